This design comes from an exercise in tuning for small area on the open sky130 flow, not from production work. Where RTL was checked, it was by simulation tests only, not by an equivalence proof against the original. Runs are listed by start time; runs that overlapped did not see each other's results, and the first one shown may already differ from the original design. Not every run is shown, and edits may drop behaviour that the tests do not exercise. Function not checked in runs 1, 3 and 4: the RTL went through the layout flow alone. The flow treats the clock pin as an ideal source, which a real chip does not have. Power is estimated from default activity; no workload was simulated.

==> design.v <==
`default_nettype none
module bc211_slot (
    input  wire       clk,
    input  wire       rst,
    input  wire       en,           
    input  wire [1:0] pair,         
    input  wire [7:0] debounce_n,
    output reg  [2:0] commit,       
    output wire       commit_now,   
    output reg  [2:0] dec           
);
    localparam [2:0] ST_UNKNOWN = 3'd0, ST_EMPTY = 3'd1, ST_CHARGING = 3'd2,
                     ST_FULL = 3'd3, ST_ERROR = 3'd4;
    reg [2:0] cand;
    reg [7:0] cnt;
    reg [7:0] n;
    always @(*) begin
        case (pair)
            2'b11:   dec = ST_EMPTY;
            2'b10:   dec = ST_CHARGING;
            2'b01:   dec = ST_FULL;
            default: dec = ST_ERROR;
        endcase
    end
    always @(*) begin
        if (dec == cand && cnt != 8'd0)
            n = cnt + 8'd1;
        else
            n = 8'd1;
    end
    assign commit_now = en && (dec != commit) && (n >= debounce_n);
    always @(posedge clk) begin
        if (rst) begin
            commit <= ST_UNKNOWN;
            cand   <= ST_UNKNOWN;
            cnt    <= 8'd0;
        end else if (en) begin
            if (dec == commit) begin
                cand <= dec;
                cnt  <= 8'd0;
            end else if (n >= debounce_n) begin
                commit <= dec;
                cand   <= dec;
                cnt    <= 8'd0;
            end else begin
                cand <= dec;
                cnt  <= n;
            end
        end
    end
endmodule
module bc211_core (
    input  wire        clk,
    input  wire        rst,
    input  wire [7:0]  cfg_debounce_n,
    input  wire        cfg_notify_en,
    input  wire        tick,
    input  wire        stop,
    input  wire [31:0] now,
    output reg         hid_open,
    input  wire        hid_open_done,
    input  wire        hid_open_ok,
    output reg         hid_close,
    output wire        tx_valid,
    output wire [7:0]  tx_data,
    output wire        tx_last,
    input  wire        tx_ready,
    input  wire        tx_done,
    input  wire [1:0]  tx_status,
    output reg         rx_req,
    input  wire        rx_valid,
    input  wire [7:0]  rx_data,
    input  wire        rx_timeout,
    output wire [50:0] snap,        
    output wire [5:0]  err,         
    output wire [2:0]  link_sst,
    output wire        link_rc,
    output wire [2:0]  link_bst,
    output reg  [5:0]  ev_valid,
    output reg  [17:0] ev_prev,
    output reg  [17:0] ev_new,
    output reg  [31:0] ev_ts,
    output reg  [5:0]  nt_valid,
    output reg  [17:0] nt_summary
);
    localparam [31:0] BUS_SPEED_HZ = 32'd100000;
    localparam [6:0]  EXP_ADDR     = 7'h20;
    localparam [7:0]  REG_DIR      = 8'h00;
    localparam [7:0]  REG_PULLUP   = 8'h0C;
    localparam [7:0]  REG_PORT     = 8'h12;
    localparam [5:0]  STATUS_POLL_MAX = 6'd50;
    localparam [2:0] S_OPEN = 3'd0, S_CONFIG = 3'd1, S_INIT_DIR = 3'd2, S_INIT_PU = 3'd3,
                     S_IDLE = 3'd4, S_READ = 3'd5, S_DEAD = 3'd6, S_OFF = 3'd7;
    localparam [2:0] B_CLOSED = 3'd0, B_IDLE = 3'd1, B_CMD = 3'd2, B_STAT = 3'd3, B_DATA = 3'd4;
    localparam [2:0] X_NONE = 3'd0, X_LOAD = 3'd1, X_SEND = 3'd2, X_SWAIT = 3'd3,
                     X_RWAIT = 3'd4, X_CLASS = 3'd5;
    localparam [1:0] OP_CONFIGURE = 2'd0, OP_WRITE = 2'd1, OP_READ = 2'd2, OP_WRITEREAD = 2'd3;
    localparam [2:0] O_OK = 3'd0, O_LEN = 3'd1, O_TIMEOUT = 3'd2, O_BUSY = 3'd3, O_NACK = 3'd4,
                     O_IOERR = 3'd5, O_BADSIZE = 3'd6, O_BADARG = 3'd7;
    localparam [2:0] E_NONE = 3'd0, E_DEVNF = 3'd1, E_BUSTIMEOUT = 3'd2, E_BUSERROR = 3'd3,
                     E_INIT = 3'd4, E_BADSIZE = 3'd5, E_IOERROR = 3'd6, E_BADARG = 3'd7;
    localparam [2:0] XR_NOANS = 3'd0, XR_ACC = 3'd1, XR_BUSY = 3'd2, XR_STATUS = 3'd3,
                     XR_DATA = 3'd4, XR_NODATA = 3'd5, XR_IOERR = 3'd6, XR_BADSIZE = 3'd7;
    localparam [2:0] ST_FULL = 3'd3;
    reg [2:0]  sst;
    reg        rc;
    reg        open_wait;
    reg [2:0]  err_cls, err_det;
    reg [2:0]  bst;
    reg [2:0]  xph;
    reg [1:0]  op;
    reg [6:0]  ta;
    reg [5:0]  wl;
    reg [5:0]  rl;
    reg [7:0]  wd [0:3];
    reg        try_cnt;
    reg [5:0]  k;
    reg [2:0]  res;
    reg [7:0]  txbuf [0:63];    
    reg [7:0]  rxbuf [0:63];    
    reg [5:0]  tidx;
    reg [5:0]  ridx;
    reg [17:0] snap_st;
    reg        snap_stale;
    reg [31:0] snap_ts;
    integer j;
    assign snap     = {snap_ts, snap_stale, snap_st};
    assign err      = {err_det, err_cls};
    assign link_sst = sst;
    assign link_rc  = rc;
    assign link_bst = bst;
    assign tx_valid = (xph == X_SEND);
    assign tx_data  = txbuf[tidx];
    assign tx_last  = (tidx == 6'd63);
    function [7:0] cmd_code;
        input [1:0] o;
        case (o)
            OP_CONFIGURE: cmd_code = 8'h10;
            OP_WRITE:     cmd_code = 8'h20;
            OP_READ:      cmd_code = 8'h21;
            default:      cmd_code = 8'h22;
        endcase
    endfunction
    wire has_read = (op == OP_READ) || (op == OP_WRITEREAD);
    reg [7:0] xcode;
    always @(*) begin
        case (bst)
            B_STAT:  xcode = 8'h30;
            B_DATA:  xcode = 8'h31;
            default: xcode = cmd_code(op);
        endcase
    end
    wire sw_done = (xph == X_SWAIT) && tx_done;
    wire sw_fail = sw_done && (tx_status != 2'd0);
    wire rw_to   = (xph == X_RWAIT) && rx_timeout;
    wire cls_now = (xph == X_CLASS);
    wire ex_fire = sw_fail || rw_to || cls_now;
    reg [2:0] ex_res;
    always @(*) begin
        if (sw_fail)
            ex_res = tx_status[1] ? XR_BADSIZE : XR_IOERR;
        else if (rw_to || rxbuf[0] != xcode)
            ex_res = XR_NOANS;
        else if (bst == B_STAT)
            ex_res = (rxbuf[1] == 8'h00 && rxbuf[2] >= 8'h01 && rxbuf[2] <= 8'h04)
                     ? XR_STATUS : XR_NOANS;
        else if (bst == B_DATA)
            ex_res = (rxbuf[1] == 8'h00) ? XR_DATA :
                     (rxbuf[1] == 8'h02) ? XR_NODATA : XR_NOANS;
        else
            ex_res = (rxbuf[1] == 8'h00) ? XR_ACC :
                     (rxbuf[1] == 8'h01) ? XR_BUSY : XR_NOANS;
    end
    reg       go_stat, go_data, poll_again, retry, fin;
    reg [2:0] fin_out;
    reg       af;           
    reg [2:0] af_out;
    always @(*) begin
        go_stat = 1'b0; go_data = 1'b0; poll_again = 1'b0; retry = 1'b0;
        fin = 1'b0; fin_out = O_OK; af = 1'b0; af_out = O_TIMEOUT;
        if (ex_fire) begin
            if (ex_res == XR_IOERR) begin
                fin = 1'b1; fin_out = O_IOERR;
            end else if (ex_res == XR_BADSIZE) begin
                fin = 1'b1; fin_out = O_BADSIZE;
            end else begin
                case (bst)
                    B_CMD: begin
                        if (ex_res == XR_ACC) go_stat = 1'b1;
                        else if (ex_res == XR_BUSY) begin af = 1'b1; af_out = O_BUSY; end
                        else begin af = 1'b1; af_out = O_TIMEOUT; end
                    end
                    B_STAT: begin
                        if (ex_res == XR_STATUS && rxbuf[2] == 8'h02) begin
                            if (has_read) go_data = 1'b1;
                            else begin fin = 1'b1; fin_out = O_OK; end
                        end else if (ex_res == XR_STATUS && rxbuf[2] == 8'h03) begin
                            af = 1'b1; af_out = O_NACK;
                        end else if (ex_res == XR_STATUS && rxbuf[2] == 8'h04) begin
                            af = 1'b1; af_out = O_TIMEOUT;
                        end else if (k == STATUS_POLL_MAX) begin
                            af = 1'b1; af_out = O_TIMEOUT;
                        end else begin
                            poll_again = 1'b1;
                        end
                    end
                    default: begin  
                        if (ex_res == XR_DATA && rxbuf[3] == {2'b00, rl}) begin
                            fin = 1'b1; fin_out = O_OK;
                        end else if (ex_res == XR_DATA || ex_res == XR_NODATA) begin
                            af = 1'b1; af_out = O_LEN;
                        end else begin
                            af = 1'b1; af_out = O_TIMEOUT;
                        end
                    end
                endcase
                if (af) begin
                    if ((af_out == O_TIMEOUT || af_out == O_NACK) && !try_cnt)
                        retry = 1'b1;
                    else begin
                        fin = 1'b1; fin_out = af_out;
                    end
                end
            end
        end
    end
    wire [15:0] port = {rxbuf[5], rxbuf[4]};    
    wire        poll_ok = fin && (fin_out == O_OK) && (sst == S_READ);
    wire [2:0] commit [0:5];
    wire [2:0] dec    [0:5];
    wire [5:0] commit_now;
    genvar gi;
    generate
        for (gi = 0; gi < 6; gi = gi + 1) begin : g_slot
            bc211_slot u_slot (
                .clk        (clk),
                .rst        (rst),
                .en         (poll_ok),
                .pair       (port[2*gi+1:2*gi]),
                .debounce_n (cfg_debounce_n),
                .commit     (commit[gi]),
                .commit_now (commit_now[gi]),
                .dec        (dec[gi])
            );
        end
    endgenerate
    reg [17:0] st_after;
    reg [17:0] st_before;
    reg [17:0] dec_all;
    reg [5:0]  full_edge;
    always @(*) begin
        for (j = 0; j < 6; j = j + 1) begin
            st_before[3*j +: 3] = commit[j];
            dec_all[3*j +: 3]   = dec[j];
            st_after[3*j +: 3]  = commit_now[j] ? dec[j] : commit[j];
            full_edge[j]        = commit_now[j] && (dec[j] == ST_FULL);
        end
    end
    task load_report;
        begin
            for (j = 0; j < 64; j = j + 1)
                txbuf[j] <= 8'h00;
            case (bst)
                B_STAT: txbuf[0] <= 8'h30;
                B_DATA: txbuf[0] <= 8'h31;
                default: begin
                    txbuf[0] <= cmd_code(op);
                    txbuf[1] <= {1'b0, ta};
                    txbuf[2] <= {2'b00, wl};
                    txbuf[3] <= {2'b00, rl};
                    for (j = 0; j < 4; j = j + 1)
                        if (j < wl) txbuf[4 + j] <= wd[j];
                end
            endcase
        end
    endtask
    always @(posedge clk) begin
        if (rst) begin
            sst        <= S_OPEN;
            rc         <= 1'b0;
            open_wait  <= 1'b0;
            err_cls    <= E_NONE;
            err_det    <= O_OK;
            bst        <= B_CLOSED;
            xph        <= X_NONE;
            try_cnt    <= 1'b0;
            k          <= 6'd0;
            res        <= O_OK;
            snap_st    <= 18'd0;
            snap_stale <= 1'b1;
            snap_ts    <= 32'd0;
            hid_open   <= 1'b0;
            hid_close  <= 1'b0;
            rx_req     <= 1'b0;
            ev_valid   <= 6'd0;
            nt_valid   <= 6'd0;
        end else begin
            hid_open  <= 1'b0;
            hid_close <= 1'b0;
            rx_req    <= 1'b0;
            ev_valid  <= 6'd0;
            nt_valid  <= 6'd0;
            case (xph)
                X_LOAD: begin
                    load_report;
                    tidx <= 6'd0;
                    xph  <= X_SEND;
                    if (bst == B_STAT) k <= k + 6'd1;
                end
                X_SEND: begin
                    if (tx_ready) begin
                        tidx <= tidx + 6'd1;
                        if (tidx == 6'd63) xph <= X_SWAIT;
                    end
                end
                X_SWAIT: begin
                    if (tx_done && tx_status == 2'd0) begin
                        rx_req <= 1'b1;
                        ridx   <= 6'd0;
                        xph    <= X_RWAIT;
                    end
                end
                X_RWAIT: begin
                    if (!rx_timeout && rx_valid) begin
                        rxbuf[ridx] <= rx_data;
                        ridx <= ridx + 6'd1;
                        if (ridx == 6'd63) xph <= X_CLASS;
                    end
                end
                default: ;
            endcase
            if (go_stat) begin
                bst <= B_STAT;
                k   <= 6'd0;
                xph <= X_LOAD;
            end else if (poll_again) begin
                xph <= X_LOAD;
            end else if (go_data) begin
                bst <= B_DATA;
                xph <= X_LOAD;
            end else if (retry) begin
                try_cnt <= 1'b1;
                bst     <= B_CMD;
                xph     <= X_LOAD;
            end else if (fin) begin
                res <= fin_out;
                bst <= B_IDLE;
                xph <= X_NONE;
            end
            case (sst)
                S_OPEN: begin
                    if (!open_wait) begin
                        hid_open  <= 1'b1;
                        open_wait <= 1'b1;
                    end else if (hid_open_done) begin
                        open_wait <= 1'b0;
                        if (hid_open_ok) begin
                            bst <= B_IDLE;
                            sst <= S_CONFIG;
                        end else begin
                            snap_stale <= 1'b1;
                            err_cls    <= E_DEVNF;
                            err_det    <= O_OK;
                            sst        <= S_DEAD;
                        end
                    end
                end
                S_CONFIG, S_INIT_DIR, S_INIT_PU: begin
                    if (bst == B_IDLE && xph == X_NONE) begin
                        try_cnt <= 1'b0;
                        bst     <= B_CMD;
                        xph     <= X_LOAD;
                        if (sst == S_CONFIG) begin
                            op    <= OP_CONFIGURE;
                            ta    <= 7'h00;
                            wl    <= 6'd4;
                            rl    <= 6'd0;
                            wd[0] <= BUS_SPEED_HZ[7:0];
                            wd[1] <= BUS_SPEED_HZ[15:8];
                            wd[2] <= BUS_SPEED_HZ[23:16];
                            wd[3] <= BUS_SPEED_HZ[31:24];
                        end else begin
                            op    <= OP_WRITE;
                            ta    <= EXP_ADDR;
                            wl    <= 6'd3;
                            rl    <= 6'd0;
                            wd[0] <= (sst == S_INIT_DIR) ? REG_DIR : REG_PULLUP;
                            wd[1] <= 8'hFF;
                            wd[2] <= 8'hFF;
                            wd[3] <= 8'h00;
                        end
                    end else if (fin) begin
                        if (fin_out == O_OK) begin
                            if (sst == S_CONFIG) sst <= S_INIT_DIR;
                            else if (sst == S_INIT_DIR) sst <= S_INIT_PU;
                            else begin
                                rc  <= 1'b0;
                                sst <= S_IDLE;
                            end
                        end else if (fin_out == O_IOERR) begin
                            snap_stale <= 1'b1;
                            err_cls    <= E_IOERROR;
                            err_det    <= O_IOERR;
                            hid_close  <= 1'b1;
                            bst        <= B_CLOSED;
                            if (rc) sst <= S_DEAD;
                            else begin
                                rc  <= 1'b1;
                                sst <= S_OPEN;
                            end
                        end else begin
                            snap_stale <= 1'b1;
                            err_cls    <= (fin_out == O_BADSIZE) ? E_BADSIZE : E_INIT;
                            err_det    <= fin_out;
                            hid_close  <= 1'b1;
                            bst        <= B_CLOSED;
                            sst        <= S_DEAD;
                        end
                    end
                end
                S_IDLE: begin
                    if (stop) begin
                        hid_close <= 1'b1;
                        bst       <= B_CLOSED;
                        sst       <= S_OFF;
                    end else if (tick) begin
                        sst     <= S_READ;
                        op      <= OP_WRITEREAD;
                        ta      <= EXP_ADDR;
                        wl      <= 6'd1;
                        rl      <= 6'd2;
                        wd[0]   <= REG_PORT;
                        wd[1]   <= 8'h00;
                        wd[2]   <= 8'h00;
                        wd[3]   <= 8'h00;
                        try_cnt <= 1'b0;
                        bst     <= B_CMD;
                        xph     <= X_LOAD;
                    end
                end
                S_READ: begin
                    if (fin) begin
                        case (fin_out)
                            O_OK: begin
                                snap_st    <= st_after;
                                snap_ts    <= now;
                                snap_stale <= 1'b0;
                                err_cls    <= E_NONE;
                                err_det    <= O_OK;
                                ev_valid   <= commit_now;
                                ev_prev    <= st_before;
                                ev_new     <= dec_all;
                                ev_ts      <= now;
                                nt_valid   <= cfg_notify_en ? full_edge : 6'd0;
                                nt_summary <= st_after;
                                sst        <= S_IDLE;
                            end
                            O_TIMEOUT: begin
                                snap_stale <= 1'b1;
                                err_cls    <= E_BUSTIMEOUT;
                                err_det    <= O_TIMEOUT;
                                sst        <= S_IDLE;
                            end
                            O_IOERR: begin
                                snap_stale <= 1'b1;
                                err_cls    <= E_IOERROR;
                                err_det    <= O_IOERR;
                                hid_close  <= 1'b1;
                                bst        <= B_CLOSED;
                                rc         <= 1'b1;
                                sst        <= S_OPEN;
                            end
                            O_BADSIZE: begin
                                snap_stale <= 1'b1;
                                err_cls    <= E_BADSIZE;
                                err_det    <= O_BADSIZE;
                                hid_close  <= 1'b1;
                                bst        <= B_CLOSED;
                                sst        <= S_DEAD;
                            end
                            default: begin
                                snap_stale <= 1'b1;
                                err_cls    <= E_BUSERROR;
                                err_det    <= fin_out;
                                sst        <= S_IDLE;
                            end
                        endcase
                    end
                end
                default: ;  
            endcase
        end
    end
endmodule
`default_nettype wire
==> run.sh <==
#!/bin/bash
# synth_recipe.tcl (not shown) runs the flow's synth.tcl, then flattens the netlist and writes it again
# the make line also repeats each setting of config.mk as NAME=value (left out here)
make -C /OpenROAD-flow-scripts/flow DESIGN_CONFIG=/design/flow/config.mk WORK_HOME=/design/flow/orfs CLKGATE_MAP_FILE= SYNTH_SCRIPT=/design/flow/synth_recipe.tcl finish
==> config.mk <==
export PLATFORM = sky130hd
export DESIGN_NAME = bc211_core
export DESIGN_NICKNAME = bc211_core
export VERILOG_FILES = /design/flow/design.v
export SDC_FILE = /design/flow/constraint.sdc
export NUM_CORES = 4
export LEC_CHECK = 0
export CAP_MARGIN = 20
export CORE_MARGIN = 2
export CORE_UTILIZATION = 40
export SLEW_MARGIN = 20
==> constraint.sdc <==
create_clock -name core_clock -period 10.0 [get_ports {clk}]
set_input_delay 2.0000 -clock core_clock [delete_from_list [all_inputs] [get_ports {clk}]]
set_output_delay 2.0000 -clock core_clock [all_outputs]
set_load 0.01 [all_outputs]
==> flow_metrics.env, run 1 <==
export IMPL_status="no timing/DRC/antenna violations"
export IMPL_ys_seq_elements=338
export IMPL_hpwl_mm=29.3
export IMPL_p_comb_share_pct=7.9
export IMPL_vdd_drop_max_mv=0.108
export IMPL_routed_wl_mm=42.1
export IMPL_cts_tree="done"
export IMPL_worst_path_max_delay_cell="nor2b_1"
export IMPL_drv_slew=0
export IMPL_fin_cells=2352
export IMPL_async_reset_ff_share_pct=0
export IMPL_root_buffer="clkbuf_16"
export IMPL_stdcell_area_um2=20000
export IMPL_yosys_warnings=6
export IMPL_crit_chain="clkdlybuf4s50_1 -> and4b_1 -> nor2b_1 -> a2111oi_2 -> nor4_1 -> o2111ai_1 -> o2111a_1 -> and3_1 -> a211oi_4 -> buf_4 -> and2_4 -> buf_4"
export IMPL_worst_path_largest_cell_delay_ns=0.85
export IMPL_crit_required_ns=10.17
export IMPL_syn_nets=1736
export IMPL_die_area_um2=41400
export IMPL_place_ws_ns=3.06
export IMPL_critPathKind="in2reg"
export IMPL_grt_pass1_wl_mm=65.5
export IMPL_relSlewSlack_pct=29.3
export IMPL_nets=1944
export IMPL_rows=73
export IMPL_n_antenna_cell=0
export IMPL_p_seq_share_pct=47.2
export IMPL_htreeDepth=2
export IMPL_start_util_pct=40.3
export IMPL_fin_crit_ns=6.45
export IMPL_worst_slack_ns=3.55
export IMPL_cts_setup_buffers=0
export IMPL_syn_area_um2=15900
export IMPL_pin_count=236
export IMPL_drive_gt1_share_pct=5.58
export IMPL_ys_seq_area_share_pct=52.9
export IMPL_maxClockFrequency_mhz=155
export IMPL_firstDrtPassIters=4
export IMPL_p_clk_share_pct=44.9
export IMPL_synth_edf_count=164
export IMPL_p_int_uw=2440
export IMPL_grt_antenna_before_repair=0
export IMPL_rsz0062_at_grt="no"
export IMPL_routed_via_count=12300
export IMPL_dpl_cell_area_um2=18700
export IMPL_die_h_um=203
export IMPL_layout_commonest_cell="clkdlybuf4s50_1"
export IMPL_numClockSinks=338
export IMPL_dp_cells=2281
export IMPL_portBuffers=235
export IMPL_timing_hold_ws_ns=0.449
export IMPL_cp_common_cell="buf_4"
export IMPL_clk_insertion_delay_late_ns=0.55
export IMPL_cts_resized_gates=0
export IMPL_finClkSkew_ns=0.0134
export IMPL_hold_viol_final=0
export IMPL_finalSetupTns_ns=0
export IMPL_die_x_um=203
export IMPL_powerDensity_nw_per_um2=160
export IMPL_p_sw_share_pct=23.7
export IMPL_path_max_fanout=56
export IMPL_syn_area_per_cell_um2=10.0
export IMPL_switching_power_uw=759
export IMPL_grt_usage_pct=20.0
export IMPL_worst_pin_slew_ns=1.06
export IMPL_vias_per_cell=5.21
export IMPL_place_congestion=0.892
export IMPL_p_leak_uw=0.00719
export IMPL_postSynthCellCount=1589
export IMPL_holdBufCountCts=0
export IMPL_r2r_cells=11
export IMPL_setup_violations=0
export IMPL_crit_path_end_kind="register"
export IMPL_crit_arrival_ns=6.62
export IMPL_critPathLaunchType="input port"
export IMPL_ant_nets=0
export IMPL_fin_crit_sh_pct=64.5
export IMPL_clkTransAtPathRegs_ns=0.06
export IMPL_gr_total_overflow=0
export IMPL_core_area_um2=39500
export IMPL_grt_max_degree=99
export IMPL_yosys_cell_types_count=69
export IMPL_syn_to_final_growth_pct=25.6
export IMPL_clock_tree_buffer_depth=3
export IMPL_maxCapViolations=0
export IMPL_hold_class="reg2reg"
export IMPL_drt_initial_drc_count=764
export IMPL_wl_per_cell_um=17.9
export IMPL_holdPathStages=2
export IMPL_final_cell_mix="clkdlybuf4s50_1, nand2_1, dfxtp_1"
export IMPL_route_detailed_drc=0
export IMPL_cts_buffers_inserted=39
export IMPL_synth_main_ff_cell="dfxtp_1"
export IMPL_grt_pass1_vias=11900
[worst paths after layout]
kind	end	slack, ns	startpoint
hold reg to reg	snap_ts[8]	0.45	snap_ts[8]
setup reg to reg	ev_ts[14]	4.81	xph[1]
setup / recovery	ev_ts[14]	3.55	tx_done
hold / removal	snap_ts[8]	0.45	snap_ts[8]
[critical path, delay by kind of cell]
kind | cells | cell delay, ns
buffers and inverters | 3 | 1.58
AO/OA/AOI/OAI | 4 | 0.76
AND/OR/NAND/NOR | 5 | 2.22
[power groups by stage]
stage	Clock (uW)	Sequential (uW)	Combinational (uW)
2_1_floorplan	0	1510	165
3_3_place_gp	0	1540	249
4_1_cts	1470	1510	252
5_1_grt	1520	1510	278
6_report	1430	1510	252
3_5_place_dp	0	1540	249
[layout make-up]
cell class | instances | area (um^2)
clock inverters | 15 | 163
repair buffers | 242 | 2410
multi-input cells | 1122 | 7010
well taps | 525 | 657
inverters | 54 | 203
flip-flops and latches | 338 | 8410
fillers | 3625 | 19500
clock buffers | 56 | 1130
[flip-flops by register name, summed over array words and instances (netlist names), 32 cells and up]
name,flops
g_slot.u_slot.cnt,48
ev_ts,32
rxbuf,44
snap_ts,32
[synth_stat cells, types with 3 or more instances]
library cell    n  area, um^2
a21o_1         30         225
a21oi_1       151         756
a221oi_1        3        26.3
a22oi_1         6        45.0
a31oi_1         8        50.1
a32o_1          5        50.1
and2_1         23         144
and3_1         33         206
and4_1          7        61.3
buf_1           3        11.3
buf_2          11        55.1
buf_4           4        30.0
clkbuf_1       57         214
dfxtp_1       174        3480
edfxtp_1      164        4920
ha_1           86        1080
inv_1          54         203
mux2_2         18         203
mux2i_1        19         190
nand2_1       205         769
nand2b_1       13        81.3
nand3_1        92         460
nand3b_1        9        67.6
nand4_1        13        81.3
nor2_1        129         484
nor2b_1        14        87.6
nor3_1         30         150
nor3b_1         4        30.0
nor4_1         15        93.8
nor4b_1         8        70.1
o211ai_1        6        45.0
o21a_1          7        52.6
o21ai_0        28         140
o21ai_1        21         105
o31a_1          3        26.3
or3_1           8        50.1
or4_1           3        22.5
xnor2_1        47         412
xor2_1         40         350
[metal layers]
metal | share of wire, % | track usage, % | up-vias
met3 | 5.7 | 3.82 | 82
met2 | 46 | 32.7 | 356
met1 | 45 | 26.5 | 5767
met4 | 3.1 | 7.48 | 0
li1 | - | - | 6060
met5 | 0 | 0 | -
[metrics by stage]
step           util [%]  total power, uW
6_report           50.6             3200
3_5_place_dp       47.3             1790
5_1_grt            50.6             3310
4_1_cts            50.6             3230
2_1_floorplan         -             1680
3_3_place_gp       47.3             1790
[logic make-up (layout without fill, tap and decap cells)]
group	count (synthesis)	count (layout)	synth area share (%)
simple gates	615	615	18.5
flops	338	338	52.9
compound gates	297	297	11.4
buf+inv	129	367	3.23
xor+xnor	87	87	4.79
fa+ha+maj	86	86	6.77
mux	37	37	2.47
==> inputs of run 2 (changes only) <==
==> design.v (replaced) <==
`default_nettype none
module bc211_core (
    input  wire        clk,
    input  wire        rst,
    input  wire [7:0]  cfg_debounce_n,
    input  wire        cfg_notify_en,
    input  wire        tick,
    input  wire        stop,
    input  wire [31:0] now,
    output reg         hid_open,
    input  wire        hid_open_done,
    input  wire        hid_open_ok,
    output reg         hid_close,
    output wire        tx_valid,
    output reg  [7:0]  tx_data,
    output wire        tx_last,
    input  wire        tx_ready,
    input  wire        tx_done,
    input  wire [1:0]  tx_status,
    output reg         rx_req,
    input  wire        rx_valid,
    input  wire [7:0]  rx_data,
    input  wire        rx_timeout,
    output wire [50:0] snap,        
    output wire [5:0]  err,         
    output wire [2:0]  link_sst,
    output wire        link_rc,
    output wire [2:0]  link_bst,
    output reg  [5:0]  ev_valid,
    output wire [17:0] ev_prev,
    output wire [17:0] ev_new,
    output wire [31:0] ev_ts,
    output reg  [5:0]  nt_valid,
    output wire [17:0] nt_summary
);
    localparam [5:0]  STATUS_POLL_MAX = 6'd50;
    localparam [2:0] S_OPEN = 3'd0, S_CONFIG = 3'd1, S_INIT_DIR = 3'd2, S_INIT_PU = 3'd3,
                     S_IDLE = 3'd4, S_READ = 3'd5, S_DEAD = 3'd6, S_OFF = 3'd7;
    localparam [2:0] B_CLOSED = 3'd0, B_IDLE = 3'd1, B_CMD = 3'd2, B_STAT = 3'd3, B_DATA = 3'd4;
    localparam [2:0] X_NONE = 3'd0, X_LOAD = 3'd1, X_SEND = 3'd2, X_SWAIT = 3'd3,
                     X_RWAIT = 3'd4, X_CLASS = 3'd5;
    localparam [2:0] O_OK = 3'd0, O_LEN = 3'd1, O_TIMEOUT = 3'd2, O_BUSY = 3'd3, O_NACK = 3'd4,
                     O_IOERR = 3'd5, O_BADSIZE = 3'd6;
    localparam [2:0] E_NONE = 3'd0, E_DEVNF = 3'd1, E_BUSTIMEOUT = 3'd2, E_BUSERROR = 3'd3,
                     E_INIT = 3'd4, E_BADSIZE = 3'd5, E_IOERROR = 3'd6;
    localparam [2:0] ST_UNKNOWN = 3'd0, ST_EMPTY = 3'd1, ST_CHARGING = 3'd2,
                     ST_FULL = 3'd3, ST_ERROR = 3'd4;
    reg [2:0]  sst;
    reg        rc;
    reg        open_wait;
    reg [2:0]  err_cls, err_det;
    reg [2:0]  bst;
    reg [2:0]  xph;
    reg        try_cnt;
    reg [5:0]  k;
    reg [5:0]  idx;         
    reg [1:0]  q;           
    reg [11:0] pt;          
    reg [17:0] cm;          
    reg [7:0]  rem [0:5];   
    reg        snap_stale;
    reg [31:0] snap_ts;
    integer j;
    function [2:0] dec;
        input [1:0] pair;
        case (pair)
            2'b11:   dec = ST_EMPTY;
            2'b10:   dec = ST_CHARGING;
            2'b01:   dec = ST_FULL;
            default: dec = ST_ERROR;
        endcase
    endfunction
    reg [17:0] dec_all;
    reg [17:0] snap_st;
    always @(*) begin
        for (j = 0; j < 6; j = j + 1) begin
            dec_all[3*j +: 3] = dec(pt[2*j +: 2]);
            snap_st[3*j +: 3] = ev_valid[j] ? dec_all[3*j +: 3] : cm[3*j +: 3];
        end
    end
    assign snap       = {snap_ts, snap_stale, snap_st};
    assign err        = {err_det, err_cls};
    assign link_sst   = sst;
    assign link_rc    = rc;
    assign link_bst   = bst;
    assign ev_prev    = cm;
    assign ev_new     = snap_st;
    assign ev_ts      = snap_ts;
    assign nt_summary = snap_st;
    assign tx_valid = (xph == X_SEND);
    assign tx_last  = (idx == 6'd63);
    always @(*) begin
        tx_data = 8'h00;
        if (idx[5:3] == 3'd0) begin
            if (bst == B_STAT)
                tx_data = (idx[2:0] == 3'd0) ? 8'h30 : 8'h00;
            else if (bst == B_DATA)
                tx_data = (idx[2:0] == 3'd0) ? 8'h31 : 8'h00;
            else begin
                case (sst)
                    S_CONFIG:
                        case (idx[2:0])
                            3'd0: tx_data = 8'h10;
                            3'd2: tx_data = 8'h04;
                            3'd4: tx_data = 8'hA0;
                            3'd5: tx_data = 8'h86;
                            3'd6: tx_data = 8'h01;
                            default: tx_data = 8'h00;
                        endcase
                    S_READ:
                        case (idx[2:0])
                            3'd0: tx_data = 8'h22;
                            3'd1: tx_data = 8'h20;
                            3'd2: tx_data = 8'h01;
                            3'd3: tx_data = 8'h02;
                            3'd4: tx_data = 8'h12;
                            default: tx_data = 8'h00;
                        endcase
                    default:
                        case (idx[2:0])
                            3'd0: tx_data = 8'h20;
                            3'd1: tx_data = 8'h20;
                            3'd2: tx_data = 8'h03;
                            3'd4: tx_data = (sst == S_INIT_DIR) ? 8'h00 : 8'h0C;
                            3'd5: tx_data = 8'hFF;
                            3'd6: tx_data = 8'hFF;
                            default: tx_data = 8'h00;
                        endcase
                endcase
            end
        end
    end
    reg [7:0] xcode;
    always @(*) begin
        case (bst)
            B_STAT:  xcode = 8'h30;
            B_DATA:  xcode = 8'h31;
            default: xcode = (sst == S_CONFIG) ? 8'h10 :
                             (sst == S_READ)   ? 8'h22 : 8'h20;
        endcase
    end
    wire rx_byte = (xph == X_RWAIT) && !rx_timeout && rx_valid;
    wire d_is0   = (rx_data == 8'h00);
    wire d_is1   = (rx_data == 8'h01);
    wire d_is2   = (rx_data == 8'h02);
    wire d_is3   = (rx_data == 8'h03);
    wire d_is4   = (rx_data == 8'h04);
    wire good    = (q == 2'b01);
    wire pt_lo   = rx_byte && (idx == 6'd4) && (bst == B_DATA) && good;
    wire pt_hi   = rx_byte && (idx == 6'd5) && (bst == B_DATA) && good;
    wire sw_done = (xph == X_SWAIT) && tx_done;
    wire sw_fail = sw_done && (tx_status != 2'd0);
    wire rw_to   = (xph == X_RWAIT) && rx_timeout;
    wire cls_now = (xph == X_CLASS);
    wire ex_fire = sw_fail || rw_to || cls_now;
    wire [1:0] qq = cls_now ? q : 2'b00;
    reg       go_stat, go_data, poll_again, retry, fin;
    reg [2:0] fin_out;
    reg       af;           
    reg [2:0] af_out;
    always @(*) begin
        go_stat = 1'b0; go_data = 1'b0; poll_again = 1'b0; retry = 1'b0;
        fin = 1'b0; fin_out = O_OK; af = 1'b0; af_out = O_TIMEOUT;
        if (ex_fire) begin
            if (sw_fail) begin
                fin = 1'b1; fin_out = tx_status[1] ? O_BADSIZE : O_IOERR;
            end else begin
                case (bst)
                    B_CMD: begin
                        if (qq == 2'b01) go_stat = 1'b1;
                        else if (qq == 2'b10) begin af = 1'b1; af_out = O_BUSY; end
                        else begin af = 1'b1; af_out = O_TIMEOUT; end
                    end
                    B_STAT: begin
                        if (qq == 2'b01) begin
                            if (sst == S_READ) go_data = 1'b1;
                            else begin fin = 1'b1; fin_out = O_OK; end
                        end else if (qq == 2'b10) begin
                            af = 1'b1; af_out = O_NACK;
                        end else if (qq == 2'b11) begin
                            af = 1'b1; af_out = O_TIMEOUT;
                        end else if (k == STATUS_POLL_MAX) begin
                            af = 1'b1; af_out = O_TIMEOUT;
                        end else begin
                            poll_again = 1'b1;
                        end
                    end
                    default: begin  
                        if (qq == 2'b01) begin
                            fin = 1'b1; fin_out = O_OK;
                        end else if (qq == 2'b11) begin
                            af = 1'b1; af_out = O_LEN;
                        end else begin
                            af = 1'b1; af_out = O_TIMEOUT;
                        end
                    end
                endcase
                if (af) begin
                    if ((af_out == O_TIMEOUT || af_out == O_NACK) && !try_cnt)
                        retry = 1'b1;
                    else begin
                        fin = 1'b1; fin_out = af_out;
                    end
                end
            end
        end
    end
    wire       poll_ok = fin && (fin_out == O_OK) && (sst == S_READ);
    wire       d_le1   = (cfg_debounce_n[7:1] == 7'd0);
    wire [7:0] d_m1    = cfg_debounce_n - 8'd1;
    reg [5:0] commit_now;
    reg [5:0] full_now;
    reg [7:0] rem_nx [0:5];
    always @(*) begin
        for (j = 0; j < 6; j = j + 1) begin
            commit_now[j] = 1'b0;
            rem_nx[j]     = 8'd0;
            if (dec_all[3*j +: 3] != cm[3*j +: 3]) begin
                if (rem[j] == 8'd0 ? d_le1 : (rem[j] == 8'd1))
                    commit_now[j] = 1'b1;
                else
                    rem_nx[j] = (rem[j] == 8'd0) ? d_m1 : rem[j] - 8'd1;
            end
            full_now[j] = commit_now[j] && (pt[2*j +: 2] == 2'b01);
        end
    end
    always @(posedge clk) begin
        if (rx_byte) begin
            case (idx)
                6'd0: q <= (rx_data == xcode) ? 2'b01 : 2'b00;
                6'd1: q <= !good ? 2'b00 : d_is0 ? 2'b01 : d_is1 ? 2'b10 : d_is2 ? 2'b11 : 2'b00;
                6'd2: if (bst == B_STAT)
                          q <= !good ? 2'b00 : d_is2 ? 2'b01 : d_is3 ? 2'b10 : d_is4 ? 2'b11 : 2'b00;
                6'd3: if (bst == B_DATA)
                          q <= good ? (d_is2 ? 2'b01 : 2'b11) : (q == 2'b11) ? 2'b11 : 2'b00;
                default: ;
            endcase
        end
        if (pt_lo) pt[7:0]  <= rx_data;
        if (pt_hi) pt[11:8] <= rx_data[3:0];
        case (xph)
            X_LOAD: idx <= 6'd0;
            X_SEND: if (tx_ready) idx <= idx + 6'd1;
            X_RWAIT: if (rx_byte) idx <= idx + 6'd1;
            default: ;
        endcase
        if (rst) begin
            sst        <= S_OPEN;
            rc         <= 1'b0;
            open_wait  <= 1'b0;
            err_cls    <= E_NONE;
            err_det    <= O_OK;
            bst        <= B_CLOSED;
            xph        <= X_NONE;
            try_cnt    <= 1'b0;
            snap_stale <= 1'b1;
            snap_ts    <= 32'd0;
            hid_open   <= 1'b0;
            hid_close  <= 1'b0;
            rx_req     <= 1'b0;
            ev_valid   <= 6'd0;
            nt_valid   <= 6'd0;
            cm         <= 18'd0;
            for (j = 0; j < 6; j = j + 1)
                rem[j] <= 8'd0;
        end else begin
            hid_open  <= 1'b0;
            hid_close <= 1'b0;
            rx_req    <= 1'b0;
            ev_valid  <= 6'd0;
            nt_valid  <= 6'd0;
            for (j = 0; j < 6; j = j + 1) begin
                if (j < 4 ? (pt_lo && rx_data[2*j +: 2] != pt[2*j +: 2])
                          : (pt_hi && rx_data[2*j-8 +: 2] != pt[2*j +: 2]))
                    rem[j] <= 8'd0;
                if (poll_ok)
                    rem[j] <= rem_nx[j];
                if (ev_valid[j])
                    cm[3*j +: 3] <= dec_all[3*j +: 3];
            end
            case (xph)
                X_LOAD: begin
                    xph  <= X_SEND;
                    if (bst == B_STAT) k <= k + 6'd1;
                end
                X_SEND: begin
                    if (tx_ready && idx == 6'd63) xph <= X_SWAIT;
                end
                X_SWAIT: begin
                    if (tx_done && tx_status == 2'd0) begin
                        rx_req <= 1'b1;
                        xph    <= X_RWAIT;
                    end
                end
                X_RWAIT: begin
                    if (rx_byte && idx == 6'd63) xph <= X_CLASS;
                end
                default: ;
            endcase
            if (go_stat) begin
                bst <= B_STAT;
                k   <= 6'd0;
                xph <= X_LOAD;
            end else if (poll_again) begin
                xph <= X_LOAD;
            end else if (go_data) begin
                bst <= B_DATA;
                xph <= X_LOAD;
            end else if (retry) begin
                try_cnt <= 1'b1;
                bst     <= B_CMD;
                xph     <= X_LOAD;
            end else if (fin) begin
                bst <= B_IDLE;
                xph <= X_NONE;
            end
            case (sst)
                S_OPEN: begin
                    if (!open_wait) begin
                        hid_open  <= 1'b1;
                        open_wait <= 1'b1;
                    end else if (hid_open_done) begin
                        open_wait <= 1'b0;
                        if (hid_open_ok) begin
                            bst <= B_IDLE;
                            sst <= S_CONFIG;
                        end else begin
                            snap_stale <= 1'b1;
                            err_cls    <= E_DEVNF;
                            err_det    <= O_OK;
                            sst        <= S_DEAD;
                        end
                    end
                end
                S_CONFIG, S_INIT_DIR, S_INIT_PU: begin
                    if (bst == B_IDLE && xph == X_NONE) begin
                        try_cnt <= 1'b0;
                        bst     <= B_CMD;
                        xph     <= X_LOAD;
                    end else if (fin) begin
                        if (fin_out == O_OK) begin
                            if (sst == S_CONFIG) sst <= S_INIT_DIR;
                            else if (sst == S_INIT_DIR) sst <= S_INIT_PU;
                            else begin
                                rc  <= 1'b0;
                                sst <= S_IDLE;
                            end
                        end else if (fin_out == O_IOERR) begin
                            snap_stale <= 1'b1;
                            err_cls    <= E_IOERROR;
                            err_det    <= O_IOERR;
                            hid_close  <= 1'b1;
                            bst        <= B_CLOSED;
                            if (rc) sst <= S_DEAD;
                            else begin
                                rc  <= 1'b1;
                                sst <= S_OPEN;
                            end
                        end else begin
                            snap_stale <= 1'b1;
                            err_cls    <= (fin_out == O_BADSIZE) ? E_BADSIZE : E_INIT;
                            err_det    <= fin_out;
                            hid_close  <= 1'b1;
                            bst        <= B_CLOSED;
                            sst        <= S_DEAD;
                        end
                    end
                end
                S_IDLE: begin
                    if (stop) begin
                        hid_close <= 1'b1;
                        bst       <= B_CLOSED;
                        sst       <= S_OFF;
                    end else if (tick) begin
                        sst     <= S_READ;
                        try_cnt <= 1'b0;
                        bst     <= B_CMD;
                        xph     <= X_LOAD;
                    end
                end
                S_READ: begin
                    if (fin) begin
                        case (fin_out)
                            O_OK: begin
                                snap_ts    <= now;
                                snap_stale <= 1'b0;
                                err_cls    <= E_NONE;
                                err_det    <= O_OK;
                                ev_valid   <= commit_now;
                                nt_valid   <= cfg_notify_en ? full_now : 6'd0;
                                sst        <= S_IDLE;
                            end
                            O_TIMEOUT: begin
                                snap_stale <= 1'b1;
                                err_cls    <= E_BUSTIMEOUT;
                                err_det    <= O_TIMEOUT;
                                sst        <= S_IDLE;
                            end
                            O_IOERR: begin
                                snap_stale <= 1'b1;
                                err_cls    <= E_IOERROR;
                                err_det    <= O_IOERR;
                                hid_close  <= 1'b1;
                                bst        <= B_CLOSED;
                                rc         <= 1'b1;
                                sst        <= S_OPEN;
                            end
                            O_BADSIZE: begin
                                snap_stale <= 1'b1;
                                err_cls    <= E_BADSIZE;
                                err_det    <= O_BADSIZE;
                                hid_close  <= 1'b1;
                                bst        <= B_CLOSED;
                                sst        <= S_DEAD;
                            end
                            default: begin
                                snap_stale <= 1'b1;
                                err_cls    <= E_BUSERROR;
                                err_det    <= fin_out;
                                sst        <= S_IDLE;
                            end
                        endcase
                    end
                end
                default: ;
            endcase
        end
    end
endmodule
`default_nettype wire
==> flow_metrics.env, run 2 <==
export IMPL_status="no timing/DRC/antenna violations"
export IMPL_drive_gt1_share_pct=5.08
export IMPL_root_buffer="clkbuf_16"
export IMPL_setup_violations=0
export IMPL_netlist_top_cells_count="nand2_1, dfxtp_1, a21oi_1"
export IMPL_ys_seq_area_share_pct=34.8
export IMPL_place_congestion=0.871
export IMPL_worst_pin_slew_ns=0.992
export IMPL_fin_crit_sh_pct=50.4
export IMPL_ant_nets=0
export IMPL_portBuffers=235
export IMPL_critPathKind="reg2out"
export IMPL_nets=1430
export IMPL_drt_initial_drc_count=538
export IMPL_firstDrtPassIters=5
export IMPL_yosysMostFrequentCell="nand2_1"
export IMPL_grt_antenna_before_repair=0
export IMPL_grt_usage_pct=21.0
export IMPL_die_x_um=161
export IMPL_p_comb_share_pct=18.6
export IMPL_r2r_cells=8
export IMPL_relSlewSlack_pct=33.6
export IMPL_start_util_pct=40.5
export IMPL_grt_max_degree=72
export IMPL_met1_length_mm=12.6
export IMPL_routed_wl_mm=28.1
export IMPL_routed_wl_met2_mm=13.4
export IMPL_rows=57
export IMPL_synth_main_ff_cell="dfxtp_1"
export IMPL_rsz0062_at_grt="no"
export IMPL_syn_to_final_growth_pct=27.0
export IMPL_powerDensity_nw_per_um2=138
export IMPL_synth_edf_count=26
export IMPL_ys_seq_elements=158
export IMPL_grt_pass1_wl_mm=44.0
export IMPL_yosys_warnings=3
export IMPL_grt_pass1_vias=8248
export IMPL_holdBufCountCts=0
export IMPL_crit_required_ns=8.00
export IMPL_crit_arrival_ns=3.04
export IMPL_hold_class="reg2reg"
export IMPL_syn_nets=1300
export IMPL_worst_path_largest_cell_delay_ns=0.81
export IMPL_top_layer_used="met4"
export IMPL_n_antenna_cell=0
export IMPL_p_sw_share_pct=30.3
export IMPL_maxClockFrequency_mhz=199
export IMPL_finClkSkew_ns=0.0210
export IMPL_vdd_drop_max_mv=0.100
export IMPL_p_int_uw=1200
export IMPL_largest_register_ffs=48
export IMPL_top_regs="rem (48), snap_ts (32), cm (18)"
export IMPL_worst_path_max_delay_cell="dfxtp_1"
export IMPL_syn_area_per_cell_um2=8.22
export IMPL_path_max_fanout=21
export IMPL_p_leak_uw=0.00483
export IMPL_syn_area_um2=9820
export IMPL_cts_tree="done"
export IMPL_clock_tree_buffer_depth=2
export IMPL_final_cell_mix="clkdlybuf4s50_1, nand2_1, dfxtp_1"
export IMPL_vias_per_cell=5.45
export IMPL_switching_power_uw=522
export IMPL_wl_met3_mm=1.68
export IMPL_route_detailed_drc=0
export IMPL_die_h_um=161
export IMPL_cts_resized_gates=0
export IMPL_cp_common_cell="nor2_1"
export IMPL_cts_buffers_inserted=17
export IMPL_holdPathStages=2
export IMPL_critPathLaunchType="register"
export IMPL_async_reset_ff_share_pct=0
export IMPL_yosys_cell_types_count=79
export IMPL_drv_slew=0
export IMPL_maxCapViolations=0
export IMPL_finalSetupTns_ns=0
export IMPL_layout_commonest_cell="clkdlybuf4s50_1"
export IMPL_regMostFlops="rem"
export IMPL_postSynthCellCount=1195
export IMPL_gr_total_overflow=0
export IMPL_die_area_um2=25800
export IMPL_wl_per_cell_um=16.9
export IMPL_n_fill_cell=2283
export IMPL_htreeDepth=4
export IMPL_crit_chain="nand2b_1 -> nor2_1 -> nand2_1 -> mux2i_1 -> a21oi_1 -> nor2_1 -> clkdlybuf4s50_1"
export IMPL_p_clk_share_pct=41.1
export IMPL_clkTransAtPathRegs_ns=0.07
export IMPL_timing_hold_ws_ns=0.474
export IMPL_synth_top_area_share_pct=26.9
export IMPL_numClockSinks=158
export IMPL_clk_insertion_delay_late_ns=0.43
export IMPL_cts_setup_buffers=0
export IMPL_core_area_um2=24200
export IMPL_hpwl_mm=20.1
export IMPL_crit_path_end_kind="primary output"
export IMPL_pin_count=236
export IMPL_yosysTopAreaCell="dfxtp_1"
export IMPL_synthTopCellsByArea="dfxtp_1, edfxtp_1, a21oi_1"
export IMPL_fin_crit_ns=5.04
export IMPL_p_seq_share_pct=40.2
export IMPL_routed_via_count=9055
export IMPL_hold_viol_final=0
-- run 2: cell types whose count changed in the layout (fill, tap and decap cells not counted), moves of 23 or more --
cell / before / now
nand2_1: 204 / 145
and3_1: 33 / 10
ha_1: 86 / 44
o2111ai_1: 1 / 24
a21oi_1: 151 / 112
dfxtp_1: 174 / 132
edfxtp_1: 164 / 26
nand3_1: 92 / 50
-- run 2: final timing paths --
| path | slack, ns | end | startpoint |
|---|---|---|---|
| worst max-delay path | 4.96 | tx_data[5] | sst[0] |
| worst min-delay path | 0.47 | err_cls[1] | err_cls[1] |
| worst max register to register | 6.33 | rem[1][2] | sst[0] |
| worst min register to register | 0.47 | err_cls[1] | err_cls[1] |
-- run 2: power by group through the flow --
stage          registers, uW  logic, uW  clock network, uW
5_1_grt                  697        353                739
3_5_place_dp             706        315                  0
3_3_place_gp             708        318                  0
4_1_cts                  692        317                720
2_1_floorplan            692        213                  0
6_report                 693        321                709
-- run 2: final cells by class --
cell class	instances	area (um^2)	share of cell area (%)
Clock buffer	19	475	3.81
Clock inverter	13	160	1.28
Inverter	41	154	1.23
Multi-Input combinational cell	867	5470	43.9
Sequential cell	158	3420	27.4
Tap cell	324	405	3.25
Timing Repair Buffer	240	2380	19.1
-- run 2: layer usage --
layer,vias to the layer above,GRT usage (%)
met5,-,0
met4,0,5.07
met3,24,3.49
met2,308,34.7
met1,4289,28.6
li1,4434,-
-- run 2: stage by stage --
step	setup slack (ns)	area [um^2]	utilization [%]	cells	total power [uW]
after global placement	4.78	11800	48.8	1630	1030
final	4.96	12500	51.4	1662	1720
after detailed placement	4.81	11800	48.8	1630	1020
after floorplan	6.12	9820	-	1195	905
after CTS	4.95	12500	51.4	1662	1730
after global routing	4.70	12500	51.4	1662	1790
-- run 2: cell families (layout without fill, tap and decap cells) --
family	count (synthesis)	count (layout)	synth area share, %
DFF	158	158	34.8
and+or+nand+nor	460	460	23.2
xor gates and xnor gates	61	61	5.44
adders and majority gates	44	44	5.60
AOI/OAI and AO/OA	277	277	18.6
buffers and inverters	170	313	9.48
muxes	25	25	2.75
-- run 2: worst max-delay path: cells and delay by family (launching register included) --
kind	cells	cell delay, ns
AND/OR/NAND/NOR	4	1.01
flip-flops	1	0.81
buffers and inverters	1	0.55
multiplexers	1	0.15
AO/OA/AOI/OAI	1	0.08
==> inputs of run 3 (changes only) <==
--- a/design.v
+++ b/design.v
@@ -26,11 +26,11 @@
     output wire [2:0]  link_sst,
     output wire        link_rc,
     output wire [2:0]  link_bst,
-    output reg  [5:0]  ev_valid,
+    output wire [5:0]  ev_valid,
     output wire [17:0] ev_prev,
     output wire [17:0] ev_new,
     output wire [31:0] ev_ts,
-    output reg  [5:0]  nt_valid,
+    output wire [5:0]  nt_valid,
     output wire [17:0] nt_summary
 );
     localparam [5:0]  STATUS_POLL_MAX = 6'd50;
@@ -38,7 +38,7 @@
                      S_IDLE = 3'd4, S_READ = 3'd5, S_DEAD = 3'd6, S_OFF = 3'd7;
     localparam [2:0] B_CLOSED = 3'd0, B_IDLE = 3'd1, B_CMD = 3'd2, B_STAT = 3'd3, B_DATA = 3'd4;
     localparam [2:0] X_NONE = 3'd0, X_LOAD = 3'd1, X_SEND = 3'd2, X_SWAIT = 3'd3,
-                     X_RWAIT = 3'd4, X_CLASS = 3'd5;
+                     X_RWAIT = 3'd4, X_CLASS = 3'd5, X_POST = 3'd6;
     localparam [2:0] O_OK = 3'd0, O_LEN = 3'd1, O_TIMEOUT = 3'd2, O_BUSY = 3'd3, O_NACK = 3'd4,
                      O_IOERR = 3'd5, O_BADSIZE = 3'd6;
     localparam [2:0] E_NONE = 3'd0, E_DEVNF = 3'd1, E_BUSTIMEOUT = 3'd2, E_BUSERROR = 3'd3,
@@ -57,7 +57,12 @@
     reg [1:0]  q;           
     reg [11:0] pt;          
     reg [17:0] cm;          
-    reg [7:0]  rem [0:5];   
+    reg [7:0]  ring [0:5];
+    reg [2:0]  ph;
+    reg [2:0]  todo;        
+    reg [5:0]  sm;          
+    reg [5:0]  cf;          
+    reg        first;       
     reg        snap_stale;
     reg [31:0] snap_ts;
     integer j;
@@ -206,24 +211,23 @@
         end
     end
     wire       poll_ok = fin && (fin_out == O_OK) && (sst == S_READ);
-    wire       d_le1   = (cfg_debounce_n[7:1] == 7'd0);
-    wire [7:0] d_m1    = cfg_debounce_n - 8'd1;
-    reg [5:0] commit_now;
-    reg [5:0] full_now;
-    reg [7:0] rem_nx [0:5];
-    always @(*) begin
-        for (j = 0; j < 6; j = j + 1) begin
-            commit_now[j] = 1'b0;
-            rem_nx[j]     = 8'd0;
-            if (dec_all[3*j +: 3] != cm[3*j +: 3]) begin
-                if (rem[j] == 8'd0 ? d_le1 : (rem[j] == 8'd1))
-                    commit_now[j] = 1'b1;
-                else
-                    rem_nx[j] = (rem[j] == 8'd0) ? d_m1 : rem[j] - 8'd1;
-            end
-            full_now[j] = commit_now[j] && (pt[2*j +: 2] == 2'b01);
-        end
-    end
+    wire       post    = (xph == X_POST);
+    wire       upd     = (todo != 3'd0);
+    reg  [5:0] dcm;         
+    always @(*)
+        for (j = 0; j < 6; j = j + 1)
+            dcm[j] = (dec_all[3*j +: 3] != cm[3*j +: 3]);
+    wire [7:0] c0  = sm[ph] ? ring[0] : 8'd0;
+    wire [8:0] n   = {1'b0, c0} + 9'd1;
+    wire       cmt = dcm[ph] && (n >= {1'b0, cfg_debounce_n});
+    wire [7:0] c_nx = (dcm[ph] && !cmt) ? n[7:0] : 8'd0;
+    wire [5:0] commit_now = post ? cf : 6'd0;
+    reg  [5:0] full_now;
+    always @(*)
+        for (j = 0; j < 6; j = j + 1)
+            full_now[j] = (pt[2*j +: 2] == 2'b01);
+    assign ev_valid = commit_now;
+    assign nt_valid = cfg_notify_en ? (commit_now & full_now) : 6'd0;
     always @(posedge clk) begin
         if (rx_byte) begin
             case (idx)
@@ -236,8 +240,19 @@
                 default: ;
             endcase
         end
-        if (pt_lo) pt[7:0]  <= rx_data;
-        if (pt_hi) pt[11:8] <= rx_data[3:0];
+        if (pt_lo) begin
+            pt[7:0] <= rx_data;
+            for (j = 0; j < 4; j = j + 1)
+                sm[j] <= !first && (rx_data[2*j +: 2] == pt[2*j +: 2]);
+        end
+        if (pt_hi) begin
+            pt[11:8] <= rx_data[3:0];
+            sm[4] <= !first && (rx_data[1:0] == pt[9:8]);
+            sm[5] <= !first && (rx_data[3:2] == pt[11:10]);
+        end
+        for (j = 0; j < 5; j = j + 1)
+            ring[j] <= ring[j + 1];
+        ring[5] <= upd ? c_nx : ring[0];
         case (xph)
             X_LOAD: idx <= 6'd0;
             X_SEND: if (tx_ready) idx <= idx + 6'd1;
@@ -258,26 +273,25 @@
             hid_open   <= 1'b0;
             hid_close  <= 1'b0;
             rx_req     <= 1'b0;
-            ev_valid   <= 6'd0;
-            nt_valid   <= 6'd0;
             cm         <= 18'd0;
-            for (j = 0; j < 6; j = j + 1)
-                rem[j] <= 8'd0;
+            ph         <= 3'd0;
+            todo       <= 3'd0;
+            first      <= 1'b1;
         end else begin
             hid_open  <= 1'b0;
             hid_close <= 1'b0;
             rx_req    <= 1'b0;
-            ev_valid  <= 6'd0;
-            nt_valid  <= 6'd0;
-            for (j = 0; j < 6; j = j + 1) begin
-                if (j < 4 ? (pt_lo && rx_data[2*j +: 2] != pt[2*j +: 2])
-                          : (pt_hi && rx_data[2*j-8 +: 2] != pt[2*j +: 2]))
-                    rem[j] <= 8'd0;
-                if (poll_ok)
-                    rem[j] <= rem_nx[j];
-                if (ev_valid[j])
+            ph <= (ph == 3'd5) ? 3'd0 : ph + 3'd1;
+            if (pt_hi) begin
+                todo  <= 3'd6;
+                first <= 1'b0;
+            end else if (upd)
+                todo <= todo - 3'd1;
+            if (upd)
+                cf[ph] <= cmt;
+            for (j = 0; j < 6; j = j + 1)
+                if (commit_now[j])
                     cm[3*j +: 3] <= dec_all[3*j +: 3];
-            end
             case (xph)
                 X_LOAD: begin
                     xph  <= X_SEND;
@@ -295,6 +309,7 @@
                 X_RWAIT: begin
                     if (rx_byte && idx == 6'd63) xph <= X_CLASS;
                 end
+                X_POST: xph <= X_NONE;
                 default: ;
             endcase
             if (go_stat) begin
@@ -312,7 +327,7 @@
                 xph     <= X_LOAD;
             end else if (fin) begin
                 bst <= B_IDLE;
-                xph <= X_NONE;
+                xph <= poll_ok ? X_POST : X_NONE;
             end
             case (sst)
                 S_OPEN: begin
@@ -386,8 +401,6 @@
                                 snap_stale <= 1'b0;
                                 err_cls    <= E_NONE;
                                 err_det    <= O_OK;
-                                ev_valid   <= commit_now;
-                                nt_valid   <= cfg_notify_en ? full_now : 6'd0;
                                 sst        <= S_IDLE;
                             end
                             O_TIMEOUT: begin
==> flow/run.sh (new file) <==
#!/bin/bash
# Standard layout, with the port buffers made from the smallest buffer cell
# (resizing still upsizes any that timing or slew needs).
set -euo pipefail
bash standard.sh synth > synth.log 2>&1
export BUFFER_PORTS_ARGS="-buffer_cell sky130_fd_sc_hd__buf_1"
bash standard.sh finish > finish.log 2>&1
==> standard.sh (new file) <==
#!/bin/bash
# synth_recipe.tcl (not shown) runs the flow's synth.tcl, then flattens the netlist and writes it again
# the make line also repeats each setting of config.mk as NAME=value (left out here)
make -C /OpenROAD-flow-scripts/flow DESIGN_CONFIG=/design/flow/config.mk WORK_HOME=/design/flow/orfs CLKGATE_MAP_FILE= SYNTH_SCRIPT=/design/flow/synth_recipe.tcl "${@:-finish}"
--- a/config.mk
+++ b/config.mk
@@ -8,4 +8,5 @@
 export CAP_MARGIN = 20
 export CORE_MARGIN = 2
 export CORE_UTILIZATION = 40
+export CTS_BUF_LIST = sky130_fd_sc_hd__clkbuf_8
 export SLEW_MARGIN = 20
removed: run.sh
==> flow_metrics.env, run 3 <==
export IMPL_syn_area_per_cell_um2=8.93
export IMPL_critPathLaunchType="register"
export IMPL_grt_pass1_vias=6414
export IMPL_synthTopCellsByArea="dfxtp_1, edfxtp_1, buf_4"
export IMPL_powerDensity_nw_per_um2=168
export IMPL_n_antenna_cell=0
export IMPL_hold_viol_final=0
export IMPL_layout_commonest_cell="buf_1"
export IMPL_clk_insertion_delay_late_ns=0.45
export IMPL_cts_setup_buffers=0
export IMPL_crit_path_end_kind="primary output"
export IMPL_vias_per_cell=5.13
export IMPL_utilization_pct=45.5
export IMPL_maxCapViolations=0
export IMPL_core_area_um2=21100
export IMPL_yosysMostFrequentCell="dfxtp_1"
export IMPL_final_cell_mix="buf_1, dfxtp_1, nand2_1"
export IMPL_critPathKind="reg2out"
export IMPL_clkTransAtPathRegs_ns=0.10
export IMPL_p_leak_uw=0.00360
export IMPL_crit_required_ns=8.00
export IMPL_clock_tree_buffer_depth=2
export IMPL_path_max_fanout=14
export IMPL_yosys_warnings=2
export IMPL_wl_per_cell_um=15.2
export IMPL_setup_violations=0
export IMPL_finClkSkew_ns=0.0146
export IMPL_status="no timing/DRC/antenna violations"
export IMPL_ys_seq_area_share_pct=42.8
export IMPL_fin_crit_sh_pct=46.3
export IMPL_worst_slack_ns=5.37
export IMPL_finalSetupTns_ns=0
export IMPL_grt_pass1_wl_mm=33.1
export IMPL_largest_register_ffs=48
export IMPL_postSynthCellCount=964
export IMPL_vdd_drop_max_mv=0.0932
export IMPL_rsz0062_at_grt="no"
export IMPL_dp_cells=1368
export IMPL_synth_main_ff_cell="dfxtp_1"
export IMPL_firstDrtPassIters=7
export IMPL_grt_usage_pct=18.5
export IMPL_nets=1212
export IMPL_yosysTopAreaCell="dfxtp_1"
export IMPL_async_reset_ff_share_pct=0
export IMPL_crit_chain="nor2b_1 -> and2_1 -> nand2_1 -> o31ai_1 -> buf_1"
export IMPL_routed_wl_mm=21.3
export IMPL_numClockSinks=165
export IMPL_start_util_pct=40.8
export IMPL_regMostFlops="ring"
export IMPL_syn_to_final_growth_pct=11.4
export IMPL_place_ws_ns=5.44
export IMPL_cts_buffers_inserted=17
export IMPL_root_buffer="clkbuf_8"
export IMPL_netlist_top_cells_count="dfxtp_1, nand2_1, nor2_1"
export IMPL_rows=53
export IMPL_drv_slew=0
export IMPL_die_x_um=151
export IMPL_stdcell_area_um2=9600
export IMPL_worst_pin_slew_ns=1.00
export IMPL_relSlewSlack_pct=32.7
export IMPL_maxClockFrequency_mhz=216
export IMPL_routed_via_count=7181
export IMPL_ant_nets=0
export IMPL_yosys_cell_types_count=76
export IMPL_drt_initial_drc_count=400
export IMPL_syn_area_um2=8610
export IMPL_dpl_cell_area_um2=9190
export IMPL_grt_antenna_before_repair=0
export IMPL_fin_cells=1400
export IMPL_hpwl_mm=15.8
export IMPL_top_regs="ring (48), snap_ts (32), cm (18)"
export IMPL_worst_path_max_delay_cell="o31ai_1"
export IMPL_pin_count=236
export IMPL_crit_arrival_ns=2.63
export IMPL_ys_seq_elements=165
export IMPL_cts_tree="done"
export IMPL_place_congestion=0.911
export IMPL_syn_nets=1064
export IMPL_htreeDepth=4
export IMPL_die_area_um2=22700
export IMPL_worst_path_largest_cell_delay_ns=0.54
export IMPL_synth_edf_count=38
export IMPL_route_detailed_drc=0
export IMPL_holdBufCountCts=0
export IMPL_fin_crit_ns=4.63
export IMPL_cts_resized_gates=0
export IMPL_portBuffers=235
export IMPL_gr_total_overflow=0
export IMPL_drive_gt1_share_pct=5.60
export IMPL_die_h_um=151
export IMPL_hold_class="reg2reg"
export IMPL_synth_top_area_share_pct=29.5
export IMPL_grt_max_degree=58
==> run 3: changes by cell type in the layout (fill, tap and decap cells not counted), sizes merged, moves of 8 or more <==
cell and delta:
buf +232, clkdlybuf4s50 -234, nor3 -12, a21oi -50
nand2 -21, xnor2 -12, o2111ai -22, a21o -10
mux2i -8, nor2 -29, edfxtp +12, nand3 -25
==> run 3: final cells by class <==
| class | count | area, um^2 |
|---|---|---|
| clock buffer | 17 | 234 |
| sequential | 165 | 3680 |
| inverter | 44 | 165 |
| tap | 275 | 344 |
| multi-input combinational | 645 | 4090 |
| fill | 2116 | 11500 |
| clock inverter | 15 | 171 |
| timing repair buffer | 239 | 913 |
==> run 3: kinds of logic after synthesis <==
group | share of synthesized area, %
fa+ha+maj | 5.67
mux | 2.73
simple gates | 20.2
buf+inv | 9.89
compound gates | 14.0
xor+xnor | 4.68
flops | 42.8
==> run 3: routing by layer <==
| layer | share of wire [%] | track usage [%] |
|---|---|---|
| met5 | 0 | 0 |
| met4 | 1.5 | 4.95 |
| met3 | 6.0 | 4.27 |
| met2 | 46 | 30.0 |
| met1 | 46 | 24.7 |
==> run 3: worst paths after layout <==
check	startpoint	end	slack (ns)	depth (start not counted)
hold reg to reg	ring[5][0]	ring[4][0]	0.32	0
setup / recovery	xph[1]	nt_summary[15]	5.37	5
hold / removal	ring[5][0]	ring[4][0]	0.32	0
setup reg to reg	ph[0]	ring[5][6]	5.86	14
==> run 3: worst max-delay path, delay by kind of cell, from the launching register on <==
kind	cells	cell delay, ns
compound gates	1	0.54
simple gates	3	0.89
flops	1	0.53
buf+inv	1	0.21
==> run 3: metrics by stage <==
step | hold WS, ns | power, uW
after floorplan | 0.310 | 1040
after global placement | 0.311 | 1130
after detailed placement | 0.313 | 1140
after CTS | 0.320 | 1630
after global routing | 0.331 | 1710
final | 0.319 | 1610
==> run 3: power breakdown <==
group          internal (uW)  switching (uW)
Sequential               751            49.5
Clock                    228             261
Combinational            119             204
Total                   1100             515
==> inputs of run 4 (changes only) <==
--- a/config.mk
+++ b/config.mk
@@ -8,5 +8,5 @@
 export CAP_MARGIN = 20
 export CORE_MARGIN = 2
 export CORE_UTILIZATION = 40
-export CTS_BUF_LIST = sky130_fd_sc_hd__clkbuf_8
+export CTS_BUF_LIST = sky130_fd_sc_hd__clkbuf_2 sky130_fd_sc_hd__clkbuf_4 sky130_fd_sc_hd__clkbuf_8
 export SLEW_MARGIN = 20
==> flow_metrics.env, run 4 <==
export IMPL_vdd_drop_max_mv=0.0928
export IMPL_powerDensity_nw_per_um2=168
export IMPL_path_max_fanout=14
export IMPL_nets=1212
export IMPL_async_reset_ff_share_pct=0
export IMPL_portBuffers=235
export IMPL_crit_required_ns=8.00
export IMPL_yosysMostFrequentCell="dfxtp_1"
export IMPL_maxCapViolations=0
export IMPL_r2r_setup_slack_ns=5.86
export IMPL_fin_cells=1400
export IMPL_top_layer_used="met4"
export IMPL_largest_register_ffs=48
export IMPL_clk_insertion_delay_late_ns=0.45
export IMPL_p_int_uw=1100
export IMPL_synth_edf_count=38
export IMPL_routed_via_count=7182
export IMPL_vias_per_cell=5.13
export IMPL_start_util_pct=40.8
export IMPL_cts_setup_buffers=0
export IMPL_drv_slew=0
export IMPL_die_area_um2=22700
export IMPL_hold_class="reg2reg"
export IMPL_worst_slack_ns=5.38
export IMPL_clock_tree_buffer_depth=2
export IMPL_fin_crit_sh_pct=46.2
export IMPL_numClockSinks=165
export IMPL_syn_area_um2=8610
export IMPL_syn_to_final_growth_pct=11.5
export IMPL_rsz0062_at_grt="no"
export IMPL_route_detailed_drc=0
export IMPL_p_seq_share_pct=49.5
export IMPL_setup_violations=0
export IMPL_stdcell_area_um2=9600
export IMPL_worst_path_max_delay_cell="o31ai_1"
export IMPL_ys_seq_area_share_pct=42.8
export IMPL_top_regs="ring (48), snap_ts (32), cm (18)"
export IMPL_routed_wl_mm=21.3
export IMPL_rows=53
export IMPL_finalSetupTns_ns=0
export IMPL_yosys_warnings=2
export IMPL_pin_count=236
export IMPL_grt_max_degree=58
export IMPL_regMostFlops="ring"
export IMPL_p_clk_share_pct=30.4
export IMPL_holdBufCountCts=0
export IMPL_wl_per_cell_um=15.2
export IMPL_critPathCapture="nt_summary[15]"
export IMPL_netlist_top_cells_count="dfxtp_1, nand2_1, nor2_1"
export IMPL_status="no timing/DRC/antenna violations"
export IMPL_finClkSkew_ns=0.0147
export IMPL_synth_top_area_share_pct=29.5
export IMPL_layout_commonest_cell="buf_1"
export IMPL_synthTopCellsByArea="dfxtp_1, edfxtp_1, buf_4"
export IMPL_dp_cells=1368
export IMPL_p_sw_share_pct=31.8
export IMPL_yosys_cell_types_count=76
export IMPL_dpl_cell_area_um2=9190
export IMPL_clkTransAtPathRegs_ns=0.09
export IMPL_grt_pass1_vias=6407
export IMPL_place_ws_ns=5.44
export IMPL_syn_nets=1064
export IMPL_place_congestion=0.911
export IMPL_maxClockFrequency_mhz=216
export IMPL_grt_pass1_wl_mm=33.1
export IMPL_hold_viol_final=0
export IMPL_switching_power_uw=513
export IMPL_die_x_um=151
export IMPL_p_leak_uw=0.00360
export IMPL_ant_nets=0
export IMPL_grt_usage_pct=18.5
export IMPL_relSlewSlack_pct=33.3
export IMPL_firstDrtPassIters=5
export IMPL_critPathKind="reg2out"
export IMPL_yosysTopAreaCell="dfxtp_1"
export IMPL_crit_path_end_kind="primary output"
export IMPL_grt_antenna_before_repair=0
export IMPL_cts_resized_gates=0
export IMPL_r2r_end="ring[5][6]"
export IMPL_routed_wl_met2_mm=9.94
export IMPL_n_antenna_cell=0
export IMPL_worst_pin_slew_ns=0.994
export IMPL_hpwl_mm=15.8
export IMPL_cts_tree="done"
export IMPL_critPathLaunchType="register"
export IMPL_crit_chain="nor2b_1 -> and2_1 -> nand2_1 -> o31ai_1 -> buf_1"
export IMPL_postSynthCellCount=964
export IMPL_r2r_start="ph[0]"
export IMPL_synth_main_ff_cell="dfxtp_1"
export IMPL_drive_gt1_share_pct=5.69
export IMPL_core_area_um2=21100
export IMPL_utilization_pct=45.5
export IMPL_p_comb_share_pct=20.0
export IMPL_crit_arrival_ns=2.62
export IMPL_critPathLaunch="xph[1]"
export IMPL_gr_total_overflow=0
export IMPL_r2r_cells=14
export IMPL_wl_met3_mm=1.19
export IMPL_die_h_um=151
export IMPL_drt_initial_drc_count=412
export IMPL_ys_seq_elements=165
export IMPL_final_cell_mix="buf_1, dfxtp_1, nand2_1"
export IMPL_worst_path_largest_cell_delay_ns=0.54
export IMPL_htreeDepth=4
export IMPL_fin_crit_ns=4.62
export IMPL_root_buffer="clkbuf_8"
export IMPL_met1_length_mm=9.85
export IMPL_cts_buffers_inserted=17
export IMPL_syn_area_per_cell_um2=8.93
-- run 4: final cells by class --
type                            instances  area [um^2]
Timing Repair Buffer                  239          913
Sequential cell                       165         3680
Clock inverter                         14          168
Inverter                               44          165
Fill cell                            2114        11500
Clock buffer                           18          241
Tap cell                              275          344
Multi-Input combinational cell        645         4090
-- run 4: power by group through the flow --
| stage | clock network [uW] | registers [uW] | logic [uW] |
|---|---|---|---|
| after floorplan | 0 | 792 | 248 |
| after global placement | 0 | 814 | 320 |
| after detailed placement | 0 | 815 | 320 |
| after CTS | 509 | 801 | 321 |
| after global routing | 539 | 810 | 360 |
| final | 491 | 800 | 323 |
-- run 4: per-layer routing --
layer / global-route usage (%) / vias to the layer above
met2: 30.0 / 244
met4: 4.95 / 0
met1: 24.7 / 3334
li1: - / 3580
met3: 4.27 / 24
met5: 0 / -
-- run 4: cells by family after synthesis --
| logic type | synth area share (%) |
|---|---|
| xor+xnor | 4.68 |
| flops | 42.8 |
| fa+ha+maj | 5.67 |
| simple gates | 20.2 |
| mux | 2.73 |
| buf+inv | 9.89 |
| compound gates | 14.0 |
-- run 4: stage by stage --
stage	total power, uW	hold slack [ns]
floorplan	1040	0.310
global placement	1130	0.311
detailed placement	1140	0.313
CTS	1630	0.320
global route	1710	0.331
finish	1610	0.323
-- run 4: worst min-delay path by stage --
stage	startpoint	to	slack [ns]	depth (start not counted)
floorplan	ring[1][0]	ring[0][0]	0.31	0
global placement	ring[1][2]	ring[0][2]	0.31	0
detailed placement	ring[1][5]	ring[0][5]	0.31	0
CTS	ring[5][0]	ring[4][0]	0.32	0
global route	ring[5][0]	ring[4][0]	0.33	0
finish	ring[5][0]	ring[4][0]	0.32	0
-- run 4: critical path, delay by kind of cell (launching register included) --
kind | cells | cell delay, ns
buffers and inverters | 1 | 0.21
AND/OR/NAND/NOR | 3 | 0.89
flip-flops | 1 | 0.53
AO/OA/AOI/OAI | 1 | 0.54
==> inputs of run 5 (changes only) <==
--- a/design.v
+++ b/design.v
@@ -48,7 +48,8 @@
     reg [2:0]  sst;
     reg        rc;
     reg        open_wait;
-    reg [2:0]  err_cls, err_det;
+    reg [2:0]  err_det;
+    reg        err_m;       
     reg [2:0]  bst;
     reg [2:0]  xph;
     reg        try_cnt;
@@ -59,7 +60,8 @@
     reg [17:0] cm;          
     reg [7:0]  ring [0:5];
     reg [2:0]  ph;
-    reg [2:0]  todo;        
+    reg        wt;          
+    reg        act;         
     reg [5:0]  sm;          
     reg [5:0]  cf;          
     reg        first;       
@@ -84,6 +86,17 @@
         end
     end
     assign snap       = {snap_ts, snap_stale, snap_st};
+    reg [2:0] err_cls;
+    always @(*) begin
+        case (err_det)
+            O_OK:      err_cls = err_m ? E_DEVNF : E_NONE;
+            O_LEN:     err_cls = E_BUSERROR;
+            O_TIMEOUT: err_cls = err_m ? E_INIT : E_BUSTIMEOUT;
+            O_IOERR:   err_cls = E_IOERROR;
+            O_BADSIZE: err_cls = E_BADSIZE;
+            default:   err_cls = err_m ? E_INIT : E_BUSERROR;   
+        endcase
+    end
     assign err        = {err_det, err_cls};
     assign link_sst   = sst;
     assign link_rc    = rc;
@@ -212,7 +225,7 @@
     end
     wire       poll_ok = fin && (fin_out == O_OK) && (sst == S_READ);
     wire       post    = (xph == X_POST);
-    wire       upd     = (todo != 3'd0);
+    wire       upd     = act || (wt && ph == 3'd0);
     reg  [5:0] dcm;         
     always @(*)
         for (j = 0; j < 6; j = j + 1)
@@ -263,7 +276,7 @@
             sst        <= S_OPEN;
             rc         <= 1'b0;
             open_wait  <= 1'b0;
-            err_cls    <= E_NONE;
+            err_m      <= 1'b0;
             err_det    <= O_OK;
             bst        <= B_CLOSED;
             xph        <= X_NONE;
@@ -275,7 +288,8 @@
             rx_req     <= 1'b0;
             cm         <= 18'd0;
             ph         <= 3'd0;
-            todo       <= 3'd0;
+            wt         <= 1'b0;
+            act        <= 1'b0;
             first      <= 1'b1;
         end else begin
             hid_open  <= 1'b0;
@@ -283,12 +297,16 @@
             rx_req    <= 1'b0;
             ph <= (ph == 3'd5) ? 3'd0 : ph + 3'd1;
             if (pt_hi) begin
-                todo  <= 3'd6;
+                wt    <= 1'b1;
                 first <= 1'b0;
-            end else if (upd)
-                todo <= todo - 3'd1;
+            end else if (ph == 3'd0)
+                wt    <= 1'b0;
+            if (wt && ph == 3'd0)
+                act <= 1'b1;
+            else if (ph == 3'd5)
+                act <= 1'b0;
             if (upd)
-                cf[ph] <= cmt;
+                cf <= {cmt, cf[5:1]};
             for (j = 0; j < 6; j = j + 1)
                 if (commit_now[j])
                     cm[3*j +: 3] <= dec_all[3*j +: 3];
@@ -341,7 +359,7 @@
                             sst <= S_CONFIG;
                         end else begin
                             snap_stale <= 1'b1;
-                            err_cls    <= E_DEVNF;
+                            err_m      <= 1'b1;
                             err_det    <= O_OK;
                             sst        <= S_DEAD;
                         end
@@ -362,7 +380,7 @@
                             end
                         end else if (fin_out == O_IOERR) begin
                             snap_stale <= 1'b1;
-                            err_cls    <= E_IOERROR;
+                            err_m      <= 1'b1;
                             err_det    <= O_IOERR;
                             hid_close  <= 1'b1;
                             bst        <= B_CLOSED;
@@ -373,7 +391,7 @@
                             end
                         end else begin
                             snap_stale <= 1'b1;
-                            err_cls    <= (fin_out == O_BADSIZE) ? E_BADSIZE : E_INIT;
+                            err_m      <= 1'b1;
                             err_det    <= fin_out;
                             hid_close  <= 1'b1;
                             bst        <= B_CLOSED;
@@ -399,19 +417,19 @@
                             O_OK: begin
                                 snap_ts    <= now;
                                 snap_stale <= 1'b0;
-                                err_cls    <= E_NONE;
+                                err_m      <= 1'b0;
                                 err_det    <= O_OK;
                                 sst        <= S_IDLE;
                             end
                             O_TIMEOUT: begin
                                 snap_stale <= 1'b1;
-                                err_cls    <= E_BUSTIMEOUT;
+                                err_m      <= 1'b0;
                                 err_det    <= O_TIMEOUT;
                                 sst        <= S_IDLE;
                             end
                             O_IOERR: begin
                                 snap_stale <= 1'b1;
-                                err_cls    <= E_IOERROR;
+                                err_m      <= 1'b0;
                                 err_det    <= O_IOERR;
                                 hid_close  <= 1'b1;
                                 bst        <= B_CLOSED;
@@ -420,7 +438,7 @@
                             end
                             O_BADSIZE: begin
                                 snap_stale <= 1'b1;
-                                err_cls    <= E_BADSIZE;
+                                err_m      <= 1'b0;
                                 err_det    <= O_BADSIZE;
                                 hid_close  <= 1'b1;
                                 bst        <= B_CLOSED;
@@ -428,7 +446,7 @@
                             end
                             default: begin
                                 snap_stale <= 1'b1;
-                                err_cls    <= E_BUSERROR;
+                                err_m      <= 1'b0;
                                 err_det    <= fin_out;
                                 sst        <= S_IDLE;
                             end
--- a/config.mk
+++ b/config.mk
@@ -8,5 +8,5 @@
 export CAP_MARGIN = 20
 export CORE_MARGIN = 2
 export CORE_UTILIZATION = 40
-export CTS_BUF_LIST = sky130_fd_sc_hd__clkbuf_2 sky130_fd_sc_hd__clkbuf_4 sky130_fd_sc_hd__clkbuf_8
+export CTS_BUF_LIST = sky130_fd_sc_hd__clkbuf_8
 export SLEW_MARGIN = 20
==> flow_metrics.env, run 5 <==
export IMPL_synth_top_area_share_pct=28.7
export IMPL_status="no timing/DRC/antenna violations"
export IMPL_vdd_drop_max_mv=0.118
export IMPL_htreeDepth=4
export IMPL_numClockSinks=162
export IMPL_finalSetupTns_ns=0
export IMPL_worstSetupPathDepth=5
export IMPL_core_area_um2=21100
export IMPL_worst_path_max_delay_cell="o31ai_1"
export IMPL_critPathLaunch="xph[2]"
export IMPL_drive_gt1_share_pct=6.44
export IMPL_fin_cells=1377
export IMPL_netlist_top_cells_count="dfxtp_1, nand2_1, buf_4"
export IMPL_n_antenna_cell=0
export IMPL_worst_path_largest_cell_delay_ns=0.81
export IMPL_place_congestion=0.910
export IMPL_syn_area_per_cell_um2=9.17
export IMPL_nets=1186
export IMPL_use_met3_pct=3.89
export IMPL_maxClockFrequency_mhz=198
export IMPL_p_leak_uw=0.00362
export IMPL_top_usage_layer="met2"
export IMPL_crit_required_ns=8.00
export IMPL_gr_total_overflow=0
export IMPL_die_x_um=151
export IMPL_vias_per_cell=5.05
export IMPL_clk_insertion_delay_late_ns=0.46
export IMPL_yosysMostFrequentCell="dfxtp_1"
export IMPL_ys_seq_elements=162
export IMPL_r2r_setup_slack_ns=6.00
export IMPL_grt_usage_pct=17.9
export IMPL_ant_nets=0
export IMPL_ys_seq_area_share_pct=41.9
export IMPL_fin_crit_ns=5.04
export IMPL_yosys_warnings=2
export IMPL_wl_per_cell_um=14.9
export IMPL_holdBufCountCts=0
export IMPL_portBuffers=235
export IMPL_r2r_cells=15
export IMPL_path_max_fanout=13
export IMPL_hpwl_mm=15.3
export IMPL_cts_buffers_inserted=17
export IMPL_dp_cells=1345
export IMPL_routed_wl_mm=20.6
export IMPL_top_regs="ring (48), snap_ts (32), cm (18)"
export IMPL_layout_commonest_cell="buf_1"
export IMPL_routed_via_count=6947
export IMPL_yosysTopAreaCell="dfxtp_1"
export IMPL_finClkSkew_ns=0.0222
export IMPL_hold_viol_final=0
export IMPL_use_met1_pct=25.0
export IMPL_start_util_pct=41.0
export IMPL_yosys_cell_types_count=72
export IMPL_clkTransAtPathRegs_ns=0.10
export IMPL_final_cell_mix="buf_1, dfxtp_1, nand2_1"
export IMPL_r2r_start="ph[0]"
export IMPL_rows=53
export IMPL_grt_pass1_vias=6220
export IMPL_async_reset_ff_share_pct=0
export IMPL_syn_nets=1040
export IMPL_powerDensity_nw_per_um2=153
export IMPL_root_buffer="clkbuf_8"
export IMPL_syn_area_um2=8640
export IMPL_drt_initial_drc_count=345
export IMPL_grt_antenna_before_repair=0
export IMPL_die_area_um2=22800
export IMPL_die_h_um=151
export IMPL_synthTopCellsByArea="dfxtp_1, edfxtp_1, buf_4"
export IMPL_relSlewSlack_pct=28.7
export IMPL_n_fill_cell=2164
export IMPL_grt_pass1_wl_mm=32.3
export IMPL_fin_crit_sh_pct=50.4
export IMPL_worst_pin_slew_ns=1.06
export IMPL_clock_tree_buffer_depth=2
export IMPL_drv_slew=0
export IMPL_holdPathStages=0
export IMPL_synth_main_ff_cell="dfxtp_1"
export IMPL_maxCapViolations=0
export IMPL_pin_count=236
export IMPL_syn_to_final_growth_pct=10.6
export IMPL_grt_util_met2_pct=28.4
export IMPL_largest_register_ffs=48
export IMPL_cts_setup_buffers=0
export IMPL_rsz0062_at_grt="no"
export IMPL_critPathKind="reg2out"
export IMPL_firstDrtPassIters=5
export IMPL_crit_family="compound AO/OA/AOI/OAI gates"
export IMPL_crit_chain="inv_1 -> nor2_1 -> nand2_1 -> o31ai_1 -> buf_1"
export IMPL_crit_path_end_kind="primary output"
export IMPL_r2r_end="ring[5][4]"
export IMPL_synth_edf_count=38
export IMPL_regMostFlops="ring"
export IMPL_cts_resized_gates=0
export IMPL_hold_class="reg2reg"
export IMPL_crit_buf_inv=2
export IMPL_postSynthCellCount=943
export IMPL_critPathLaunchType="register"
export IMPL_grt_max_degree=72
export IMPL_setup_violations=0
export IMPL_crit_arrival_ns=3.04
export IMPL_cts_tree="done"
export IMPL_critPathCapture="ev_new[12]"
export IMPL_route_detailed_drc=0
[run 5: cell types whose count changed in the layout (fill, tap and decap cells not counted), moves of 7 or more]
cell / change
nor2_1: -7
mux2i_1: +32
o21ai_1: -11
or4_1: -7
a22o_1: +7
a31oi_1: -7
o21ai_0: +14
a21oi_1: -26
[run 5: worst min-delay path by stage]
stage / startpoint / endpoint / slack [ns]
floorplan: ring[1][0] / ring[0][0] / 0.31
global placement: ring[3][5] / ring[2][5] / 0.31
detailed placement: ring[3][5] / ring[2][5] / 0.31
CTS: ring[3][5] / ring[2][5] / 0.32
global route: ring[2][4] / ring[1][4] / 0.31
finish: ring[2][4] / ring[1][4] / 0.32
[run 5: cell families after synthesis]
group,Yosys count,synth area share [%]
muxes,49,5.99
DFF,162,41.9
buffers and inverters,164,11.1
adders and majority gates,36,5.21
xor gates and xnor gates,41,4.24
AOI/OAI and AO/OA,155,12.5
and+or+nand+nor,336,19.0
[run 5: where the power goes]
| group | internal [uW] | switching (uW) | total, uW |
|---|---|---|---|
| registers | 684 | 37.2 | 722 |
| logic | 98.4 | 160 | 259 |
| clock network | 196 | 284 | 480 |
[run 5: through the flow]
step	util [%]	setup slack [ns]	total power [uW]	hold WS, ns	cell area (um^2)
after floorplan	-	5.82	924	0.310	8640
after global placement	43.4	5.38	992	0.310	9150
after detailed placement	43.4	5.36	992	0.312	9150
after CTS	45.3	5.01	1480	0.320	9560
after global routing	45.3	4.77	1550	0.313	9560
final	45.3	4.96	1460	0.316	9560
[run 5: area by class of cell]
type | count | area, um^2 | share of cell area (%)
Clock buffer | 18 | 248 | 2.59
Clock inverter | 14 | 163 | 1.70
Inverter | 51 | 191 | 2.00
Multi-Input combinational cell | 617 | 4070 | 42.6
Sequential cell | 162 | 3620 | 37.9
Tap cell | 275 | 344 | 3.60
Timing Repair Buffer | 240 | 920 | 9.62
[run 5: per-layer routing]
metal / part of all wire (%) / vias up
met5: 0 / -
met3: 4.6 / 17
li1: - / 3478
met1: 48 / 3252
met2: 46 / 200
met4: 1.2 / 0
==> inputs of run 6 (changes only) <==
--- a/config.mk
+++ b/config.mk
@@ -9,4 +9,6 @@
 export CORE_MARGIN = 2
 export CORE_UTILIZATION = 40
 export CTS_BUF_LIST = sky130_fd_sc_hd__clkbuf_8
+export CTS_CLUSTER_DIAMETER = 100
+export CTS_CLUSTER_SIZE = 40
 export SLEW_MARGIN = 20
==> flow_metrics.env, run 6 <==
export IMPL_yosys_cell_types_count=72
export IMPL_synth_top_area_share_pct=28.7
export IMPL_vdd_drop_max_mv=0.118
export IMPL_hold_viol_final=0
export IMPL_crit_arrival_ns=3.04
export IMPL_finalSetupTns_ns=0
export IMPL_numClockSinks=162
export IMPL_place_congestion=0.910
export IMPL_crit_buf_inv=2
export IMPL_ys_seq_elements=162
export IMPL_crit_required_ns=8.00
export IMPL_finClkSkew_ns=0.0222
export IMPL_drt_initial_drc_count=345
export IMPL_grt_usage_pct=17.9
export IMPL_hold_class="reg2reg"
export IMPL_maxCapViolations=0
export IMPL_yosys_warnings=2
export IMPL_setup_violations=0
export IMPL_p_sw_share_pct=33.0
export IMPL_grt_pass1_vias=6220
export IMPL_switching_power_uw=481
export IMPL_timing_hold_ws_ns=0.316
export IMPL_syn_nets=1040
export IMPL_critPathLaunchType="register"
export IMPL_vias_per_cell=5.05
export IMPL_root_buffer="clkbuf_8"
export IMPL_crit_path_end_kind="primary output"
export IMPL_ant_nets=0
export IMPL_final_cell_mix="buf_1, dfxtp_1, nand2_1"
export IMPL_n_antenna_cell=0
export IMPL_cts_buffers_inserted=17
export IMPL_synth_main_ff_cell="dfxtp_1"
export IMPL_p_comb_share_pct=17.7
export IMPL_critPathKind="reg2out"
export IMPL_wl_per_cell_um=14.9
export IMPL_p_clk_share_pct=32.9
export IMPL_rows=53
export IMPL_gr_total_overflow=0
export IMPL_regArea_um2=3620
export IMPL_layout_commonest_cell="buf_1"
export IMPL_clock_tree_buffer_depth=2
export IMPL_core_area_um2=21100
export IMPL_path_max_fanout=13
export IMPL_p_leak_uw=0.00362
export IMPL_die_area_um2=22800
export IMPL_syn_area_um2=8640
export IMPL_largest_register_ffs=48
export IMPL_netlist_top_cells_count="dfxtp_1, nand2_1, buf_4"
export IMPL_start_util_pct=41.0
export IMPL_route_detailed_drc=0
export IMPL_die_h_um=151
export IMPL_drive_gt1_share_pct=6.44
export IMPL_crit_family="compound AO/OA/AOI/OAI gates"
export IMPL_worst_path_max_delay_cell="o31ai_1"
export IMPL_grt_antenna_before_repair=0
export IMPL_htreeDepth=4
export IMPL_relSlewSlack_pct=28.7
export IMPL_rsz0062_at_grt="no"
export IMPL_yosysMostFrequentCell="dfxtp_1"
export IMPL_fin_crit_ns=5.04
export IMPL_routed_via_count=6947
export IMPL_synthTopCellsByArea="dfxtp_1, edfxtp_1, buf_4"
export IMPL_routed_wl_mm=20.6
export IMPL_portBuffers=235
export IMPL_regMostFlops="ring"
export IMPL_status="no timing/DRC/antenna violations"
export IMPL_holdBufCountCts=0
export IMPL_synth_edf_count=38
export IMPL_ys_seq_area_share_pct=41.9
export IMPL_firstDrtPassIters=5
export IMPL_powerDensity_nw_per_um2=153
export IMPL_utilization_pct=45.3
export IMPL_maxClockFrequency_mhz=198
export IMPL_hpwl_mm=15.3
export IMPL_pin_count=236
export IMPL_clkTransAtPathRegs_ns=0.10
export IMPL_worst_path_largest_cell_delay_ns=0.81
export IMPL_n_fill_cell=2164
export IMPL_cts_tree="done"
export IMPL_cts_setup_buffers=0
export IMPL_yosysTopAreaCell="dfxtp_1"
export IMPL_syn_area_per_cell_um2=9.17
export IMPL_worst_pin_slew_ns=1.06
export IMPL_p_int_uw=979
export IMPL_async_reset_ff_share_pct=0
export IMPL_die_x_um=151
export IMPL_crit_chain="inv_1 -> nor2_1 -> nand2_1 -> o31ai_1 -> buf_1"
export IMPL_grt_max_degree=72
export IMPL_drv_slew=0
export IMPL_finalPower_uw=1460
export IMPL_grt_pass1_wl_mm=32.3
export IMPL_r2r_setup_slack_ns=6.00
export IMPL_multi_input_area_um2=4070
export IMPL_p_seq_share_pct=49.4
export IMPL_clk_insertion_delay_late_ns=0.46
export IMPL_top_regs="ring (48), snap_ts (32), cm (18)"
export IMPL_cts_resized_gates=0
export IMPL_postSynthCellCount=943
export IMPL_fin_crit_sh_pct=50.4
export IMPL_nets=1186
export IMPL_syn_to_final_growth_pct=10.6
[run 6: cell counts after synthesis]
Identical to the previous run, type by type.
[run 6: area by class of cell]
type                    instances  area share, %
multi-input cells             617           42.6
flip-flops and latches        162           37.9
clock inverters                14           1.70
repair buffers                240           9.62
well taps                     275           3.60
clock buffers                  18           2.59
inverters                      51           2.00
[run 6: worst paths after layout]
kind,startpoint,to,depth (start not counted)
hold reg to reg,ring[2][4],ring[1][4],0
setup reg to reg,ph[0],ring[5][4],15
setup / recovery,xph[2],ev_new[12],5
hold / removal,ring[2][4],ring[1][4],0
[run 6: logic make-up (layout without fill, tap and decap cells)]
logic type      after synthesis  in the layout  share of synthesized area [%]
compound gates              155            155                           12.5
xor+xnor                     41             41                           4.24
fa+ha+maj                    36             36                           5.21
buf+inv                     164            323                           11.1
flops                       162            162                           41.9
mux                          49             49                           5.99
simple gates                336            336                           19.0
[run 6: metal layers]
layer | track usage [%] | share of wire [%] | routed length [um]
met2 | 28.4 | 46 | 9520
met5 | 0 | 0 | 0
met4 | 4.25 | 1.2 | 240
met3 | 3.89 | 4.6 | 941
met1 | 25.0 | 48 | 9870
[run 6: power groups by stage]
stage / clock, uW / combinational, uW / sequential, uW
6_report: 480 / 259 / 722
3_3_place_gp: 0 / 257 / 735
2_1_floorplan: 0 / 208 / 716
5_1_grt: 528 / 293 / 726
3_5_place_dp: 0 / 257 / 736
4_1_cts: 498 / 258 / 720
[run 6: metrics by stage]
| stage | instance area, um^2 | cells | setup WS (ns) |
|---|---|---|---|
| after floorplan | 8640 | 943 | 5.82 |
| after global placement | 9150 | 1345 | 5.38 |
| after detailed placement | 9150 | 1345 | 5.36 |
| after CTS | 9560 | 1377 | 5.01 |
| after global routing | 9560 | 1377 | 4.77 |
| final | 9560 | 1377 | 4.96 |
==> inputs of run 7 (changes only) <==
==> flow/run.sh (replaced) <==
#!/bin/bash
# Standard layout, with the port buffers made from the smallest buffer cell
# (resizing still upsizes any that timing or slew needs) and a clock tree
# without the dummy balancing loads.
set -euo pipefail
bash standard.sh synth > synth.log 2>&1
export BUFFER_PORTS_ARGS="-buffer_cell sky130_fd_sc_hd__buf_1"
export CTS_ARGS="-sink_clustering_enable -repair_clock_nets -dont_use_dummy_load -buf_list sky130_fd_sc_hd__clkbuf_8"
bash standard.sh finish > finish.log 2>&1
--- a/config.mk
+++ b/config.mk
@@ -9,6 +9,4 @@
 export CORE_MARGIN = 2
 export CORE_UTILIZATION = 40
 export CTS_BUF_LIST = sky130_fd_sc_hd__clkbuf_8
-export CTS_CLUSTER_DIAMETER = 100
-export CTS_CLUSTER_SIZE = 40
 export SLEW_MARGIN = 20
==> flow_metrics.env, run 7 <==
export IMPL_r2r_setup_slack_ns=6.03
export IMPL_wl_per_cell_um=15.1
export IMPL_synth_main_ff_cell="dfxtp_1"
export IMPL_yosys_cell_types_count=72
export IMPL_worstSetupPathDepth=5
export IMPL_synth_edf_count=38
export IMPL_vdd_drop_max_mv=0.118
export IMPL_drt_initial_drc_count=364
export IMPL_htreeDepth=4
export IMPL_die_area_um2=22800
export IMPL_numClockSinks=162
export IMPL_r2r_end="ring[5][4]"
export IMPL_synth_top_area_share_pct=28.7
export IMPL_start_util_pct=41.0
export IMPL_largest_register_ffs=48
export IMPL_grt_usage_pct=17.7
export IMPL_cts_setup_buffers=0
export IMPL_stdcell_area_um2=9380
export IMPL_finClkSkew_ns=0.0410
export IMPL_status="no timing/DRC/antenna violations"
export IMPL_holdBufCountCts=0
export IMPL_finalSetupTns_ns=0
export IMPL_syn_to_final_growth_pct=8.51
export IMPL_p_leak_uw=0.00354
export IMPL_die_h_um=151
export IMPL_setup_violations=0
export IMPL_fin_crit_sh_pct=49.7
export IMPL_grt_max_degree=72
export IMPL_yosys_warnings=2
export IMPL_clk_insertion_delay_late_ns=0.45
export IMPL_n_fill_cell=2166
export IMPL_clock_tree_buffer_depth=2
export IMPL_critPathKind="reg2out"
export IMPL_hold_viol_final=0
export IMPL_synthTopCellsByArea="dfxtp_1, edfxtp_1, buf_4"
export IMPL_fin_crit_ns=4.97
export IMPL_worst_path_max_delay_cell="o31ai_1"
export IMPL_rsz0062_at_grt="no"
export IMPL_rows=53
export IMPL_syn_nets=1040
export IMPL_powerDensity_nw_per_um2=142
export IMPL_worst_pin_slew_ns=1.08
export IMPL_dpl_cell_area_um2=9150
export IMPL_crit_path_end_kind="primary output"
export IMPL_cts_buffers_inserted=17
export IMPL_clkTransAtPathRegs_ns=0.10
export IMPL_grt_pass1_wl_mm=32.1
export IMPL_grt_util_met2_pct=28.1
export IMPL_critPathLaunch="xph[2]"
export IMPL_gr_total_overflow=0
export IMPL_path_max_fanout=13
export IMPL_place_congestion=0.910
export IMPL_drv_slew=0
export IMPL_timing_hold_ws_ns=0.291
export IMPL_use_met3_pct=3.43
export IMPL_core_area_um2=21100
export IMPL_syn_area_um2=8640
export IMPL_r2r_cells=15
export IMPL_netlist_top_cells_count="dfxtp_1, nand2_1, buf_4"
export IMPL_die_x_um=151
export IMPL_final_cell_mix="buf_1, dfxtp_1, nand2_1"
export IMPL_routed_via_count=6899
export IMPL_crit_arrival_ns=2.97
export IMPL_nets=1186
export IMPL_hpwl_mm=15.3
export IMPL_hold_class="reg2reg"
export IMPL_r2r_start="ph[0]"
export IMPL_relSlewSlack_pct=27.9
export IMPL_worst_path_largest_cell_delay_ns=0.81
export IMPL_route_detailed_drc=0
export IMPL_firstDrtPassIters=5
export IMPL_vias_per_cell=5.07
export IMPL_critPathLaunchType="register"
export IMPL_ant_nets=0
export IMPL_routed_wl_mm=20.5
export IMPL_crit_family="compound AO/OA/AOI/OAI gates"
export IMPL_syn_area_per_cell_um2=9.17
export IMPL_use_met1_pct=24.8
export IMPL_crit_chain="inv_1 -> nor2_1 -> nand2_1 -> o31ai_1 -> buf_1"
export IMPL_top_usage_layer="met2"
export IMPL_grt_pass1_vias=6189
export IMPL_n_antenna_cell=0
export IMPL_ys_seq_elements=162
export IMPL_crit_required_ns=8.00
export IMPL_ys_seq_area_share_pct=41.9
export IMPL_yosysMostFrequentCell="dfxtp_1"
export IMPL_crit_buf_inv=2
export IMPL_regMostFlops="ring"
export IMPL_maxClockFrequency_mhz=201
export IMPL_utilization_pct=44.5
export IMPL_layout_commonest_cell="buf_1"
export IMPL_maxCapViolations=0
export IMPL_portBuffers=235
export IMPL_cts_resized_gates=0
export IMPL_root_buffer="clkbuf_8"
export IMPL_yosysTopAreaCell="dfxtp_1"
export IMPL_grt_antenna_before_repair=0
export IMPL_async_reset_ff_share_pct=0
export IMPL_pin_count=236
export IMPL_drive_gt1_share_pct=5.15
export IMPL_top_regs="ring (48), snap_ts (32), cm (18)"
export IMPL_postSynthCellCount=943
export IMPL_cts_tree="done"
export IMPL_critPathCapture="ev_new[12]"
## run 7: worst min path at each step
stage,startpoint,end,slack [ns],cells past startpoint
6_report,ring[2][4],ring[1][4],0.29,0
5_1_grt,ring[2][4],ring[1][4],0.29,0
4_1_cts,ring[2][4],ring[1][4],0.29,0
3_5_place_dp,ring[3][5],ring[2][5],0.31,0
3_3_place_gp,ring[3][5],ring[2][5],0.31,0
2_1_floorplan,ring[1][0],ring[0][0],0.31,0
## run 7: final cells by class
| cell class | count | area (um^2) | share of cell area (%) |
|---|---|---|---|
| multi-input cells | 617 | 4070 | 43.4 |
| flip-flops and latches | 162 | 3620 | 38.6 |
| repair buffers | 240 | 920 | 9.80 |
| well taps | 275 | 344 | 3.67 |
| clock buffers | 17 | 234 | 2.49 |
| inverters | 51 | 191 | 2.04 |
## run 7: kinds of logic (layout without fill, tap and decap cells)
family / after synthesis / in the layout / share of synthesized area [%]
simple gates: 336 / 336 / 19.0
buf+inv: 164 / 308 / 11.1
flops: 162 / 162 / 41.9
compound gates: 155 / 155 / 12.5
mux: 49 / 49 / 5.99
xor+xnor: 41 / 41 / 4.24
fa+ha+maj: 36 / 36 / 5.21
## run 7: per-stage QoR
step | std cells | setup slack, ns | power, uW
floorplan | 943 | 5.82 | 924
global placement | 1345 | 5.38 | 992
detailed placement | 1345 | 5.36 | 992
CTS | 1362 | 5.05 | 1350
global route | 1362 | 4.82 | 1420
finish | 1362 | 5.03 | 1340
## run 7: routing by layer
layer	part of all wire (%)	up-vias
met3	5.3	16
met4	1.1	0
met5	0	-
met2	46	200
met1	47	3223
li1	-	3460
## run 7: where the power goes
part | total [uW] | switching [uW] | internal [uW] | leakage (uW)
combinational | 259 | 160 | 98.4 | 0.00206
clock | 356 | 205 | 150 | 0.000122
sequential | 722 | 36.9 | 685 | 0.00135
==> inputs of run 8 (changes only) <==
--- a/flow/run.sh
+++ b/flow/run.sh
@@ -5,5 +5,5 @@
 set -euo pipefail
 bash standard.sh synth > synth.log 2>&1
 export BUFFER_PORTS_ARGS="-buffer_cell sky130_fd_sc_hd__buf_1"
-export CTS_ARGS="-sink_clustering_enable -repair_clock_nets -dont_use_dummy_load -buf_list sky130_fd_sc_hd__clkbuf_8"
+export CTS_ARGS="-sink_clustering_enable -repair_clock_nets -dont_use_dummy_load -buf_list sky130_fd_sc_hd__clkbuf_8 -sink_clustering_size 40 -sink_clustering_max_diameter 200 -sink_clustering_levels 1"
 bash standard.sh finish > finish.log 2>&1
==> flow_metrics.env, run 8 <==
export IMPL_nets=1186
export IMPL_grt_util_met2_pct=28.1
export IMPL_top_usage_layer="met2"
export IMPL_yosys_cell_types_count=72
export IMPL_cts_setup_buffers=0
export IMPL_critPathLaunchType="register"
export IMPL_gr_total_overflow=0
export IMPL_hold_viol_final=0
export IMPL_p_seq_share_pct=54.0
export IMPL_core_area_um2=21100
export IMPL_drt_initial_drc_count=364
export IMPL_finClkSkew_ns=0.0410
export IMPL_hold_class="reg2reg"
export IMPL_grt_usage_pct=17.7
export IMPL_n_antenna_cell=0
export IMPL_relSlewSlack_pct=27.9
export IMPL_start_util_pct=41.0
export IMPL_dp_cells=1345
export IMPL_cts_buffers_inserted=17
export IMPL_worst_slack_ns=5.03
export IMPL_die_x_um=151
export IMPL_pin_count=236
export IMPL_postSynthCellCount=943
export IMPL_yosysMostFrequentCell="dfxtp_1"
export IMPL_final_cell_mix="buf_1, dfxtp_1, nand2_1"
export IMPL_grt_pass1_vias=6189
export IMPL_rows=53
export IMPL_grt_antenna_before_repair=0
export IMPL_switching_power_uw=402
export IMPL_p_int_uw=934
export IMPL_die_h_um=151
export IMPL_crit_required_ns=8.00
export IMPL_ant_nets=0
export IMPL_htreeDepth=4
export IMPL_rsz0062_at_grt="no"
export IMPL_use_met1_pct=24.8
export IMPL_fin_cells=1362
export IMPL_numClockSinks=162
export IMPL_die_area_um2=22800
export IMPL_wl_per_cell_um=15.1
export IMPL_ys_seq_area_share_pct=41.9
export IMPL_vias_per_cell=5.07
export IMPL_layout_commonest_cell="buf_1"
export IMPL_firstDrtPassIters=5
export IMPL_cts_resized_gates=0
export IMPL_powerDensity_nw_per_um2=142
export IMPL_drive_gt1_share_pct=5.15
export IMPL_regMostFlops="ring"
export IMPL_finalPower_uw=1340
export IMPL_synth_top_area_share_pct=28.7
export IMPL_clkTransAtPathRegs_ns=0.10
export IMPL_route_detailed_drc=0
export IMPL_synthTopCellsByArea="dfxtp_1, edfxtp_1, buf_4"
export IMPL_maxClockFrequency_mhz=201
export IMPL_hpwl_mm=15.3
export IMPL_vdd_drop_max_mv=0.118
export IMPL_drv_slew=0
export IMPL_maxCapViolations=0
export IMPL_async_reset_ff_share_pct=0
export IMPL_use_met3_pct=3.43
export IMPL_status="no timing/DRC/antenna violations"
export IMPL_critPathKind="reg2out"
export IMPL_p_leak_uw=0.00354
export IMPL_portBuffers=235
export IMPL_place_congestion=0.910
export IMPL_p_clk_share_pct=26.6
export IMPL_synth_main_ff_cell="dfxtp_1"
export IMPL_largest_register_ffs=48
export IMPL_clk_insertion_delay_late_ns=0.45
export IMPL_fin_crit_sh_pct=49.7
export IMPL_path_max_fanout=13
export IMPL_grt_pass1_wl_mm=32.1
export IMPL_routed_wl_mm=20.5
export IMPL_dpl_cell_area_um2=9150
export IMPL_holdBufCountCts=0
export IMPL_routed_via_count=6899
export IMPL_p_comb_share_pct=19.3
export IMPL_clock_tree_buffer_depth=2
export IMPL_place_ws_ns=5.36
export IMPL_setup_violations=0
export IMPL_yosys_warnings=2
export IMPL_grt_max_degree=72
export IMPL_syn_to_final_growth_pct=8.51
export IMPL_cts_tree="done"
export IMPL_syn_area_per_cell_um2=9.17
export IMPL_top_regs="ring (48), snap_ts (32), cm (18)"
export IMPL_stdcell_area_um2=9380
export IMPL_yosysTopAreaCell="dfxtp_1"
export IMPL_crit_arrival_ns=2.97
export IMPL_synth_edf_count=38
export IMPL_syn_nets=1040
export IMPL_root_buffer="clkbuf_8"
export IMPL_netlist_top_cells_count="dfxtp_1, nand2_1, buf_4"
export IMPL_p_sw_share_pct=30.1
export IMPL_worst_pin_slew_ns=1.08
export IMPL_finalSetupTns_ns=0
export IMPL_syn_area_um2=8640
export IMPL_fin_crit_ns=4.97
export IMPL_ys_seq_elements=162
export IMPL_crit_path_end_kind="primary output"
[run 8: cells by family after synthesis]
group / share of synthesized area [%]
AND/OR/NAND/NOR: 19.0
buffers and inverters: 11.1
flip-flops: 41.9
AO/OA/AOI/OAI: 12.5
multiplexers: 5.99
XOR/XNOR: 4.24
adder cells (fa/ha/maj): 5.21
[run 8: stage by stage]
stage	utilization (%)	hold WS, ns
after global routing	44.5	0.288
after global placement	43.4	0.310
after CTS	44.5	0.294
after detailed placement	43.4	0.312
after floorplan	-	0.310
final	44.5	0.291
[run 8: final cells by class]
cell class / instances / area, um^2
clock buffers: 17 / 234
inverters: 51 / 191
repair buffers: 240 / 920
fillers: 2166 / 11700
well taps: 275 / 344
multi-input cells: 617 / 4070
flip-flops and latches: 162 / 3620
[run 8: path summary, 6_finish.rpt]
kind | cells after the start | end | slack (ns) | startpoint
setup / recovery | 5 | ev_new[12] | 5.03 | xph[2]
setup reg to reg | 15 | ring[5][4] | 6.03 | ph[0]
hold reg to reg | 0 | ring[1][4] | 0.29 | ring[2][4]
hold / removal | 0 | ring[1][4] | 0.29 | ring[2][4]
[run 8: worst max-delay path: stages, from the launching register on]
cell and delay, ns:
dfxtp_1 0.60, inv_1 0.17, nor2_1 0.49, nand2_1 0.26
o31ai_1 0.81, buf_1 0.23
[run 8: power groups by stage]
| stage | clock (uW) | sequential, uW | combinational [uW] |
|---|---|---|---|
| 3_5_place_dp | 0 | 736 | 257 |
| 6_report | 356 | 722 | 259 |
| 2_1_floorplan | 0 | 716 | 208 |
| 4_1_cts | 372 | 721 | 258 |
| 3_3_place_gp | 0 | 735 | 257 |
| 5_1_grt | 397 | 726 | 293 |
[run 8: layer usage]
metal	wire (um)	vias up	part of all wire, %
met3	1090	16	5.3
met4	216	0	1.1
met5	0	-	0
li1	-	3460	-
met2	9530	200	46
met1	9680	3223	47
==> inputs of run 9 (changes only) <==
==> flow/run.sh (replaced) <==
#!/bin/bash
# The standard layout with three changes:
#  - synthesis maps the logic with an area-oriented ABC script (flow/area.abc);
#    the flip-flops and every other synthesis step are the standard ones;
#  - the port buffers are made from the smallest buffer cell (resizing still
#    upsizes any that timing or slew needs);
#  - the clock tree is built without dummy balancing loads.
set -euo pipefail
here=$PWD
sed "s#SYNTH_SCRIPT=[^ ]*#SYNTH_SCRIPT=$here/flow/synth_area.tcl#" standard.sh > area_standard.sh
grep -q "SYNTH_SCRIPT=$here/flow/synth_area.tcl" area_standard.sh
export AREA_ABC_SCRIPT=$here/flow/area.abc
export BUFFER_PORTS_ARGS="-buffer_cell sky130_fd_sc_hd__buf_1"
export CTS_ARGS="-sink_clustering_enable -repair_clock_nets -dont_use_dummy_load -buf_list sky130_fd_sc_hd__clkbuf_8"
bash area_standard.sh synth > synth.log 2>&1
bash area_standard.sh finish > finish.log 2>&1
==> flow/area.abc (new file) <==
strash
dch -f
amap
mfs2
strash
dch -f
amap
mfs2
strash
dch -f
amap
topo
==> flow/synth_area.tcl (new file) <==
# synth_recipe.tcl with one change: the technology mapping of the logic uses
# an area-oriented ABC script (flow/area.abc) in place of ORFS's speed script.
# Everything else, including the flip-flop mapping, is the standard synthesis.
proc synth {args} { yosys synth -nofsm -noshare {*}$args }
proc abc {args} {
  set i [lsearch -exact $args -script]
  if {$i >= 0} { lset args [expr {$i + 1}] $::env(AREA_ABC_SCRIPT) }
  yosys abc {*}$args
}
source $::env(SCRIPTS_DIR)/synth.tcl
# left out here: clear keep_hierarchy, flatten, clean up, hide names made inside functions, write 1_2_yosys.v
==> flow_metrics.env, run 9 <==
export IMPL_synth_edf_count=38
export IMPL_use_met1_pct=26.2
export IMPL_layout_commonest_cell="buf_1"
export IMPL_ys_seq_elements=162
export IMPL_place_congestion=0.921
export IMPL_grt_util_met2_pct=30.8
export IMPL_grt_max_degree=39
export IMPL_synth_main_ff_cell="dfxtp_1"
export IMPL_critPathLaunchType="register"
export IMPL_crit_path_end_kind="register"
export IMPL_ys_seq_area_share_pct=47.2
export IMPL_async_reset_ff_share_pct=0
export IMPL_postSynthCellCount=861
export IMPL_grt_usage_pct=19.5
export IMPL_syn_area_um2=7680
export IMPL_finalSetupTns_ns=0
export IMPL_die_area_um2=20300
export IMPL_worst_pin_slew_ns=0.823
export IMPL_clock_tree_buffer_depth=2
export IMPL_dp_cells=1265
export IMPL_drive_gt1_share_pct=2.48
export IMPL_yosys_warnings=2
export IMPL_yosysTopAreaCell="dfxtp_1"
export IMPL_maxCapViolations=0
export IMPL_largest_register_ffs=48
export IMPL_setup_violations=0
export IMPL_die_h_um=143
export IMPL_yosysMostFrequentCell="clkinv_1"
export IMPL_die_x_um=143
export IMPL_maxClockFrequency_mhz=199
export IMPL_synth_top_area_share_pct=32.3
export IMPL_hold_class="reg2reg"
export IMPL_vias_per_cell=5.21
export IMPL_regMostFlops="ring"
export IMPL_fin_cells=1282
export IMPL_finalPower_uw=1320
export IMPL_r2r_end="ring[5][5]"
export IMPL_core_area_um2=18800
export IMPL_cts_buffers_inserted=17
export IMPL_final_cell_mix="buf_1, clkinv_1, nor2_1"
export IMPL_grt_pass1_wl_mm=30.7
export IMPL_nets=1147
export IMPL_top_regs="ring (48), snap_ts (32), cm (18)"
export IMPL_status="no timing/DRC/antenna violations"
export IMPL_cts_tree="done"
export IMPL_ant_nets=0
export IMPL_holdBufCountCts=0
export IMPL_yosys_cell_types_count=39
export IMPL_path_max_fanout=9
export IMPL_critPathCapture="ring[5][5]"
export IMPL_powerDensity_nw_per_um2=153
export IMPL_pin_count=236
export IMPL_numClockSinks=162
export IMPL_crit_required_ns=10.36
export IMPL_clk_insertion_delay_late_ns=0.46
export IMPL_top_usage_layer="met2"
export IMPL_route_detailed_drc=0
export IMPL_wl_per_cell_um=15.7
export IMPL_root_buffer="clkbuf_8"
export IMPL_cts_setup_buffers=0
export IMPL_syn_nets=958
export IMPL_p_leak_uw=0.00311
export IMPL_gr_total_overflow=0
export IMPL_rows=50
export IMPL_r2r_start="ph[0]"
export IMPL_r2r_cells=18
export IMPL_drv_slew=0
export IMPL_drt_initial_drc_count=466
export IMPL_fin_crit_ns=5.02
export IMPL_hold_viol_final=0
export IMPL_critPathLaunch="ph[0]"
export IMPL_r2r_setup_slack_ns=4.98
export IMPL_grt_antenna_before_repair=0
export IMPL_crit_arrival_ns=5.38
export IMPL_relSlewSlack_pct=43.7
export IMPL_finClkSkew_ns=0.0296
export IMPL_cts_resized_gates=0
export IMPL_synthTopCellsByArea="dfxtp_1, edfxtp_1, buf_4"
export IMPL_htreeDepth=4
export IMPL_n_antenna_cell=0
export IMPL_netlist_top_cells_count="clkinv_1, nor2_1, dfxtp_1"
export IMPL_hpwl_mm=15.2
export IMPL_syn_to_final_growth_pct=12.5
export IMPL_n_fill_cell=1920
export IMPL_critPathKind="reg2reg"
export IMPL_use_met3_pct=4.85
export IMPL_routed_wl_mm=20.1
export IMPL_clkTransAtPathRegs_ns=0.09
export IMPL_routed_via_count=6685
export IMPL_grt_pass1_vias=6008
export IMPL_vdd_drop_max_mv=0.0797
export IMPL_fin_crit_sh_pct=50.2
export IMPL_rsz0062_at_grt="no"
export IMPL_portBuffers=235
export IMPL_start_util_pct=40.9
export IMPL_syn_area_per_cell_um2=8.92
export IMPL_firstDrtPassIters=5
==> run 9: cell count changes after synthesis, sizes merged, moves of 17 or more <==
cell	previous run	this run
nor2	70	133
o221a	1	32
xor2	30	2
clkinv	0	136
clkbuf	27	0
nand2	121	37
buf	86	69
o22ai	3	35
inv	51	0
and2	21	0
nor3	26	47
mux2i	36	0
==> run 9: kinds of logic (layout without fill, tap and decap cells) <==
group | after synthesis | count (layout) | share of synthesized area (%)
adder cells (fa/ha/maj) | 36 | 36 | 5.87
XOR/XNOR | 2 | 2 | 0.228
buffers and inverters | 205 | 392 | 13.4
flip-flops | 162 | 162 | 47.2
AND/OR/NAND/NOR | 264 | 264 | 14.9
AO/OA/AOI/OAI | 192 | 192 | 18.4
==> run 9: cell type report <==
cell class / count / area, um^2 / share of cell area, %
Timing Repair Buffer: 239 / 933 / 10.8
Sequential cell: 162 / 3620 / 42.0
Clock buffer: 17 / 234 / 2.71
Multi-Input combinational cell: 494 / 3040 / 35.2
Inverter: 136 / 510 / 5.91
Tap cell: 234 / 293 / 3.39
==> run 9: layer usage <==
metal	wire length (um)	up-vias
met4	213	0
met3	1380	16
met2	9280	248
met5	0	-
met1	9200	3075
li1	-	3346
==> run 9: worst min path at each step <==
stage / from / end / slack (ns) / cells after the start
2_1_floorplan: ring[1][0] / ring[0][0] / 0.31 / 0
3_5_place_dp: ring[5][0] / ring[4][0] / 0.31 / 0
5_1_grt: ring[3][2] / ring[2][2] / 0.33 / 0
3_3_place_gp: ring[1][3] / ring[0][3] / 0.31 / 0
4_1_cts: ring[3][2] / ring[2][2] / 0.32 / 0
6_report: ring[3][2] / ring[2][2] / 0.32 / 0
==> run 9: critical path: stages, from the launching register on <==
cell and delay (ns):
dfxtp_1 0.51, clkinv_1 0.35, o22ai_1 0.27, o22ai_1 0.10, a21oi_1 0.59, nor2_1 0.17, ha_1 0.24, clkinv_1 0.06
nor3_1 0.05, o21ai_0 0.30, clkinv_1 0.13, ha_1 0.32, nand4_1 0.11, o22ai_1 0.09, a211oi_1 0.23, o21ai_0 0.13
a2111oi_0 0.61, nand2b_1 0.36, o32ai_1 0.33
==> run 9: report_power, final <==
| part | switching [uW] | internal, uW | leakage [uW] | total, uW |
|---|---|---|---|---|
| clock | 210 | 150 | 0.000122 | 360 |
| sequential | 20.2 | 687 | 0.00135 | 707 |
| combinational | 169 | 81.6 | 0.00164 | 251 |
==> run 9: through the flow <==
stage	util (%)	setup slack, ns	cell area [um^2]	hold WS [ns]
after floorplan	-	5.79	7680	0.310
after global placement	44.6	5.19	8360	0.310
after detailed placement	44.7	4.98	8390	0.312
after CTS	45.9	5.04	8620	0.321
after global routing	46.0	4.34	8640	0.329
final	46.0	4.98	8640	0.318
==> inputs of run 10 (changes only) <==
--- a/design.v
+++ b/design.v
@@ -17,7 +17,7 @@
     input  wire        tx_ready,
     input  wire        tx_done,
     input  wire [1:0]  tx_status,
-    output reg         rx_req,
+    output wire        rx_req,
     input  wire        rx_valid,
     input  wire [7:0]  rx_data,
     input  wire        rx_timeout,
@@ -38,7 +38,7 @@
                      S_IDLE = 3'd4, S_READ = 3'd5, S_DEAD = 3'd6, S_OFF = 3'd7;
     localparam [2:0] B_CLOSED = 3'd0, B_IDLE = 3'd1, B_CMD = 3'd2, B_STAT = 3'd3, B_DATA = 3'd4;
     localparam [2:0] X_NONE = 3'd0, X_LOAD = 3'd1, X_SEND = 3'd2, X_SWAIT = 3'd3,
-                     X_RWAIT = 3'd4, X_CLASS = 3'd5, X_POST = 3'd6;
+                     X_RWAIT = 3'd4, X_RREQ = 3'd5, X_POST = 3'd6, X_CLASS = 3'd7;
     localparam [2:0] O_OK = 3'd0, O_LEN = 3'd1, O_TIMEOUT = 3'd2, O_BUSY = 3'd3, O_NACK = 3'd4,
                      O_IOERR = 3'd5, O_BADSIZE = 3'd6;
     localparam [2:0] E_NONE = 3'd0, E_DEVNF = 3'd1, E_BUSTIMEOUT = 3'd2, E_BUSERROR = 3'd3,
@@ -106,6 +106,7 @@
     assign ev_ts      = snap_ts;
     assign nt_summary = snap_st;
     assign tx_valid = (xph == X_SEND);
+    assign rx_req   = (xph == X_RREQ);
     assign tx_last  = (idx == 6'd63);
     always @(*) begin
         tx_data = 8'h00;
@@ -157,7 +158,8 @@
                              (sst == S_READ)   ? 8'h22 : 8'h20;
         endcase
     end
-    wire rx_byte = (xph == X_RWAIT) && !rx_timeout && rx_valid;
+    wire rx_wait = (xph == X_RWAIT) || (xph == X_RREQ);
+    wire rx_byte = rx_wait && !rx_timeout && rx_valid;
     wire d_is0   = (rx_data == 8'h00);
     wire d_is1   = (rx_data == 8'h01);
     wire d_is2   = (rx_data == 8'h02);
@@ -168,7 +170,7 @@
     wire pt_hi   = rx_byte && (idx == 6'd5) && (bst == B_DATA) && good;
     wire sw_done = (xph == X_SWAIT) && tx_done;
     wire sw_fail = sw_done && (tx_status != 2'd0);
-    wire rw_to   = (xph == X_RWAIT) && rx_timeout;
+    wire rw_to   = rx_wait && rx_timeout;
     wire cls_now = (xph == X_CLASS);
     wire ex_fire = sw_fail || rw_to || cls_now;
     wire [1:0] qq = cls_now ? q : 2'b00;
@@ -233,7 +235,7 @@
     wire [7:0] c0  = sm[ph] ? ring[0] : 8'd0;
     wire [8:0] n   = {1'b0, c0} + 9'd1;
     wire       cmt = dcm[ph] && (n >= {1'b0, cfg_debounce_n});
-    wire [7:0] c_nx = (dcm[ph] && !cmt) ? n[7:0] : 8'd0;
+    wire [7:0] c_nx = dcm[ph] ? n[7:0] : 8'd0;
     wire [5:0] commit_now = post ? cf : 6'd0;
     reg  [5:0] full_now;
     always @(*)
@@ -269,7 +271,7 @@
         case (xph)
             X_LOAD: idx <= 6'd0;
             X_SEND: if (tx_ready) idx <= idx + 6'd1;
-            X_RWAIT: if (rx_byte) idx <= idx + 6'd1;
+            X_RWAIT, X_RREQ: if (rx_byte) idx <= idx + 6'd1;
             default: ;
         endcase
         if (rst) begin
@@ -285,7 +287,6 @@
             snap_ts    <= 32'd0;
             hid_open   <= 1'b0;
             hid_close  <= 1'b0;
-            rx_req     <= 1'b0;
             cm         <= 18'd0;
             ph         <= 3'd0;
             wt         <= 1'b0;
@@ -294,7 +295,6 @@
         end else begin
             hid_open  <= 1'b0;
             hid_close <= 1'b0;
-            rx_req    <= 1'b0;
             ph <= (ph == 3'd5) ? 3'd0 : ph + 3'd1;
             if (pt_hi) begin
                 wt    <= 1'b1;
@@ -319,13 +319,12 @@
                     if (tx_ready && idx == 6'd63) xph <= X_SWAIT;
                 end
                 X_SWAIT: begin
-                    if (tx_done && tx_status == 2'd0) begin
-                        rx_req <= 1'b1;
-                        xph    <= X_RWAIT;
-                    end
+                    if (tx_done && tx_status == 2'd0)
+                        xph    <= X_RREQ;
                 end
-                X_RWAIT: begin
+                X_RWAIT, X_RREQ: begin
                     if (rx_byte && idx == 6'd63) xph <= X_CLASS;
+                    else                         xph <= X_RWAIT;
                 end
                 X_POST: xph <= X_NONE;
                 default: ;
==> flow_metrics.env, run 10 <==
export IMPL_status="no timing/DRC/antenna violations"
export IMPL_yosys_warnings=2
export IMPL_hold_viol_final=0
export IMPL_yosysMostFrequentCell="nor2_1"
export IMPL_nets=1138
export IMPL_multi_input_area_um2=3060
export IMPL_async_reset_ff_share_pct=0
export IMPL_powerDensity_nw_per_um2=149
export IMPL_n_fill_cell=1863
export IMPL_grt_pass1_wl_mm=29.9
export IMPL_fin_crit_ns=4.78
export IMPL_n_antenna_cell=0
export IMPL_utilization_pct=45.7
export IMPL_clock_tree_buffer_depth=2
export IMPL_rsz0062_at_grt="no"
export IMPL_finClkSkew_ns=0.0323
export IMPL_drt_initial_drc_count=361
export IMPL_clkTransAtPathRegs_ns=0.07
export IMPL_vias_per_cell=5.18
export IMPL_p_comb_share_pct=17.7
export IMPL_p_sw_share_pct=29.2
export IMPL_crit_required_ns=8.00
export IMPL_drive_gt1_share_pct=2.12
export IMPL_cts_resized_gates=0
export IMPL_largest_register_ffs=48
export IMPL_syn_to_final_growth_pct=11.9
export IMPL_regArea_um2=3600
export IMPL_gr_total_overflow=0
export IMPL_dp_cells=1253
export IMPL_final_cell_mix="buf_1, nor2_1, clkinv_1"
export IMPL_maxClockFrequency_mhz=209
export IMPL_vdd_drop_max_mv=0.110
export IMPL_finalSetupTns_ns=0
export IMPL_die_x_um=142
export IMPL_relSlewSlack_pct=35.0
export IMPL_finalPower_uw=1280
export IMPL_crit_arrival_ns=2.78
export IMPL_start_util_pct=40.9
export IMPL_postSynthCellCount=851
export IMPL_htreeDepth=4
export IMPL_synthTopCellsByArea="dfxtp_1, edfxtp_1, buf_4"
export IMPL_p_int_uw=906
export IMPL_hold_class="reg2reg"
export IMPL_grt_usage_pct=18.9
export IMPL_layout_commonest_cell="buf_1"
export IMPL_synth_main_ff_cell="dfxtp_1"
export IMPL_top_regs="ring (48), snap_ts (32), cm (18)"
export IMPL_cts_setup_buffers=0
export IMPL_switching_power_uw=373
export IMPL_fin_cells=1270
export IMPL_firstDrtPassIters=5
export IMPL_core_area_um2=18700
export IMPL_grt_pass1_vias=5906
export IMPL_yosysTopAreaCell="dfxtp_1"
export IMPL_worst_pin_slew_ns=0.965
export IMPL_clk_insertion_delay_late_ns=0.45
export IMPL_syn_area_per_cell_um2=8.98
export IMPL_wl_per_cell_um=15.2
export IMPL_fin_crit_sh_pct=47.8
export IMPL_crit_path_end_kind="primary output"
export IMPL_pin_count=236
export IMPL_p_clk_share_pct=27.5
export IMPL_setup_violations=0
export IMPL_critPathKind="reg2out"
export IMPL_p_leak_uw=0.00305
export IMPL_drv_slew=0
export IMPL_portBuffers=235
export IMPL_grt_antenna_before_repair=0
export IMPL_p_seq_share_pct=54.7
export IMPL_path_max_fanout=6
export IMPL_route_detailed_drc=0
export IMPL_die_h_um=142
export IMPL_routed_wl_mm=19.2
export IMPL_routed_via_count=6579
export IMPL_die_area_um2=20200
export IMPL_cts_tree="done"
export IMPL_syn_area_um2=7640
export IMPL_synth_top_area_share_pct=32.2
export IMPL_netlist_top_cells_count="nor2_1, clkinv_1, dfxtp_1"
export IMPL_numClockSinks=161
export IMPL_cts_buffers_inserted=17
export IMPL_ant_nets=0
export IMPL_synth_edf_count=38
export IMPL_syn_nets=951
export IMPL_ys_seq_elements=161
export IMPL_place_congestion=0.953
export IMPL_root_buffer="clkbuf_8"
export IMPL_regMostFlops="ring"
export IMPL_holdBufCountCts=0
export IMPL_grt_max_degree=37
export IMPL_critPathLaunchType="register"
export IMPL_yosys_cell_types_count=40
export IMPL_rows=50
export IMPL_hpwl_mm=14.6
export IMPL_ys_seq_area_share_pct=47.1
export IMPL_maxCapViolations=0
## run 10: cell types whose count changed in the layout (fill, tap and decap cells not counted), moves of 4 or more
cell       delta
nor3_1       -18
o21ai_0      +13
clkinv_1     -10
o32ai_1      -10
o21a_1        +7
a2111oi_0     -5
a211oi_1      +5
or2_0         +4
## run 10: worst paths after layout
| path | startpoint | end | slack [ns] | depth (start not counted) |
|---|---|---|---|---|
| max | idx[4] | tx_data[2] | 5.22 | 7 |
| min | ring[4][1] | ring[3][1] | 0.30 | 0 |
| max reg2reg | ph[0] | cf[5] | 5.77 | 17 |
| min reg2reg | ring[4][1] | ring[3][1] | 0.30 | 0 |
## run 10: worst max-delay path: stages, from the launching register on
cell      delay, ns
edfxtp_1       0.46
nor3_1         0.47
clkinv_1       0.20
nor2_1         0.34
clkinv_1       0.16
nor4_1         0.40
a31o_1         0.17
buf_1          0.15
## run 10: area by class of cell
class                      instances  share of cell area, %
sequential                       161                   42.1
multi-input combinational        495                   35.7
timing repair buffer             237                   10.5
inverter                         126                   5.53
tap                              234                   3.42
clock buffer                      17                   2.73
## run 10: power groups by stage
stage / clock network (uW) / registers [uW] / logic (uW)
after floorplan: 0 / 713 / 152
after global placement: 0 / 714 / 224
after detailed placement: 0 / 714 / 223
after CTS: 368 / 699 / 225
after global routing: 387 / 703 / 260
final: 352 / 700 / 227
## run 10: per-layer routing
metal  global-route usage (%)  vias to the layer above  share of wire [%]
li1                         -                     3315                  -
met1                     24.8                     3006                 46
met2                     31.6                      246                 47
met3                     4.14                       12                6.2
met4                     5.32                        0                1.1
met5                        0                        -                  0
## run 10: per-stage QoR
stage	hold WS, ns	worst slack, ns	cell area [um^2]
after floorplan	0.310	5.81	7640
after global placement	0.310	5.35	8320
after detailed placement	0.313	5.33	8320
after CTS	0.305	5.20	8550
after global routing	0.306	4.94	8560
final	0.303	5.22	8560
## run 10: cells by family (layout without fill, tap and decap cells)
| family | Yosys count | after routing | synth area share [%] |
|---|---|---|---|
| AOI/OAI and AO/OA | 203 | 203 | 19.1 |
| xor gates and xnor gates | 2 | 2 | 0.229 |
| adders and majority gates | 39 | 39 | 6.38 |
| buffers and inverters | 195 | 380 | 13.0 |
| DFF | 161 | 161 | 47.1 |
| and+or+nand+nor | 251 | 251 | 14.2 |
==> inputs of run 11 (changes only) <==
--- a/flow/run.sh
+++ b/flow/run.sh
@@ -1,7 +1,8 @@
 #!/bin/bash
 # The standard layout with three changes:
-#  - synthesis maps the logic with an area-oriented ABC script (flow/area.abc);
-#    the flip-flops and every other synthesis step are the standard ones;
+#  - synthesis leaves the adders to ABC and maps the logic with an
+#    area-oriented ABC script (flow/area.abc); the flip-flops and every other
+#    synthesis step are the standard ones (flow/synth_area.tcl);
 #  - the port buffers are made from the smallest buffer cell (resizing still
 #    upsizes any that timing or slew needs);
 #  - the clock tree is built without dummy balancing loads.
==> flow/synth_area.tcl (replaced) <==
# synth_recipe.tcl with two changes: no half/full adder cells are extracted
# (extract_fa), so all the logic goes to ABC, and the technology mapping of
# the logic uses an area-oriented ABC script (flow/area.abc) in place of
# ORFS's speed script. Everything else, including the flip-flop mapping, is
# the standard synthesis.
proc synth {args} { yosys synth -nofsm -noshare {*}$args }
proc abc {args} {
  set i [lsearch -exact $args -script]
  if {$i >= 0} { lset args [expr {$i + 1}] $::env(AREA_ABC_SCRIPT) }
  yosys abc {*}$args
}
proc extract_fa {args} { }
source $::env(SCRIPTS_DIR)/synth.tcl
# left out here: clear keep_hierarchy, flatten, clean up, hide names made inside functions, write 1_2_yosys.v
==> flow_metrics.env, run 11 <==
export IMPL_place_congestion=0.950
export IMPL_n_fill_cell=1760
export IMPL_largest_register_ffs=48
export IMPL_wl_per_cell_um=15.6
export IMPL_syn_area_um2=7130
export IMPL_worst_pin_slew_ns=1.05
export IMPL_powerDensity_nw_per_um2=160
export IMPL_clkTransAtPathRegs_ns=0.09
export IMPL_vias_per_cell=5.28
export IMPL_grt_antenna_before_repair=0
export IMPL_grt_max_degree=40
export IMPL_yosys_warnings=2
export IMPL_layout_commonest_cell="buf_1"
export IMPL_grt_pass1_wl_mm=29.2
export IMPL_finalSetupTns_ns=0
export IMPL_drive_gt1_share_pct=2.53
export IMPL_hold_class="reg2reg"
export IMPL_setup_violations=0
export IMPL_n_antenna_cell=0
export IMPL_yosysMostFrequentCell="nor2_1"
export IMPL_crit_chain="buf_1 -> clkinv_1 -> nor3_1 -> buf_1"
export IMPL_maxCapViolations=0
export IMPL_cts_buffers_inserted=17
export IMPL_p_clk_share_pct=27.5
export IMPL_holdBufCountCts=0
export IMPL_grt_usage_pct=20.1
export IMPL_cts_resized_gates=0
export IMPL_switching_power_uw=382
export IMPL_dpl_cell_area_um2=7840
export IMPL_htreeDepth=4
export IMPL_fin_crit_ns=4.96
export IMPL_synth_top_area_share_pct=34.6
export IMPL_cp_common_cell="buf_1"
export IMPL_synth_main_ff_cell="dfxtp_1"
export IMPL_fin_crit_sh_pct=49.6
export IMPL_p_seq_share_pct=54.6
export IMPL_p_sw_share_pct=29.6
export IMPL_vdd_drop_max_mv=0.0779
export IMPL_drt_initial_drc_count=460
export IMPL_syn_to_final_growth_pct=13.3
export IMPL_rsz0062_at_grt="no"
export IMPL_core_area_um2=17400
export IMPL_top_regs="ring (48), snap_ts (32), cm (18)"
export IMPL_utilization_pct=46.5
export IMPL_crit_required_ns=8.00
export IMPL_finClkSkew_ns=0.0356
export IMPL_ys_seq_area_share_pct=50.6
export IMPL_drv_slew=0
export IMPL_status="no timing/DRC/antenna violations"
export IMPL_route_detailed_drc=0
export IMPL_hold_viol_final=0
export IMPL_pin_count=236
export IMPL_hpwl_mm=14.6
export IMPL_die_x_um=137
export IMPL_stdcell_area_um2=8080
export IMPL_routed_wl_mm=18.9
export IMPL_p_int_uw=908
export IMPL_syn_area_per_cell_um2=8.93
export IMPL_worst_path_largest_cell_delay_ns=0.41
export IMPL_postSynthCellCount=798
export IMPL_worst_path_max_delay_cell="nor3_1"
export IMPL_critPathLaunchType="input port"
export IMPL_ant_nets=0
export IMPL_r2r_setup_slack_ns=5.76
export IMPL_root_buffer="clkbuf_8"
export IMPL_p_leak_uw=0.00272
export IMPL_start_util_pct=41.1
export IMPL_numClockSinks=161
export IMPL_crit_arrival_ns=2.96
export IMPL_routed_via_count=6395
export IMPL_maxClockFrequency_mhz=202
export IMPL_die_h_um=137
export IMPL_p_comb_share_pct=17.9
export IMPL_synthTopCellsByArea="dfxtp_1, edfxtp_1, buf_4"
export IMPL_netlist_top_cells_count="nor2_1, dfxtp_1, clkinv_1"
export IMPL_grt_pass1_vias=5706
export IMPL_cts_setup_buffers=0
export IMPL_crit_path_end_kind="primary output"
export IMPL_yosys_cell_types_count=41
export IMPL_gr_total_overflow=0
export IMPL_relSlewSlack_pct=29.8
export IMPL_cts_tree="done"
export IMPL_clock_tree_buffer_depth=2
export IMPL_die_area_um2=18900
export IMPL_portBuffers=235
export IMPL_syn_nets=859
export IMPL_critPathKind="in2out"
export IMPL_clk_insertion_delay_late_ns=0.45
export IMPL_final_cell_mix="buf_1, nor2_1, dfxtp_1"
export IMPL_ys_seq_elements=161
export IMPL_rows=48
export IMPL_path_max_fanout=6
export IMPL_yosysTopAreaCell="dfxtp_1"
export IMPL_regMostFlops="ring"
export IMPL_async_reset_ff_share_pct=0
export IMPL_nets=1050
export IMPL_synth_edf_count=38
export IMPL_firstDrtPassIters=5
run 11: final cells by class:
cell class	count	area, um^2	area share, %
clock buffers	17	234	2.90
inverters	104	390	4.83
multi-input cells	464	2620	32.4
flip-flops and latches	161	3600	44.6
well taps	225	282	3.49
repair buffers	241	948	11.7
run 11: critical path, delay by kind of cell:
kind | cells | cell delay [ns]
buf+inv | 3 | 0.55
simple gates | 1 | 0.41
run 11: per-stage QoR:
step / std cells / worst slack (ns) / total power [uW] / hold WS, ns
final: 1212 / 5.04 / 1290 / 0.307
after global placement: 1194 / 4.26 / 947 / 0.310
after floorplan: 798 / 5.31 / 870 / 0.310
after CTS: 1212 / 4.76 / 1300 / 0.309
after global routing: 1212 / 4.85 / 1360 / 0.321
after detailed placement: 1195 / 4.29 / 945 / 0.312
run 11: path summary, 6_finish.rpt:
| path | start | to | cells after the start |
|---|---|---|---|
| worst min-delay path | ring[2][3] | ring[1][3] | 0 |
| worst max-delay path | cfg_notify_en | nt_valid[2] | 4 |
| worst min register to register | ring[2][3] | ring[1][3] | 0 |
| worst max register to register | sst[0] | snap_ts[1] | 11 |
run 11: routing by layer:
| layer | wire, um | track usage [%] | vias to the layer above |
|---|---|---|---|
| met5 | 0 | 0 | - |
| met4 | 436 | 6.93 | 0 |
| met3 | 1440 | 5.19 | 28 |
| met2 | 8520 | 31.5 | 279 |
| met1 | 8510 | 26.9 | 2909 |
| li1 | - | - | 3179 |
run 11: cell families after synthesis:
logic type                share of synthesized area [%]
buffers and inverters                              12.7
DFF                                                50.6
xor gates and xnor gates                          0.246
and+or+nand+nor                                    16.0
AOI/OAI and AO/OA                                  20.4
run 11: power by group through the flow:
stage	clock network (uW)	registers [uW]	logic [uW]
finish	354	704	231
detailed placement	0	717	228
floorplan	0	715	155
CTS	369	703	229
global placement	0	718	229
global route	394	706	261
==> inputs of run 12 (changes only) <==
--- a/config.mk
+++ b/config.mk
@@ -5,8 +5,8 @@
 export SDC_FILE = /design/flow/constraint.sdc
 export NUM_CORES = 4
 export LEC_CHECK = 0
-export CAP_MARGIN = 20
+export CAP_MARGIN = 0
 export CORE_MARGIN = 2
 export CORE_UTILIZATION = 40
 export CTS_BUF_LIST = sky130_fd_sc_hd__clkbuf_8
-export SLEW_MARGIN = 20
+export SLEW_MARGIN = 0
==> flow_metrics.env, run 12 <==
export IMPL_ant_nets=0
export IMPL_maxCapViolations=0
export IMPL_r2r_cells=11
export IMPL_top_regs="ring (48), snap_ts (32), cm (18)"
export IMPL_cts_resized_gates=0
export IMPL_cts_setup_buffers=0
export IMPL_grt_usage_pct=20.0
export IMPL_n_antenna_cell=0
export IMPL_dp_cells=1194
export IMPL_fin_crit_ns=5.34
export IMPL_syn_area_per_cell_um2=8.93
export IMPL_routed_wl_mm=18.8
export IMPL_worst_pin_slew_ns=1.10
export IMPL_yosysTopAreaCell="dfxtp_1"
export IMPL_htreeDepth=4
export IMPL_drv_slew=0
export IMPL_p_leak_uw=0.00271
export IMPL_crit_arrival_ns=5.64
export IMPL_synth_edf_count=38
export IMPL_hold_viol_final=0
export IMPL_min_from="ring[2][3]"
export IMPL_fin_cells=1211
export IMPL_gr_total_overflow=0
export IMPL_die_area_um2=18900
export IMPL_portBuffers=235
export IMPL_synth_main_ff_cell="dfxtp_1"
export IMPL_cts_tree="done"
export IMPL_yosys_area_share_simple_pct=16.0
export IMPL_powerDensity_nw_per_um2=160
export IMPL_syn_nets=859
export IMPL_finalSetupTns_ns=0
export IMPL_final_cell_mix="buf_1, nor2_1, dfxtp_1"
export IMPL_critPathLaunchType="input port"
export IMPL_holdBufCountCts=0
export IMPL_r2r_start="sst[0]"
export IMPL_fin_crit_sh_pct=53.4
export IMPL_rows=48
export IMPL_yosys_warnings=2
export IMPL_relSlewSlack_pct=26.2
export IMPL_ys_seq_elements=161
export IMPL_synth_compound_area_share_pct=20.4
export IMPL_nets=1049
export IMPL_hold_class="reg2reg"
export IMPL_yosys_cell_types_count=41
export IMPL_holdPathStages=0
export IMPL_die_h_um=137
export IMPL_core_area_um2=17400
export IMPL_synth_mux_area_share_pct=0
export IMPL_critPathKind="in2reg"
export IMPL_routed_via_count=6315
export IMPL_grt_antenna_before_repair=0
export IMPL_numClockSinks=161
export IMPL_crit_buf_inv=3
export IMPL_crit_required_ns=10.30
export IMPL_place_congestion=0.950
export IMPL_regMostFlops="ring"
export IMPL_postSynthCellCount=798
export IMPL_synth_adder_area_share_pct=0
export IMPL_clock_tree_buffer_depth=2
export IMPL_grt_max_degree=40
export IMPL_setup_violations=0
export IMPL_crit_chain="buf_1 -> nor3_1 -> nor3_1 -> nor2_1 -> clkinv_1 -> nor2_1 -> nand2_1 -> clkinv_1 -> o221a_1"
export IMPL_finClkSkew_ns=0.0367
export IMPL_crit_path_end_kind="register"
export IMPL_vias_per_cell=5.21
export IMPL_r2r_end="snap_ts[8]"
export IMPL_timing_hold_ws_ns=0.310
export IMPL_netlist_top_cells_count="nor2_1, dfxtp_1, clkinv_1"
export IMPL_syn_area_um2=7130
export IMPL_rsz0062_at_grt="no"
export IMPL_cts_buffers_inserted=17
export IMPL_clk_insertion_delay_late_ns=0.45
export IMPL_drive_gt1_share_pct=2.33
export IMPL_route_detailed_drc=0
export IMPL_die_x_um=137
export IMPL_synth_top_area_share_pct=34.6
export IMPL_hpwl_mm=14.5
export IMPL_drt_initial_drc_count=423
export IMPL_worst_path_max_delay_cell="clkinv_1"
export IMPL_async_reset_ff_share_pct=0
export IMPL_n_fill_cell=1767
export IMPL_min_to="ring[1][3]"
export IMPL_grt_pass1_wl_mm=28.9
export IMPL_vdd_drop_max_mv=0.0689
export IMPL_r2r_setup_slack_ns=5.31
export IMPL_synth_comb_area_leader="compound AO/OA/AOI/OAI gates"
export IMPL_synthTopCellsByArea="dfxtp_1, edfxtp_1, buf_4"
export IMPL_syn_to_final_growth_pct=12.9
export IMPL_finalPower_uw=1290
export IMPL_crit_family="simple AND/OR/NAND/NOR gates"
export IMPL_largest_register_ffs=48
export IMPL_layout_commonest_cell="buf_1"
export IMPL_root_buffer="clkbuf_8"
export IMPL_grt_pass1_vias=5680
export IMPL_clkTransAtPathRegs_ns=0.09
export IMPL_maxClockFrequency_mhz=187
export IMPL_worst_path_largest_cell_delay_ns=1.04
export IMPL_yosysMostFrequentCell="nor2_1"
export IMPL_synth_xor_area_share_pct=0.246
export IMPL_wl_per_cell_um=15.5
export IMPL_firstDrtPassIters=5
export IMPL_ys_seq_area_share_pct=50.6
export IMPL_path_max_fanout=33
export IMPL_start_util_pct=41.1
export IMPL_status="no timing/DRC/antenna violations"
export IMPL_pin_count=236
run 12: cell counts after synthesis:
No cell type changed its count.
run 12: worst max-delay path by stage:
stage | start | to | cells after the start
final | tx_status[1] | snap_ts[8] | 9
after global routing | tx_status[1] | snap_ts[7] | 9
after CTS | tx_status[1] | snap_ts[8] | 9
after detailed placement | tx_status[1] | snap_ts[15] | 9
after global placement | tx_status[1] | snap_ts[5] | 9
after floorplan | tx_done | snap_ts[0] | 9
run 12: final cells by class:
class,instances,area [um^2],share of cell area [%]
clock buffer,17,234,2.91
inverter,104,390,4.85
multi-input combinational,464,2620,32.5
sequential,161,3600,44.8
tap,225,282,3.50
timing repair buffer,240,921,11.4
run 12: metal layers:
metal	share of wire [%]	up-vias	track usage, %
li1	-	3178	-
met1	45	2860	26.1
met2	46	252	32.3
met3	6.5	25	5.26
met4	2.3	0	6.59
met5	0	-	0
run 12: power by group:
part / switching [uW] / internal (uW) / total, uW / leakage, uW
logic: 153 / 75.0 / 228 / 0.00124
clock network: 205 / 150 / 356 / 0.000122
registers: 21.6 / 681 / 703 / 0.00134
run 12: kinds of logic (layout without fill, tap and decap cells):
logic type	Yosys count	count (layout)
AOI/OAI and AO/OA	200	200
xor gates and xnor gates	2	2
buffers and inverters	173	361
DFF	161	161
and+or+nand+nor	262	262
run 12: metrics by stage:
step / worst slack, ns / cell area [um^2] / utilization [%]
floorplan: 5.31 / 7130 / -
global placement: 4.26 / 7810 / 45.0
detailed placement: 4.29 / 7810 / 45.0
CTS: 4.74 / 8050 / 46.4
global route: 4.19 / 8050 / 46.4
finish: 4.66 / 8050 / 46.4
==> inputs of run 13 (changes only) <==
==> flow/run.sh (replaced) <==
#!/bin/bash
# The standard layout with three changes:
#  - synthesis leaves the adders to ABC and maps the logic with an
#    area-oriented ABC script (flow/area.abc); the flip-flops and every other
#    synthesis step are the standard ones (flow/synth_area.tcl);
#  - the port buffers are made from the smallest buffer cell (resizing still
#    upsizes any that timing or slew needs);
#  - the clock tree is two levels of buffers built by flow/clock_tree.tcl
#    before CTS, in place of TritonCTS's H-tree.
set -euo pipefail
here=$PWD
sed "s#SYNTH_SCRIPT=[^ ]*#SYNTH_SCRIPT=$here/flow/synth_area.tcl#" standard.sh > area_standard.sh
grep -q "SYNTH_SCRIPT=$here/flow/synth_area.tcl" area_standard.sh
export AREA_ABC_SCRIPT=$here/flow/area.abc
export BUFFER_PORTS_ARGS="-buffer_cell sky130_fd_sc_hd__buf_1"
export PRE_CTS_TCL=$here/flow/clock_tree.tcl
export CTS_ARGS="-clk_nets clk -dont_use_dummy_load -buf_list sky130_fd_sc_hd__clkbuf_8"
bash area_standard.sh synth > synth.log 2>&1
bash area_standard.sh finish > finish.log 2>&1
==> flow/clock_tree.tcl (new file) <==
# Clock tree made before CTS (PRE_CTS_TCL): the clock port drives one root
# buffer, which drives 16 leaf buffers, each placed at the centre of a group
# of about ten flip-flops (the sinks split by recursive bisection along the
# longer side). Every register sees the same two buffers, so the tree is
# balanced; CTS then has no unbuffered clock net left to work on.
proc manual_clock_tree {K cell {root ""}} {
  set block [ord::get_db_block]
  set clknet [$block findNet clk]
  set sinks {}
  foreach it [$clknet getITerms] {
    set inst [$it getInst]
    set m [[$inst getMaster] getName]
    if {[$it isInputSignal] || [[$it getMTerm] getSigType] == "CLOCK" || [[$it getMTerm] getName] == "CLK"} {
      set loc [$inst getLocation]
      lappend sinks [list $it [lindex $loc 0] [lindex $loc 1]]
    }
  }
  # simple recursive bisection into K groups (K a power of two)
  set groups [list $sinks]
  while {[llength $groups] < $K} {
    set ng {}
    foreach g $groups {
      set xs [lmap s $g {lindex $s 1}]; set ys [lmap s $g {lindex $s 2}]
      set dx [expr {[tcl::mathfunc::max {*}$xs] - [tcl::mathfunc::min {*}$xs]}]
      set dy [expr {[tcl::mathfunc::max {*}$ys] - [tcl::mathfunc::min {*}$ys]}]
      set idx [expr {$dx >= $dy ? 1 : 2}]
      set gs [lsort -integer -index $idx $g]
      set h [expr {[llength $gs] / 2}]
      lappend ng [lrange $gs 0 [expr {$h - 1}]] [lrange $gs $h end]
    }
    set groups $ng
  }
  set master [[ord::get_db] findMaster $cell]
  set src $clknet
  if {$root != ""} {
    # one root buffer between the clock port and the cluster buffers
    set sx 0; set sy 0
    foreach s $sinks { incr sx [lindex $s 1]; incr sy [lindex $s 2] }
    set rb [odb::dbInst_create $block [[ord::get_db] findMaster $root] "clkbuf_manual_root"]
    set src [odb::dbNet_create $block "clk_manual_root"]
    $src setSigType CLOCK
    [$rb findITerm A] connect $clknet
    [$rb findITerm X] connect $src
    $rb setLocation [expr {$sx / [llength $sinks]}] [expr {$sy / [llength $sinks]}]
    $rb setPlacementStatus PLACED
  }
  set i 0
  foreach g $groups {
    set sx 0; set sy 0
    foreach s $g { incr sx [lindex $s 1]; incr sy [lindex $s 2] }
    set cx [expr {$sx / [llength $g]}]; set cy [expr {$sy / [llength $g]}]
    set buf [odb::dbInst_create $block $master "clkbuf_manual_$i"]
    set net [odb::dbNet_create $block "clk_manual_$i"]
    $net setSigType CLOCK
    foreach s $g { set it [lindex $s 0]; $it disconnect; $it connect $net }
    [$buf findITerm A] connect $src
    [$buf findITerm X] connect $net
    $buf setLocation $cx $cy
    $buf setPlacementStatus PLACED
    incr i
  }
  puts "manual clock tree: [llength $sinks] sinks in $K clusters of $cell"
}

manual_clock_tree 16 sky130_fd_sc_hd__clkbuf_4 sky130_fd_sc_hd__clkbuf_16
--- a/config.mk
+++ b/config.mk
@@ -5,8 +5,8 @@
 export SDC_FILE = /design/flow/constraint.sdc
 export NUM_CORES = 4
 export LEC_CHECK = 0
-export CAP_MARGIN = 0
+export CAP_MARGIN = 20
 export CORE_MARGIN = 2
 export CORE_UTILIZATION = 40
 export CTS_BUF_LIST = sky130_fd_sc_hd__clkbuf_8
-export SLEW_MARGIN = 0
+export SLEW_MARGIN = 20
==> flow_metrics.env, run 13 <==
export IMPL_crit_arrival_ns=2.98
export IMPL_critPathKind="in2out"
export IMPL_synth_comb_area_leader="compound AO/OA/AOI/OAI gates"
export IMPL_pin_count=236
export IMPL_n_antenna_cell=0
export IMPL_fin_crit_sh_pct=49.8
export IMPL_clkTransAtPathRegs_ns=0.10
export IMPL_fin_crit_ns=4.98
export IMPL_async_reset_ff_share_pct=0
export IMPL_firstDrtPassIters=5
export IMPL_timing_hold_ws_ns=0.331
export IMPL_rows=48
export IMPL_maxClockFrequency_mhz=201
export IMPL_clk_insertion_delay_late_ns=0.40
export IMPL_n_fill_cell=1778
export IMPL_ys_seq_area_share_pct=50.6
export IMPL_hpwl_mm=14.6
export IMPL_portBuffers=235
export IMPL_synth_top_area_share_pct=34.6
export IMPL_status="no timing/DRC/antenna violations"
export IMPL_r2r_start="sst[0]"
export IMPL_synthTopCellsByArea="dfxtp_1, edfxtp_1, buf_4"
export IMPL_grt_usage_pct=19.2
export IMPL_p_sw_share_pct=30.6
export IMPL_critPathLaunchType="input port"
export IMPL_final_cell_mix="buf_1, nor2_1, dfxtp_1"
export IMPL_die_area_um2=18900
export IMPL_yosys_area_share_simple_pct=16.0
export IMPL_p_clk_share_pct=23.7
export IMPL_vias_per_cell=5.28
export IMPL_hold_viol_final=0
export IMPL_largest_register_ffs=48
export IMPL_grt_antenna_before_repair=0
export IMPL_drv_slew=0
export IMPL_switching_power_uw=374
export IMPL_finalPower_uw=1220
export IMPL_start_util_pct=41.1
export IMPL_yosys_cell_types_count=41
export IMPL_setup_violations=0
export IMPL_syn_nets=859
export IMPL_yosysTopAreaCell="dfxtp_1"
export IMPL_layout_commonest_cell="buf_1"
export IMPL_drive_gt1_share_pct=2.53
export IMPL_yosys_warnings=2
export IMPL_synth_main_ff_cell="dfxtp_1"
export IMPL_synth_edf_count=38
export IMPL_p_seq_share_pct=57.4
export IMPL_cts_setup_buffers=0
export IMPL_netlist_top_cells_count="nor2_1, dfxtp_1, clkinv_1"
export IMPL_holdBufCountCts=0
export IMPL_worst_pin_slew_ns=1.02
export IMPL_path_max_fanout=6
export IMPL_synth_xor_area_share_pct=0.246
export IMPL_grt_max_degree=40
export IMPL_p_int_uw=850
export IMPL_syn_area_um2=7130
export IMPL_nets=1050
export IMPL_cts_resized_gates=0
export IMPL_syn_to_final_growth_pct=12.1
export IMPL_routed_wl_mm=18.9
export IMPL_p_leak_uw=0.00269
export IMPL_gr_total_overflow=0
export IMPL_critPathCapture="nt_valid[2]"
export IMPL_crit_path_end_kind="primary output"
export IMPL_powerDensity_nw_per_um2=153
export IMPL_ys_seq_elements=161
export IMPL_r2r_setup_slack_ns=5.78
export IMPL_core_area_um2=17400
export IMPL_routed_via_count=6404
export IMPL_synth_adder_area_share_pct=0
export IMPL_place_congestion=0.950
export IMPL_syn_area_per_cell_um2=8.93
export IMPL_grt_pass1_wl_mm=29.2
export IMPL_place_ws_ns=4.29
export IMPL_yosysMostFrequentCell="nor2_1"
export IMPL_grt_pass1_vias=5750
export IMPL_hold_class="reg2reg"
export IMPL_finClkSkew_ns=0.0177
export IMPL_route_detailed_drc=0
export IMPL_crit_required_ns=8.00
export IMPL_ant_nets=0
export IMPL_regMostFlops="ring"
export IMPL_synth_compound_area_share_pct=20.4
export IMPL_utilization_pct=46.0
export IMPL_relSlewSlack_pct=31.7
export IMPL_drt_initial_drc_count=416
export IMPL_p_comb_share_pct=18.9
export IMPL_finalSetupTns_ns=0
export IMPL_maxCapViolations=0
export IMPL_r2r_end="snap_ts[15]"
export IMPL_worst_slack_ns=5.02
export IMPL_rsz0062_at_grt="no"
export IMPL_wl_per_cell_um=15.6
export IMPL_critPathLaunch="cfg_notify_en"
export IMPL_postSynthCellCount=798
export IMPL_synth_mux_area_share_pct=0
export IMPL_vdd_drop_max_mv=0.0807
export IMPL_top_regs="ring (48), snap_ts (32), cm (18)"
export IMPL_die_x_um=137
export IMPL_r2r_cells=11
export IMPL_die_h_um=137
run 13: cell counts after synthesis:
Identical to the previous run, type by type.
run 13: worst min-delay path by stage:
| stage | startpoint | endpoint | slack, ns | depth (start not counted) |
|---|---|---|---|---|
| after global routing | ring[4][0] | ring[3][0] | 0.34 | 0 |
| final | ring[1][0] | ring[0][0] | 0.33 | 0 |
| after global placement | ring[4][3] | ring[3][3] | 0.31 | 0 |
| after CTS | ring[2][4] | ring[1][4] | 0.31 | 0 |
| after detailed placement | ring[1][3] | ring[0][3] | 0.31 | 0 |
| after floorplan | ring[1][0] | ring[0][0] | 0.31 | 0 |
run 13: logic make-up after synthesis:
logic type | count (synthesis)
AOI/OAI and AO/OA | 200
xor gates and xnor gates | 2
buffers and inverters | 173
DFF | 161
and+or+nand+nor | 262
run 13: per-stage QoR:
stage / cell area [um^2] / cells
global placement: 7810 / 1194
floorplan: 7130 / 798
detailed placement: 7840 / 1195
CTS: 7980 / 1212
finish: 7990 / 1212
global route: 7990 / 1212
run 13: area by class of cell:
cell class | count | area (um^2) | area share, %
Sequential cell | 161 | 3600 | 45.1
Multi-Input combinational cell | 464 | 2620 | 32.8
Timing Repair Buffer | 241 | 948 | 11.9
Inverter | 104 | 390 | 4.89
Tap cell | 225 | 282 | 3.52
Buffer | 17 | 145 | 1.82
run 13: critical path: stages:
cell and delay [ns]:
buf_1 0.07, clkinv_1 0.29, nor3_1 0.42, buf_1 0.20
run 13: power groups by stage:
stage	clock [uW]	combinational, uW	sequential, uW
2_1_floorplan	0	155	715
4_1_cts	203	229	718
6_report	290	231	703
3_3_place_gp	0	229	718
5_1_grt	332	261	706
3_5_place_dp	0	228	717
run 13: per-layer routing:
metal | share of wire [%] | global-route usage [%]
met5 | 0 | 0
met4 | 3.2 | 5.44
met3 | 7.4 | 2.76
met2 | 44 | 31.3
met1 | 45 | 26.7
==> inputs of run 14 (changes only) <==
--- a/config.mk
+++ b/config.mk
@@ -5,8 +5,8 @@
 export SDC_FILE = /design/flow/constraint.sdc
 export NUM_CORES = 4
 export LEC_CHECK = 0
-export CAP_MARGIN = 20
+export CAP_MARGIN = 0
 export CORE_MARGIN = 2
 export CORE_UTILIZATION = 40
 export CTS_BUF_LIST = sky130_fd_sc_hd__clkbuf_8
-export SLEW_MARGIN = 20
+export SLEW_MARGIN = 0
==> flow_metrics.env, run 14 <==
export IMPL_regMostFlops="ring"
export IMPL_critPathKind="in2reg"
export IMPL_relSlewSlack_pct=26.6
export IMPL_hpwl_mm=14.5
export IMPL_hold_viol_final=0
export IMPL_drt_initial_drc_count=457
export IMPL_pin_count=236
export IMPL_hold_class="reg2reg"
export IMPL_yosysMostFrequentCell="nor2_1"
export IMPL_start_util_pct=41.1
export IMPL_maxCapViolations=0
export IMPL_core_area_um2=17400
export IMPL_setup_violations=0
export IMPL_yosys_warnings=2
export IMPL_ant_nets=0
export IMPL_route_detailed_drc=0
export IMPL_crit_buf_inv=3
export IMPL_vias_per_cell=5.24
export IMPL_dpl_cell_area_um2=7810
export IMPL_grt_pass1_vias=5710
export IMPL_place_congestion=0.950
export IMPL_yosys_cell_types_count=41
export IMPL_path_max_fanout=33
export IMPL_fin_crit_sh_pct=53.6
export IMPL_die_h_um=137
export IMPL_clk_insertion_delay_late_ns=0.40
export IMPL_async_reset_ff_share_pct=0
export IMPL_powerDensity_nw_per_um2=154
export IMPL_worst_pin_slew_ns=1.10
export IMPL_rsz0062_at_grt="no"
export IMPL_die_area_um2=18900
export IMPL_netlist_top_cells_count="nor2_1, dfxtp_1, clkinv_1"
export IMPL_nets=1049
export IMPL_cts_setup_buffers=0
export IMPL_synth_edf_count=38
export IMPL_syn_area_per_cell_um2=8.93
export IMPL_stdcell_area_um2=7960
export IMPL_grt_max_degree=40
export IMPL_routed_via_count=6342
export IMPL_crit_family="simple AND/OR/NAND/NOR gates"
export IMPL_maxClockFrequency_mhz=187
export IMPL_finClkSkew_ns=0.0129
export IMPL_n_antenna_cell=0
export IMPL_gr_total_overflow=0
export IMPL_cts_resized_gates=0
export IMPL_die_x_um=137
export IMPL_vdd_drop_max_mv=0.0794
export IMPL_drive_gt1_share_pct=2.33
export IMPL_drv_slew=0
export IMPL_largest_register_ffs=48
export IMPL_layout_commonest_cell="buf_1"
export IMPL_grt_usage_pct=19.0
export IMPL_status="no timing/DRC/antenna violations"
export IMPL_holdBufCountCts=0
export IMPL_worst_path_largest_cell_delay_ns=1.04
export IMPL_top_regs="ring (48), snap_ts (32), cm (18)"
export IMPL_postSynthCellCount=798
export IMPL_ys_seq_elements=161
export IMPL_p_leak_uw=0.00267
export IMPL_syn_area_um2=7130
export IMPL_finalSetupTns_ns=0
export IMPL_critPathLaunchType="input port"
export IMPL_fin_crit_ns=5.36
export IMPL_syn_nets=859
export IMPL_synthTopCellsByArea="dfxtp_1, edfxtp_1, buf_4"
export IMPL_synth_top_area_share_pct=34.6
export IMPL_syn_to_final_growth_pct=11.6
export IMPL_wl_per_cell_um=15.6
export IMPL_yosysTopAreaCell="dfxtp_1"
export IMPL_grt_pass1_wl_mm=28.9
export IMPL_final_cell_mix="buf_1, nor2_1, dfxtp_1"
export IMPL_firstDrtPassIters=5
export IMPL_synth_main_ff_cell="dfxtp_1"
export IMPL_crit_chain="buf_1 -> nor3_1 -> nor3_1 -> nor2_1 -> clkinv_1 -> nor2_1 -> nand2_1 -> clkinv_1 -> o221a_1"
export IMPL_portBuffers=235
export IMPL_routed_wl_mm=18.9
export IMPL_grt_antenna_before_repair=0
export IMPL_crit_required_ns=10.29
export IMPL_worst_path_max_delay_cell="clkinv_1"
export IMPL_rows=48
export IMPL_ys_seq_area_share_pct=50.6
export IMPL_crit_path_end_kind="register"
export IMPL_crit_arrival_ns=5.65
export IMPL_clkTransAtPathRegs_ns=0.10
[run 14: cell counts after synthesis]
Identical to the previous run, type by type.
[run 14: cell type report]
cell class | instances | area (um^2)
multi-input cells | 464 | 2620
repair buffers | 240 | 921
flip-flops and latches | 161 | 3600
fillers | 1784 | 9400
well taps | 225 | 282
inverters | 104 | 390
plain buffers | 17 | 145
[run 14: report_power, final]
group          total, uW  leakage, uW  internal (uW)  switching (uW)
clock network        292    0.0000859           93.2             198
logic                228      0.00124           75.0             153
registers            703      0.00134            681            21.9
total               1220      0.00267            849             373
[run 14: logic make-up (layout without fill, tap and decap cells)]
group,Yosys count,after routing,share of synthesized area [%]
xor+xnor,2,2,0.246
compound gates,200,200,20.4
simple gates,262,262,16.0
flops,161,161,50.6
buf+inv,173,361,12.7
[run 14: through the flow]
step | util (%) | std cells | setup WS, ns | power (uW) | hold WS (ns)
after floorplan | - | 798 | 5.31 | 870 | 0.310
after global placement | 45.0 | 1194 | 4.26 | 947 | 0.310
after detailed placement | 45.0 | 1194 | 4.29 | 942 | 0.312
after CTS | 45.8 | 1211 | 4.27 | 1150 | 0.312
after global routing | 45.8 | 1211 | 4.15 | 1290 | 0.340
final | 45.8 | 1211 | 4.64 | 1220 | 0.334
[run 14: final timing paths]
kind | cells after the start | slack (ns) | endpoint | from
worst min register to register | 0 | 0.33 | ring[3][3] | ring[4][3]
worst max register to register | 11 | 5.24 | snap_ts[15] | sst[0]
worst max-delay path | 9 | 4.64 | snap_ts[15] | tx_status[1]
worst min-delay path | 0 | 0.33 | ring[3][3] | ring[4][3]
[run 14: worst register-to-register path, cell delays in order, from the launching register on]
cell and delay [ns]:
dfxtp_1 0.46, clkinv_1 0.12, nor2_1 0.26, clkinv_1 0.19
nor2_1 0.11, buf_4 0.20, clkinv_1 0.17, nor4_1 0.51
nor4_1 0.20, nand2_1 0.85, clkinv_1 1.06, o221a_1 0.52
[run 14: layer usage]
layer	up-vias	global-route usage, %	part of all wire [%]
li1	3172	-	-
met4	0	5.96	3.6
met5	-	0	0
met1	2845	26.0	45
met2	277	31.4	45
met3	48	2.35	7.1
==> inputs of run 15 (changes only) <==
--- a/design.v
+++ b/design.v
@@ -232,10 +232,9 @@
     always @(*)
         for (j = 0; j < 6; j = j + 1)
             dcm[j] = (dec_all[3*j +: 3] != cm[3*j +: 3]);
-    wire [7:0] c0  = sm[ph] ? ring[0] : 8'd0;
-    wire [8:0] n   = {1'b0, c0} + 9'd1;
-    wire       cmt = dcm[ph] && (n >= {1'b0, cfg_debounce_n});
-    wire [7:0] c_nx = dcm[ph] ? n[7:0] : 8'd0;
+    wire [7:0] c0  = sm[ph] ? ring[0] : ~cfg_debounce_n;
+    wire       cmt = dcm[ph] && (c0[7:1] == 7'h7F);
+    wire [7:0] c_nx = c0 + 8'd1;
     wire [5:0] commit_now = post ? cf : 6'd0;
     reg  [5:0] full_now;
     always @(*)
==> flow_metrics.env, run 15 <==
export IMPL_status="no timing/DRC/antenna violations"
export IMPL_switching_power_uw=426
export IMPL_portBuffers=235
export IMPL_yosysTopAreaCell="dfxtp_1"
export IMPL_drt_initial_drc_count=270
export IMPL_grt_max_degree=41
export IMPL_ant_nets=0
export IMPL_worst_pin_slew_ns=1.04
export IMPL_netlist_top_cells_count="nor2_1, dfxtp_1, clkinv_1"
export IMPL_holdPathStages=0
export IMPL_min_to="ring[0][6]"
export IMPL_vias_per_cell=5.16
export IMPL_grt_antenna_before_repair=1
export IMPL_p_leak_uw=0.00265
export IMPL_crit_required_ns=10.28
export IMPL_routed_wl_mm=19.2
export IMPL_worst_path_largest_cell_delay_ns=0.79
export IMPL_min_from="ring[1][6]"
export IMPL_firstDrtPassIters=4
export IMPL_p_int_uw=889
export IMPL_synthTopCellsByArea="dfxtp_1, edfxtp_1, buf_4"
export IMPL_drive_gt1_share_pct=2.35
export IMPL_layout_commonest_cell="buf_1"
export IMPL_clk_insertion_delay_late_ns=0.40
export IMPL_postSynthCellCount=792
export IMPL_crit_path_end_kind="register"
export IMPL_n_antenna_cell=0
export IMPL_synth_edf_count=38
export IMPL_synth_top_area_share_pct=34.8
export IMPL_yosys_cell_types_count=42
export IMPL_drv_slew=0
export IMPL_syn_area_um2=7080
export IMPL_grt_usage_pct=19.2
export IMPL_regMostFlops="ring"
export IMPL_die_x_um=137
export IMPL_wl_per_cell_um=15.9
export IMPL_core_area_um2=17300
export IMPL_place_congestion=0.870
export IMPL_yosysMostFrequentCell="nor2_1"
export IMPL_route_detailed_drc=0
export IMPL_worst_path_max_delay_cell="clkinv_1"
export IMPL_die_h_um=137
export IMPL_maxClockFrequency_mhz=185
export IMPL_fin_crit_sh_pct=54.0
export IMPL_syn_to_final_growth_pct=11.7
export IMPL_finalPower_uw=1320
export IMPL_r2r_cells=17
export IMPL_path_max_fanout=33
export IMPL_hpwl_mm=14.7
export IMPL_top_regs="ring (48), snap_ts (32), cm (18)"
export IMPL_crit_chain="buf_1 -> nor2_1 -> nor2_1 -> nand3_1 -> clkinv_1 -> o22ai_1 -> clkinv_1 -> nor3_1 -> clkinv_1 -> nor3_2 -> buf_4 -> clkinv_1 -> o221a_1"
export IMPL_grt_pass1_wl_mm=28.9
export IMPL_powerDensity_nw_per_um2=166
export IMPL_cts_setup_buffers=0
export IMPL_yosys_warnings=2
export IMPL_nets=1042
export IMPL_hold_class="reg2reg"
export IMPL_p_sw_share_pct=32.4
export IMPL_crit_family="buffers and inverters"
export IMPL_gr_total_overflow=0
export IMPL_final_cell_mix="buf_1, nor2_1, dfxtp_1"
export IMPL_finalSetupTns_ns=0
export IMPL_critPathKind="in2reg"
export IMPL_clkTransAtPathRegs_ns=0.11
export IMPL_syn_nets=853
export IMPL_largest_register_ffs=48
export IMPL_rsz0062_at_grt="no"
export IMPL_start_util_pct=40.9
export IMPL_cp_common_cell="clkinv_1"
export IMPL_n_fill_cell=1770
export IMPL_cts_resized_gates=0
export IMPL_ys_seq_area_share_pct=50.9
export IMPL_fin_crit_ns=5.40
export IMPL_p_comb_share_pct=23.2
export IMPL_r2r_start="bst[1]"
export IMPL_ys_seq_elements=161
export IMPL_r2r_end="snap_ts[22]"
export IMPL_p_clk_share_pct=21.8
export IMPL_syn_area_per_cell_um2=8.94
export IMPL_critPathLaunch="tx_status[1]"
export IMPL_p_seq_share_pct=55.0
export IMPL_critPathLaunchType="input port"
export IMPL_pin_count=236
export IMPL_relSlewSlack_pct=30.7
export IMPL_async_reset_ff_share_pct=0
export IMPL_setup_violations=0
export IMPL_r2r_setup_slack_ns=5.28
export IMPL_vdd_drop_max_mv=0.153
export IMPL_hold_viol_final=0
export IMPL_finClkSkew_ns=0.0262
export IMPL_maxCapViolations=0
export IMPL_die_area_um2=18800
export IMPL_crit_buf_inv=6
export IMPL_crit_arrival_ns=5.68
export IMPL_synth_main_ff_cell="dfxtp_1"
export IMPL_routed_via_count=6218
export IMPL_rows=48
export IMPL_holdBufCountCts=0
export IMPL_grt_pass1_vias=5614
-- run 15: cell types whose count changed in the layout (fill, tap and decap cells not counted), moves of 3 or more --
cell and change:
o21ai_0 -13, nand3_1 +4, o21a_1 -5, or3_1 -3, o22a_1 +4, a221oi_1 -3, nand2_1 -4, a21oi_1 +7
o32ai_1 +3, nor3_1 -6, clkinv_1 +8
-- run 15: area by class of cell --
class | instances | area [um^2] | area share [%]
sequential | 161 | 3600 | 45.6
tap | 225 | 282 | 3.56
inverter | 112 | 420 | 5.32
timing repair buffer | 239 | 913 | 11.6
multi-input combinational | 450 | 2540 | 32.1
buffer | 17 | 145 | 1.84
-- run 15: how the worst max path moves through the flow --
stage | endpoint | cells past startpoint
finish | snap_ts[22] | 13
CTS | snap_ts[22] | 13
floorplan | snap_ts[0] | 11
global placement | snap_ts[23] | 13
global route | snap_ts[22] | 13
detailed placement | snap_ts[22] | 13
-- run 15: layer usage --
metal	vias to the layer above	wire (um)	global-route usage, %
li1	3138	-	-
met1	2816	8180	24.7
met2	229	9340	34.4
met3	33	1250	2.44
met4	2	405	3.72
met5	-	13	0
-- run 15: power groups by stage --
| stage | registers (uW) | logic (uW) | clock network, uW |
|---|---|---|---|
| after floorplan | 735 | 214 | 0 |
| after global placement | 737 | 302 | 0 |
| after detailed placement | 738 | 301 | 0 |
| after CTS | 738 | 303 | 203 |
| after global routing | 728 | 344 | 329 |
| final | 723 | 305 | 287 |
-- run 15: kinds of logic after synthesis --
kind of cell / after synthesis / share of synthesized area (%)
AOI/OAI and AO/OA: 192 / 19.9
buffers and inverters: 181 / 13.3
DFF: 161 / 50.9
and+or+nand+nor: 258 / 15.9
-- run 15: per-stage QoR --
stage          std cells  hold WS, ns  util, %  cell area [um^2]  setup WS [ns]
2_1_floorplan        792        0.310        -              7080           3.02
3_3_place_gp        1187        0.310     44.9              7760           4.28
3_5_place_dp        1187        0.312     44.9              7760           4.16
4_1_cts             1204        0.312     45.7              7910           4.16
5_1_grt             1204        0.332     45.7              7910           4.24
6_report            1204        0.326     45.7              7910           4.60
==> inputs of run 16 (changes only) <==
--- a/flow/clock_tree.tcl
+++ b/flow/clock_tree.tcl
@@ -62,4 +62,29 @@
   puts "manual clock tree: [llength $sinks] sinks in $K clusters of $cell"
 }
 
+# after manual_clock_tree: upsize any leaf buffer whose flip-flops see a slow clock edge
+proc upsize_slow_leaves {limit bigcell} {
+  set_propagated_clock [all_clocks]
+  estimate_parasitics -placement
+  set n 0
+  foreach inst [get_cells clkbuf_manual_*] {
+    if {[get_name $inst] == "clkbuf_manual_root"} { continue }
+    set out [get_pins -of_objects $inst -filter "direction==output"]
+    set net [get_nets -of_objects $out]
+    set worst 0
+    foreach p [get_pins -of_objects $net -filter "direction==input"] {
+      set s [get_property $p slew_max]
+      if {$s > $worst} { set worst $s }
+    }
+    if {$worst > $limit} {
+      replace_cell $inst $bigcell
+      incr n
+    }
+    puts "leaf [get_name $inst] worst clock slew $worst"
+  }
+  puts "upsized $n leaf buffers to $bigcell"
+  unset_propagated_clock [all_clocks]
+}
+
 manual_clock_tree 16 sky130_fd_sc_hd__clkbuf_4 sky130_fd_sc_hd__clkbuf_16
+upsize_slow_leaves 0.110 sky130_fd_sc_hd__clkbuf_8
==> flow_metrics.env, run 16 <==
export IMPL_syn_area_per_cell_um2=8.94
export IMPL_crit_path_end_kind="register"
export IMPL_crit_buf_inv=6
export IMPL_p_leak_uw=0.00267
export IMPL_synthTopCellsByArea="dfxtp_1, edfxtp_1, buf_4"
export IMPL_holdBufCountCts=0
export IMPL_hold_class="reg2reg"
export IMPL_top_regs="ring (48), snap_ts (32), cm (18)"
export IMPL_die_area_um2=18800
export IMPL_n_antenna_cell=0
export IMPL_clk_insertion_delay_late_ns=0.41
export IMPL_core_area_um2=17300
export IMPL_cts_setup_buffers=0
export IMPL_drv_slew=0
export IMPL_finalSetupTns_ns=0
export IMPL_yosys_cell_types_count=42
export IMPL_critPathKind="in2reg"
export IMPL_ys_seq_area_share_pct=50.9
export IMPL_grt_antenna_before_repair=1
export IMPL_cp_common_cell="clkinv_1"
export IMPL_timing_hold_ws_ns=0.307
export IMPL_yosys_warnings=2
export IMPL_nets=1042
export IMPL_drt_initial_drc_count=255
export IMPL_netlist_top_cells_count="nor2_1, dfxtp_1, clkinv_1"
export IMPL_yosysMostFrequentCell="nor2_1"
export IMPL_pin_count=236
export IMPL_postSynthCellCount=792
export IMPL_path_max_fanout=33
export IMPL_finalPower_uw=1350
export IMPL_crit_required_ns=10.26
export IMPL_maxCapViolations=0
export IMPL_setup_violations=0
export IMPL_hold_viol_final=0
export IMPL_dp_cells=1187
export IMPL_hpwl_mm=14.7
export IMPL_syn_to_final_growth_pct=12.2
export IMPL_critPathLaunchType="input port"
export IMPL_routed_via_count=6211
export IMPL_worst_path_largest_cell_delay_ns=0.80
export IMPL_ant_nets=0
export IMPL_die_h_um=137
export IMPL_synth_main_ff_cell="dfxtp_1"
export IMPL_drive_gt1_share_pct=2.35
export IMPL_fin_crit_sh_pct=54.5
export IMPL_firstDrtPassIters=4
export IMPL_syn_area_um2=7080
export IMPL_route_detailed_drc=0
export IMPL_grt_max_degree=41
export IMPL_start_util_pct=40.9
export IMPL_finClkSkew_ns=0.0403
export IMPL_layout_commonest_cell="buf_1"
export IMPL_largest_register_ffs=48
export IMPL_worst_pin_slew_ns=1.05
export IMPL_crit_family="buffers and inverters"
export IMPL_regMostFlops="ring"
export IMPL_syn_nets=853
export IMPL_grt_pass1_vias=5622
export IMPL_rsz0062_at_grt="no"
export IMPL_fin_cells=1204
export IMPL_portBuffers=235
export IMPL_relSlewSlack_pct=29.5
export IMPL_die_x_um=137
export IMPL_utilization_pct=45.9
export IMPL_n_fill_cell=1767
export IMPL_synth_top_area_share_pct=34.8
export IMPL_place_congestion=0.870
export IMPL_worst_path_max_delay_cell="clkinv_1"
export IMPL_ys_seq_elements=161
export IMPL_fin_crit_ns=5.45
export IMPL_clkTransAtPathRegs_ns=0.10
export IMPL_maxClockFrequency_mhz=184
export IMPL_status="no timing/DRC/antenna violations"
export IMPL_synth_edf_count=38
export IMPL_crit_chain="buf_1 -> nor2_1 -> nor2_1 -> nand3_1 -> clkinv_1 -> o22ai_1 -> clkinv_1 -> nor3_1 -> clkinv_1 -> nor3_2 -> buf_4 -> clkinv_1 -> o221a_1"
export IMPL_vdd_drop_max_mv=0.153
export IMPL_multi_input_area_um2=2540
export IMPL_yosysTopAreaCell="dfxtp_1"
export IMPL_regArea_um2=3600
export IMPL_cts_resized_gates=0
export IMPL_wl_per_cell_um=16.0
export IMPL_crit_arrival_ns=5.70
export IMPL_vias_per_cell=5.16
export IMPL_gr_total_overflow=0
export IMPL_async_reset_ff_share_pct=0
export IMPL_powerDensity_nw_per_um2=169
export IMPL_routed_wl_mm=19.2
export IMPL_rows=48
export IMPL_final_cell_mix="buf_1, nor2_1, dfxtp_1"
export IMPL_grt_usage_pct=19.2
export IMPL_grt_pass1_wl_mm=28.9
run 16: cell count changes in the layout (fill, tap and decap cells not counted):
cell	delta
clkbuf_4	-6
clkbuf_8	+6
run 16: cells by family (layout without fill, tap and decap cells):
logic type | after synthesis | after routing | synth area share [%]
simple gates | 258 | 258 | 15.9
compound gates | 192 | 192 | 19.9
buf+inv | 181 | 368 | 13.3
flops | 161 | 161 | 50.9
run 16: worst reg2reg max path: stages, from the launching register on:
cell	delay [ns]
dfxtp_1	0.41
clkinv_1	0.11
nor2_1	0.16
clkinv_1	0.12
nor2_1	0.30
clkinv_1	0.23
nor2_1	0.15
o41ai_1	0.12
nand3_1	0.12
nor3_1	0.06
a21oi_1	0.16
nor2_1	0.07
nor3_1	0.38
clkinv_1	0.22
nor3_2	0.25
buf_4	0.38
clkinv_1	0.81
o221a_1	0.58
run 16: cell type report:
cell class,count,area share (%)
Buffer,17,2.30
Inverter,112,5.29
Multi-Input combinational cell,450,32.0
Sequential cell,161,45.4
Tap cell,225,3.54
Timing Repair Buffer,239,11.5
run 16: final timing paths:
| kind | depth (start not counted) | from | to | slack (ns) |
|---|---|---|---|---|
| max | 13 | tx_status[1] | snap_ts[22] | 4.55 |
| min | 0 | ring[2][6] | ring[1][6] | 0.31 |
| max reg2reg | 17 | bst[1] | snap_ts[22] | 5.22 |
| min reg2reg | 0 | ring[2][6] | ring[1][6] | 0.31 |
run 16: where the power goes:
part / internal [uW] / switching [uW] / total [uW]
combinational: 102 / 203 / 305
sequential: 694 / 28.6 / 723
clock: 118 / 199 / 317
total: 914 / 431 / 1350
run 16: stage by stage:
stage | instance area [um^2] | worst slack [ns]
floorplan | 7080 | 3.02
detailed placement | 7760 | 4.16
global placement | 7760 | 4.28
finish | 7940 | 4.55
global route | 7940 | 4.20
CTS | 7940 | 4.16
run 16: layer usage:
layer / wire length, um / up-vias / share of wire [%] / track usage [%]
li1: - / 3136 / - / -
met1: 8110 / 2816 / 42 / 24.8
met2: 9400 / 224 / 49 / 34.4
met3: 1280 / 33 / 6.7 / 2.48
met4: 398 / 2 / 2.1 / 3.78
met5: 13 / - / 0.068 / 0
==> inputs of run 17 (changes only) <==
==> flow/area.abc (replaced) <==
strash
dch -f
amap
mfs2
strash
dch -f
amap
mfs2
strash
dch -f
amap
mfs2
strash
dch -f
amap
mfs2
strash
dch -f
amap
topo
==> flow_metrics.env, run 17 <==
export IMPL_status="no timing/DRC/antenna violations"
export IMPL_firstDrtPassIters=5
export IMPL_synth_adder_area_share_pct=0
export IMPL_maxCapViolations=0
export IMPL_worst_path_largest_cell_delay_ns=0.62
export IMPL_finalPower_uw=1330
export IMPL_cts_resized_gates=0
export IMPL_pin_count=236
export IMPL_worst_slack_ns=4.95
export IMPL_portBuffers=235
export IMPL_rows=48
export IMPL_dpl_cell_area_um2=7760
export IMPL_n_fill_cell=1714
export IMPL_async_reset_ff_share_pct=0
export IMPL_grt_usage_pct=19.6
export IMPL_synthTopCellsByArea="dfxtp_1, edfxtp_1, buf_4"
export IMPL_yosysMostFrequentCell="nor2_1"
export IMPL_vias_per_cell=5.20
export IMPL_crit_arrival_ns=3.05
export IMPL_final_cell_mix="buf_1, nor2_1, dfxtp_1"
export IMPL_grt_antenna_before_repair=2
export IMPL_worst_path_max_delay_cell="nor2_1"
export IMPL_yosysTopAreaCell="dfxtp_1"
export IMPL_powerDensity_nw_per_um2=167
export IMPL_stdcell_area_um2=7940
export IMPL_syn_to_final_growth_pct=12.3
export IMPL_critPathKind="reg2out"
export IMPL_holdBufCountCts=0
export IMPL_r2r_end="sst[1]"
export IMPL_r2r_cells=22
export IMPL_syn_area_um2=7070
export IMPL_netlist_top_cells_count="nor2_1, dfxtp_1, clkinv_1"
export IMPL_ys_seq_area_share_pct=51.0
export IMPL_fin_cells=1205
export IMPL_critPathCapture="tx_data[5]"
export IMPL_relSlewSlack_pct=32.2
export IMPL_routed_wl_mm=19.5
export IMPL_path_max_fanout=11
export IMPL_fin_crit_sh_pct=50.5
export IMPL_drv_slew=0
export IMPL_finClkSkew_ns=0.0344
export IMPL_regArea_um2=3600
export IMPL_r2r_start="idx[0]"
export IMPL_layout_commonest_cell="buf_1"
export IMPL_clkTransAtPathRegs_ns=0.10
export IMPL_hold_class="reg2reg"
export IMPL_syn_area_per_cell_um2=8.95
export IMPL_grt_pass1_wl_mm=29.1
export IMPL_worst_pin_slew_ns=1.01
export IMPL_nets=1041
export IMPL_gr_total_overflow=0
export IMPL_regMostFlops="ring"
export IMPL_hold_viol_final=0
export IMPL_wl_per_cell_um=16.2
export IMPL_routed_via_count=6262
export IMPL_dp_cells=1186
export IMPL_die_h_um=137
export IMPL_synth_xor_area_share_pct=0.124
export IMPL_synth_top_area_share_pct=34.8
export IMPL_crit_chain="clkinv_1 -> or2_0 -> nor2_1 -> clkinv_1 -> nor2_1 -> nand2_1 -> a31oi_1 -> buf_1"
export IMPL_vdd_drop_max_mv=0.108
export IMPL_synth_compound_area_share_pct=19.3
export IMPL_grt_pass1_vias=5496
export IMPL_setup_violations=0
export IMPL_drt_initial_drc_count=335
export IMPL_route_detailed_drc=0
export IMPL_ant_nets=0
export IMPL_critPathLaunch="sst[0]"
export IMPL_rsz0062_at_grt="no"
export IMPL_start_util_pct=40.9
export IMPL_synth_main_ff_cell="dfxtp_1"
export IMPL_synth_comb_area_leader="compound AO/OA/AOI/OAI gates"
export IMPL_clk_insertion_delay_late_ns=0.40
export IMPL_drive_gt1_share_pct=2.45
export IMPL_hpwl_mm=14.9
export IMPL_maxClockFrequency_mhz=198
export IMPL_die_area_um2=18700
export IMPL_top_regs="ring (48), snap_ts (32), cm (18)"
export IMPL_multi_input_area_um2=2540
export IMPL_p_leak_uw=0.00265
export IMPL_syn_nets=851
export IMPL_yosys_cell_types_count=40
export IMPL_ys_seq_elements=161
export IMPL_place_congestion=0.882
export IMPL_crit_path_end_kind="primary output"
export IMPL_synth_mux_area_share_pct=0
export IMPL_place_ws_ns=4.84
export IMPL_largest_register_ffs=48
export IMPL_synth_edf_count=38
export IMPL_holdPathStages=0
export IMPL_core_area_um2=17300
export IMPL_grt_max_degree=37
export IMPL_finalSetupTns_ns=0
export IMPL_critPathLaunchType="register"
export IMPL_r2r_setup_slack_ns=5.59
export IMPL_fin_crit_ns=5.05
export IMPL_postSynthCellCount=790
export IMPL_crit_required_ns=8.00
export IMPL_yosys_area_share_simple_pct=16.4
export IMPL_die_x_um=137
export IMPL_yosys_warnings=2
export IMPL_cts_setup_buffers=0
[run 17: per-layer routing]
metal	GRT usage [%]	vias to the layer above	wire length [um]
met4	5.73	0	658
met1	26.7	2826	8750
met3	2.70	40	1290
met5	0	-	0
met2	32.4	254	8790
li1	-	3142	-
[run 17: power breakdown]
part | internal, uW | switching (uW)
combinational | 95.0 | 201
sequential | 687 | 26.8
clock | 114 | 202
[run 17: worst min-delay path by stage]
stage | from | slack (ns) | to
after global routing | ring[2][7] | 0.30 | ring[1][7]
after CTS | ring[2][4] | 0.31 | ring[1][4]
after floorplan | ring[1][0] | 0.31 | ring[0][0]
final | ring[4][6] | 0.29 | ring[3][6]
after global placement | ring[5][4] | 0.31 | ring[4][4]
after detailed placement | ring[2][4] | 0.31 | ring[1][4]
[run 17: final cells by class]
class / count / share of cell area, %
tap: 225 / 3.55
sequential: 161 / 45.4
antenna: 2 / 0.0631
multi-input combinational: 451 / 32.0
inverter: 109 / 5.15
buffer: 17 / 2.22
timing repair buffer: 240 / 11.6
[run 17: logic make-up after synthesis]
family / after synthesis
DFF: 161
buffers and inverters: 178
xor gates and xnor gates: 1
AOI/OAI and AO/OA: 184
and+or+nand+nor: 266
[run 17: per-stage QoR]
stage / hold WS, ns / utilization (%)
after floorplan: 0.310 / -
after global placement: 0.310 / 44.8
after detailed placement: 0.312 / 44.8
after CTS: 0.312 / 45.9
after global routing: 0.302 / 45.9
final: 0.293 / 45.9
[run 17: worst max-delay path: cells and delay by family, from the launching register on]
family | cells | cell delay [ns]
simple gates | 4 | 1.26
buf+inv | 3 | 0.69
flops | 1 | 0.45
compound gates | 1 | 0.27
==> inputs of run 18 (changes only) <==
--- a/config.mk
+++ b/config.mk
@@ -7,6 +7,6 @@
 export LEC_CHECK = 0
 export CAP_MARGIN = 0
 export CORE_MARGIN = 2
-export CORE_UTILIZATION = 40
+export CORE_UTILIZATION = 60
 export CTS_BUF_LIST = sky130_fd_sc_hd__clkbuf_8
 export SLEW_MARGIN = 0
==> flow_metrics.env, run 18 <==
export IMPL_status="no timing/DRC/antenna violations"
export IMPL_grt_pass1_vias=5683
export IMPL_nets=1038
export IMPL_die_h_um=113
export IMPL_critPathKind="in2out"
export IMPL_syn_to_final_growth_pct=10.3
export IMPL_routed_wl_mm=18.6
export IMPL_grt_usage_pct=27.7
export IMPL_ys_seq_elements=161
export IMPL_regMostFlops="ring"
export IMPL_clk_insertion_delay_late_ns=0.39
export IMPL_syn_area_um2=7070
export IMPL_path_max_fanout=6
export IMPL_vdd_drop_max_mv=0.109
export IMPL_hold_viol_final=0
export IMPL_cts_setup_buffers=0
export IMPL_relSlewSlack_pct=18.1
export IMPL_core_area_um2=11500
export IMPL_wl_per_cell_um=16.6
export IMPL_powerDensity_nw_per_um2=168
export IMPL_die_area_um2=12700
export IMPL_synth_main_ff_cell="dfxtp_1"
export IMPL_drt_initial_drc_count=496
export IMPL_vias_per_cell=5.69
export IMPL_grt_antenna_before_repair=0
export IMPL_pin_count=236
export IMPL_yosysTopAreaCell="dfxtp_1"
export IMPL_portBuffers=235
export IMPL_r2r_cells=22
export IMPL_hold_class="reg2reg"
export IMPL_r2r_start="idx[0]"
export IMPL_r2r_end="sst[1]"
export IMPL_start_util_pct=61.6
export IMPL_synth_edf_count=38
export IMPL_yosys_warnings=2
export IMPL_n_antenna_cell=0
export IMPL_timing_hold_ws_ns=0.334
export IMPL_critPathCapture="nt_valid[0]"
export IMPL_utilization_pct=68.0
export IMPL_crit_arrival_ns=3.09
export IMPL_p_leak_uw=0.00263
export IMPL_crit_required_ns=8.00
export IMPL_largest_register_ffs=48
export IMPL_clkTransAtPathRegs_ns=0.10
export IMPL_worst_pin_slew_ns=1.22
export IMPL_async_reset_ff_share_pct=0
export IMPL_layout_commonest_cell="buf_1"
export IMPL_fin_crit_sh_pct=50.9
export IMPL_hpwl_mm=14.4
export IMPL_yosysMostFrequentCell="nor2_1"
export IMPL_top_regs="ring (48), snap_ts (32), cm (18)"
export IMPL_crit_path_end_kind="primary output"
export IMPL_setup_violations=0
export IMPL_drive_gt1_share_pct=2.05
export IMPL_die_x_um=113
export IMPL_rsz0062_at_grt="no"
export IMPL_maxClockFrequency_mhz=196
export IMPL_synth_top_area_share_pct=34.8
export IMPL_grt_pass1_wl_mm=29.0
export IMPL_final_cell_mix="buf_1, nor2_1, dfxtp_1"
export IMPL_routed_via_count=6360
export IMPL_ys_seq_area_share_pct=51.0
export IMPL_syn_nets=851
export IMPL_fin_crit_ns=5.09
export IMPL_gr_total_overflow=0
export IMPL_postSynthCellCount=790
export IMPL_place_congestion=0.905
export IMPL_drv_slew=0
export IMPL_cts_resized_gates=0
export IMPL_r2r_setup_slack_ns=5.37
export IMPL_rows=39
export IMPL_critPathLaunchType="input port"
export IMPL_route_detailed_drc=0
export IMPL_firstDrtPassIters=5
export IMPL_maxCapViolations=0
export IMPL_holdBufCountCts=0
export IMPL_synthTopCellsByArea="dfxtp_1, edfxtp_1, buf_4"
export IMPL_finClkSkew_ns=0.0371
export IMPL_yosys_cell_types_count=40
export IMPL_syn_area_per_cell_um2=8.95
export IMPL_finalSetupTns_ns=0
export IMPL_critPathLaunch="cfg_notify_en"
export IMPL_ant_nets=0
export IMPL_netlist_top_cells_count="nor2_1, dfxtp_1, clkinv_1"
export IMPL_grt_max_degree=40
-- run 18: cell types whose count changed in the layout (fill, tap and decap cells not counted) --
cell	previous run	this run
clkbuf_8	5	3
clkbuf_2	1	0
clkbuf_4	11	13
diode_2	2	0
buf_4	5	2
buf_1	234	235
-- run 18: area by class of cell --
type / instances / area [um^2]
Inverter: 109 / 409
Timing Repair Buffer: 237 / 897
Multi-Input combinational cell: 451 / 2540
Tap cell: 143 / 179
Sequential cell: 161 / 3600
Buffer: 17 / 164
Fill cell: 969 / 3670
-- run 18: logic make-up after synthesis --
logic type / after synthesis / share of synthesized area [%]
AOI/OAI and AO/OA: 184 / 19.3
xor gates and xnor gates: 1 / 0.124
buffers and inverters: 178 / 13.1
and+or+nand+nor: 266 / 16.4
DFF: 161 / 51.0
-- run 18: worst min-delay path by stage --
stage,from,endpoint,slack (ns),cells after the start
CTS,ring[5][2],ring[4][2],0.31,0
global placement,ring[2][5],ring[1][5],0.31,0
floorplan,ring[1][0],ring[0][0],0.31,0
global route,ring[1][6],ring[0][6],0.34,0
finish,ring[1][6],ring[0][6],0.33,0
detailed placement,ring[5][2],ring[4][2],0.31,0
-- run 18: routing by layer --
layer	part of all wire, %	up-vias	track usage (%)	wire [um]
met2	47	273	47.6	8780
met5	0	-	0	0
met3	7.1	28	2.75	1310
li1	-	3114	-	-
met4	2.2	0	5.69	400
met1	43	2945	38.5	8060
-- run 18: where the power goes --
part	internal [uW]	total [uW]	switching [uW]
Clock	106	300	194
Combinational	94.8	297	202
Sequential	687	712	25.3
-- run 18: worst max-delay path, cell delays in order --
cell	delay (ns)
buf_1	0.07
clkinv_1	0.26
nor4_1	0.55
buf_1	0.20
-- run 18: per-stage QoR --
stage / instances / instance area, um^2 / setup slack, ns / power (uW)
5_1_grt: 1118 / 7790 / 4.69 / 1370
3_3_place_gp: 1101 / 7630 / 4.91 / 1010
4_1_cts: 1118 / 7790 / 4.68 / 1240
3_5_place_dp: 1101 / 7630 / 4.75 / 1020
6_report: 1118 / 7790 / 4.91 / 1310
2_1_floorplan: 790 / 7070 / 5.47 / 928
==> inputs of run 19 (changes only) <==
--- a/config.mk
+++ b/config.mk
@@ -7,6 +7,6 @@
 export LEC_CHECK = 0
 export CAP_MARGIN = 0
 export CORE_MARGIN = 2
-export CORE_UTILIZATION = 60
+export CORE_UTILIZATION = 88
 export CTS_BUF_LIST = sky130_fd_sc_hd__clkbuf_8
 export SLEW_MARGIN = 0
==> flow_metrics.env, run 19 <==
export IMPL_start_util_pct=91.0
export IMPL_synth_main_ff_cell="dfxtp_1"
export IMPL_yosys_cell_types_count=40
export IMPL_die_h_um=93.6
export IMPL_ys_seq_area_share_pct=51.0
export IMPL_yosysTopAreaCell="dfxtp_1"
export IMPL_rows=32
export IMPL_toolErrorMsg="[ERROR GPL-0301] Utilization 101.970 % exceeds 100%."
export IMPL_status="aborted with a tool error"
export IMPL_postSynthCellCount=790
export IMPL_yosys_warnings=2
export IMPL_syn_area_per_cell_um2=8.95
export IMPL_synth_edf_count=38
export IMPL_yosysMostFrequentCell="nor2_1"
export IMPL_synth_top_area_share_pct=34.8
export IMPL_syn_area_um2=7070
export IMPL_async_reset_ff_share_pct=0
export IMPL_die_x_um=93.6
export IMPL_lastStage="global placement without I/O (3_1_place_gp_skip_io)"
export IMPL_ys_seq_elements=161
export IMPL_synthTopCellsByArea="dfxtp_1, edfxtp_1, buf_4"
export IMPL_syn_nets=851
export IMPL_netlist_top_cells_count="nor2_1, dfxtp_1, clkinv_1"
run 19: cell counts after synthesis:
No cell type changed its count.
run 19: logic make-up after synthesis:
| kind of cell | after synthesis | share of synthesized area [%] |
|---|---|---|
| simple gates | 266 | 16.4 |
| compound gates | 184 | 19.3 |
| flops | 161 | 51.0 |
| buf+inv | 178 | 13.1 |
| xor+xnor | 1 | 0.124 |
==> inputs of run 20 (changes only) <==
--- a/config.mk
+++ b/config.mk
@@ -7,6 +7,6 @@
 export LEC_CHECK = 0
 export CAP_MARGIN = 0
 export CORE_MARGIN = 2
-export CORE_UTILIZATION = 88
+export CORE_UTILIZATION = 80
 export CTS_BUF_LIST = sky130_fd_sc_hd__clkbuf_8
 export SLEW_MARGIN = 0
==> flow_metrics.env, run 20 <==
export IMPL_switching_power_uw=426
export IMPL_fin_crit_sh_pct=51.3
export IMPL_worst_pin_slew_ns=1.13
export IMPL_yosysTopAreaCell="dfxtp_1"
export IMPL_die_h_um=98.0
export IMPL_synthTopCellsByArea="dfxtp_1, edfxtp_1, buf_4"
export IMPL_grt_pass1_vias=6485
export IMPL_path_max_fanout=11
export IMPL_gr_total_overflow=0
export IMPL_crit_path_end_kind="primary output"
export IMPL_async_reset_ff_share_pct=0
export IMPL_worst_path_max_delay_cell="nor2_1"
export IMPL_ys_seq_area_share_pct=51.0
export IMPL_pin_count=236
export IMPL_yosys_cell_types_count=40
export IMPL_vias_per_cell=6.36
export IMPL_top_regs="ring (48), snap_ts (32), cm (18)"
export IMPL_hold_class="reg2reg"
export IMPL_cts_setup_buffers=0
export IMPL_vdd_drop_max_mv=0.143
export IMPL_syn_nets=851
export IMPL_crit_chain="clkinv_1 -> or2_0 -> nor2_1 -> clkinv_1 -> nor2_1 -> nand2_1 -> a31oi_1 -> buf_1"
export IMPL_rows=34
export IMPL_rsz0062_at_grt="no"
export IMPL_clkTransAtPathRegs_ns=0.11
export IMPL_portBuffers=235
export IMPL_firstDrtPassIters=5
export IMPL_p_sw_share_pct=32.7
export IMPL_hpwl_mm=14.8
export IMPL_postSynthCellCount=790
export IMPL_p_int_uw=875
export IMPL_critPathLaunchType="register"
export IMPL_crit_required_ns=8.00
export IMPL_routed_via_count=6896
export IMPL_ant_nets=0
export IMPL_synth_edf_count=38
export IMPL_regMostFlops="ring"
export IMPL_powerDensity_nw_per_um2=168
export IMPL_netlist_top_cells_count="nor2_1, dfxtp_1, clkinv_1"
export IMPL_stdcell_area_um2=7750
export IMPL_route_detailed_drc=0
export IMPL_relSlewSlack_pct=24.1
export IMPL_finalSetupTns_ns=0
export IMPL_p_seq_share_pct=54.8
export IMPL_wl_per_cell_um=18.3
export IMPL_core_area_um2=8640
export IMPL_yosysMostFrequentCell="nor2_1"
export IMPL_clk_insertion_delay_late_ns=0.38
export IMPL_start_util_pct=81.8
export IMPL_n_antenna_cell=0
export IMPL_maxCapViolations=0
export IMPL_place_congestion=1.11
export IMPL_p_comb_share_pct=23.3
export IMPL_ys_seq_elements=161
export IMPL_syn_area_per_cell_um2=8.95
export IMPL_top_usage_layer="met2"
export IMPL_syn_area_um2=7070
export IMPL_cts_resized_gates=0
export IMPL_r2r_setup_slack_ns=5.34
export IMPL_drive_gt1_share_pct=2.25
export IMPL_holdBufCountCts=0
export IMPL_setup_violations=0
export IMPL_nets=1040
export IMPL_grt_usage_pct=38.9
export IMPL_finClkSkew_ns=0.0118
export IMPL_grt_util_met2_pct=69.8
export IMPL_worst_path_largest_cell_delay_ns=0.66
export IMPL_fin_cells=1085
export IMPL_use_met3_pct=7.44
export IMPL_layout_commonest_cell="buf_1"
export IMPL_p_leak_uw=0.00263
export IMPL_critPathKind="reg2out"
export IMPL_grt_pass1_wl_mm=31.1
export IMPL_dp_cells=1068
export IMPL_maxClockFrequency_mhz=195
export IMPL_p_clk_share_pct=21.9
export IMPL_synth_top_area_share_pct=34.8
export IMPL_status="no timing/DRC/antenna violations"
export IMPL_die_x_um=98.0
export IMPL_drt_initial_drc_count=674
export IMPL_grt_max_degree=40
export IMPL_dpl_cell_area_um2=7600
export IMPL_synth_main_ff_cell="dfxtp_1"
export IMPL_use_met1_pct=45.9
export IMPL_multi_input_area_um2=2540
export IMPL_regArea_um2=3600
export IMPL_largest_register_ffs=48
export IMPL_syn_to_final_growth_pct=9.61
export IMPL_die_area_um2=9600
export IMPL_routed_wl_mm=19.9
export IMPL_final_cell_mix="buf_1, nor2_1, dfxtp_1"
export IMPL_n_fill_cell=445
export IMPL_yosys_warnings=2
export IMPL_crit_arrival_ns=3.13
export IMPL_hold_viol_final=0
export IMPL_fin_crit_ns=5.13
export IMPL_drv_slew=0
export IMPL_grt_antenna_before_repair=0
## run 20: cell counts after synthesis
No cell type changed its count.
## run 20: power groups by stage
stage	sequential, uW	clock [uW]	combinational [uW]
after floorplan	725	0	203
after CTS	727	203	290
final	713	285	303
after global placement	724	0	272
after global routing	715	304	331
after detailed placement	726	0	284
## run 20: worst paths after layout
check | from | to | cells past startpoint
setup / recovery | sst[0] | tx_data[5] | 8
hold / removal | ring[2][6] | ring[1][6] | 0
setup reg to reg | idx[0] | sst[1] | 22
hold reg to reg | ring[2][6] | ring[1][6] | 0
## run 20: per-stage QoR
stage | power (uW) | hold slack, ns | utilization [%] | worst slack, ns
CTS | 1220 | 0.315 | 89.7 | 4.84
detailed placement | 1010 | 0.312 | 88.0 | 4.86
floorplan | 928 | 0.310 | - | 5.47
global placement | 996 | 0.313 | 88.0 | 5.17
global route | 1350 | 0.327 | 89.7 | 4.65
finish | 1300 | 0.334 | 89.7 | 4.87
## run 20: cells by family (layout without fill, tap and decap cells)
kind of cell / Yosys count / count (layout) / synth area share [%]
AND/OR/NAND/NOR: 266 / 266 / 16.4
AO/OA/AOI/OAI: 184 / 184 / 19.3
buffers and inverters: 178 / 365 / 13.1
flip-flops: 161 / 161 / 51.0
XOR/XNOR: 1 / 1 / 0.124
## run 20: worst max-delay path, delay by kind of cell (launching register included)
kind                   cells  cell delay (ns)
AO/OA/AOI/OAI              1             0.29
buffers and inverters      3             0.67
flip-flops                 1             0.43
AND/OR/NAND/NOR            4             1.34
## run 20: final cells by class
| cell class | count | area share, % |
|---|---|---|
| Sequential cell | 161 | 46.5 |
| Multi-Input combinational cell | 451 | 32.8 |
| Buffer | 17 | 1.87 |
| Timing Repair Buffer | 239 | 11.8 |
| Tap cell | 108 | 1.74 |
| Inverter | 109 | 5.28 |
## run 20: layer usage
metal  share of wire (%)  up-vias  routed length [um]
met5                   0        -                   0
met1                  35     3171                6920
met4                 5.0        0                 987
li1                    -     3111                   -
met3                  11       97                2170
met2                  49      517                9790
==> inputs of run 21 (changes only) <==
--- a/config.mk
+++ b/config.mk
@@ -7,6 +7,6 @@
 export LEC_CHECK = 0
 export CAP_MARGIN = 0
 export CORE_MARGIN = 2
-export CORE_UTILIZATION = 80
+export CORE_UTILIZATION = 70
 export CTS_BUF_LIST = sky130_fd_sc_hd__clkbuf_8
 export SLEW_MARGIN = 0
==> flow_metrics.env, run 21 <==
export IMPL_hold_viol_final=0
export IMPL_grt_max_degree=40
export IMPL_syn_nets=851
export IMPL_vdd_drop_max_mv=0.113
export IMPL_drive_gt1_share_pct=2.05
export IMPL_crit_arrival_ns=3.09
export IMPL_path_max_fanout=11
export IMPL_firstDrtPassIters=5
export IMPL_n_fill_cell=624
export IMPL_regMostFlops="ring"
export IMPL_top_layer_used="met4"
export IMPL_place_ws_ns=4.91
export IMPL_grt_antenna_before_repair=0
export IMPL_die_area_um2=10900
export IMPL_drt_initial_drc_count=647
export IMPL_ys_seq_elements=161
export IMPL_grt_pass1_vias=6101
export IMPL_rsz0062_at_grt="no"
export IMPL_nets=1038
export IMPL_fin_crit_ns=5.09
export IMPL_worst_slack_ns=4.91
export IMPL_stdcell_area_um2=7770
export IMPL_powerDensity_nw_per_um2=168
export IMPL_yosysMostFrequentCell="nor2_1"
export IMPL_routed_wl_mm=20.2
export IMPL_vias_per_cell=6.08
export IMPL_maxCapViolations=0
export IMPL_grt_usage_pct=35.4
export IMPL_synth_top_area_share_pct=34.8
export IMPL_largest_register_ffs=48
export IMPL_yosys_warnings=2
export IMPL_netlist_top_cells_count="nor2_1, dfxtp_1, clkinv_1"
export IMPL_min_to="ring[2][3]"
export IMPL_finalSetupTns_ns=0
export IMPL_yosysTopAreaCell="dfxtp_1"
export IMPL_holdBufCountCts=0
export IMPL_async_reset_ff_share_pct=0
export IMPL_relSlewSlack_pct=20.5
export IMPL_worst_pin_slew_ns=1.19
export IMPL_crit_required_ns=8.00
export IMPL_clk_insertion_delay_late_ns=0.39
export IMPL_r2r_cells=22
export IMPL_syn_area_per_cell_um2=8.95
export IMPL_top_regs="ring (48), snap_ts (32), cm (18)"
export IMPL_hold_class="reg2reg"
export IMPL_layout_commonest_cell="buf_1"
export IMPL_r2r_end="sst[1]"
export IMPL_min_from="ring[3][3]"
export IMPL_die_x_um=104
export IMPL_status="no timing/DRC/antenna violations"
export IMPL_finClkSkew_ns=0.0380
export IMPL_maxClockFrequency_mhz=196
export IMPL_gr_total_overflow=0
export IMPL_r2r_start="idx[0]"
export IMPL_n_antenna_cell=0
export IMPL_wl_per_cell_um=18.2
export IMPL_hpwl_mm=15.0
export IMPL_syn_area_um2=7070
export IMPL_cts_resized_gates=0
export IMPL_pin_count=236
export IMPL_die_h_um=104
export IMPL_final_cell_mix="buf_1, nor2_1, dfxtp_1"
export IMPL_routed_via_count=6739
export IMPL_wl_met3_mm=1.88
export IMPL_postSynthCellCount=790
export IMPL_synth_main_ff_cell="dfxtp_1"
export IMPL_route_detailed_drc=0
export IMPL_ys_seq_area_share_pct=51.0
export IMPL_utilization_pct=79.5
export IMPL_critPathKind="reg2out"
export IMPL_clkTransAtPathRegs_ns=0.11
export IMPL_synthTopCellsByArea="dfxtp_1, edfxtp_1, buf_4"
export IMPL_start_util_pct=72.3
export IMPL_met1_length_mm=7.76
export IMPL_routed_wl_met2_mm=9.63
export IMPL_dpl_cell_area_um2=7620
export IMPL_timing_hold_ws_ns=0.338
export IMPL_yosys_cell_types_count=40
export IMPL_holdPathStages=0
export IMPL_core_area_um2=9770
export IMPL_fin_crit_sh_pct=50.9
export IMPL_place_congestion=0.905
export IMPL_setup_violations=0
export IMPL_crit_path_end_kind="primary output"
export IMPL_critPathLaunchType="register"
export IMPL_cts_setup_buffers=0
export IMPL_rows=36
export IMPL_syn_to_final_growth_pct=9.93
export IMPL_portBuffers=235
export IMPL_synth_edf_count=38
export IMPL_drv_slew=0
export IMPL_p_leak_uw=0.00263
export IMPL_r2r_setup_slack_ns=5.46
export IMPL_grt_pass1_wl_mm=31.5
export IMPL_ant_nets=0
==> run 21: worst max-delay path: stages (launching register included) <==
cell and delay (ns):
dfxtp_1 0.43, clkinv_1 0.10, or2_0 0.33, nor2_1 0.66, clkinv_1 0.40, nor2_1 0.25, nand2_1 0.08, a31oi_1 0.28
buf_1 0.19
==> run 21: area by class of cell <==
type                            count  area (um^2)  area share, %
Buffer                             17          151           1.95
Inverter                          109          409           5.27
Multi-Input combinational cell    451         2540           32.7
Sequential cell                   161         3600           46.4
Tap cell                          133          166           2.14
Timing Repair Buffer              237          897           11.5
==> run 21: routing by layer <==
| metal | up-vias | global-route usage, % |
|---|---|---|
| li1 | 3125 | - |
| met1 | 3101 | 46.4 |
| met2 | 445 | 59.1 |
| met3 | 68 | 4.89 |
| met4 | 0 | 14.8 |
| met5 | - | 0 |
==> run 21: logic make-up (layout without fill, tap and decap cells) <==
family          after synthesis  in the layout  share of synthesized area (%)
compound gates              184            184                           19.3
xor+xnor                      1              1                          0.124
flops                       161            161                           51.0
buf+inv                     178            363                           13.1
simple gates                266            266                           16.4
==> run 21: how the worst max path moves through the flow <==
stage | startpoint | cells past startpoint | slack [ns] | to
2_1_floorplan | cfg_notify_en | 2 | 5.47 | nt_valid[0]
3_3_place_gp | cfg_notify_en | 4 | 5.07 | nt_valid[0]
3_5_place_dp | rx_timeout | 18 | 4.91 | sst[1]
4_1_cts | rx_timeout | 18 | 4.89 | sst[1]
5_1_grt | sst[0] | 8 | 4.74 | tx_data[5]
6_report | sst[0] | 8 | 4.91 | tx_data[5]
==> run 21: report_power, final <==
part / leakage (uW) / switching (uW) / internal (uW)
sequential: 0.00133 / 26.3 / 687
combinational: 0.00120 / 207 / 94.7
clock: 0.0000885 / 194 / 97.5
total: 0.00263 / 427 / 879
==> run 21: per-stage QoR <==
| step | cells | power [uW] |
|---|---|---|
| floorplan | 790 | 928 |
| global placement | 1091 | 1010 |
| detailed placement | 1091 | 1020 |
| CTS | 1108 | 1230 |
| global route | 1108 | 1360 |
| finish | 1108 | 1310 |
==> inputs of run 22 (changes only) <==
--- a/design.v
+++ b/design.v
@@ -65,7 +65,7 @@
     reg [5:0]  sm;          
     reg [5:0]  cf;          
     reg        first;       
-    reg        snap_stale;
+    wire       snap_stale = !(err_det == O_OK && !err_m);
     reg [31:0] snap_ts;
     integer j;
     function [2:0] dec;
@@ -90,6 +90,7 @@
     always @(*) begin
         case (err_det)
             O_OK:      err_cls = err_m ? E_DEVNF : E_NONE;
+            3'd7:      err_cls = E_NONE;
             O_LEN:     err_cls = E_BUSERROR;
             O_TIMEOUT: err_cls = err_m ? E_INIT : E_BUSTIMEOUT;
             O_IOERR:   err_cls = E_IOERROR;
@@ -97,7 +98,7 @@
             default:   err_cls = err_m ? E_INIT : E_BUSERROR;   
         endcase
     end
-    assign err        = {err_det, err_cls};
+    assign err        = {(err_det == 3'd7) ? O_OK : err_det, err_cls};
     assign link_sst   = sst;
     assign link_rc    = rc;
     assign link_bst   = bst;
@@ -278,11 +279,10 @@
             rc         <= 1'b0;
             open_wait  <= 1'b0;
             err_m      <= 1'b0;
-            err_det    <= O_OK;
+            err_det    <= 3'd7;
             bst        <= B_CLOSED;
             xph        <= X_NONE;
             try_cnt    <= 1'b0;
-            snap_stale <= 1'b1;
             snap_ts    <= 32'd0;
             hid_open   <= 1'b0;
             hid_close  <= 1'b0;
@@ -356,7 +356,6 @@
                             bst <= B_IDLE;
                             sst <= S_CONFIG;
                         end else begin
-                            snap_stale <= 1'b1;
                             err_m      <= 1'b1;
                             err_det    <= O_OK;
                             sst        <= S_DEAD;
@@ -377,7 +376,6 @@
                                 sst <= S_IDLE;
                             end
                         end else if (fin_out == O_IOERR) begin
-                            snap_stale <= 1'b1;
                             err_m      <= 1'b1;
                             err_det    <= O_IOERR;
                             hid_close  <= 1'b1;
@@ -388,7 +386,6 @@
                                 sst <= S_OPEN;
                             end
                         end else begin
-                            snap_stale <= 1'b1;
                             err_m      <= 1'b1;
                             err_det    <= fin_out;
                             hid_close  <= 1'b1;
@@ -414,19 +411,16 @@
                         case (fin_out)
                             O_OK: begin
                                 snap_ts    <= now;
-                                snap_stale <= 1'b0;
                                 err_m      <= 1'b0;
                                 err_det    <= O_OK;
                                 sst        <= S_IDLE;
                             end
                             O_TIMEOUT: begin
-                                snap_stale <= 1'b1;
                                 err_m      <= 1'b0;
                                 err_det    <= O_TIMEOUT;
                                 sst        <= S_IDLE;
                             end
                             O_IOERR: begin
-                                snap_stale <= 1'b1;
                                 err_m      <= 1'b0;
                                 err_det    <= O_IOERR;
                                 hid_close  <= 1'b1;
@@ -435,7 +429,6 @@
                                 sst        <= S_OPEN;
                             end
                             O_BADSIZE: begin
-                                snap_stale <= 1'b1;
                                 err_m      <= 1'b0;
                                 err_det    <= O_BADSIZE;
                                 hid_close  <= 1'b1;
@@ -443,7 +436,6 @@
                                 sst        <= S_DEAD;
                             end
                             default: begin
-                                snap_stale <= 1'b1;
                                 err_m      <= 1'b0;
                                 err_det    <= fin_out;
                                 sst        <= S_IDLE;
==> flow_metrics.env, run 22 <==
export IMPL_status="no timing/DRC/antenna violations"
export IMPL_portBuffers=235
export IMPL_routed_via_count=6585
export IMPL_synth_top_area_share_pct=34.9
export IMPL_start_util_pct=72.0
export IMPL_crit_arrival_ns=3.00
export IMPL_holdBufCountCts=0
export IMPL_vias_per_cell=6.02
export IMPL_grt_max_degree=39
export IMPL_yosysTopAreaCell="dfxtp_1"
export IMPL_critPathLaunch="cfg_notify_en"
export IMPL_n_fill_cell=681
export IMPL_syn_area_um2=7010
export IMPL_place_congestion=0.891
export IMPL_wl_per_cell_um=17.3
export IMPL_n_antenna_cell=0
export IMPL_cts_setup_buffers=0
export IMPL_finalPower_uw=1280
export IMPL_die_area_um2=10800
export IMPL_drv_slew=0
export IMPL_ant_nets=0
export IMPL_async_reset_ff_share_pct=0
export IMPL_timing_hold_ws_ns=0.323
export IMPL_regMostFlops="ring"
export IMPL_grt_pass1_vias=6235
export IMPL_multi_input_area_um2=2500
export IMPL_r2r_end="sst[0]"
export IMPL_firstDrtPassIters=6
export IMPL_relSlewSlack_pct=16.1
export IMPL_syn_area_per_cell_um2=9.08
export IMPL_nets=1024
export IMPL_grt_antenna_before_repair=0
export IMPL_r2r_start="xph[2]"
export IMPL_drive_gt1_share_pct=2.50
export IMPL_critPathCapture="nt_valid[2]"
export IMPL_critPathLaunchType="input port"
export IMPL_vdd_drop_max_mv=0.179
export IMPL_synth_edf_count=38
export IMPL_cts_resized_gates=0
export IMPL_die_x_um=104
export IMPL_path_max_fanout=6
export IMPL_drt_initial_drc_count=687
export IMPL_p_leak_uw=0.00260
export IMPL_yosys_warnings=2
export IMPL_yosys_cell_types_count=46
export IMPL_hold_class="reg2reg"
export IMPL_finClkSkew_ns=0.0363
export IMPL_maxClockFrequency_mhz=200
export IMPL_hpwl_mm=14.0
export IMPL_synth_main_ff_cell="dfxtp_1"
export IMPL_grt_pass1_wl_mm=30.3
export IMPL_powerDensity_nw_per_um2=166
export IMPL_top_usage_layer="met2"
export IMPL_syn_to_final_growth_pct=10.5
export IMPL_grt_util_met2_pct=59.0
export IMPL_use_met1_pct=42.8
export IMPL_layout_commonest_cell="buf_1"
export IMPL_fin_crit_ns=5.00
export IMPL_routed_wl_mm=19.0
export IMPL_use_met3_pct=4.20
export IMPL_worst_pin_slew_ns=1.25
export IMPL_grt_usage_pct=33.4
export IMPL_netlist_top_cells_count="dfxtp_1, nor2_1, clkinv_1"
export IMPL_largest_register_ffs=48
export IMPL_ys_seq_area_share_pct=51.1
export IMPL_r2r_cells=14
export IMPL_pin_count=236
export IMPL_rows=36
export IMPL_top_regs="ring (48), snap_ts (32), cm (18)"
export IMPL_clk_insertion_delay_late_ns=0.40
export IMPL_fin_crit_sh_pct=50.0
export IMPL_hold_viol_final=0
export IMPL_gr_total_overflow=0
export IMPL_syn_nets=833
export IMPL_crit_path_end_kind="primary output"
export IMPL_ys_seq_elements=160
export IMPL_route_detailed_drc=0
export IMPL_setup_violations=0
export IMPL_maxCapViolations=0
export IMPL_die_h_um=104
export IMPL_finalSetupTns_ns=0
export IMPL_crit_required_ns=8.00
export IMPL_postSynthCellCount=772
export IMPL_clkTransAtPathRegs_ns=0.11
export IMPL_critPathKind="in2out"
export IMPL_core_area_um2=9730
export IMPL_final_cell_mix="buf_1, dfxtp_1, nor2_1"
export IMPL_rsz0062_at_grt="no"
export IMPL_synthTopCellsByArea="dfxtp_1, edfxtp_1, buf_4"
export IMPL_yosysMostFrequentCell="dfxtp_1"
export IMPL_regArea_um2=3580
export IMPL_r2r_setup_slack_ns=6.31
## run 22: changes by cell type after synthesis, moves of 4 or more
| cell | previous run | this run |
|---|---|---|
| nor2_1 | 127 | 114 |
| o21a_1 | 7 | 3 |
| a221oi_1 | 2 | 6 |
| nand4_1 | 0 | 4 |
| o22ai_1 | 36 | 43 |
| a2111oi_0 | 9 | 5 |
| nand2_1 | 46 | 38 |
| a21oi_1 | 24 | 28 |
| a31oi_1 | 14 | 6 |
## run 22: stage by stage
step | util (%) | cells | setup WS [ns] | instance area, um^2
2_1_floorplan | - | 772 | 5.47 | 7010
3_5_place_dp | 78.0 | 1077 | 5.08 | 7580
3_3_place_gp | 78.0 | 1077 | 5.15 | 7580
6_report | 79.6 | 1094 | 5.00 | 7740
4_1_cts | 79.6 | 1094 | 5.08 | 7740
5_1_grt | 79.6 | 1094 | 4.96 | 7740
## run 22: worst max-delay path, stage by stage
cell	delay (ns)
buf_1	0.07
clkinv_1	0.29
nor4_1	0.42
buf_1	0.21
## run 22: power by group
group	internal, uW	switching, uW	leakage [uW]	total [uW]
Combinational	89.2	179	0.00117	268
Clock	102	197	0.0000911	298
Sequential	684	32.2	0.00134	717
Total	875	408	0.00260	1280
## run 22: final cells by class
class,instances,share of cell area (%)
Multi-Input combinational cell,435,32.3
Buffer,17,2.04
Sequential cell,160,46.3
Tap cell,133,2.15
Timing Repair Buffer,241,12.0
Inverter,108,5.24
## run 22: layer usage
layer	wire length, um	part of all wire (%)
met4	490	2.6
met5	0	0
met1	7230	38
met2	9460	50
met3	1780	9.4
## run 22: logic make-up after synthesis
group           synth area share [%]
compound gates                  20.2
xor+xnor                       0.250
buf+inv                         13.2
flops                           51.1
simple gates                    15.3
## run 22: worst min-delay path by stage
stage                           from  slack [ns]  cells past startpoint    endpoint
after floorplan           ring[1][0]        0.31                      0  ring[0][0]
after global placement    ring[5][5]        0.31                      0  ring[4][5]
after detailed placement  ring[1][2]        0.31                      0  ring[0][2]
after CTS                 ring[2][1]        0.31                      0  ring[1][1]
after global routing      ring[3][5]        0.33                      0  ring[2][5]
final                     ring[2][1]        0.32                      0  ring[1][1]
==> inputs of run 23 (changes only) <==
--- a/design.v
+++ b/design.v
@@ -62,8 +62,7 @@
     reg [2:0]  ph;
     reg        wt;          
     reg        act;         
-    reg [5:0]  sm;          
-    reg [5:0]  cf;          
+    reg [5:0]  sm;
     reg        first;       
     wire       snap_stale = !(err_det == O_OK && !err_m);
     reg [31:0] snap_ts;
@@ -233,10 +232,10 @@
     always @(*)
         for (j = 0; j < 6; j = j + 1)
             dcm[j] = (dec_all[3*j +: 3] != cm[3*j +: 3]);
-    wire [7:0] c0  = sm[ph] ? ring[0] : ~cfg_debounce_n;
-    wire       cmt = dcm[ph] && (c0[7:1] == 7'h7F);
+    wire [7:0] c0  = sm[0] ? ring[0] : ~cfg_debounce_n;
+    wire       cmt = (c0[7:1] == 7'h7F);      
     wire [7:0] c_nx = c0 + 8'd1;
-    wire [5:0] commit_now = post ? cf : 6'd0;
+    wire [5:0] commit_now = post ? (sm & dcm) : 6'd0;
     reg  [5:0] full_now;
     always @(*)
         for (j = 0; j < 6; j = j + 1)
@@ -255,6 +254,8 @@
                 default: ;
             endcase
         end
+        if (upd)
+            sm <= {cmt, sm[5:1]};
         if (pt_lo) begin
             pt[7:0] <= rx_data;
             for (j = 0; j < 4; j = j + 1)
@@ -304,8 +305,6 @@
                 act <= 1'b1;
             else if (ph == 3'd5)
                 act <= 1'b0;
-            if (upd)
-                cf <= {cmt, cf[5:1]};
             for (j = 0; j < 6; j = j + 1)
                 if (commit_now[j])
                     cm[3*j +: 3] <= dec_all[3*j +: 3];
==> flow_metrics.env, run 23 <==
export IMPL_yosys_cell_types_count=41
export IMPL_status="no timing/DRC/antenna violations"
export IMPL_nets=1016
export IMPL_dp_cells=1069
export IMPL_portBuffers=235
export IMPL_n_fill_cell=688
export IMPL_syn_area_per_cell_um2=8.92
export IMPL_crit_path_end_kind="primary output"
export IMPL_wl_per_cell_um=17.8
export IMPL_cp_common_cell="clkinv_1"
export IMPL_hold_class="reg2reg"
export IMPL_fin_crit_sh_pct=52.1
export IMPL_vias_per_cell=6.03
export IMPL_setup_violations=0
export IMPL_finClkSkew_ns=0.0222
export IMPL_utilization_pct=78.3
export IMPL_path_max_fanout=6
export IMPL_fin_cells=1086
export IMPL_worst_pin_slew_ns=1.16
export IMPL_firstDrtPassIters=5
export IMPL_final_cell_mix="buf_1, clkinv_1, dfxtp_1"
export IMPL_critPathLaunchType="register"
export IMPL_grt_usage_pct=34.2
export IMPL_regMostFlops="ring"
export IMPL_drv_slew=0
export IMPL_die_h_um=103
export IMPL_top_regs="ring (48), snap_ts (32), cm (18)"
export IMPL_rsz0062_at_grt="no"
export IMPL_die_area_um2=10600
export IMPL_crit_buf_inv=5
export IMPL_synthTopCellsByArea="dfxtp_1, edfxtp_1, buf_4"
export IMPL_cts_setup_buffers=0
export IMPL_grt_max_degree=38
export IMPL_drt_initial_drc_count=444
export IMPL_ys_seq_elements=154
export IMPL_ant_nets=0
export IMPL_powerDensity_nw_per_um2=183
export IMPL_crit_arrival_ns=3.21
export IMPL_clkTransAtPathRegs_ns=0.09
export IMPL_synth_top_area_share_pct=35.7
export IMPL_worst_path_largest_cell_delay_ns=0.60
export IMPL_n_antenna_cell=0
export IMPL_crit_chain="clkinv_1 -> nor3_1 -> clkinv_1 -> nor3_1 -> clkinv_1 -> o22ai_1 -> clkinv_1 -> buf_1"
export IMPL_clk_insertion_delay_late_ns=0.38
export IMPL_crit_family="buffers and inverters"
export IMPL_hold_viol_final=0
export IMPL_yosys_warnings=2
export IMPL_grt_pass1_wl_mm=28.8
export IMPL_die_x_um=103
export IMPL_routed_via_count=6547
export IMPL_p_leak_uw=0.00253
export IMPL_vdd_drop_max_mv=0.213
export IMPL_finalSetupTns_ns=0
export IMPL_synth_edf_count=32
export IMPL_maxClockFrequency_mhz=192
export IMPL_ys_seq_area_share_pct=49.7
export IMPL_regArea_um2=3400
export IMPL_layout_commonest_cell="buf_1"
export IMPL_largest_register_ffs=48
export IMPL_syn_nets=829
export IMPL_hpwl_mm=14.7
export IMPL_critPathKind="reg2out"
export IMPL_yosysMostFrequentCell="clkinv_1"
export IMPL_syn_to_final_growth_pct=10.2
export IMPL_fin_crit_ns=5.21
export IMPL_yosysTopAreaCell="dfxtp_1"
export IMPL_pin_count=236
export IMPL_rows=36
export IMPL_place_congestion=0.913
export IMPL_routed_wl_mm=19.3
export IMPL_grt_pass1_vias=5811
export IMPL_grt_antenna_before_repair=0
export IMPL_holdBufCountCts=0
export IMPL_async_reset_ff_share_pct=0
export IMPL_drive_gt1_share_pct=2.10
export IMPL_netlist_top_cells_count="clkinv_1, dfxtp_1, nor2_1"
export IMPL_start_util_pct=71.1
export IMPL_cts_resized_gates=0
export IMPL_core_area_um2=9640
export IMPL_gr_total_overflow=0
export IMPL_relSlewSlack_pct=22.6
export IMPL_crit_required_ns=8.00
export IMPL_syn_area_um2=6850
export IMPL_worst_path_max_delay_cell="nor3_1"
export IMPL_multi_input_area_um2=2460
export IMPL_synth_main_ff_cell="dfxtp_1"
export IMPL_route_detailed_drc=0
export IMPL_maxCapViolations=0
export IMPL_postSynthCellCount=768
## run 23: cell types whose count changed after synthesis, sizes merged, moves of 5 or more
cell,delta
a21oi,-9
edfxtp,-6
clkinv,+16
a2111oi,+5
nand3,-8
nor2b,+5
o21ai,-7
## run 23: path summary, 6_finish.rpt
kind         depth (start not counted)        from  slack (ns)         end
max                                  8      xph[1]        4.79     snap[9]
min                                  0  ring[1][0]        0.32  ring[0][0]
max reg2reg                          7      sst[2]        5.50      xph[1]
min reg2reg                          0  ring[1][0]        0.32  ring[0][0]
## run 23: routing by layer
metal | global-route usage, % | wire (um) | up-vias
li1 | - | - | 3051
met1 | 44.1 | 7520 | 3046
met2 | 59.0 | 9580 | 377
met3 | 4.88 | 1560 | 73
met4 | 12.3 | 674 | 0
met5 | 0 | 0 | -
## run 23: kinds of logic after synthesis
kind of cell              Yosys count  synth area share [%]
and+or+nand+nor                   234                  15.1
buffers and inverters             193                  14.4
AOI/OAI and AO/OA                 186                  20.8
DFF                               154                  49.7
xor gates and xnor gates            1                 0.128
## run 23: final cells by class
| class | count | share of cell area, % |
|---|---|---|
| Inverter | 124 | 6.17 |
| Multi-Input combinational cell | 421 | 32.6 |
| Tap cell | 133 | 2.20 |
| Sequential cell | 154 | 45.1 |
| Timing Repair Buffer | 237 | 11.9 |
| Buffer | 17 | 2.01 |
## run 23: report_power, final
part / internal (uW) / switching (uW)
sequential: 676 / 39.7
combinational: 126 / 260
clock: 97.4 / 182
total: 899 / 481
## run 23: metrics by stage
stage | setup slack (ns) | instance area, um^2 | total power, uW | hold WS (ns)
global placement | 5.23 | 7400 | 1100 | 0.310
global route | 4.53 | 7550 | 1450 | 0.331
floorplan | 5.62 | 6850 | 996 | 0.310
detailed placement | 5.19 | 7400 | 1110 | 0.312
finish | 4.79 | 7550 | 1380 | 0.321
CTS | 5.16 | 7550 | 1310 | 0.312
==> inputs of run 24 (changes only) <==
--- a/design.v
+++ b/design.v
@@ -53,7 +53,6 @@
     reg [2:0]  bst;
     reg [2:0]  xph;
     reg        try_cnt;
-    reg [5:0]  k;
     reg [5:0]  idx;         
     reg [1:0]  q;           
     reg [11:0] pt;          
@@ -62,7 +61,7 @@
     reg [2:0]  ph;
     reg        wt;          
     reg        act;         
-    reg [5:0]  sm;
+    reg [5:0]  ks;
     reg        first;       
     wire       snap_stale = !(err_det == O_OK && !err_m);
     reg [31:0] snap_ts;
@@ -199,7 +198,7 @@
                             af = 1'b1; af_out = O_NACK;
                         end else if (qq == 2'b11) begin
                             af = 1'b1; af_out = O_TIMEOUT;
-                        end else if (k == STATUS_POLL_MAX) begin
+                        end else if (ks == STATUS_POLL_MAX) begin
                             af = 1'b1; af_out = O_TIMEOUT;
                         end else begin
                             poll_again = 1'b1;
@@ -232,10 +231,10 @@
     always @(*)
         for (j = 0; j < 6; j = j + 1)
             dcm[j] = (dec_all[3*j +: 3] != cm[3*j +: 3]);
-    wire [7:0] c0  = sm[0] ? ring[0] : ~cfg_debounce_n;
+    wire [7:0] c0  = ks[0] ? ring[0] : ~cfg_debounce_n;
     wire       cmt = (c0[7:1] == 7'h7F);      
     wire [7:0] c_nx = c0 + 8'd1;
-    wire [5:0] commit_now = post ? (sm & dcm) : 6'd0;
+    wire [5:0] commit_now = post ? (ks & dcm) : 6'd0;
     reg  [5:0] full_now;
     always @(*)
         for (j = 0; j < 6; j = j + 1)
@@ -255,16 +254,16 @@
             endcase
         end
         if (upd)
-            sm <= {cmt, sm[5:1]};
+            ks <= {cmt, ks[5:1]};
         if (pt_lo) begin
             pt[7:0] <= rx_data;
             for (j = 0; j < 4; j = j + 1)
-                sm[j] <= !first && (rx_data[2*j +: 2] == pt[2*j +: 2]);
+                ks[j] <= !first && (rx_data[2*j +: 2] == pt[2*j +: 2]);
         end
         if (pt_hi) begin
             pt[11:8] <= rx_data[3:0];
-            sm[4] <= !first && (rx_data[1:0] == pt[9:8]);
-            sm[5] <= !first && (rx_data[3:2] == pt[11:10]);
+            ks[4] <= !first && (rx_data[1:0] == pt[9:8]);
+            ks[5] <= !first && (rx_data[3:2] == pt[11:10]);
         end
         for (j = 0; j < 5; j = j + 1)
             ring[j] <= ring[j + 1];
@@ -311,7 +310,7 @@
             case (xph)
                 X_LOAD: begin
                     xph  <= X_SEND;
-                    if (bst == B_STAT) k <= k + 6'd1;
+                    if (bst == B_STAT) ks <= ks + 6'd1;
                 end
                 X_SEND: begin
                     if (tx_ready && idx == 6'd63) xph <= X_SWAIT;
@@ -329,7 +328,7 @@
             endcase
             if (go_stat) begin
                 bst <= B_STAT;
-                k   <= 6'd0;
+                ks  <= 6'd0;
                 xph <= X_LOAD;
             end else if (poll_again) begin
                 xph <= X_LOAD;
==> flow_metrics.env, run 24 <==
export IMPL_route_detailed_drc=0
export IMPL_cts_setup_buffers=0
export IMPL_r2r_start="sst[2]"
export IMPL_p_leak_uw=0.00250
export IMPL_nets=1033
export IMPL_yosys_cell_types_count=40
export IMPL_p_comb_share_pct=26.6
export IMPL_ant_nets=0
export IMPL_crit_chain="clkinv_1 -> nor2_1 -> nand2_1 -> nor3_1 -> clkinv_1 -> o22ai_1 -> buf_1"
export IMPL_clkTransAtPathRegs_ns=0.09
export IMPL_n_antenna_cell=0
export IMPL_async_reset_ff_share_pct=0
export IMPL_finalSetupTns_ns=0
export IMPL_yosys_warnings=2
export IMPL_crit_required_ns=8.00
export IMPL_firstDrtPassIters=6
export IMPL_grt_usage_pct=35.0
export IMPL_maxClockFrequency_mhz=204
export IMPL_worst_path_max_delay_cell="nor3_1"
export IMPL_grt_antenna_before_repair=0
export IMPL_die_h_um=102
export IMPL_maxCapViolations=0
export IMPL_vias_per_cell=6.18
export IMPL_cp_common_cell="clkinv_1"
export IMPL_ys_seq_elements=148
export IMPL_finalPower_uw=1310
export IMPL_holdPathStages=0
export IMPL_pin_count=236
export IMPL_min_from="ring[2][6]"
export IMPL_crit_arrival_ns=2.90
export IMPL_crit_path_end_kind="primary output"
export IMPL_place_congestion=1.08
export IMPL_critPathKind="reg2out"
export IMPL_top_regs="ring (48), snap_ts (32), cm (18)"
export IMPL_hold_viol_final=0
export IMPL_r2r_cells=7
export IMPL_synth_main_ff_cell="dfxtp_1"
export IMPL_p_seq_share_pct=52.6
export IMPL_cts_resized_gates=0
export IMPL_setup_violations=0
export IMPL_regMostFlops="ring"
export IMPL_worst_pin_slew_ns=1.10
export IMPL_timing_hold_ws_ns=0.317
export IMPL_yosysMostFrequentCell="dfxtp_1"
export IMPL_portBuffers=235
export IMPL_regArea_um2=3160
export IMPL_fin_cells=1099
export IMPL_routed_via_count=6794
export IMPL_ys_seq_area_share_pct=47.4
export IMPL_status="no timing/DRC/antenna violations"
export IMPL_syn_area_um2=6680
export IMPL_routed_wl_mm=19.0
export IMPL_die_area_um2=10300
export IMPL_rsz0062_at_grt="no"
export IMPL_path_max_fanout=8
export IMPL_drv_slew=0
export IMPL_syn_nets=844
export IMPL_powerDensity_nw_per_um2=177
export IMPL_finClkSkew_ns=0.0296
export IMPL_drive_gt1_share_pct=2.27
export IMPL_die_x_um=102
export IMPL_worst_path_largest_cell_delay_ns=0.56
export IMPL_critPathLaunchType="register"
export IMPL_gr_total_overflow=0
export IMPL_hold_class="reg2reg"
export IMPL_synth_edf_count=20
export IMPL_largest_register_ffs=48
export IMPL_multi_input_area_um2=2610
export IMPL_netlist_top_cells_count="dfxtp_1, nor2_1, clkinv_1"
export IMPL_p_clk_share_pct=20.8
export IMPL_fin_crit_sh_pct=49.0
export IMPL_holdBufCountCts=0
export IMPL_p_sw_share_pct=34.6
export IMPL_drt_initial_drc_count=673
export IMPL_yosysTopAreaCell="dfxtp_1"
export IMPL_grt_max_degree=35
export IMPL_fin_crit_ns=4.90
export IMPL_dp_cells=1082
export IMPL_n_fill_cell=638
export IMPL_rows=35
export IMPL_p_int_uw=855
export IMPL_synthTopCellsByArea="dfxtp_1, edfxtp_1, buf_4"
export IMPL_grt_pass1_vias=5958
export IMPL_start_util_pct=72.3
export IMPL_grt_pass1_wl_mm=29.3
export IMPL_switching_power_uw=453
export IMPL_core_area_um2=9240
export IMPL_critPathLaunch="xph[1]"
export IMPL_wl_per_cell_um=17.3
export IMPL_postSynthCellCount=783
export IMPL_synth_top_area_share_pct=38.4
export IMPL_relSlewSlack_pct=26.6
export IMPL_clk_insertion_delay_late_ns=0.38
export IMPL_syn_to_final_growth_pct=10.6
export IMPL_layout_commonest_cell="buf_1"
export IMPL_syn_area_per_cell_um2=8.53
export IMPL_final_cell_mix="buf_1, dfxtp_1, nor2_1"
export IMPL_vdd_drop_max_mv=0.174
export IMPL_hpwl_mm=14.4
## run 24: power by group through the flow
stage	Clock (uW)	Sequential, uW	Combinational, uW
2_1_floorplan	0	694	234
3_3_place_gp	0	696	321
3_5_place_dp	0	699	336
4_1_cts	200	700	338
5_1_grt	299	694	383
6_report	272	688	348
## run 24: metrics by stage
stage	setup slack [ns]	cell area [um^2]	utilization, %
floorplan	5.62	6680	-
finish	5.10	7390	79.9
detailed placement	5.34	7240	78.3
global placement	5.39	7240	78.3
CTS	5.33	7390	79.9
global route	4.86	7390	79.9
## run 24: layer usage
metal / global-route usage, % / vias to the layer above / wire (um)
li1: - / 3132 / -
met1: 49.3 / 3143 / 7710
met2: 56.2 / 462 / 8970
met3: 5.24 / 57 / 1880
met4: 10.3 / 0 / 474
met5: 0 / - / 0
## run 24: critical path, delay by kind of cell (launching register included)
| kind | cells | cell delay, ns |
|---|---|---|
| AND/OR/NAND/NOR | 3 | 0.95 |
| buffers and inverters | 3 | 0.72 |
| flip-flops | 1 | 0.47 |
| AO/OA/AOI/OAI | 1 | 0.39 |
## run 24: cell type report
class | count | share of cell area [%]
Sequential cell | 148 | 42.8
Multi-Input combinational cell | 462 | 35.3
Timing Repair Buffer | 239 | 12.3
Inverter | 104 | 5.28
Tap cell | 129 | 2.18
Buffer | 17 | 2.05
## run 24: path summary, 6_finish.rpt
| check | endpoint | slack [ns] |
|---|---|---|
| setup reg to reg | snap_ts[8] | 6.21 |
| hold / removal | ring[1][6] | 0.32 |
| setup / recovery | ev_new[8] | 5.10 |
| hold reg to reg | ring[1][6] | 0.32 |
## run 24: cells by family after synthesis
| logic type | share of synthesized area, % |
|---|---|
| compound gates | 22.4 |
| simple gates | 16.5 |
| buf+inv | 13.6 |
| flops | 47.4 |
| xor+xnor | 0.131 |
==> inputs of run 25 (changes only) <==
--- a/design.v
+++ b/design.v
@@ -231,9 +231,9 @@
     always @(*)
         for (j = 0; j < 6; j = j + 1)
             dcm[j] = (dec_all[3*j +: 3] != cm[3*j +: 3]);
-    wire [7:0] c0  = ks[0] ? ring[0] : ~cfg_debounce_n;
+    wire [7:0] c0  = (ks[0] || !upd) ? ring[0] : ~cfg_debounce_n;
     wire       cmt = (c0[7:1] == 7'h7F);      
-    wire [7:0] c_nx = c0 + 8'd1;
+    wire [7:0] c_nx = c0 + {7'd0, upd};
     wire [5:0] commit_now = post ? (ks & dcm) : 6'd0;
     reg  [5:0] full_now;
     always @(*)
@@ -267,13 +267,11 @@
         end
         for (j = 0; j < 5; j = j + 1)
             ring[j] <= ring[j + 1];
-        ring[5] <= upd ? c_nx : ring[0];
-        case (xph)
-            X_LOAD: idx <= 6'd0;
-            X_SEND: if (tx_ready) idx <= idx + 6'd1;
-            X_RWAIT, X_RREQ: if (rx_byte) idx <= idx + 6'd1;
-            default: ;
-        endcase
+        ring[5] <= c_nx;
+        if (xph == X_LOAD)
+            idx <= 6'd0;
+        else
+            idx <= idx + {5'd0, (xph == X_SEND && tx_ready) || rx_byte};
         if (rst) begin
             sst        <= S_OPEN;
             rc         <= 1'b0;
==> flow_metrics.env, run 25 <==
export IMPL_status="no timing/DRC/antenna violations"
export IMPL_die_area_um2=10200
export IMPL_firstDrtPassIters=5
export IMPL_clk_insertion_delay_late_ns=0.38
export IMPL_p_int_uw=836
export IMPL_powerDensity_nw_per_um2=174
export IMPL_fin_crit_sh_pct=49.8
export IMPL_critPathLaunchType="register"
export IMPL_maxClockFrequency_mhz=201
export IMPL_yosysMostFrequentCell="dfxtp_1"
export IMPL_regMostFlops="ring"
export IMPL_regArea_um2=3100
export IMPL_die_x_um=101
export IMPL_grt_max_degree=42
export IMPL_finalPower_uw=1260
export IMPL_place_ws_ns=5.25
export IMPL_utilization_pct=79.0
export IMPL_dp_cells=1066
export IMPL_n_antenna_cell=0
export IMPL_synth_top_area_share_pct=40.8
export IMPL_rsz0062_at_grt="no"
export IMPL_cts_setup_buffers=0
export IMPL_fin_crit_ns=4.98
export IMPL_routed_via_count=6490
export IMPL_worst_slack_ns=5.02
export IMPL_grt_usage_pct=33.0
export IMPL_hpwl_mm=13.6
export IMPL_worst_pin_slew_ns=1.11
export IMPL_r2r_setup_slack_ns=6.21
export IMPL_ys_seq_elements=148
export IMPL_n_fill_cell=655
export IMPL_gr_total_overflow=0
export IMPL_ant_nets=0
export IMPL_grt_pass1_vias=5817
export IMPL_crit_arrival_ns=2.98
export IMPL_relSlewSlack_pct=25.6
export IMPL_drive_gt1_share_pct=2.26
export IMPL_routed_wl_met2_mm=8.61
export IMPL_drt_initial_drc_count=494
export IMPL_nets=1035
export IMPL_top_layer_used="met4"
export IMPL_top_regs="ring (48), snap_ts (32), cm (18)"
export IMPL_holdBufCountCts=0
export IMPL_finClkSkew_ns=0.0230
export IMPL_synth_edf_count=14
export IMPL_pin_count=236
export IMPL_portBuffers=235
export IMPL_syn_area_per_cell_um2=8.39
export IMPL_grt_antenna_before_repair=0
export IMPL_route_detailed_drc=0
export IMPL_p_comb_share_pct=25.3
export IMPL_r2r_start="bst[1]"
export IMPL_netlist_top_cells_count="dfxtp_1, nor2_1, clkinv_1"
export IMPL_p_sw_share_pct=33.7
export IMPL_largest_register_ffs=48
export IMPL_drv_slew=0
export IMPL_setup_violations=0
export IMPL_vdd_drop_max_mv=0.156
export IMPL_critPathKind="reg2out"
export IMPL_p_clk_share_pct=21.4
export IMPL_die_h_um=101
export IMPL_async_reset_ff_share_pct=0
export IMPL_r2r_end="xph[2]"
export IMPL_synthTopCellsByArea="dfxtp_1, buf_4, nor2_1"
export IMPL_start_util_pct=71.5
export IMPL_critPathLaunch="pt[0]"
export IMPL_switching_power_uw=425
export IMPL_synth_main_ff_cell="dfxtp_1"
export IMPL_core_area_um2=9200
export IMPL_yosys_warnings=2
export IMPL_crit_path_end_kind="primary output"
export IMPL_maxCapViolations=0
export IMPL_layout_commonest_cell="buf_1"
export IMPL_clkTransAtPathRegs_ns=0.09
export IMPL_wl_met3_mm=1.49
export IMPL_syn_nets=845
export IMPL_min_from="ring[3][5]"
export IMPL_routed_wl_mm=17.8
export IMPL_wl_per_cell_um=16.5
export IMPL_final_cell_mix="buf_1, dfxtp_1, nor2_1"
export IMPL_syn_to_final_growth_pct=10.4
export IMPL_multi_input_area_um2=2570
export IMPL_p_leak_uw=0.00251
export IMPL_min_to="ring[2][5]"
export IMPL_ys_seq_area_share_pct=47.2
export IMPL_finalSetupTns_ns=0
export IMPL_hold_class="reg2reg"
export IMPL_yosys_cell_types_count=39
export IMPL_met1_length_mm=7.30
export IMPL_path_max_fanout=6
export IMPL_syn_area_um2=6580
export IMPL_crit_required_ns=8.00
export IMPL_p_seq_share_pct=53.3
export IMPL_cts_resized_gates=0
export IMPL_postSynthCellCount=784
export IMPL_rows=35
export IMPL_hold_viol_final=0
export IMPL_yosysTopAreaCell="dfxtp_1"
export IMPL_grt_pass1_wl_mm=27.6
export IMPL_vias_per_cell=5.99
export IMPL_place_congestion=0.941
export IMPL_fin_cells=1083
export IMPL_r2r_cells=18
export IMPL_holdPathStages=0
run 25: kinds of logic after synthesis:
kind of cell | count (synthesis) | share of synthesized area (%)
flip-flops | 148 | 47.2
buffers and inverters | 171 | 13.7
AND/OR/NAND/NOR | 261 | 17.2
AO/OA/AOI/OAI | 204 | 21.9
run 25: cell type report:
cell class,count,share of cell area (%)
Sequential cell,148,42.7
Multi-Input combinational cell,465,35.4
Inverter,102,5.27
Tap cell,111,1.91
Timing Repair Buffer,240,12.7
Buffer,17,2.00
run 25: layer usage:
metal | track usage [%] | vias up
met1 | 45.0 | 3020
li1 | - | 3083
met3 | 4.23 | 50
met4 | 10.4 | 0
met5 | 0 | -
met2 | 55.0 | 337
run 25: worst max-delay path: stages, from the launching register on:
cell       delay (ns)
edfxtp_1         0.46
nor2_1           0.22
clkinv_1         0.12
o21ai_0          0.15
nand2_1          0.09
o21ai_0          0.07
a2111oi_0        0.08
nor3_1           0.53
clkinv_1         0.25
o22ai_1          0.39
buf_1            0.25
run 25: how the worst max path moves through the flow:
stage	to	slack, ns	cells after the start
2_1_floorplan	nt_valid[0]	5.53	2
3_3_place_gp	nt_valid[0]	5.30	4
3_5_place_dp	nt_valid[0]	5.25	4
4_1_cts	nt_valid[0]	5.24	4
5_1_grt	ev_new[0]	4.68	9
6_report	ev_new[0]	5.02	10
run 25: metrics by stage:
step           area [um^2]  hold WS, ns
2_1_floorplan         6580        0.310
3_3_place_gp          7120        0.310
3_5_place_dp          7120        0.312
4_1_cts               7260        0.312
5_1_grt               7260        0.326
6_report              7260        0.321
run 25: power by group through the flow:
| stage | logic, uW | registers (uW) | clock network, uW |
|---|---|---|---|
| 6_report | 319 | 672 | 270 |
| 5_1_grt | 358 | 676 | 297 |
| 4_1_cts | 313 | 684 | 195 |
| 3_5_place_dp | 311 | 683 | 0 |
| 3_3_place_gp | 307 | 682 | 0 |
| 2_1_floorplan | 215 | 678 | 0 |

-- static timing again, ports no longer ideal --
The flow's constraints put no driver on any port. The routed layouts listed below were extracted and timed again, unchanged, in two steps.
Step 1 sets driving cells, clkbuf_16 on the clock port and buf_2 on the other inputs (assumed; they add their load-dependent delay and slew).
Step 2, shift: input delay + t, output delay - t, t = (earliest + latest rising clock arrival at the registers) / 2. This alone moves slack from input paths to output paths.
Three values: no drivers, after step 1, after step 2; two values: the first two.
run	shift t [ns]	setup slack, ns	slew at the worst register clock pin (ns)	pins driven straight from the clock port
run 1	0.599	3.551 / 3.582 / 2.982	0.06 / 0.06	1
run 2	0.469	4.965 / 4.918 / 4.785	0.08 / 0.08	1
run 3	0.476	5.375 / 5.339 / 5.449	0.10 / 0.10	1
run 4	0.475	5.378 / 5.341 / 5.449	0.10 / 0.10	1
run 5	0.484	4.959 / 4.919 / 5.378	0.11 / 0.11	1
run 6	0.484	4.959 / 4.919 / 5.378	0.11 / 0.11	1
run 7	0.471	5.032 / 4.990 / 5.371	0.10 / 0.10	1
run 8	0.471	5.032 / 4.990 / 5.371	0.10 / 0.10	1
run 9	0.484	4.981 / 4.981 / 4.888	0.10 / 0.10	1
run 10	0.479	5.225 / 5.184 / 5.339	0.10 / 0.10	1
run 11	0.476	5.040 / 5.016 / 4.749	0.10 / 0.10	1
run 12	0.467	4.662 / 4.675 / 4.209	0.10 / 0.10	1
run 13	0.436	5.021 / 4.996 / 4.787	0.12 / 0.12	1
run 14	0.438	4.639 / 4.659 / 4.221	0.11 / 0.11	1
run 15	0.432	4.603 / 4.626 / 4.194	0.12 / 0.12	1
run 16	0.429	4.555 / 4.577 / 4.147	0.11 / 0.11	1
run 17	0.427	4.954 / 4.911 / 4.746	0.10 / 0.10	1
run 18	0.408	4.908 / 4.885 / 4.525	0.11 / 0.11	1
run 20	0.419	4.872 / 4.831 / 4.627	0.11 / 0.11	1
run 21	0.412	4.907 / 4.865 / 4.780	0.11 / 0.11	1
run 22	0.414	5.005 / 4.981 / 4.981	0.11 / 0.11	1
run 23	0.408	4.792 / 4.752 / 5.068	0.11 / 0.11	1
run 24	0.404	5.096 / 5.062 / 5.286	0.11 / 0.11	1
run 25	0.407	5.017 / 4.979 / 5.191	0.11 / 0.11	1
After both steps every run listed still meets setup and hold. The setup slack of run 1, which loses most, moves by +0.031 ns with the drivers and by -0.569 ns with both steps.
